Background: an optimization exercise with open tools, aiming at small area, a short achievable clock period and few clock cycles per item. Do not read the settings as production practice. RTL that was checked went through simulation tests only; none was proved equivalent to the original. Order is by start time. A run may have started before the one above it ended, and the first run may already hold edits. The series may have gaps, and a smaller design here may also do less where the tests do not look. The RTL of run 8 was laid out without a check of its function.

==> flow/design.v <==
module hsv2rgb_scale8 (
    input  wire [7:0] i,
    input  wire [7:0] frac,
    output wire [7:0] y
);
    wire [8:0]  m = {1'b0, frac} + 9'd1;
    wire [16:0] p = i * m;
    assign y = p[15:8];
endmodule
module hsv2rgb_scale8_video (
    input  wire [7:0] i,
    input  wire [7:0] scale,
    output wire [7:0] y
);
    wire [15:0] p = i * scale;
    assign y = p[15:8] + {7'd0, (i != 8'd0) && (scale != 8'd0)};
endmodule
module hsv2rgb_core (
    input  wire [7:0]  hue,
    input  wire [7:0]  sat,
    input  wire [7:0]  val,
    output wire [31:0] rgb
);
    wire [2:0] sector  = hue[7:5];
    wire [7:0] offset8 = {hue[4:0], 3'b000};
    wire [7:0] third;
    wire [7:0] twothirds;
    hsv2rgb_scale8 u_third     (.i(offset8), .frac(8'd85),  .y(third));
    hsv2rgb_scale8 u_twothirds (.i(offset8), .frac(8'd170), .y(twothirds));
    reg [7:0] raw_r, raw_g, raw_b;
    always @(*) begin
        case (sector)
            3'd0: begin raw_r = 8'd255 - third;     raw_g = third;              raw_b = 8'd0;               end
            3'd1: begin raw_r = 8'd171;             raw_g = 8'd85 + third;      raw_b = 8'd0;               end
            3'd2: begin raw_r = 8'd171 - twothirds; raw_g = 8'd170 + third;     raw_b = 8'd0;               end
            3'd3: begin raw_r = 8'd0;               raw_g = 8'd255 - third;     raw_b = third;              end
            3'd4: begin raw_r = 8'd0;               raw_g = 8'd171 - twothirds; raw_b = 8'd85 + twothirds;  end
            3'd5: begin raw_r = third;              raw_g = 8'd0;               raw_b = 8'd255 - third;     end
            3'd6: begin raw_r = 8'd85 + third;      raw_g = 8'd0;               raw_b = 8'd171 - third;     end
            default: begin raw_r = 8'd170 + third;  raw_g = 8'd0;               raw_b = 8'd85 - third;      end
        endcase
    end
    wire [7:0] desat = 8'd255 - sat;
    wire [7:0] brightness_floor;
    wire [7:0] scl_r, scl_g, scl_b;
    hsv2rgb_scale8 u_floor (.i(desat), .frac(desat), .y(brightness_floor));
    hsv2rgb_scale8 u_scl_r (.i(raw_r), .frac(sat),   .y(scl_r));
    hsv2rgb_scale8 u_scl_g (.i(raw_g), .frac(sat),   .y(scl_g));
    hsv2rgb_scale8 u_scl_b (.i(raw_b), .frac(sat),   .y(scl_b));
    reg [7:0] sat_r, sat_g, sat_b;
    always @(*) begin
        if (sat == 8'd255) begin
            sat_r = raw_r;
            sat_g = raw_g;
            sat_b = raw_b;
        end else if (sat == 8'd0) begin
            sat_r = 8'd255;
            sat_g = 8'd255;
            sat_b = 8'd255;
        end else begin
            sat_r = scl_r + brightness_floor;
            sat_g = scl_g + brightness_floor;
            sat_b = scl_b + brightness_floor;
        end
    end
    wire [7:0] valp;
    wire [7:0] dim_r, dim_g, dim_b;
    hsv2rgb_scale8_video u_valp (.i(val), .scale(val), .y(valp));
    hsv2rgb_scale8 u_dim_r (.i(sat_r), .frac(valp), .y(dim_r));
    hsv2rgb_scale8 u_dim_g (.i(sat_g), .frac(valp), .y(dim_g));
    hsv2rgb_scale8 u_dim_b (.i(sat_b), .frac(valp), .y(dim_b));
    reg [7:0] out_r, out_g, out_b;
    always @(*) begin
        if (val == 8'd255) begin
            out_r = sat_r;
            out_g = sat_g;
            out_b = sat_b;
        end else if (valp == 8'd0) begin
            out_r = 8'd0;
            out_g = 8'd0;
            out_b = 8'd0;
        end else begin
            out_r = dim_r;
            out_g = dim_g;
            out_b = dim_b;
        end
    end
    assign rgb = {8'd0, out_r, out_g, out_b};
endmodule
module hsv2rgb_stream (
    input  wire        clk,
    input  wire        rst,
    input  wire        in_valid,
    output wire        in_ready,
    input  wire [7:0]  hue_i,
    input  wire [7:0]  sat_i,
    input  wire [7:0]  val_i,
    output reg         out_valid,
    output reg  [31:0] rgb_o
);
    assign in_ready = 1'b1;
    reg       req_valid;
    reg [7:0] req_hue, req_sat, req_val;
    always @(posedge clk) begin
        if (rst)
            req_valid <= 1'b0;
        else
            req_valid <= in_valid;
    end
    always @(posedge clk) begin
        if (in_valid) begin
            req_hue <= hue_i;
            req_sat <= sat_i;
            req_val <= val_i;
        end
    end
    wire [31:0] rgb;
    hsv2rgb_core u_core (
        .hue (req_hue),
        .sat (req_sat),
        .val (req_val),
        .rgb (rgb)
    );
    always @(posedge clk) begin
        if (rst)
            out_valid <= 1'b0;
        else
            out_valid <= req_valid;
    end
    always @(posedge clk) begin
        if (req_valid)
            rgb_o <= rgb;
    end
endmodule
==> flow/run.sh <==
#!/bin/bash
# synth_recipe.tcl (not shown) runs the flow's synth.tcl, then flattens the netlist and writes it again
# the make line also repeats each setting of config.mk as NAME=value (left out here)
make -C /OpenROAD-flow-scripts/flow DESIGN_CONFIG=/design/flow/config.mk WORK_HOME=/design/flow/orfs CLKGATE_MAP_FILE= SYNTH_SCRIPT=/design/flow/synth_recipe.tcl finish
==> flow/config.mk <==
export PLATFORM = sky130hd
export DESIGN_NAME = hsv2rgb_stream
export DESIGN_NICKNAME = hsv2rgb_stream
export VERILOG_FILES = /design/flow/design.v
export SDC_FILE = /design/flow/constraint.sdc
export NUM_CORES = 4
export LEC_CHECK = 0
export CAP_MARGIN = 20
export CORE_MARGIN = 2
export CORE_UTILIZATION = 40
export SLEW_MARGIN = 20
==> flow/constraint.sdc <==
create_clock -name core_clock -period 16.0 [get_ports {clk}]
set_input_delay 3.2000 -clock core_clock [delete_from_list [all_inputs] [get_ports {clk}]]
set_output_delay 3.2000 -clock core_clock [all_outputs]
set_load 0.01 [all_outputs]
==> flow_summary.yaml, run 1 <==
yosys:
  synth_async_sr_flop_share_pct: 0
  synthTopCellsByArea: "fa_1 (28%), ha_1 (18%), inv_1 (9.1%), edfxtp_1 (6.5%), nor2_1 (5.2%)"
  syn-cell-area_um2: 22060
  yosysWarnings: 2
  synthFlopType: "edfxtp_1"
  synth_commonest_cells: "inv_1 (535), fa_1 (312), ha_1 (310)"
  synthCells: 2656
  yosysUniqueCellTypes: 98
  synth-seq-cells: 50
  yosysTopAreaCellShare_pct: 28.31
  synth_seq_area_share_pct: 6.714
  yosys.area.top_type: "fa_1"
  syn_area_per_cell_um2: 8.307
  synth_edf_count: 48
  yosys.cell_count.top_type: "inv_1"
global_routing:
  grt_pass1_vias: 19160
  gr-total-overflow: 0
  antenna_found_initial: 1
  grt_max_degree: 50
  grt_pass1_wl_mm: 99.62
  grt_usage_pct: 22.08
drt:
  wire_per_inst_um: 18.03
  drt_iter0_drc: 1021
  first_pass_iters: 5
  vias: 18100
  ant_nets: 0
  drc: 0
  wirelength_mm: 60.65
  viasPerCell: 5.380
sta:
  slew_violations: 0
  rsz0062_at_grt: "false"
  fin_skew_ns: 0.01278
  tightest_slew_ns: 1.074
  timing.final.crit_share_pct: 92.93
  fin_tns_setup_ns: 0
  relSlewSlack_pct: 28.22
  max_freq_ghz: 0.06725
  fin_ws_ns: 1.131
  min_period_ns: 14.87
  finalHoldViolations: 0
  setup_violations: 0
floorplanning:
  die_w_um: 238.9
  dieArea_um2: 57050
  start_util_pct: 40.28
  boundaryPins: 61
  core-area_um2: 54770
  die_y_um: 238.9
  num_rows: 86
cts:
  clock_latency_ns: 0.34
  numCtsBuffers: 5
  cts_setup_buffers: 0
  cts_htree_levels: 2
  cts_buffer_depth: 2
  clkTransAtPathRegs_ns: 0.09
  clockRootBuffer: "clkbuf_16"
  tritoncts: "done"
  cts_sinks: 50
place:
  dp_hpwl_mm: 47.99
  place_area_um2: 23340
  globalplace.congestion: 0.8868
  place_ws_ns: 1.199
  io_buffers: 51
cells_and_area:
  drive_gt1_share_pct: 6.015
  syn2layout_area_growth_pct: 6.567
  num-nets-final: 3308
  design_area_um2: 23510
  antenna_cells: 0
critical_path:
  slowest_stage: "ha_1"
  rr_worst_depth: 49
  cp_common_cell: "fa_1"
  cp.required_ns: 16.04
  r2r_start: "req_hue[3]$_DFFE_PP_"
  cp-start-kind: "flop"
  crit_type: "flop to flop"
  critPathCaptureType: "flop"
  r2r-end: "rgb_o[4]$_DFFE_PP_"
  arrival_ns: 14.91
  max_stage_delay_ns: 0.62
  critPathLaunch: "req_hue[3]$_DFFE_PP_"
  timing.critical_path.to: "rgb_o[4]$_DFFE_PP_"
  crit_path_max_fanout: 13
  rrSetupSlack_ns: 1.13
worst_hold_path:
  min_path_type: "flop to flop"
run:
  drv_cap: 0
status:
  outcome: "complete, no violations"
[flip-flops by register name, indices dropped and copies added, names as in the netlist]
name	count
out_valid	1
req_hue	8
req_sat	8
req_val	8
req_valid	1
rgb_o	24
[how the worst min path moves through the flow]
stage / slack (ns) / from / cells after the start / endpoint
final: 0.74 / req_valid$_SDFF_PP0_ / 1 / rgb_o[17]$_DFFE_PP_
after detailed placement: 0.73 / req_valid$_SDFF_PP0_ / 1 / rgb_o[20]$_DFFE_PP_
after global placement: 0.73 / req_valid$_SDFF_PP0_ / 1 / rgb_o[17]$_DFFE_PP_
after CTS: 0.75 / req_valid$_SDFF_PP0_ / 1 / rgb_o[17]$_DFFE_PP_
after global routing: 0.77 / req_valid$_SDFF_PP0_ / 1 / rgb_o[18]$_DFFE_PP_
after floorplan: 0.81 / req_valid$_SDFF_PP0_ / 0 / rgb_o[0]$_DFFE_PP_
[through the flow]
stage / cells / hold slack (ns) / util [%]
2_1_floorplan: 2663 / 0.8137 / -
3_3_place_gp: 3355 / 0.7334 / 42.61
3_5_place_dp: 3355 / 0.7346 / 42.61
4_1_cts: 3363 / 0.7530 / 42.90
5_1_grt: 3364 / 0.7701 / 42.93
6_report: 3364 / 0.7405 / 42.93
[placed cells by master (no fill, tap or decap), types with 7 or more instances in the layout]
cell type / netlist / routed
a211oi_1: 13 / 13
a21o_1: 22 / 22
a21oi_1: 80 / 80
and2_1: 54 / 54
and3_1: 14 / 14
buf_4: 12 / 41
clkdlybuf4s50_1: 0 / 51
conb_1: 2 / 9
edfxtp_1: 48 / 48
fa_1: 312 / 312
ha_1: 310 / 310
inv_1: 535 / 535
mux2i_1: 8 / 8
nand2_1: 198 / 198
nand2b_1: 45 / 45
nand3_1: 28 / 28
nand4_1: 16 / 16
nor2_1: 305 / 305
nor2b_1: 15 / 15
nor3_1: 26 / 26
o211ai_1: 10 / 10
o21a_1: 13 / 13
o21ai_0: 51 / 51
o21ai_1: 10 / 10
o21bai_1: 11 / 11
o22a_1: 8 / 8
o22ai_1: 31 / 31
o31ai_1: 10 / 10
or2_1: 7 / 7
or2_2: 55 / 55
or3_1: 10 / 10
xnor2_1: 115 / 112
xnor2_2: 8 / 11
xor2_1: 38 / 38
[critical path, delay by kind of cell (launching register included)]
kind | cells | cell delay [ns]
compound gates | 16 | 3.78
xor+xnor | 3 | 0.68
fa+ha+maj | 15 | 6.56
buf+inv | 5 | 0.63
flops | 1 | 0.48
simple gates | 10 | 2.42
[cell families (layout without fill, tap and decap cells)]
family          Yosys count  count (layout)  synth area share (%)
buf+inv                 646             643                 11.32
other cells               2               9               0.03404
flops                    50              50                 6.714
simple gates            810             810                 17.33
fa+ha+maj               624             624                 45.98
compound gates          348             348                 11.04
xor+xnor                166             166                 7.111
mux                      10              10                0.4650
[layer usage]
layer,track usage [%],vias to the layer above,wire length (µm)
met1,27.36,9058,25080
met4,9.261,2,2448
met2,38.91,499,29980
met5,0,-,13
li1,-,8409,-
met3,2.471,129,3137
[what timing repair did]
action	in CTS	in global routing
resized for setup	0	1
endpoints found under the hold margin	0	0
hold buffers	0	0
endpoints found under the setup margin	0	1
[layout make-up]
cell class              instances  area [µm²]
fillers                      5362       31260
multi-input cells            1967       18130
inverters                     542        2034
flip-flops and latches         50        1481
well taps                     704       880.8
repair buffers                 93       829.5
clock buffers                   5       125.1
clock inverters                 3       28.78
Testbench counts, summed over its fixed seeds: cycles 16,016, items 16,000.
Power of run 1 is not shown: default switching activity piles up to over one toggle a cycle in this logic, so the estimate is an artifact.
==> inputs of run 2 (changes only) <==
==> flow/design.v (replaced) <==
module hsv2rgb_fa (
    input  wire a,
    input  wire b,
    input  wire c,
    output wire s,
    output wire co
);
    assign s  = a ^ b ^ c;
    assign co = (a & b) | (a & c) | (b & c);
endmodule
module hsv2rgb_ha (
    input  wire a,
    input  wire b,
    output wire s,
    output wire co
);
    assign s  = a ^ b;
    assign co = a & b;
endmodule
module hsv2rgb_fv (
    input  wire [7:0] sat,
    input  wire [7:0] val,
    output wire [7:0] fl,
    output wire [7:0] vp
);
    wire [7:0] d = ~sat;
    wire q1 = d[0] & d[1];
    wire q2 = d[0] & d[2];
    wire q3 = d[0] & d[3];
    wire q4 = d[0] & d[4];
    wire q5 = d[0] & d[5];
    wire q6 = d[0] & d[6];
    wire q7 = d[0] & d[7];
    wire q8 = d[1] & d[2];
    wire q9 = d[1] & d[3];
    wire q10 = d[1] & d[4];
    wire q11 = d[1] & d[5];
    wire q12 = d[1] & d[6];
    wire q13 = d[1] & d[7];
    wire q14 = d[2] & d[3];
    wire q15 = d[2] & d[4];
    wire q16 = d[2] & d[5];
    wire q17 = d[2] & d[6];
    wire q18 = d[2] & d[7];
    wire q19 = d[3] & d[4];
    wire q20 = d[3] & d[5];
    wire q21 = d[3] & d[6];
    wire q22 = d[3] & d[7];
    wire q23 = d[4] & d[5];
    wire q24 = d[4] & d[6];
    wire q25 = d[4] & d[7];
    wire q26 = d[5] & d[6];
    wire q27 = d[5] & d[7];
    wire q28 = d[6] & d[7];
    wire s29, c30;
    hsv2rgb_ha u_s29 (.a(q5), .b(q10), .s(s29), .co(c30));
    wire s31, c32;
    hsv2rgb_ha u_s31 (.a(q6), .b(q11), .s(s31), .co(c32));
    wire s33, c34;
    hsv2rgb_fa u_s33 (.a(q7), .b(q12), .c(q16), .s(s33), .co(c34));
    wire s35, c36;
    hsv2rgb_ha u_s35 (.a(q3), .b(q8), .s(s35), .co(c36));
    wire s37, c38;
    hsv2rgb_ha u_s37 (.a(q4), .b(q9), .s(s37), .co(c38));
    wire s39, c40;
    hsv2rgb_fa u_s39 (.a(s29), .b(q14), .c(d[3]), .s(s39), .co(c40));
    wire s41, c42;
    hsv2rgb_fa u_s41 (.a(s31), .b(q15), .c(d[7]), .s(s41), .co(c42));
    wire s43, c44;
    hsv2rgb_fa u_s43 (.a(s33), .b(q19), .c(d[4]), .s(s43), .co(c44));
    wire s45, c46;
    hsv2rgb_fa u_s45 (.a(q13), .b(q17), .c(q20), .s(s45), .co(c46));
    wire s47, c48;
    hsv2rgb_fa u_s47 (.a(q18), .b(q21), .c(q23), .s(s47), .co(c48));
    wire s49, c50;
    hsv2rgb_ha u_s49 (.a(q1), .b(d[1]), .s(s49), .co(c50));
    wire s51, c52;
    hsv2rgb_ha u_s51 (.a(q2), .b(d[3]), .s(s51), .co(c52));
    wire s53, c54;
    hsv2rgb_fa u_s53 (.a(s35), .b(d[2]), .c(d[4]), .s(s53), .co(c54));
    wire s55, c56;
    hsv2rgb_fa u_s55 (.a(s37), .b(d[5]), .c(c36), .s(s55), .co(c56));
    wire s57, c58;
    hsv2rgb_fa u_s57 (.a(s39), .b(d[6]), .c(c38), .s(s57), .co(c58));
    wire s59, c60;
    hsv2rgb_fa u_s59 (.a(s41), .b(c30), .c(c40), .s(s59), .co(c60));
    wire s61, c62;
    hsv2rgb_fa u_s61 (.a(s43), .b(c32), .c(c42), .s(s61), .co(c62));
    wire s63, c64;
    hsv2rgb_fa u_s63 (.a(s45), .b(c34), .c(c44), .s(s63), .co(c64));
    wire s65, c66;
    hsv2rgb_fa u_s65 (.a(s47), .b(d[5]), .c(c46), .s(s65), .co(c66));
    wire s67, c68;
    hsv2rgb_fa u_s67 (.a(q22), .b(q24), .c(c48), .s(s67), .co(c68));
    wire s69, c70;
    hsv2rgb_fa u_s69 (.a(q25), .b(q26), .c(d[6]), .s(s69), .co(c70));
    wire [15:0] A71 = {1'b0, q28, q27, s69, s67, s65, s63, s61, s59, s57, s55, s53, s51, s49, d[1], d[0]};
    wire [15:0] B72 = {1'b0, d[7], c70, c68, c66, c64, c62, c60, c58, c56, c54, c52, c50, d[2], 1'b0, d[0]};
    wire [15:0] S73 = A71 + B72;
    assign fl = {S73[15], S73[14], S73[13], S73[12], S73[11], S73[10], S73[9], S73[8]};
    wire q74 = val[0] & val[1];
    wire q75 = val[0] & val[2];
    wire q76 = val[0] & val[3];
    wire q77 = val[0] & val[4];
    wire q78 = val[0] & val[5];
    wire q79 = val[0] & val[6];
    wire q80 = val[0] & val[7];
    wire q81 = val[1] & val[2];
    wire q82 = val[1] & val[3];
    wire q83 = val[1] & val[4];
    wire q84 = val[1] & val[5];
    wire q85 = val[1] & val[6];
    wire q86 = val[1] & val[7];
    wire q87 = val[2] & val[3];
    wire q88 = val[2] & val[4];
    wire q89 = val[2] & val[5];
    wire q90 = val[2] & val[6];
    wire q91 = val[2] & val[7];
    wire q92 = val[3] & val[4];
    wire q93 = val[3] & val[5];
    wire q94 = val[3] & val[6];
    wire q95 = val[3] & val[7];
    wire q96 = val[4] & val[5];
    wire q97 = val[4] & val[6];
    wire q98 = val[4] & val[7];
    wire q99 = val[5] & val[6];
    wire q100 = val[5] & val[7];
    wire q101 = val[6] & val[7];
    wire vnz = |val;
    wire s102, c103;
    hsv2rgb_fa u_s102 (.a(q80), .b(q85), .c(q89), .s(s102), .co(c103));
    wire s104, c105;
    hsv2rgb_ha u_s104 (.a(q78), .b(q83), .s(s104), .co(c105));
    wire s106, c107;
    hsv2rgb_ha u_s106 (.a(q79), .b(q84), .s(s106), .co(c107));
    wire s108, c109;
    hsv2rgb_fa u_s108 (.a(s102), .b(q92), .c(val[4]), .s(s108), .co(c109));
    wire s110, c111;
    hsv2rgb_fa u_s110 (.a(q86), .b(q90), .c(q93), .s(s110), .co(c111));
    wire s112, c113;
    hsv2rgb_fa u_s112 (.a(q91), .b(q94), .c(q96), .s(s112), .co(c113));
    wire s114, c115;
    hsv2rgb_ha u_s114 (.a(q76), .b(q81), .s(s114), .co(c115));
    wire s116, c117;
    hsv2rgb_ha u_s116 (.a(q77), .b(q82), .s(s116), .co(c117));
    wire s118, c119;
    hsv2rgb_fa u_s118 (.a(s104), .b(q87), .c(val[3]), .s(s118), .co(c119));
    wire s120, c121;
    hsv2rgb_fa u_s120 (.a(s106), .b(q88), .c(c105), .s(s120), .co(c121));
    wire s122, c123;
    hsv2rgb_fa u_s122 (.a(s108), .b(vnz), .c(c107), .s(s122), .co(c123));
    wire s124, c125;
    hsv2rgb_fa u_s124 (.a(s110), .b(c103), .c(c109), .s(s124), .co(c125));
    wire s126, c127;
    hsv2rgb_fa u_s126 (.a(s112), .b(val[5]), .c(c111), .s(s126), .co(c127));
    wire s128, c129;
    hsv2rgb_fa u_s128 (.a(q95), .b(q97), .c(c113), .s(s128), .co(c129));
    wire s130, c131;
    hsv2rgb_fa u_s130 (.a(q98), .b(q99), .c(val[6]), .s(s130), .co(c131));
    wire [15:0] A132 = {1'b0, q101, q100, s130, s128, s126, s124, s122, s120, s118, s116, s114, q75, q74, 1'b0, val[0]};
    wire [15:0] B133 = {1'b0, val[7], c131, c129, c127, c125, c123, c121, c119, c117, c115, val[2], 1'b0, val[1], 1'b0, 1'b0};
    wire [15:0] S134 = A132 + B133;
    assign vp = {S134[15], S134[14], S134[13], S134[12], S134[11], S134[10], S134[9], S134[8]};
endmodule
module hsv2rgb_bmul (
    input  wire [7:0] raw,
    input  wire [7:0] sat,
    input  wire [7:0] fl,
    output wire [7:0] s
);
    wire p1 = raw[0] & sat[0];
    wire p2 = raw[0] & sat[1];
    wire p3 = raw[0] & sat[2];
    wire p4 = raw[0] & sat[3];
    wire p5 = raw[0] & sat[4];
    wire p6 = raw[0] & sat[5];
    wire p7 = raw[0] & sat[6];
    wire p8 = raw[0] & sat[7];
    wire p9 = raw[1] & sat[0];
    wire p10 = raw[1] & sat[1];
    wire p11 = raw[1] & sat[2];
    wire p12 = raw[1] & sat[3];
    wire p13 = raw[1] & sat[4];
    wire p14 = raw[1] & sat[5];
    wire p15 = raw[1] & sat[6];
    wire p16 = raw[1] & sat[7];
    wire p17 = raw[2] & sat[0];
    wire p18 = raw[2] & sat[1];
    wire p19 = raw[2] & sat[2];
    wire p20 = raw[2] & sat[3];
    wire p21 = raw[2] & sat[4];
    wire p22 = raw[2] & sat[5];
    wire p23 = raw[2] & sat[6];
    wire p24 = raw[2] & sat[7];
    wire p25 = raw[3] & sat[0];
    wire p26 = raw[3] & sat[1];
    wire p27 = raw[3] & sat[2];
    wire p28 = raw[3] & sat[3];
    wire p29 = raw[3] & sat[4];
    wire p30 = raw[3] & sat[5];
    wire p31 = raw[3] & sat[6];
    wire p32 = raw[3] & sat[7];
    wire p33 = raw[4] & sat[0];
    wire p34 = raw[4] & sat[1];
    wire p35 = raw[4] & sat[2];
    wire p36 = raw[4] & sat[3];
    wire p37 = raw[4] & sat[4];
    wire p38 = raw[4] & sat[5];
    wire p39 = raw[4] & sat[6];
    wire p40 = raw[4] & sat[7];
    wire p41 = raw[5] & sat[0];
    wire p42 = raw[5] & sat[1];
    wire p43 = raw[5] & sat[2];
    wire p44 = raw[5] & sat[3];
    wire p45 = raw[5] & sat[4];
    wire p46 = raw[5] & sat[5];
    wire p47 = raw[5] & sat[6];
    wire p48 = raw[5] & sat[7];
    wire p49 = raw[6] & sat[0];
    wire p50 = raw[6] & sat[1];
    wire p51 = raw[6] & sat[2];
    wire p52 = raw[6] & sat[3];
    wire p53 = raw[6] & sat[4];
    wire p54 = raw[6] & sat[5];
    wire p55 = raw[6] & sat[6];
    wire p56 = raw[6] & sat[7];
    wire p57 = raw[7] & sat[0];
    wire p58 = raw[7] & sat[1];
    wire p59 = raw[7] & sat[2];
    wire p60 = raw[7] & sat[3];
    wire p61 = raw[7] & sat[4];
    wire p62 = raw[7] & sat[5];
    wire p63 = raw[7] & sat[6];
    wire p64 = raw[7] & sat[7];
    wire s65, c66;
    hsv2rgb_ha u_s65 (.a(p6), .b(p13), .s(s65), .co(c66));
    wire s67, c68;
    hsv2rgb_fa u_s67 (.a(p7), .b(p14), .c(p21), .s(s67), .co(c68));
    wire s69, c70;
    hsv2rgb_ha u_s69 (.a(p28), .b(p35), .s(s69), .co(c70));
    wire s71, c72;
    hsv2rgb_fa u_s71 (.a(p8), .b(p15), .c(p22), .s(s71), .co(c72));
    wire s73, c74;
    hsv2rgb_fa u_s73 (.a(p29), .b(p36), .c(p43), .s(s73), .co(c74));
    wire s75, c76;
    hsv2rgb_ha u_s75 (.a(p50), .b(p57), .s(s75), .co(c76));
    wire s77, c78;
    hsv2rgb_fa u_s77 (.a(p16), .b(p23), .c(p30), .s(s77), .co(c78));
    wire s79, c80;
    hsv2rgb_fa u_s79 (.a(p37), .b(p44), .c(p51), .s(s79), .co(c80));
    wire s81, c82;
    hsv2rgb_ha u_s81 (.a(p58), .b(fl[0]), .s(s81), .co(c82));
    wire s83, c84;
    hsv2rgb_fa u_s83 (.a(p24), .b(p31), .c(p38), .s(s83), .co(c84));
    wire s85, c86;
    hsv2rgb_fa u_s85 (.a(p45), .b(p52), .c(p59), .s(s85), .co(c86));
    wire s87, c88;
    hsv2rgb_fa u_s87 (.a(p32), .b(p39), .c(p46), .s(s87), .co(c88));
    wire s89, c90;
    hsv2rgb_ha u_s89 (.a(p4), .b(p11), .s(s89), .co(c90));
    wire s91, c92;
    hsv2rgb_fa u_s91 (.a(p5), .b(p12), .c(p19), .s(s91), .co(c92));
    wire s93, c94;
    hsv2rgb_ha u_s93 (.a(p26), .b(p33), .s(s93), .co(c94));
    wire s95, c96;
    hsv2rgb_fa u_s95 (.a(s65), .b(p20), .c(p27), .s(s95), .co(c96));
    wire s97, c98;
    hsv2rgb_fa u_s97 (.a(p34), .b(p41), .c(raw[5]), .s(s97), .co(c98));
    wire s99, c100;
    hsv2rgb_fa u_s99 (.a(s67), .b(s69), .c(p42), .s(s99), .co(c100));
    wire s101, c102;
    hsv2rgb_fa u_s101 (.a(p49), .b(raw[6]), .c(c66), .s(s101), .co(c102));
    wire s103, c104;
    hsv2rgb_fa u_s103 (.a(s71), .b(s73), .c(s75), .s(s103), .co(c104));
    wire s105, c106;
    hsv2rgb_fa u_s105 (.a(raw[7]), .b(c68), .c(c70), .s(s105), .co(c106));
    wire s107, c108;
    hsv2rgb_fa u_s107 (.a(s77), .b(s79), .c(s81), .s(s107), .co(c108));
    wire s109, c110;
    hsv2rgb_fa u_s109 (.a(c72), .b(c74), .c(c76), .s(s109), .co(c110));
    wire s111, c112;
    hsv2rgb_fa u_s111 (.a(s83), .b(s85), .c(fl[1]), .s(s111), .co(c112));
    wire s113, c114;
    hsv2rgb_fa u_s113 (.a(c78), .b(c80), .c(c82), .s(s113), .co(c114));
    wire s115, c116;
    hsv2rgb_fa u_s115 (.a(s87), .b(p53), .c(p60), .s(s115), .co(c116));
    wire s117, c118;
    hsv2rgb_fa u_s117 (.a(fl[2]), .b(c84), .c(c86), .s(s117), .co(c118));
    wire s119, c120;
    hsv2rgb_fa u_s119 (.a(p40), .b(p47), .c(p54), .s(s119), .co(c120));
    wire s121, c122;
    hsv2rgb_fa u_s121 (.a(p61), .b(fl[3]), .c(c88), .s(s121), .co(c122));
    wire s123, c124;
    hsv2rgb_fa u_s123 (.a(p48), .b(p55), .c(p62), .s(s123), .co(c124));
    wire s125, c126;
    hsv2rgb_ha u_s125 (.a(p3), .b(p10), .s(s125), .co(c126));
    wire s127, c128;
    hsv2rgb_fa u_s127 (.a(s89), .b(p18), .c(p25), .s(s127), .co(c128));
    wire s129, c130;
    hsv2rgb_fa u_s129 (.a(s91), .b(s93), .c(raw[4]), .s(s129), .co(c130));
    wire s131, c132;
    hsv2rgb_fa u_s131 (.a(s95), .b(s97), .c(c92), .s(s131), .co(c132));
    wire s133, c134;
    hsv2rgb_fa u_s133 (.a(s99), .b(s101), .c(c96), .s(s133), .co(c134));
    wire s135, c136;
    hsv2rgb_fa u_s135 (.a(s103), .b(s105), .c(c100), .s(s135), .co(c136));
    wire s137, c138;
    hsv2rgb_fa u_s137 (.a(s107), .b(s109), .c(c104), .s(s137), .co(c138));
    wire s139, c140;
    hsv2rgb_fa u_s139 (.a(s111), .b(s113), .c(c108), .s(s139), .co(c140));
    wire s141, c142;
    hsv2rgb_fa u_s141 (.a(s115), .b(s117), .c(c112), .s(s141), .co(c142));
    wire s143, c144;
    hsv2rgb_fa u_s143 (.a(s119), .b(s121), .c(c116), .s(s143), .co(c144));
    wire s145, c146;
    hsv2rgb_fa u_s145 (.a(s123), .b(fl[4]), .c(c120), .s(s145), .co(c146));
    wire s147, c148;
    hsv2rgb_fa u_s147 (.a(p56), .b(p63), .c(fl[5]), .s(s147), .co(c148));
    wire s149, c150;
    hsv2rgb_ha u_s149 (.a(p2), .b(p9), .s(s149), .co(c150));
    wire s151, c152;
    hsv2rgb_fa u_s151 (.a(s125), .b(p17), .c(raw[2]), .s(s151), .co(c152));
    wire s153, c154;
    hsv2rgb_fa u_s153 (.a(s127), .b(raw[3]), .c(c126), .s(s153), .co(c154));
    wire s155, c156;
    hsv2rgb_fa u_s155 (.a(s129), .b(c90), .c(c128), .s(s155), .co(c156));
    wire s157, c158;
    hsv2rgb_fa u_s157 (.a(s131), .b(c94), .c(c130), .s(s157), .co(c158));
    wire s159, c160;
    hsv2rgb_fa u_s159 (.a(s133), .b(c98), .c(c132), .s(s159), .co(c160));
    wire s161, c162;
    hsv2rgb_fa u_s161 (.a(s135), .b(c102), .c(c134), .s(s161), .co(c162));
    wire s163, c164;
    hsv2rgb_fa u_s163 (.a(s137), .b(c106), .c(c136), .s(s163), .co(c164));
    wire s165, c166;
    hsv2rgb_fa u_s165 (.a(s139), .b(c110), .c(c138), .s(s165), .co(c166));
    wire s167, c168;
    hsv2rgb_fa u_s167 (.a(s141), .b(c114), .c(c140), .s(s167), .co(c168));
    wire s169, c170;
    hsv2rgb_fa u_s169 (.a(s143), .b(c118), .c(c142), .s(s169), .co(c170));
    wire s171, c172;
    hsv2rgb_fa u_s171 (.a(s145), .b(c122), .c(c144), .s(s171), .co(c172));
    wire s173, c174;
    hsv2rgb_fa u_s173 (.a(s147), .b(c124), .c(c146), .s(s173), .co(c174));
    wire s175, c176;
    hsv2rgb_fa u_s175 (.a(p64), .b(fl[6]), .c(c148), .s(s175), .co(c176));
    wire [15:0] A177 = {fl[7], s175, s173, s171, s169, s167, s165, s163, s161, s159, s157, s155, s153, s151, s149, p1};
    wire [15:0] B178 = {c176, c174, c172, c170, c168, c166, c164, c162, c160, c158, c156, c154, c152, c150, raw[1], raw[0]};
    wire [15:0] S179 = A177 + B178;
    assign s = {S179[15], S179[14], S179[13], S179[12], S179[11], S179[10], S179[9], S179[8]};
endmodule
module hsv2rgb_cmul (
    input  wire [7:0] x,
    input  wire [7:0] vp,
    output wire [7:0] o
);
    wire p1 = x[0] & vp[0];
    wire p2 = x[0] & vp[1];
    wire p3 = x[0] & vp[2];
    wire p4 = x[0] & vp[3];
    wire p5 = x[0] & vp[4];
    wire p6 = x[0] & vp[5];
    wire p7 = x[0] & vp[6];
    wire p8 = x[0] & vp[7];
    wire p9 = x[1] & vp[0];
    wire p10 = x[1] & vp[1];
    wire p11 = x[1] & vp[2];
    wire p12 = x[1] & vp[3];
    wire p13 = x[1] & vp[4];
    wire p14 = x[1] & vp[5];
    wire p15 = x[1] & vp[6];
    wire p16 = x[1] & vp[7];
    wire p17 = x[2] & vp[0];
    wire p18 = x[2] & vp[1];
    wire p19 = x[2] & vp[2];
    wire p20 = x[2] & vp[3];
    wire p21 = x[2] & vp[4];
    wire p22 = x[2] & vp[5];
    wire p23 = x[2] & vp[6];
    wire p24 = x[2] & vp[7];
    wire p25 = x[3] & vp[0];
    wire p26 = x[3] & vp[1];
    wire p27 = x[3] & vp[2];
    wire p28 = x[3] & vp[3];
    wire p29 = x[3] & vp[4];
    wire p30 = x[3] & vp[5];
    wire p31 = x[3] & vp[6];
    wire p32 = x[3] & vp[7];
    wire p33 = x[4] & vp[0];
    wire p34 = x[4] & vp[1];
    wire p35 = x[4] & vp[2];
    wire p36 = x[4] & vp[3];
    wire p37 = x[4] & vp[4];
    wire p38 = x[4] & vp[5];
    wire p39 = x[4] & vp[6];
    wire p40 = x[4] & vp[7];
    wire p41 = x[5] & vp[0];
    wire p42 = x[5] & vp[1];
    wire p43 = x[5] & vp[2];
    wire p44 = x[5] & vp[3];
    wire p45 = x[5] & vp[4];
    wire p46 = x[5] & vp[5];
    wire p47 = x[5] & vp[6];
    wire p48 = x[5] & vp[7];
    wire p49 = x[6] & vp[0];
    wire p50 = x[6] & vp[1];
    wire p51 = x[6] & vp[2];
    wire p52 = x[6] & vp[3];
    wire p53 = x[6] & vp[4];
    wire p54 = x[6] & vp[5];
    wire p55 = x[6] & vp[6];
    wire p56 = x[6] & vp[7];
    wire p57 = x[7] & vp[0];
    wire p58 = x[7] & vp[1];
    wire p59 = x[7] & vp[2];
    wire p60 = x[7] & vp[3];
    wire p61 = x[7] & vp[4];
    wire p62 = x[7] & vp[5];
    wire p63 = x[7] & vp[6];
    wire p64 = x[7] & vp[7];
    wire s65, c66;
    hsv2rgb_ha u_s65 (.a(p6), .b(p13), .s(s65), .co(c66));
    wire s67, c68;
    hsv2rgb_fa u_s67 (.a(p7), .b(p14), .c(p21), .s(s67), .co(c68));
    wire s69, c70;
    hsv2rgb_ha u_s69 (.a(p28), .b(p35), .s(s69), .co(c70));
    wire s71, c72;
    hsv2rgb_fa u_s71 (.a(p8), .b(p15), .c(p22), .s(s71), .co(c72));
    wire s73, c74;
    hsv2rgb_fa u_s73 (.a(p29), .b(p36), .c(p43), .s(s73), .co(c74));
    wire s75, c76;
    hsv2rgb_ha u_s75 (.a(p50), .b(p57), .s(s75), .co(c76));
    wire s77, c78;
    hsv2rgb_fa u_s77 (.a(p16), .b(p23), .c(p30), .s(s77), .co(c78));
    wire s79, c80;
    hsv2rgb_fa u_s79 (.a(p37), .b(p44), .c(p51), .s(s79), .co(c80));
    wire s81, c82;
    hsv2rgb_fa u_s81 (.a(p24), .b(p31), .c(p38), .s(s81), .co(c82));
    wire s83, c84;
    hsv2rgb_ha u_s83 (.a(p4), .b(p11), .s(s83), .co(c84));
    wire s85, c86;
    hsv2rgb_fa u_s85 (.a(p5), .b(p12), .c(p19), .s(s85), .co(c86));
    wire s87, c88;
    hsv2rgb_ha u_s87 (.a(p26), .b(p33), .s(s87), .co(c88));
    wire s89, c90;
    hsv2rgb_fa u_s89 (.a(s65), .b(p20), .c(p27), .s(s89), .co(c90));
    wire s91, c92;
    hsv2rgb_fa u_s91 (.a(p34), .b(p41), .c(x[5]), .s(s91), .co(c92));
    wire s93, c94;
    hsv2rgb_fa u_s93 (.a(s67), .b(s69), .c(p42), .s(s93), .co(c94));
    wire s95, c96;
    hsv2rgb_fa u_s95 (.a(p49), .b(x[6]), .c(c66), .s(s95), .co(c96));
    wire s97, c98;
    hsv2rgb_fa u_s97 (.a(s71), .b(s73), .c(s75), .s(s97), .co(c98));
    wire s99, c100;
    hsv2rgb_fa u_s99 (.a(x[7]), .b(c68), .c(c70), .s(s99), .co(c100));
    wire s101, c102;
    hsv2rgb_fa u_s101 (.a(s77), .b(s79), .c(p58), .s(s101), .co(c102));
    wire s103, c104;
    hsv2rgb_fa u_s103 (.a(c72), .b(c74), .c(c76), .s(s103), .co(c104));
    wire s105, c106;
    hsv2rgb_fa u_s105 (.a(s81), .b(p45), .c(p52), .s(s105), .co(c106));
    wire s107, c108;
    hsv2rgb_fa u_s107 (.a(p59), .b(c78), .c(c80), .s(s107), .co(c108));
    wire s109, c110;
    hsv2rgb_fa u_s109 (.a(p32), .b(p39), .c(p46), .s(s109), .co(c110));
    wire s111, c112;
    hsv2rgb_fa u_s111 (.a(p53), .b(p60), .c(c82), .s(s111), .co(c112));
    wire s113, c114;
    hsv2rgb_fa u_s113 (.a(p40), .b(p47), .c(p54), .s(s113), .co(c114));
    wire s115, c116;
    hsv2rgb_ha u_s115 (.a(p3), .b(p10), .s(s115), .co(c116));
    wire s117, c118;
    hsv2rgb_fa u_s117 (.a(s83), .b(p18), .c(p25), .s(s117), .co(c118));
    wire s119, c120;
    hsv2rgb_fa u_s119 (.a(s85), .b(s87), .c(x[4]), .s(s119), .co(c120));
    wire s121, c122;
    hsv2rgb_fa u_s121 (.a(s89), .b(s91), .c(c86), .s(s121), .co(c122));
    wire s123, c124;
    hsv2rgb_fa u_s123 (.a(s93), .b(s95), .c(c90), .s(s123), .co(c124));
    wire s125, c126;
    hsv2rgb_fa u_s125 (.a(s97), .b(s99), .c(c94), .s(s125), .co(c126));
    wire s127, c128;
    hsv2rgb_fa u_s127 (.a(s101), .b(s103), .c(c98), .s(s127), .co(c128));
    wire s129, c130;
    hsv2rgb_fa u_s129 (.a(s105), .b(s107), .c(c102), .s(s129), .co(c130));
    wire s131, c132;
    hsv2rgb_fa u_s131 (.a(s109), .b(s111), .c(c106), .s(s131), .co(c132));
    wire s133, c134;
    hsv2rgb_fa u_s133 (.a(s113), .b(p61), .c(c110), .s(s133), .co(c134));
    wire s135, c136;
    hsv2rgb_fa u_s135 (.a(p48), .b(p55), .c(p62), .s(s135), .co(c136));
    wire s137, c138;
    hsv2rgb_ha u_s137 (.a(p2), .b(p9), .s(s137), .co(c138));
    wire s139, c140;
    hsv2rgb_fa u_s139 (.a(s115), .b(p17), .c(x[2]), .s(s139), .co(c140));
    wire s141, c142;
    hsv2rgb_fa u_s141 (.a(s117), .b(x[3]), .c(c116), .s(s141), .co(c142));
    wire s143, c144;
    hsv2rgb_fa u_s143 (.a(s119), .b(c84), .c(c118), .s(s143), .co(c144));
    wire s145, c146;
    hsv2rgb_fa u_s145 (.a(s121), .b(c88), .c(c120), .s(s145), .co(c146));
    wire s147, c148;
    hsv2rgb_fa u_s147 (.a(s123), .b(c92), .c(c122), .s(s147), .co(c148));
    wire s149, c150;
    hsv2rgb_fa u_s149 (.a(s125), .b(c96), .c(c124), .s(s149), .co(c150));
    wire s151, c152;
    hsv2rgb_fa u_s151 (.a(s127), .b(c100), .c(c126), .s(s151), .co(c152));
    wire s153, c154;
    hsv2rgb_fa u_s153 (.a(s129), .b(c104), .c(c128), .s(s153), .co(c154));
    wire s155, c156;
    hsv2rgb_fa u_s155 (.a(s131), .b(c108), .c(c130), .s(s155), .co(c156));
    wire s157, c158;
    hsv2rgb_fa u_s157 (.a(s133), .b(c112), .c(c132), .s(s157), .co(c158));
    wire s159, c160;
    hsv2rgb_fa u_s159 (.a(s135), .b(c114), .c(c134), .s(s159), .co(c160));
    wire s161, c162;
    hsv2rgb_fa u_s161 (.a(p56), .b(p63), .c(c136), .s(s161), .co(c162));
    wire [15:0] A163 = {1'b0, p64, s161, s159, s157, s155, s153, s151, s149, s147, s145, s143, s141, s139, s137, p1};
    wire [15:0] B164 = {1'b0, c162, c160, c158, c156, c154, c152, c150, c148, c146, c144, c142, c140, c138, x[1], x[0]};
    wire [15:0] S165 = A163 + B164;
    assign o = {S165[15], S165[14], S165[13], S165[12], S165[11], S165[10], S165[9], S165[8]};
endmodule
module hsv2rgb_hue (
    input  wire [7:0] hue,
    output reg  [7:0] raw_p,
    output reg  [7:0] raw_q,
    output reg  [1:0] zone
);
    wire [4:0] h5 = hue[4:0];
    reg [7:0] b_t;
    always @(*) begin
        case (h5)
            5'd0: b_t = 8'd0;
            5'd1: b_t = 8'd2;
            5'd2: b_t = 8'd5;
            5'd3: b_t = 8'd8;
            5'd4: b_t = 8'd10;
            5'd5: b_t = 8'd13;
            5'd6: b_t = 8'd16;
            5'd7: b_t = 8'd18;
            5'd8: b_t = 8'd21;
            5'd9: b_t = 8'd24;
            5'd10: b_t = 8'd26;
            5'd11: b_t = 8'd29;
            5'd12: b_t = 8'd32;
            5'd13: b_t = 8'd34;
            5'd14: b_t = 8'd37;
            5'd15: b_t = 8'd40;
            5'd16: b_t = 8'd43;
            5'd17: b_t = 8'd45;
            5'd18: b_t = 8'd48;
            5'd19: b_t = 8'd51;
            5'd20: b_t = 8'd53;
            5'd21: b_t = 8'd56;
            5'd22: b_t = 8'd59;
            5'd23: b_t = 8'd61;
            5'd24: b_t = 8'd64;
            5'd25: b_t = 8'd67;
            5'd26: b_t = 8'd69;
            5'd27: b_t = 8'd72;
            5'd28: b_t = 8'd75;
            5'd29: b_t = 8'd77;
            5'd30: b_t = 8'd80;
            5'd31: b_t = 8'd83;
            default: b_t = 8'd0;
        endcase
    end
    reg [7:0] b_t84;
    always @(*) begin
        case (h5)
            5'd0: b_t84 = 8'd84;
            5'd1: b_t84 = 8'd86;
            5'd2: b_t84 = 8'd89;
            5'd3: b_t84 = 8'd92;
            5'd4: b_t84 = 8'd94;
            5'd5: b_t84 = 8'd97;
            5'd6: b_t84 = 8'd100;
            5'd7: b_t84 = 8'd102;
            5'd8: b_t84 = 8'd105;
            5'd9: b_t84 = 8'd108;
            5'd10: b_t84 = 8'd110;
            5'd11: b_t84 = 8'd113;
            5'd12: b_t84 = 8'd116;
            5'd13: b_t84 = 8'd118;
            5'd14: b_t84 = 8'd121;
            5'd15: b_t84 = 8'd124;
            5'd16: b_t84 = 8'd127;
            5'd17: b_t84 = 8'd129;
            5'd18: b_t84 = 8'd132;
            5'd19: b_t84 = 8'd135;
            5'd20: b_t84 = 8'd137;
            5'd21: b_t84 = 8'd140;
            5'd22: b_t84 = 8'd143;
            5'd23: b_t84 = 8'd145;
            5'd24: b_t84 = 8'd148;
            5'd25: b_t84 = 8'd151;
            5'd26: b_t84 = 8'd153;
            5'd27: b_t84 = 8'd156;
            5'd28: b_t84 = 8'd159;
            5'd29: b_t84 = 8'd161;
            5'd30: b_t84 = 8'd164;
            5'd31: b_t84 = 8'd167;
            default: b_t84 = 8'd0;
        endcase
    end
    reg [7:0] b_t85;
    always @(*) begin
        case (h5)
            5'd0: b_t85 = 8'd85;
            5'd1: b_t85 = 8'd87;
            5'd2: b_t85 = 8'd90;
            5'd3: b_t85 = 8'd93;
            5'd4: b_t85 = 8'd95;
            5'd5: b_t85 = 8'd98;
            5'd6: b_t85 = 8'd101;
            5'd7: b_t85 = 8'd103;
            5'd8: b_t85 = 8'd106;
            5'd9: b_t85 = 8'd109;
            5'd10: b_t85 = 8'd111;
            5'd11: b_t85 = 8'd114;
            5'd12: b_t85 = 8'd117;
            5'd13: b_t85 = 8'd119;
            5'd14: b_t85 = 8'd122;
            5'd15: b_t85 = 8'd125;
            5'd16: b_t85 = 8'd128;
            5'd17: b_t85 = 8'd130;
            5'd18: b_t85 = 8'd133;
            5'd19: b_t85 = 8'd136;
            5'd20: b_t85 = 8'd138;
            5'd21: b_t85 = 8'd141;
            5'd22: b_t85 = 8'd144;
            5'd23: b_t85 = 8'd146;
            5'd24: b_t85 = 8'd149;
            5'd25: b_t85 = 8'd152;
            5'd26: b_t85 = 8'd154;
            5'd27: b_t85 = 8'd157;
            5'd28: b_t85 = 8'd160;
            5'd29: b_t85 = 8'd162;
            5'd30: b_t85 = 8'd165;
            5'd31: b_t85 = 8'd168;
            default: b_t85 = 8'd0;
        endcase
    end
    reg [7:0] b_t170;
    always @(*) begin
        case (h5)
            5'd0: b_t170 = 8'd170;
            5'd1: b_t170 = 8'd172;
            5'd2: b_t170 = 8'd175;
            5'd3: b_t170 = 8'd178;
            5'd4: b_t170 = 8'd180;
            5'd5: b_t170 = 8'd183;
            5'd6: b_t170 = 8'd186;
            5'd7: b_t170 = 8'd188;
            5'd8: b_t170 = 8'd191;
            5'd9: b_t170 = 8'd194;
            5'd10: b_t170 = 8'd196;
            5'd11: b_t170 = 8'd199;
            5'd12: b_t170 = 8'd202;
            5'd13: b_t170 = 8'd204;
            5'd14: b_t170 = 8'd207;
            5'd15: b_t170 = 8'd210;
            5'd16: b_t170 = 8'd213;
            5'd17: b_t170 = 8'd215;
            5'd18: b_t170 = 8'd218;
            5'd19: b_t170 = 8'd221;
            5'd20: b_t170 = 8'd223;
            5'd21: b_t170 = 8'd226;
            5'd22: b_t170 = 8'd229;
            5'd23: b_t170 = 8'd231;
            5'd24: b_t170 = 8'd234;
            5'd25: b_t170 = 8'd237;
            5'd26: b_t170 = 8'd239;
            5'd27: b_t170 = 8'd242;
            5'd28: b_t170 = 8'd245;
            5'd29: b_t170 = 8'd247;
            5'd30: b_t170 = 8'd250;
            5'd31: b_t170 = 8'd253;
            default: b_t170 = 8'd0;
        endcase
    end
    reg [7:0] b_u84;
    always @(*) begin
        case (h5)
            5'd0: b_u84 = 8'd84;
            5'd1: b_u84 = 8'd89;
            5'd2: b_u84 = 8'd94;
            5'd3: b_u84 = 8'd100;
            5'd4: b_u84 = 8'd105;
            5'd5: b_u84 = 8'd110;
            5'd6: b_u84 = 8'd116;
            5'd7: b_u84 = 8'd121;
            5'd8: b_u84 = 8'd126;
            5'd9: b_u84 = 8'd132;
            5'd10: b_u84 = 8'd137;
            5'd11: b_u84 = 8'd142;
            5'd12: b_u84 = 8'd148;
            5'd13: b_u84 = 8'd153;
            5'd14: b_u84 = 8'd158;
            5'd15: b_u84 = 8'd164;
            5'd16: b_u84 = 8'd169;
            5'd17: b_u84 = 8'd174;
            5'd18: b_u84 = 8'd180;
            5'd19: b_u84 = 8'd185;
            5'd20: b_u84 = 8'd190;
            5'd21: b_u84 = 8'd196;
            5'd22: b_u84 = 8'd201;
            5'd23: b_u84 = 8'd206;
            5'd24: b_u84 = 8'd212;
            5'd25: b_u84 = 8'd217;
            5'd26: b_u84 = 8'd222;
            5'd27: b_u84 = 8'd228;
            5'd28: b_u84 = 8'd233;
            5'd29: b_u84 = 8'd238;
            5'd30: b_u84 = 8'd244;
            5'd31: b_u84 = 8'd249;
            default: b_u84 = 8'd0;
        endcase
    end
    reg [7:0] b_u85;
    always @(*) begin
        case (h5)
            5'd0: b_u85 = 8'd85;
            5'd1: b_u85 = 8'd90;
            5'd2: b_u85 = 8'd95;
            5'd3: b_u85 = 8'd101;
            5'd4: b_u85 = 8'd106;
            5'd5: b_u85 = 8'd111;
            5'd6: b_u85 = 8'd117;
            5'd7: b_u85 = 8'd122;
            5'd8: b_u85 = 8'd127;
            5'd9: b_u85 = 8'd133;
            5'd10: b_u85 = 8'd138;
            5'd11: b_u85 = 8'd143;
            5'd12: b_u85 = 8'd149;
            5'd13: b_u85 = 8'd154;
            5'd14: b_u85 = 8'd159;
            5'd15: b_u85 = 8'd165;
            5'd16: b_u85 = 8'd170;
            5'd17: b_u85 = 8'd175;
            5'd18: b_u85 = 8'd181;
            5'd19: b_u85 = 8'd186;
            5'd20: b_u85 = 8'd191;
            5'd21: b_u85 = 8'd197;
            5'd22: b_u85 = 8'd202;
            5'd23: b_u85 = 8'd207;
            5'd24: b_u85 = 8'd213;
            5'd25: b_u85 = 8'd218;
            5'd26: b_u85 = 8'd223;
            5'd27: b_u85 = 8'd229;
            5'd28: b_u85 = 8'd234;
            5'd29: b_u85 = 8'd239;
            5'd30: b_u85 = 8'd245;
            5'd31: b_u85 = 8'd250;
            default: b_u85 = 8'd0;
        endcase
    end
    always @(*) begin
        case (hue[7:5])
            3'd0: begin raw_p = ~b_t;    raw_q = b_t;    zone = 2'd0; end
            3'd1: begin raw_p = 8'd171;  raw_q = b_t85;  zone = 2'd0; end
            3'd2: begin raw_p = ~b_u84;  raw_q = b_t170; zone = 2'd0; end
            3'd3: begin raw_p = ~b_t;    raw_q = b_t;    zone = 2'd1; end
            3'd4: begin raw_p = ~b_u84;  raw_q = b_u85;  zone = 2'd1; end
            3'd5: begin raw_p = b_t;     raw_q = ~b_t;   zone = 2'd2; end
            3'd6: begin raw_p = b_t85;   raw_q = ~b_t84; zone = 2'd2; end
            default: begin raw_p = b_t170; raw_q = ~b_t170; zone = 2'd2; end
        endcase
    end
endmodule
module hsv2rgb_stream (
    input  wire        clk,
    input  wire        rst,
    input  wire        in_valid,
    output wire        in_ready,
    input  wire [7:0]  hue_i,
    input  wire [7:0]  sat_i,
    input  wire [7:0]  val_i,
    output reg         out_valid,
    output wire [31:0] rgb_o
);
    assign in_ready = 1'b1;
    reg        v0;
    reg [7:0]  hue0, sat0, val0;
    always @(posedge clk) begin
        v0   <= ~rst & in_valid;
        hue0 <= hue_i;
        sat0 <= sat_i;
        val0 <= val_i;
    end
    wire [7:0] raw_p0, raw_q0, fl0, vp0;
    wire [1:0] zone0;
    hsv2rgb_hue u_hue (.hue(hue0), .raw_p(raw_p0), .raw_q(raw_q0), .zone(zone0));
    hsv2rgb_fv  u_fv  (.sat(sat0), .val(val0), .fl(fl0), .vp(vp0));
    reg        v1;
    reg [7:0]  raw_p1, raw_q1, sat1, fl1, vp1;
    reg [1:0]  zone1;
    always @(posedge clk) begin
        v1     <= ~rst & v0;
        raw_p1 <= raw_p0;
        raw_q1 <= raw_q0;
        sat1   <= sat0;
        fl1    <= fl0;
        vp1    <= vp0;
        zone1  <= zone0;
    end
    wire [7:0] sp1, sq1;
    hsv2rgb_bmul u_bp (.raw(raw_p1), .sat(sat1), .fl(fl1), .s(sp1));
    hsv2rgb_bmul u_bq (.raw(raw_q1), .sat(sat1), .fl(fl1), .s(sq1));
    reg        v2;
    reg [7:0]  sp2, sq2, fl2, vp2;
    reg [1:0]  zone2;
    always @(posedge clk) begin
        v2    <= ~rst & v1;
        sp2   <= sp1;
        sq2   <= sq1;
        fl2   <= fl1;
        vp2   <= vp1;
        zone2 <= zone1;
    end
    wire [7:0] xr = (zone2 == 2'd1) ? fl2 : sp2;
    wire [7:0] xg = (zone2 == 2'd0) ? sq2 : (zone2 == 2'd1) ? sp2 : fl2;
    wire [7:0] xb = (zone2 == 2'd0) ? fl2 : sq2;
    wire [7:0] or2, og2, ob2;
    hsv2rgb_cmul u_cr (.x(xr), .vp(vp2), .o(or2));
    hsv2rgb_cmul u_cg (.x(xg), .vp(vp2), .o(og2));
    hsv2rgb_cmul u_cb (.x(xb), .vp(vp2), .o(ob2));
    reg [23:0] rgb3;
    always @(posedge clk) begin
        out_valid <= ~rst & v2;
        rgb3      <= {or2, og2, ob2};
    end
    assign rgb_o = {8'd0, rgb3};
endmodule
--- a/flow/config.mk
+++ b/flow/config.mk
@@ -9,3 +9,4 @@
 export CORE_MARGIN = 2
 export CORE_UTILIZATION = 40
 export SLEW_MARGIN = 20
+export SYNTH_HIERARCHICAL = 1
==> run 2 against run 1 <==
Global-route usage decreased by 3.1 points. First-iteration DRC count decreased by 35%. Via count decreased by 28%. Sequential share of layout area increased by 7.5 points. Hold slack got worse by 0.42 ns. Setup slack improved by 9.3 ns. Critical path depth decreased by 37. Fmax increased to 2.7 times the previous value. Critical path type unchanged. Highest routed layer is now met4.
==> flow_summary.yaml, run 2 <==
cells_and_area:
  largest_reg_flops: 24
  mostFrequentLayoutCells: "and2_1 (309), fa_1 (248), ha_1 (147)"
  num-nets-final: 2194
  top_register: "rgb3"
  drive_gt1_share_pct: 7.119
  antenna_cells: 0
  register_area_um2: 2562
  layout_commonest_cell: "and2_1"
  multi_input_area_um2: 14090
  syn2layout_area_growth_pct: 8.949
  fill_cells: 4062
sta:
  min_period_ns: 5.594
  rsz0062_at_grt: "false"
  relSlewSlack_pct: 36.72
  max_freq_ghz: 0.1788
  slew_violations: 0
  fin_tns_setup_ns: 0
  timing.final.crit_share_pct: 34.96
  tightest_slew_ns: 0.9393
  fin_skew_ns: 0.01187
  setup_violations: 0
  finalHoldViolations: 0
drt:
  drc: 0
  vias: 13020
  wirelength_mm: 39.81
  ant_nets: 0
  viasPerCell: 5.606
  wire_per_inst_um: 17.14
  drt_iter0_drc: 668
  first_pass_iters: 5
yosys:
  yosys.area_share.adder_pct: 39.82
  post_synth_and_or_nand_nor_area_fraction_pct: 23.02
  synthCells: 1749
  synth_edf_count: 0
  synthTopCellsByArea: "fa_1 (29%), dfxtp_1 (15%), and2_1 (11%), ha_1 (11%), a21oi_1 (2.9%)"
  yosysWarnings: 8
  yosys.area.top_type: "fa_1"
  syn-cell-area_um2: 17090
  synth_commonest_cells: "and2_1 (309), fa_1 (248), ha_1 (147)"
  synthMuxAreaShare_pct: 2.929
  synth_async_sr_flop_share_pct: 0
  synth-compound-area-share_pct: 14.73
  yosysUniqueCellTypes: 92
  synth_seq_area_share_pct: 15.00
  syn_area_per_cell_um2: 9.769
  synth-seq-cells: 128
  synthFlopType: "dfxtp_1"
  yosys.cell_count.top_type: "and2_1"
  yosysTopAreaCellShare_pct: 29.06
  synth-xor-area-share_pct: 1.794
  synth_comb_area_leader: "adder cells"
place:
  io_buffers: 51
  globalplace.congestion: 0.9278
  dp_hpwl_mm: 30.99
global_routing:
  grt_max_degree: 46
  antenna_found_initial: 0
  grt_usage_pct: 18.96
  grt_pass1_wl_mm: 68.22
  gr-total-overflow: 0
  grt_pass1_vias: 13570
critical_path:
  cp-start-kind: "flop"
  path_cells: "mux2i_1 -> o21ai_0 -> and2_1 -> fa_1 -> fa_1 -> fa_1 -> fa_1 -> ha_1 -> a21oi_1 -> o21ai_1 -> mux2_2 -> a311oi_1"
  slowest_stage: "o21ai_0"
  cp.required_ns: 16.35
  max_stage_delay_ns: 0.76
  crit_type: "flop to flop"
  path_delay_family: "adder cells"
  critPathCaptureType: "flop"
  cp_common_cell: "fa_1"
  arrival_ns: 5.94
  critical_path_buf_inv_count: 0
  crit_path_max_fanout: 10
cts:
  cts_buffer_depth: 2
  post_cts_resized: 0
  numCtsBuffers: 17
  cts_setup_buffers: 0
  tritoncts: "done"
  clockRootBuffer: "clkbuf_16"
  cts_htree_levels: 4
  clock_latency_ns: 0.45
  cts_sinks: 128
  clkTransAtPathRegs_ns: 0.06
  cts_hold_buf: 0
floorplanning:
  core-area_um2: 42040
  die_y_um: 210.7
  num_rows: 75
  boundaryPins: 61
  start_util_pct: 40.64
  dieArea_um2: 44380
  die_w_um: 210.7
worst_hold_path:
  min_path_type: "flop to flop"
run:
  drv_cap: 0
status:
  outcome: "complete, no violations"
run 2: path summary, 6_finish.rpt:
check,startpoint,end,slack (ns),cells past startpoint
min reg2reg,zone1[0]$_DFF_P_,zone2[0]$_DFF_P_,0.32,0
max,zone2[0]$_DFF_P_,rgb3[11]$_DFF_P_,10.41,12
max reg2reg,zone2[0]$_DFF_P_,rgb3[11]$_DFF_P_,10.41,12
min,zone1[0]$_DFF_P_,zone2[0]$_DFF_P_,0.32,0
run 2: cells by family (layout without fill, tap and decap cells):
| family | Yosys count | after routing |
|---|---|---|
| xor+xnor | 35 | 35 |
| buf+inv | 95 | 123 |
| simple gates | 696 | 696 |
| other cells | 2 | 9 |
| mux | 43 | 43 |
| compound gates | 355 | 355 |
| flops | 128 | 128 |
| fa+ha+maj | 395 | 395 |
run 2: stage by stage:
step,cells,util (%),hold WS (ns),area (µm²),worst slack [ns]
after global routing,2323,44.28,0.3302,18610,9.949
after floorplan,1756,-,0.3096,17110,11.28
final,2323,44.28,0.3172,18610,10.41
after global placement,2292,42.86,0.3120,18020,10.57
after detailed placement,2292,42.86,0.3121,18020,10.42
after CTS,2323,44.28,0.3207,18610,10.41
run 2: per-layer routing:
layer  part of all wire, %  global-route usage (%)  vias up
li1                      -                       -     6179
met1                    46                   25.43     6521
met2                    48                   31.68      279
met3                   3.8                   2.810       43
met4                   2.0                   5.780        0
met5                     0                       0        -
run 2: area by class of cell:
cell class                 count  share of cell area [%]
tap                          539                   3.623
inverter                      35                  0.7058
clock inverter                13                  0.8940
clock buffer                  18                   2.306
multi-input combinational   1533                   75.72
timing repair buffer          57                   2.984
sequential                   128                   13.77
run 2: modules after synthesis, one instance, submodules excluded:
module          area, µm²  copies in the design
hsv2rgb_ha          12.51                    47
hsv2rgb_cmul         1144                     3
hsv2rgb_fa          20.02                   248
hsv2rgb_bmul        999.7                     2
hsv2rgb_stream       3085                     1
hsv2rgb_hue          1755                     1
hsv2rgb_fv           1261                     1
run 2: worst register-to-register path, delay by kind of cell (launching register included):
family                     cells  cell delay, ns
adders and majority gates      5            2.39
AOI/OAI and AO/OA              4            1.59
DFF                            1            0.72
muxes                          2            0.56
and+or+nand+nor                1            0.26
Testbench counts for the RTL of run 2, summed over its fixed seeds: cycles 16,032, items 16,000.
Power of run 2 is left out for the same reason.
==> inputs of run 3 (changes only) <==
--- a/flow/config.mk
+++ b/flow/config.mk
@@ -8,5 +8,5 @@
 export CAP_MARGIN = 20
 export CORE_MARGIN = 2
 export CORE_UTILIZATION = 40
-export SLEW_MARGIN = 20
+export SLEW_MARGIN = 85
 export SYNTH_HIERARCHICAL = 1
==> run 3 against run 2 <==
Still clean. Die area did not move. Fmax fell by 63%. Non-clock buffer count rose by 243. Setup slack got worse by 9.7 ns. Highest routed layer unchanged.
==> flow_summary.yaml, run 3 <==
status:
  outcome: "complete, no violations"
yosys:
  synth_edf_count: 0
  synth_async_sr_flop_share_pct: 0
  yosys.cell_count.top_type: "and2_1"
  synth-seq-cells: 128
  synthCells: 1749
  synthTopCellsByArea: "fa_1 (29%), dfxtp_1 (15%), and2_1 (11%), ha_1 (11%), a21oi_1 (2.9%)"
  yosys.area.top_type: "fa_1"
  yosysUniqueCellTypes: 92
  syn_area_per_cell_um2: 9.769
  yosysTopAreaCellShare_pct: 29.06
  syn-cell-area_um2: 17090
  synthFlopType: "dfxtp_1"
  yosysWarnings: 8
  synth_seq_area_share_pct: 15.00
  synth_commonest_cells: "and2_1 (309), fa_1 (248), ha_1 (147)"
place:
  place_ws_ns: 1.226
  io_buffers: 51
  globalplace.congestion: 0.9278
  dp_hpwl_mm: 34.78
  post-place-cells: 2473
sta:
  min_period_ns: 15.25
  finalHoldViolations: 0
  setup_violations: 0
  slew_violations: 0
  timing.final.crit_share_pct: 95.33
  fin_skew_ns: 0.01666
  max_freq_ghz: 0.06556
  fin_tns_setup_ns: 0
  rsz0062_at_grt: "false"
  fin_ws_ns: 0.7467
cells_and_area:
  syn2layout_area_growth_pct: 35.80
  mostFrequentLayoutCells: "and2_1 (309), fa_1 (246), clkdlybuf4s50_1 (202)"
  fill_cells: 3523
  layout_commonest_cell: "and2_1"
  antenna_cells: 0
  final_util_pct: 55.19
  register_area_um2: 2695
  drive_gt1_share_pct: 26.73
  multi_input_area_um2: 16300
  num-nets-final: 2437
  largest_reg_flops: 24
  top_register: "rgb3"
  layoutNonFillerInstCount: 2567
critical_path:
  crit_path_max_fanout: 8
  critPathCaptureType: "flop"
  critical_path_buf_inv_count: 24
  slowest_stage: "fa_2"
  path_delay_family: "buffers and inverters"
  cp-start-kind: "flop"
  arrival_ns: 15.62
  cp_common_cell: "clkdlybuf4s50_1"
  max_stage_delay_ns: 0.60
  cp.required_ns: 16.37
  crit_type: "flop to flop"
drt:
  viasPerCell: 5.565
  drt_iter0_drc: 694
  ant_nets: 0
  wire_per_inst_um: 18.14
  first_pass_iters: 5
  wirelength_mm: 46.57
  vias: 14290
  drc: 0
cts:
  clock_latency_ns: 0.45
  tritoncts: "done"
  clockRootBuffer: "clkbuf_16"
  cts_sinks: 128
  cts_buffer_depth: 2
  clkTransAtPathRegs_ns: 0.06
  cts_htree_levels: 4
  numCtsBuffers: 17
global_routing:
  gr-total-overflow: 0
  grt_usage_pct: 20.67
  top_usage_layer: "met2"
  met1_usage_pct: 27.11
  grt_pass1_wl_mm: 74.90
  met3_usage_pct: 2.215
  grt_max_degree: 29
  grt_pass1_vias: 14960
  antenna_found_initial: 0
  grt_use_met2_pct: 36.21
floorplanning:
  boundaryPins: 61
  die_y_um: 210.7
  core-area_um2: 42040
  dieArea_um2: 44380
  die_w_um: 210.7
  num_rows: 75
  start_util_pct: 40.64
worst_hold_path:
  min_path_type: "flop to flop"
run:
  drv_cap: 0
-- run 3: cell counts after synthesis --
Identical to the previous run, type by type.
-- run 3: cell type report --
class | instances | share of cell area (%)
clock inverters | 11 | 0.4476
flip-flops and latches | 128 | 11.62
clock buffers | 21 | 1.990
repair buffers | 300 | 12.14
multi-input cells | 1533 | 70.27
well taps | 539 | 2.907
inverters | 35 | 0.6363
-- run 3: through the flow --
| stage | instance area, µm² | hold WS [ns] |
|---|---|---|
| finish | 23200 | 0.3214 |
| global route | 23200 | 0.3256 |
| CTS | 21790 | 0.3237 |
| detailed placement | 21220 | 0.3118 |
| global placement | 18020 | 0.3120 |
| floorplan | 17110 | 0.3096 |
-- run 3: modules after synthesis, one instance, submodules excluded --
| module | cell area, µm² | flip-flops and latches |
|---|---|---|
| hsv2rgb_hue | 1755 | 0 |
| hsv2rgb_cmul | 1144 | 0 |
| hsv2rgb_stream | 3085 | 128 |
| hsv2rgb_fv | 1261 | 0 |
| hsv2rgb_ha | 12.51 | 0 |
| hsv2rgb_bmul | 999.7 | 0 |
| hsv2rgb_fa | 20.02 | 0 |
-- run 3: cell families after synthesis --
logic type	count (synthesis)	synth area share [%]
AOI/OAI and AO/OA	355	14.73
xor gates and xnor gates	35	1.794
adders and majority gates	395	39.82
buffers and inverters	95	2.658
DFF	128	15.00
muxes	43	2.929
other	2	0.04396
and+or+nand+nor	696	23.02
-- run 3: layer usage --
metal / up-vias / wire length, µm / share of wire [%]
met1: 7241 / 20240 / 43
met4: 0 / 919 / 2.0
li1: 6668 / - / -
met2: 314 / 23960 / 51
met5: - / 0 / 0
met3: 63 / 1453 / 3.1
-- run 3: final timing paths --
check | from | end | cells past startpoint | slack [ns]
worst max-delay path | zone2[1]$_DFF_P_ | rgb3[22]$_DFF_P_ | 36 | 0.75
worst min-delay path | vp1[4]$_DFF_P_ | vp2[4]$_DFF_P_ | 0 | 0.32
worst max register to register | zone2[1]$_DFF_P_ | rgb3[22]$_DFF_P_ | 36 | 0.75
worst min register to register | vp1[4]$_DFF_P_ | vp2[4]$_DFF_P_ | 0 | 0.32
-- run 3: repair_timing --
item	in CTS	in global routing
hold endpoints to repair	0	0
setup buffers	0	5
endpoints found under the setup margin	0	1
resized for setup	0	7
hold buffers	0	0
Power of run 3 is left out for the same reason.
==> inputs of run 4 (changes only) <==
--- a/flow/config.mk
+++ b/flow/config.mk
@@ -8,5 +8,5 @@
 export CAP_MARGIN = 20
 export CORE_MARGIN = 2
 export CORE_UTILIZATION = 40
-export SLEW_MARGIN = 85
+export SLEW_MARGIN = 60
 export SYNTH_HIERARCHICAL = 1
==> run 4 against run 3 <==
Still clean on timing, DRC and antenna. Utilization shrank 11 points. Count of clock-buffer cells in the layout shrank 2. Via count shrank 8.8%. Non-clock buffer count shrank 243. Final cell count shrank 9.4%. Global-route usage shrank 1.9 points. Fmax grew to 3.0 times the previous value. Die area is the same. Critical endpoint is now rgb3[19]$_DFF_P_. Highest routed layer unchanged.
==> flow_summary.yaml, run 4 <==
worst_hold_path:
  worstHoldPathCells: 0
  hold-path-endpoint: "zone2[0]$_DFF_P_"
  hp-start: "zone1[0]$_DFF_P_"
  min_path_type: "flop to flop"
sta:
  min_period_ns: 5.030
  rsz0062_at_grt: "false"
  setup_violations: 0
  slew_violations: 0
  timing.final.crit_share_pct: 31.44
  fin_skew_ns: 0.01591
  max_freq_ghz: 0.1988
  whs_ns: 0.3141
  tightest_slew_ns: 0.5549
  relSlewSlack_pct: 62.75
  fin_tns_setup_ns: 0
  finalHoldViolations: 0
drt:
  viasPerCell: 5.606
  ant_nets: 0
  wire_per_inst_um: 17.01
  wirelength_mm: 39.56
  vias: 13030
  first_pass_iters: 5
  drt_iter0_drc: 752
  drc: 0
global_routing:
  grt_pass1_wl_mm: 67.81
  grt_usage_pct: 18.81
  grt_use_met2_pct: 31.80
  met1_usage_pct: 25.25
  met3_usage_pct: 2.513
  grt_pass1_vias: 13470
  gr-total-overflow: 0
  antenna_found_initial: 0
  top_usage_layer: "met2"
  grt_max_degree: 46
run:
  drv_cap: 0
cells_and_area:
  register_area_um2: 2584
  final_util_pct: 44.48
  layoutNonFillerInstCount: 2325
  drive_gt1_share_pct: 8.964
  num-nets-final: 2194
  top_register: "rgb3"
  largest_reg_flops: 24
  multi_input_area_um2: 14170
  layout_commonest_cell: "and2_1"
  mostFrequentLayoutCells: "and2_1 (309), fa_1 (248), ha_1 (147)"
  fill_cells: 4048
  syn2layout_area_growth_pct: 9.454
cts:
  numCtsBuffers: 17
  cts_setup_buffers: 0
  clock_latency_ns: 0.45
  cts_htree_levels: 4
  tritoncts: "done"
  cts_buffer_depth: 2
  cts_hold_buf: 0
  clockRootBuffer: "clkbuf_16"
  cts_sinks: 128
  post_cts_resized: 0
  clkTransAtPathRegs_ns: 0.07
floorplanning:
  start_util_pct: 40.64
  die_w_um: 210.7
  boundaryPins: 61
  dieArea_um2: 44380
  die_y_um: 210.7
  num_rows: 75
  core-area_um2: 42040
critical_path:
  cp.depth: 12
  arrival_ns: 5.39
  r2r-end: "rgb3[19]$_DFF_P_"
  r2r_start: "zone2[1]$_DFF_P_"
  cp-start-kind: "flop"
  crit_type: "flop to flop"
  critical_path_buf_inv_count: 0
  critPathCaptureType: "flop"
  slowest_stage: "dfxtp_2"
  crit_path_max_fanout: 18
  max_stage_delay_ns: 0.55
  path_delay_family: "adder cells"
  cp.required_ns: 16.36
  rr_worst_depth: 12
  rrSetupSlack_ns: 10.97
  cp_common_cell: "fa_1"
  path_cells: "nand2b_4 -> mux2_4 -> and2_1 -> fa_1 -> fa_1 -> fa_1 -> fa_1 -> ha_1 -> a21oi_1 -> o21ai_2 -> mux2_2 -> a311oi_1"
yosys:
  synth_edf_count: 0
  syn_area_per_cell_um2: 9.769
  synth-seq-cells: 128
  synth_async_sr_flop_share_pct: 0
  synth_commonest_cells: "and2_1 (309), fa_1 (248), ha_1 (147)"
  yosys.area.top_type: "fa_1"
  synthFlopType: "dfxtp_1"
  yosysTopAreaCellShare_pct: 29.06
  syn-cell-area_um2: 17090
  synthCells: 1749
  synthTopCellsByArea: "fa_1 (29%), dfxtp_1 (15%), and2_1 (11%), ha_1 (11%), a21oi_1 (2.9%)"
  synth_seq_area_share_pct: 15.00
  yosysWarnings: 8
  yosysUniqueCellTypes: 92
  yosys.cell_count.top_type: "and2_1"
place:
  dp_hpwl_mm: 31.01
  io_buffers: 51
  globalplace.congestion: 0.9278
  post-place-cells: 2292
status:
  outcome: "complete, no violations"
run 4: cell counts after synthesis:
No cell type changed its count.
run 4: metal layers:
layer,vias to the layer above,part of all wire [%]
li1,6192,-
met1,6504,46
met2,293,48
met3,45,3.7
met4,0,1.7
met5,-,0
run 4: worst max path at each step:
stage                     slack, ns                to        startpoint
final                         10.97  rgb3[19]$_DFF_P_  zone2[1]$_DFF_P_
after detailed placement      10.65  rgb3[19]$_DFF_P_  zone2[1]$_DFF_P_
after CTS                     10.65  rgb3[19]$_DFF_P_  zone2[1]$_DFF_P_
after global routing          10.68  rgb3[19]$_DFF_P_  zone2[1]$_DFF_P_
after floorplan               11.28  rgb3[11]$_DFF_P_  zone2[1]$_DFF_P_
after global placement        10.57  rgb3[11]$_DFF_P_  zone2[0]$_DFF_P_
run 4: worst reg2reg max path: stages (launching register included):
cell      delay, ns
dfxtp_2        0.55
nand2b_4       0.30
mux2_4         0.37
and2_1         0.19
fa_1           0.51
fa_1           0.53
fa_1           0.52
fa_1           0.49
ha_1           0.41
a21oi_1        0.12
o21ai_2        0.34
mux2_2         0.38
a311oi_1       0.24
run 4: kinds of logic after synthesis:
| group | Yosys count | share of synthesized area, % |
|---|---|---|
| AND/OR/NAND/NOR | 696 | 23.02 |
| adder cells (fa/ha/maj) | 395 | 39.82 |
| AO/OA/AOI/OAI | 355 | 14.73 |
| flip-flops | 128 | 15.00 |
| buffers and inverters | 95 | 2.658 |
| multiplexers | 43 | 2.929 |
| XOR/XNOR | 35 | 1.794 |
| other | 2 | 0.04396 |
run 4: per-module statistics from Yosys (local to each module, per instance):
module / flip-flops and latches / area (µm²) / copies in the design
hsv2rgb_ha: 0 / 12.51 / 47
hsv2rgb_fv: 0 / 1261 / 1
hsv2rgb_cmul: 0 / 1144 / 3
hsv2rgb_stream: 128 / 3085 / 1
hsv2rgb_hue: 0 / 1755 / 1
hsv2rgb_fa: 0 / 20.02 / 248
hsv2rgb_bmul: 0 / 999.7 / 2
run 4: through the flow:
stage / cell area [µm²] / setup WS [ns]
2_1_floorplan: 17110 / 11.28
6_report: 18700 / 10.97
4_1_cts: 18650 / 10.65
3_3_place_gp: 18020 / 10.57
5_1_grt: 18700 / 10.68
3_5_place_dp: 18070 / 10.65
run 4: area by class of cell:
class | count | share of cell area [%]
clock buffer | 19 | 2.315
clock inverter | 13 | 0.8230
multi-input combinational | 1533 | 75.75
inverter | 35 | 0.7025
tap | 539 | 3.606
timing repair buffer | 57 | 2.971
sequential | 128 | 13.82
antenna | 1 | 0.01338
Power of run 4 is left out for the same reason.
==> inputs of run 5 (changes only) <==
==> flow/design.v (replaced) <==
module hsv2rgb_fa (
    input  wire a,
    input  wire b,
    input  wire c,
    output wire s,
    output wire co
);
    assign s  = a ^ b ^ c;
    assign co = (a & b) | (a & c) | (b & c);
endmodule
module hsv2rgb_ha (
    input  wire a,
    input  wire b,
    output wire s,
    output wire co
);
    assign s  = a ^ b;
    assign co = a & b;
endmodule
module hsv2rgb_maj (
    input  wire a,
    input  wire b,
    input  wire c,
    output wire co
);
    assign co = (a & b) | (a & c) | (b & c);
endmodule
module hsv2rgb_floor (
    input  wire [7:0] sat,
    output wire [7:0] fl
);
    wire [7:0] d = ~sat;
    wire p1 = ~(sat[0] | sat[1]);
    wire p2 = ~(sat[0] | sat[2]);
    wire p3 = ~(sat[0] | sat[3]);
    wire p4 = ~(sat[0] | sat[4]);
    wire p5 = ~(sat[0] | sat[5]);
    wire p6 = ~(sat[0] | sat[6]);
    wire p7 = ~(sat[0] | sat[7]);
    wire p8 = ~(sat[1] | sat[2]);
    wire p9 = ~(sat[1] | sat[3]);
    wire p10 = ~(sat[1] | sat[4]);
    wire p11 = ~(sat[1] | sat[5]);
    wire p12 = ~(sat[1] | sat[6]);
    wire p13 = ~(sat[1] | sat[7]);
    wire p14 = ~(sat[2] | sat[3]);
    wire p15 = ~(sat[2] | sat[4]);
    wire p16 = ~(sat[2] | sat[5]);
    wire p17 = ~(sat[2] | sat[6]);
    wire p18 = ~(sat[2] | sat[7]);
    wire p19 = ~(sat[3] | sat[4]);
    wire p20 = ~(sat[3] | sat[5]);
    wire p21 = ~(sat[3] | sat[6]);
    wire p22 = ~(sat[3] | sat[7]);
    wire p23 = ~(sat[4] | sat[5]);
    wire p24 = ~(sat[4] | sat[6]);
    wire p25 = ~(sat[4] | sat[7]);
    wire p26 = ~(sat[5] | sat[6]);
    wire p27 = ~(sat[5] | sat[7]);
    wire p28 = ~(sat[6] | sat[7]);
    wire s29, c30;
    hsv2rgb_ha u_s29 (.a(p5), .b(p10), .s(s29), .co(c30));
    wire s31, c32;
    hsv2rgb_ha u_s31 (.a(p6), .b(p11), .s(s31), .co(c32));
    wire s33, c34;
    hsv2rgb_fa u_s33 (.a(p7), .b(p12), .c(p16), .s(s33), .co(c34));
    wire s35, c36;
    hsv2rgb_ha u_s35 (.a(p3), .b(p8), .s(s35), .co(c36));
    wire s37, c38;
    hsv2rgb_ha u_s37 (.a(p4), .b(p9), .s(s37), .co(c38));
    wire s39, c40;
    hsv2rgb_fa u_s39 (.a(s29), .b(p14), .c(d[3]), .s(s39), .co(c40));
    wire s41, c42;
    hsv2rgb_fa u_s41 (.a(s31), .b(p15), .c(d[7]), .s(s41), .co(c42));
    wire s43, c44;
    hsv2rgb_fa u_s43 (.a(s33), .b(p19), .c(d[4]), .s(s43), .co(c44));
    wire s45, c46;
    hsv2rgb_fa u_s45 (.a(p13), .b(p17), .c(p20), .s(s45), .co(c46));
    wire s47, c48;
    hsv2rgb_fa u_s47 (.a(p18), .b(p21), .c(p23), .s(s47), .co(c48));
    wire s49, c50;
    hsv2rgb_ha u_s49 (.a(p1), .b(d[1]), .s(s49), .co(c50));
    wire s51, c52;
    hsv2rgb_ha u_s51 (.a(p2), .b(d[3]), .s(s51), .co(c52));
    wire s53, c54;
    hsv2rgb_fa u_s53 (.a(s35), .b(d[2]), .c(d[4]), .s(s53), .co(c54));
    wire s55, c56;
    hsv2rgb_fa u_s55 (.a(s37), .b(d[5]), .c(c36), .s(s55), .co(c56));
    wire s57, c58;
    hsv2rgb_fa u_s57 (.a(s39), .b(d[6]), .c(c38), .s(s57), .co(c58));
    wire s59, c60;
    hsv2rgb_fa u_s59 (.a(s41), .b(c30), .c(c40), .s(s59), .co(c60));
    wire s61, c62;
    hsv2rgb_fa u_s61 (.a(s43), .b(c32), .c(c42), .s(s61), .co(c62));
    wire s63, c64;
    hsv2rgb_fa u_s63 (.a(s45), .b(c34), .c(c44), .s(s63), .co(c64));
    wire s65, c66;
    hsv2rgb_fa u_s65 (.a(s47), .b(d[5]), .c(c46), .s(s65), .co(c66));
    wire s67, c68;
    hsv2rgb_fa u_s67 (.a(p22), .b(p24), .c(c48), .s(s67), .co(c68));
    wire s69, c70;
    hsv2rgb_fa u_s69 (.a(p25), .b(p26), .c(d[6]), .s(s69), .co(c70));
    wire [15:0] A71 = {1'b0, p28, p27, s69, s67, s65, s63, s61, s59, s57, s55, s53, s51, s49, d[1], d[0]};
    wire [15:0] B72 = {1'b0, d[7], c70, c68, c66, c64, c62, c60, c58, c56, c54, c52, c50, d[2], 1'b0, d[0]};
    wire [15:0] S73 = A71 + B72;
    assign fl = {S73[15], S73[14], S73[13], S73[12], S73[11], S73[10], S73[9], S73[8]};
endmodule
module hsv2rgb_valp (
    input  wire [7:0] val,
    output wire [7:0] vp
);
    wire [7:0] valn = ~val;
    wire vnz = |val;
    wire p1 = ~(valn[0] | valn[1]);
    wire p2 = ~(valn[0] | valn[2]);
    wire p3 = ~(valn[0] | valn[3]);
    wire p4 = ~(valn[0] | valn[4]);
    wire p5 = ~(valn[0] | valn[5]);
    wire p6 = ~(valn[0] | valn[6]);
    wire p7 = ~(valn[0] | valn[7]);
    wire p8 = ~(valn[1] | valn[2]);
    wire p9 = ~(valn[1] | valn[3]);
    wire p10 = ~(valn[1] | valn[4]);
    wire p11 = ~(valn[1] | valn[5]);
    wire p12 = ~(valn[1] | valn[6]);
    wire p13 = ~(valn[1] | valn[7]);
    wire p14 = ~(valn[2] | valn[3]);
    wire p15 = ~(valn[2] | valn[4]);
    wire p16 = ~(valn[2] | valn[5]);
    wire p17 = ~(valn[2] | valn[6]);
    wire p18 = ~(valn[2] | valn[7]);
    wire p19 = ~(valn[3] | valn[4]);
    wire p20 = ~(valn[3] | valn[5]);
    wire p21 = ~(valn[3] | valn[6]);
    wire p22 = ~(valn[3] | valn[7]);
    wire p23 = ~(valn[4] | valn[5]);
    wire p24 = ~(valn[4] | valn[6]);
    wire p25 = ~(valn[4] | valn[7]);
    wire p26 = ~(valn[5] | valn[6]);
    wire p27 = ~(valn[5] | valn[7]);
    wire p28 = ~(valn[6] | valn[7]);
    wire s29, c30;
    hsv2rgb_fa u_s29 (.a(p7), .b(p12), .c(p16), .s(s29), .co(c30));
    wire s31, c32;
    hsv2rgb_ha u_s31 (.a(p5), .b(p10), .s(s31), .co(c32));
    wire s33, c34;
    hsv2rgb_ha u_s33 (.a(p6), .b(p11), .s(s33), .co(c34));
    wire s35, c36;
    hsv2rgb_fa u_s35 (.a(s29), .b(p19), .c(val[4]), .s(s35), .co(c36));
    wire s37, c38;
    hsv2rgb_fa u_s37 (.a(p13), .b(p17), .c(p20), .s(s37), .co(c38));
    wire s39, c40;
    hsv2rgb_fa u_s39 (.a(p18), .b(p21), .c(p23), .s(s39), .co(c40));
    wire s41, c42;
    hsv2rgb_ha u_s41 (.a(p3), .b(p8), .s(s41), .co(c42));
    wire s43, c44;
    hsv2rgb_ha u_s43 (.a(p4), .b(p9), .s(s43), .co(c44));
    wire s45, c46;
    hsv2rgb_fa u_s45 (.a(s31), .b(p14), .c(val[3]), .s(s45), .co(c46));
    wire s47, c48;
    hsv2rgb_fa u_s47 (.a(s33), .b(p15), .c(c32), .s(s47), .co(c48));
    wire s49, c50;
    hsv2rgb_fa u_s49 (.a(s35), .b(vnz), .c(c34), .s(s49), .co(c50));
    wire s51, c52;
    hsv2rgb_fa u_s51 (.a(s37), .b(c30), .c(c36), .s(s51), .co(c52));
    wire s53, c54;
    hsv2rgb_fa u_s53 (.a(s39), .b(val[5]), .c(c38), .s(s53), .co(c54));
    wire s55, c56;
    hsv2rgb_fa u_s55 (.a(p22), .b(p24), .c(c40), .s(s55), .co(c56));
    wire s57, c58;
    hsv2rgb_fa u_s57 (.a(p25), .b(p26), .c(val[6]), .s(s57), .co(c58));
    wire [15:0] A59 = {1'b0, p28, p27, s57, s55, s53, s51, s49, s47, s45, s43, s41, p2, p1, 1'b0, val[0]};
    wire [15:0] B60 = {1'b0, val[7], c58, c56, c54, c52, c50, c48, c46, c44, c42, val[2], 1'b0, val[1], 1'b0, 1'b0};
    wire [15:0] S61 = A59 + B60;
    assign vp = {S61[15], S61[14], S61[13], S61[12], S61[11], S61[10], S61[9], S61[8]};
endmodule
module hsv2rgb_bmul (
    input  wire [7:0] rawn,
    input  wire [7:0] satn,
    input  wire [7:0] fl,
    output wire [7:0] s
);
    wire [7:0] raw = ~rawn;
    wire p1 = ~(rawn[0] | satn[0]);
    wire p2 = ~(rawn[0] | satn[1]);
    wire p3 = ~(rawn[0] | satn[2]);
    wire p4 = ~(rawn[0] | satn[3]);
    wire p5 = ~(rawn[0] | satn[4]);
    wire p6 = ~(rawn[0] | satn[5]);
    wire p7 = ~(rawn[0] | satn[6]);
    wire p8 = ~(rawn[0] | satn[7]);
    wire p9 = ~(rawn[1] | satn[0]);
    wire p10 = ~(rawn[1] | satn[1]);
    wire p11 = ~(rawn[1] | satn[2]);
    wire p12 = ~(rawn[1] | satn[3]);
    wire p13 = ~(rawn[1] | satn[4]);
    wire p14 = ~(rawn[1] | satn[5]);
    wire p15 = ~(rawn[1] | satn[6]);
    wire p16 = ~(rawn[1] | satn[7]);
    wire p17 = ~(rawn[2] | satn[0]);
    wire p18 = ~(rawn[2] | satn[1]);
    wire p19 = ~(rawn[2] | satn[2]);
    wire p20 = ~(rawn[2] | satn[3]);
    wire p21 = ~(rawn[2] | satn[4]);
    wire p22 = ~(rawn[2] | satn[5]);
    wire p23 = ~(rawn[2] | satn[6]);
    wire p24 = ~(rawn[2] | satn[7]);
    wire p25 = ~(rawn[3] | satn[0]);
    wire p26 = ~(rawn[3] | satn[1]);
    wire p27 = ~(rawn[3] | satn[2]);
    wire p28 = ~(rawn[3] | satn[3]);
    wire p29 = ~(rawn[3] | satn[4]);
    wire p30 = ~(rawn[3] | satn[5]);
    wire p31 = ~(rawn[3] | satn[6]);
    wire p32 = ~(rawn[3] | satn[7]);
    wire p33 = ~(rawn[4] | satn[0]);
    wire p34 = ~(rawn[4] | satn[1]);
    wire p35 = ~(rawn[4] | satn[2]);
    wire p36 = ~(rawn[4] | satn[3]);
    wire p37 = ~(rawn[4] | satn[4]);
    wire p38 = ~(rawn[4] | satn[5]);
    wire p39 = ~(rawn[4] | satn[6]);
    wire p40 = ~(rawn[4] | satn[7]);
    wire p41 = ~(rawn[5] | satn[0]);
    wire p42 = ~(rawn[5] | satn[1]);
    wire p43 = ~(rawn[5] | satn[2]);
    wire p44 = ~(rawn[5] | satn[3]);
    wire p45 = ~(rawn[5] | satn[4]);
    wire p46 = ~(rawn[5] | satn[5]);
    wire p47 = ~(rawn[5] | satn[6]);
    wire p48 = ~(rawn[5] | satn[7]);
    wire p49 = ~(rawn[6] | satn[0]);
    wire p50 = ~(rawn[6] | satn[1]);
    wire p51 = ~(rawn[6] | satn[2]);
    wire p52 = ~(rawn[6] | satn[3]);
    wire p53 = ~(rawn[6] | satn[4]);
    wire p54 = ~(rawn[6] | satn[5]);
    wire p55 = ~(rawn[6] | satn[6]);
    wire p56 = ~(rawn[6] | satn[7]);
    wire p57 = ~(rawn[7] | satn[0]);
    wire p58 = ~(rawn[7] | satn[1]);
    wire p59 = ~(rawn[7] | satn[2]);
    wire p60 = ~(rawn[7] | satn[3]);
    wire p61 = ~(rawn[7] | satn[4]);
    wire p62 = ~(rawn[7] | satn[5]);
    wire p63 = ~(rawn[7] | satn[6]);
    wire p64 = ~(rawn[7] | satn[7]);
    wire s65, c66;
    hsv2rgb_ha u_s65 (.a(p6), .b(p13), .s(s65), .co(c66));
    wire s67, c68;
    hsv2rgb_fa u_s67 (.a(p7), .b(p14), .c(p21), .s(s67), .co(c68));
    wire s69, c70;
    hsv2rgb_ha u_s69 (.a(p28), .b(p35), .s(s69), .co(c70));
    wire s71, c72;
    hsv2rgb_fa u_s71 (.a(p8), .b(p15), .c(p22), .s(s71), .co(c72));
    wire s73, c74;
    hsv2rgb_fa u_s73 (.a(p29), .b(p36), .c(p43), .s(s73), .co(c74));
    wire s75, c76;
    hsv2rgb_ha u_s75 (.a(p50), .b(p57), .s(s75), .co(c76));
    wire s77, c78;
    hsv2rgb_fa u_s77 (.a(fl[0]), .b(p16), .c(p23), .s(s77), .co(c78));
    wire s79, c80;
    hsv2rgb_fa u_s79 (.a(p30), .b(p37), .c(p44), .s(s79), .co(c80));
    wire s81, c82;
    hsv2rgb_ha u_s81 (.a(p51), .b(p58), .s(s81), .co(c82));
    wire s83, c84;
    hsv2rgb_fa u_s83 (.a(fl[1]), .b(p24), .c(p31), .s(s83), .co(c84));
    wire s85, c86;
    hsv2rgb_fa u_s85 (.a(p38), .b(p45), .c(p52), .s(s85), .co(c86));
    wire s87, c88;
    hsv2rgb_fa u_s87 (.a(fl[2]), .b(p32), .c(p39), .s(s87), .co(c88));
    wire s89, c90;
    hsv2rgb_ha u_s89 (.a(p4), .b(p11), .s(s89), .co(c90));
    wire s91, c92;
    hsv2rgb_fa u_s91 (.a(p5), .b(p12), .c(p19), .s(s91), .co(c92));
    wire s93, c94;
    hsv2rgb_ha u_s93 (.a(p26), .b(p33), .s(s93), .co(c94));
    wire s95, c96;
    hsv2rgb_fa u_s95 (.a(s65), .b(p20), .c(p27), .s(s95), .co(c96));
    wire s97, c98;
    hsv2rgb_fa u_s97 (.a(p34), .b(p41), .c(raw[5]), .s(s97), .co(c98));
    wire s99, c100;
    hsv2rgb_fa u_s99 (.a(s67), .b(s69), .c(p42), .s(s99), .co(c100));
    wire s101, c102;
    hsv2rgb_fa u_s101 (.a(p49), .b(raw[6]), .c(c66), .s(s101), .co(c102));
    wire s103, c104;
    hsv2rgb_fa u_s103 (.a(s71), .b(s73), .c(s75), .s(s103), .co(c104));
    wire s105, c106;
    hsv2rgb_fa u_s105 (.a(raw[7]), .b(c68), .c(c70), .s(s105), .co(c106));
    wire s107, c108;
    hsv2rgb_fa u_s107 (.a(s77), .b(s79), .c(s81), .s(s107), .co(c108));
    wire s109, c110;
    hsv2rgb_fa u_s109 (.a(c72), .b(c74), .c(c76), .s(s109), .co(c110));
    wire s111, c112;
    hsv2rgb_fa u_s111 (.a(s83), .b(s85), .c(p59), .s(s111), .co(c112));
    wire s113, c114;
    hsv2rgb_fa u_s113 (.a(c78), .b(c80), .c(c82), .s(s113), .co(c114));
    wire s115, c116;
    hsv2rgb_fa u_s115 (.a(s87), .b(p46), .c(p53), .s(s115), .co(c116));
    wire s117, c118;
    hsv2rgb_fa u_s117 (.a(p60), .b(c84), .c(c86), .s(s117), .co(c118));
    wire s119, c120;
    hsv2rgb_fa u_s119 (.a(fl[3]), .b(p40), .c(p47), .s(s119), .co(c120));
    wire s121, c122;
    hsv2rgb_fa u_s121 (.a(p54), .b(p61), .c(c88), .s(s121), .co(c122));
    wire s123, c124;
    hsv2rgb_fa u_s123 (.a(fl[4]), .b(p48), .c(p55), .s(s123), .co(c124));
    wire s125, c126;
    hsv2rgb_ha u_s125 (.a(p3), .b(p10), .s(s125), .co(c126));
    wire s127, c128;
    hsv2rgb_fa u_s127 (.a(s89), .b(p18), .c(p25), .s(s127), .co(c128));
    wire s129, c130;
    hsv2rgb_fa u_s129 (.a(s91), .b(s93), .c(raw[4]), .s(s129), .co(c130));
    wire s131, c132;
    hsv2rgb_fa u_s131 (.a(s95), .b(s97), .c(c92), .s(s131), .co(c132));
    wire s133, c134;
    hsv2rgb_fa u_s133 (.a(s99), .b(s101), .c(c96), .s(s133), .co(c134));
    wire s135, c136;
    hsv2rgb_fa u_s135 (.a(s103), .b(s105), .c(c100), .s(s135), .co(c136));
    wire s137, c138;
    hsv2rgb_fa u_s137 (.a(s107), .b(s109), .c(c104), .s(s137), .co(c138));
    wire s139, c140;
    hsv2rgb_fa u_s139 (.a(s111), .b(s113), .c(c108), .s(s139), .co(c140));
    wire s141, c142;
    hsv2rgb_fa u_s141 (.a(s115), .b(s117), .c(c112), .s(s141), .co(c142));
    wire s143, c144;
    hsv2rgb_fa u_s143 (.a(s119), .b(s121), .c(c116), .s(s143), .co(c144));
    wire s145, c146;
    hsv2rgb_fa u_s145 (.a(s123), .b(p62), .c(c120), .s(s145), .co(c146));
    wire s147, c148;
    hsv2rgb_fa u_s147 (.a(fl[5]), .b(p56), .c(p63), .s(s147), .co(c148));
    wire s149, c150;
    hsv2rgb_ha u_s149 (.a(p2), .b(p9), .s(s149), .co(c150));
    wire s151, c152;
    hsv2rgb_fa u_s151 (.a(s125), .b(p17), .c(raw[2]), .s(s151), .co(c152));
    wire s153, c154;
    hsv2rgb_fa u_s153 (.a(s127), .b(raw[3]), .c(c126), .s(s153), .co(c154));
    wire s155, c156;
    hsv2rgb_fa u_s155 (.a(s129), .b(c90), .c(c128), .s(s155), .co(c156));
    wire s157, c158;
    hsv2rgb_fa u_s157 (.a(s131), .b(c94), .c(c130), .s(s157), .co(c158));
    wire s159, c160;
    hsv2rgb_fa u_s159 (.a(s133), .b(c98), .c(c132), .s(s159), .co(c160));
    wire s161, c162;
    hsv2rgb_fa u_s161 (.a(s135), .b(c102), .c(c134), .s(s161), .co(c162));
    wire s163, c164;
    hsv2rgb_fa u_s163 (.a(s137), .b(c106), .c(c136), .s(s163), .co(c164));
    wire s165, c166;
    hsv2rgb_fa u_s165 (.a(s139), .b(c110), .c(c138), .s(s165), .co(c166));
    wire s167, c168;
    hsv2rgb_fa u_s167 (.a(s141), .b(c114), .c(c140), .s(s167), .co(c168));
    wire s169, c170;
    hsv2rgb_fa u_s169 (.a(s143), .b(c118), .c(c142), .s(s169), .co(c170));
    wire s171, c172;
    hsv2rgb_fa u_s171 (.a(s145), .b(c122), .c(c144), .s(s171), .co(c172));
    wire s173, c174;
    hsv2rgb_fa u_s173 (.a(s147), .b(c124), .c(c146), .s(s173), .co(c174));
    wire s175, c176;
    hsv2rgb_fa u_s175 (.a(fl[6]), .b(p64), .c(c148), .s(s175), .co(c176));
    wire [15:0] A177 = {fl[7], s175, s173, s171, s169, s167, s165, s163, s161, s159, s157, s155, s153, s151, s149, p1};
    wire [15:0] B178 = {c176, c174, c172, c170, c168, c166, c164, c162, c160, c158, c156, c154, c152, c150, raw[1], raw[0]};
    wire [15:0] S179 = A177 + B178;
    assign s = {S179[15], S179[14], S179[13], S179[12], S179[11], S179[10], S179[9], S179[8]};
endmodule
module hsv2rgb_cmul (
    input  wire [7:0] xn,
    input  wire [7:0] vpn,
    output wire [7:0] o
);
    wire [7:0] x = ~xn;
    wire p1 = ~(xn[0] | vpn[0]);
    wire p2 = ~(xn[0] | vpn[1]);
    wire p3 = ~(xn[0] | vpn[2]);
    wire p4 = ~(xn[0] | vpn[3]);
    wire p5 = ~(xn[0] | vpn[4]);
    wire p6 = ~(xn[0] | vpn[5]);
    wire p7 = ~(xn[0] | vpn[6]);
    wire p8 = ~(xn[0] | vpn[7]);
    wire p9 = ~(xn[1] | vpn[0]);
    wire p10 = ~(xn[1] | vpn[1]);
    wire p11 = ~(xn[1] | vpn[2]);
    wire p12 = ~(xn[1] | vpn[3]);
    wire p13 = ~(xn[1] | vpn[4]);
    wire p14 = ~(xn[1] | vpn[5]);
    wire p15 = ~(xn[1] | vpn[6]);
    wire p16 = ~(xn[1] | vpn[7]);
    wire p17 = ~(xn[2] | vpn[0]);
    wire p18 = ~(xn[2] | vpn[1]);
    wire p19 = ~(xn[2] | vpn[2]);
    wire p20 = ~(xn[2] | vpn[3]);
    wire p21 = ~(xn[2] | vpn[4]);
    wire p22 = ~(xn[2] | vpn[5]);
    wire p23 = ~(xn[2] | vpn[6]);
    wire p24 = ~(xn[2] | vpn[7]);
    wire p25 = ~(xn[3] | vpn[0]);
    wire p26 = ~(xn[3] | vpn[1]);
    wire p27 = ~(xn[3] | vpn[2]);
    wire p28 = ~(xn[3] | vpn[3]);
    wire p29 = ~(xn[3] | vpn[4]);
    wire p30 = ~(xn[3] | vpn[5]);
    wire p31 = ~(xn[3] | vpn[6]);
    wire p32 = ~(xn[3] | vpn[7]);
    wire p33 = ~(xn[4] | vpn[0]);
    wire p34 = ~(xn[4] | vpn[1]);
    wire p35 = ~(xn[4] | vpn[2]);
    wire p36 = ~(xn[4] | vpn[3]);
    wire p37 = ~(xn[4] | vpn[4]);
    wire p38 = ~(xn[4] | vpn[5]);
    wire p39 = ~(xn[4] | vpn[6]);
    wire p40 = ~(xn[4] | vpn[7]);
    wire p41 = ~(xn[5] | vpn[0]);
    wire p42 = ~(xn[5] | vpn[1]);
    wire p43 = ~(xn[5] | vpn[2]);
    wire p44 = ~(xn[5] | vpn[3]);
    wire p45 = ~(xn[5] | vpn[4]);
    wire p46 = ~(xn[5] | vpn[5]);
    wire p47 = ~(xn[5] | vpn[6]);
    wire p48 = ~(xn[5] | vpn[7]);
    wire p49 = ~(xn[6] | vpn[0]);
    wire p50 = ~(xn[6] | vpn[1]);
    wire p51 = ~(xn[6] | vpn[2]);
    wire p52 = ~(xn[6] | vpn[3]);
    wire p53 = ~(xn[6] | vpn[4]);
    wire p54 = ~(xn[6] | vpn[5]);
    wire p55 = ~(xn[6] | vpn[6]);
    wire p56 = ~(xn[6] | vpn[7]);
    wire p57 = ~(xn[7] | vpn[0]);
    wire p58 = ~(xn[7] | vpn[1]);
    wire p59 = ~(xn[7] | vpn[2]);
    wire p60 = ~(xn[7] | vpn[3]);
    wire p61 = ~(xn[7] | vpn[4]);
    wire p62 = ~(xn[7] | vpn[5]);
    wire p63 = ~(xn[7] | vpn[6]);
    wire p64 = ~(xn[7] | vpn[7]);
    wire s65, c66;
    hsv2rgb_ha u_s65 (.a(p6), .b(p13), .s(s65), .co(c66));
    wire s67, c68;
    hsv2rgb_fa u_s67 (.a(p7), .b(p14), .c(p21), .s(s67), .co(c68));
    wire s69, c70;
    hsv2rgb_ha u_s69 (.a(p28), .b(p35), .s(s69), .co(c70));
    wire s71, c72;
    hsv2rgb_fa u_s71 (.a(p8), .b(p15), .c(p22), .s(s71), .co(c72));
    wire s73, c74;
    hsv2rgb_fa u_s73 (.a(p29), .b(p36), .c(p43), .s(s73), .co(c74));
    wire s75, c76;
    hsv2rgb_ha u_s75 (.a(p50), .b(p57), .s(s75), .co(c76));
    wire s77, c78;
    hsv2rgb_fa u_s77 (.a(p16), .b(p23), .c(p30), .s(s77), .co(c78));
    wire s79, c80;
    hsv2rgb_fa u_s79 (.a(p37), .b(p44), .c(p51), .s(s79), .co(c80));
    wire s81, c82;
    hsv2rgb_fa u_s81 (.a(p24), .b(p31), .c(p38), .s(s81), .co(c82));
    wire s83, c84;
    hsv2rgb_ha u_s83 (.a(p4), .b(p11), .s(s83), .co(c84));
    wire s85, c86;
    hsv2rgb_fa u_s85 (.a(p5), .b(p12), .c(p19), .s(s85), .co(c86));
    wire s87, c88;
    hsv2rgb_ha u_s87 (.a(p26), .b(p33), .s(s87), .co(c88));
    wire s89, c90;
    hsv2rgb_fa u_s89 (.a(s65), .b(p20), .c(p27), .s(s89), .co(c90));
    wire s91, c92;
    hsv2rgb_fa u_s91 (.a(p34), .b(p41), .c(x[5]), .s(s91), .co(c92));
    wire s93, c94;
    hsv2rgb_fa u_s93 (.a(s67), .b(s69), .c(p42), .s(s93), .co(c94));
    wire s95, c96;
    hsv2rgb_fa u_s95 (.a(p49), .b(x[6]), .c(c66), .s(s95), .co(c96));
    wire s97, c98;
    hsv2rgb_fa u_s97 (.a(s71), .b(s73), .c(s75), .s(s97), .co(c98));
    wire s99, c100;
    hsv2rgb_fa u_s99 (.a(x[7]), .b(c68), .c(c70), .s(s99), .co(c100));
    wire s101, c102;
    hsv2rgb_fa u_s101 (.a(s77), .b(s79), .c(p58), .s(s101), .co(c102));
    wire s103, c104;
    hsv2rgb_fa u_s103 (.a(c72), .b(c74), .c(c76), .s(s103), .co(c104));
    wire s105, c106;
    hsv2rgb_fa u_s105 (.a(s81), .b(p45), .c(p52), .s(s105), .co(c106));
    wire s107, c108;
    hsv2rgb_fa u_s107 (.a(p59), .b(c78), .c(c80), .s(s107), .co(c108));
    wire s109, c110;
    hsv2rgb_fa u_s109 (.a(p32), .b(p39), .c(p46), .s(s109), .co(c110));
    wire s111, c112;
    hsv2rgb_fa u_s111 (.a(p53), .b(p60), .c(c82), .s(s111), .co(c112));
    wire s113, c114;
    hsv2rgb_fa u_s113 (.a(p40), .b(p47), .c(p54), .s(s113), .co(c114));
    wire s115, c116;
    hsv2rgb_ha u_s115 (.a(p3), .b(p10), .s(s115), .co(c116));
    wire s117, c118;
    hsv2rgb_fa u_s117 (.a(s83), .b(p18), .c(p25), .s(s117), .co(c118));
    wire s119, c120;
    hsv2rgb_fa u_s119 (.a(s85), .b(s87), .c(x[4]), .s(s119), .co(c120));
    wire s121, c122;
    hsv2rgb_fa u_s121 (.a(s89), .b(s91), .c(c86), .s(s121), .co(c122));
    wire s123, c124;
    hsv2rgb_fa u_s123 (.a(s93), .b(s95), .c(c90), .s(s123), .co(c124));
    wire s125, c126;
    hsv2rgb_fa u_s125 (.a(s97), .b(s99), .c(c94), .s(s125), .co(c126));
    wire s127, c128;
    hsv2rgb_fa u_s127 (.a(s101), .b(s103), .c(c98), .s(s127), .co(c128));
    wire s129, c130;
    hsv2rgb_fa u_s129 (.a(s105), .b(s107), .c(c102), .s(s129), .co(c130));
    wire s131, c132;
    hsv2rgb_fa u_s131 (.a(s109), .b(s111), .c(c106), .s(s131), .co(c132));
    wire s133, c134;
    hsv2rgb_fa u_s133 (.a(s113), .b(p61), .c(c110), .s(s133), .co(c134));
    wire s135, c136;
    hsv2rgb_fa u_s135 (.a(p48), .b(p55), .c(p62), .s(s135), .co(c136));
    wire s137, c138;
    hsv2rgb_ha u_s137 (.a(p2), .b(p9), .s(s137), .co(c138));
    wire s139, c140;
    hsv2rgb_fa u_s139 (.a(s115), .b(p17), .c(x[2]), .s(s139), .co(c140));
    wire s141, c142;
    hsv2rgb_fa u_s141 (.a(s117), .b(x[3]), .c(c116), .s(s141), .co(c142));
    wire s143, c144;
    hsv2rgb_fa u_s143 (.a(s119), .b(c84), .c(c118), .s(s143), .co(c144));
    wire s145, c146;
    hsv2rgb_fa u_s145 (.a(s121), .b(c88), .c(c120), .s(s145), .co(c146));
    wire s147, c148;
    hsv2rgb_fa u_s147 (.a(s123), .b(c92), .c(c122), .s(s147), .co(c148));
    wire s149, c150;
    hsv2rgb_fa u_s149 (.a(s125), .b(c96), .c(c124), .s(s149), .co(c150));
    wire s151, c152;
    hsv2rgb_fa u_s151 (.a(s127), .b(c100), .c(c126), .s(s151), .co(c152));
    wire s153, c154;
    hsv2rgb_fa u_s153 (.a(s129), .b(c104), .c(c128), .s(s153), .co(c154));
    wire s155, c156;
    hsv2rgb_fa u_s155 (.a(s131), .b(c108), .c(c130), .s(s155), .co(c156));
    wire s157, c158;
    hsv2rgb_fa u_s157 (.a(s133), .b(c112), .c(c132), .s(s157), .co(c158));
    wire s159, c160;
    hsv2rgb_fa u_s159 (.a(s135), .b(c114), .c(c134), .s(s159), .co(c160));
    wire s161, c162;
    hsv2rgb_fa u_s161 (.a(p56), .b(p63), .c(c136), .s(s161), .co(c162));
    wire [15:0] A163 = {1'b0, p64, s161, s159, s157, s155, s153, s151, s149, s147, s145, s143, s141, s139, s137, p1};
    wire [15:0] B164 = {1'b0, c162, c160, c158, c156, c154, c152, c150, c148, c146, c144, c142, c140, c138, x[1], x[0]};
    wire [15:0] S165 = A163 + B164;
    assign o = {S165[15], S165[14], S165[13], S165[12], S165[11], S165[10], S165[9], S165[8]};
endmodule
module hsv2rgb_hue (
    input  wire [7:0] hue,
    output reg  [7:0] raw_i,
    output reg  [7:0] raw_dn,
    output reg  [1:0] zone
);
    wire [4:0] h5 = hue[4:0];
    wire [11:0] t12  = {h5, 5'd0} + {h5, 3'd0} + {h5, 1'b0} + h5;      
    wire [12:0] u13  = {h5, 7'd0} + {h5, 5'd0} + {h5, 3'd0} + {h5, 1'b0} + h5;    
    wire [7:0] t = t12[11:4];    
    wire [7:0] u = u13[12:5];    
    reg  [7:0] bi, ci, bd, cd;
    always @(*) begin
        case (hue[7:5])
            3'd0: begin ci = 8'd0;   bi = t; cd = 8'd0;   bd = t;    zone = 2'd0; end
            3'd1: begin ci = 8'd85;  bi = t; cd = 8'd84;  bd = 8'd0; zone = 2'd0; end
            3'd2: begin ci = 8'd170; bi = t; cd = 8'd84;  bd = u;    zone = 2'd0; end
            3'd3: begin ci = 8'd0;   bi = t; cd = 8'd0;   bd = t;    zone = 2'd1; end
            3'd4: begin ci = 8'd85;  bi = u; cd = 8'd84;  bd = u;    zone = 2'd1; end
            3'd5: begin ci = 8'd0;   bi = t; cd = 8'd0;   bd = t;    zone = 2'd2; end
            3'd6: begin ci = 8'd85;  bi = t; cd = 8'd84;  bd = t;    zone = 2'd2; end
            default: begin ci = 8'd170; bi = t; cd = 8'd170; bd = t; zone = 2'd2; end
        endcase
        raw_i  = ci + bi;
        raw_dn = cd + bd;
    end
endmodule
module hsv2rgb_stream (
    input  wire        clk,
    input  wire        rst,
    input  wire        in_valid,
    output wire        in_ready,
    input  wire [7:0]  hue_i,
    input  wire [7:0]  sat_i,
    input  wire [7:0]  val_i,
    output reg         out_valid,
    output wire [31:0] rgb_o
);
    assign in_ready = 1'b1;
    reg        v0;
    reg [7:0]  hue0, sat0, val0;
    always @(posedge clk) begin
        v0   <= ~rst & in_valid;
        hue0 <= hue_i;
        sat0 <= sat_i;
        val0 <= val_i;
    end
    wire [7:0] raw_a0, raw_b0, raw_bn0, fl0, vp0;
    wire [1:0] zone0;
    hsv2rgb_hue   u_hue   (.hue(hue0), .raw_i(raw_a0), .raw_dn(raw_bn0), .zone(zone0));
    hsv2rgb_floor u_floor (.sat(sat0), .fl(fl0));
    hsv2rgb_valp  u_valp  (.val(val0), .vp(vp0));
    reg        v1;
    reg [7:0]  raw_an1, raw_bn1, satn1, fl1, vpn1;
    reg        z0_1, z1_1;
    always @(posedge clk) begin
        v1      <= ~rst & v0;
        raw_an1 <= ~raw_a0;
        raw_bn1 <= raw_bn0;
        satn1   <= ~sat0;
        fl1     <= fl0;
        vpn1    <= ~vp0;
        z0_1    <= zone0 == 2'd0;
        z1_1    <= zone0 == 2'd1;
    end
    wire [7:0] sa1, sb1;
    hsv2rgb_bmul u_ba (.rawn(raw_an1), .satn(satn1), .fl(fl1), .s(sa1));
    hsv2rgb_bmul u_bb (.rawn(raw_bn1), .satn(satn1), .fl(fl1), .s(sb1));
    wire [7:0] xr = z0_1 ? sb1 : z1_1 ? fl1 : sa1;
    wire [7:0] xg = z0_1 ? sa1 : z1_1 ? sb1 : fl1;
    wire [7:0] xb = z0_1 ? fl1 : z1_1 ? sa1 : sb1;
    reg        v2;
    reg [7:0]  xrn2, xgn2, xbn2, vpn2;
    always @(posedge clk) begin
        v2   <= ~rst & v1;
        xrn2 <= ~xr;
        xgn2 <= ~xg;
        xbn2 <= ~xb;
        vpn2 <= vpn1;
    end
    wire [7:0] or2, og2, ob2;
    hsv2rgb_cmul u_cr (.xn(xrn2), .vpn(vpn2), .o(or2));
    hsv2rgb_cmul u_cg (.xn(xgn2), .vpn(vpn2), .o(og2));
    hsv2rgb_cmul u_cb (.xn(xbn2), .vpn(vpn2), .o(ob2));
    reg [23:0] rgb3;
    always @(posedge clk) begin
        out_valid <= ~rst & v2;
        rgb3      <= {or2, og2, ob2};
    end
    assign rgb_o = {8'd0, rgb3};
endmodule
==> run 5 against run 4 <==
Still clean on timing, DRC and antenna. Sequential cell count decreased by 2. Clock skew decreased by 0.0043 ns. Critical path depth increased by 1. Via count decreased by 5.1%. Die area decreased by 3.0%. Global-route usage decreased by 0.81 points. Sequential share of layout area increased by 0.43 points. Design area decreased by 4.6%. Wire length decreased by 6.4%. First-iteration DRC count decreased by 6.5%. Area after synthesis decreased by 3.0%. Final cell count decreased by 1.5%.
==> flow_summary.yaml, run 5 <==
status:
  outcome: "complete, no violations"
yosys:
  synth-seq-cells: 126
  synth_commonest_cells: "nor2_1 (391), fa_1 (253), ha_1 (162)"
  synth_async_sr_flop_share_pct: 0
  yosysWarnings: 8
  yosysTopAreaCellShare_pct: 30.58
  yosys.area.top_type: "fa_1"
  yosys.cell_count.top_type: "nor2_1"
  synth_seq_area_share_pct: 15.23
  synthTopCellsByArea: "fa_1 (31%), dfxtp_1 (15%), ha_1 (12%), nor2_1 (8.9%), a21oi_1 (2.5%)"
  syn_area_per_cell_um2: 9.290
  yosysUniqueCellTypes: 83
  synthFlopType: "dfxtp_1"
  syn-cell-area_um2: 16560
  synth_edf_count: 0
  synthCells: 1783
cts:
  cts_htree_levels: 4
  tritoncts: "done"
  numCtsBuffers: 17
  clock_latency_ns: 0.44
  cts_sinks: 126
  cts_buffer_depth: 2
  cts_setup_buffers: 0
  cts_hold_buf: 0
  clockRootBuffer: "clkbuf_16"
  clkTransAtPathRegs_ns: 0.07
  post_cts_resized: 0
cells_and_area:
  mostFrequentLayoutCells: "nor2_1 (391), fa_1 (253), ha_1 (162)"
  antenna_cells: 0
  num-nets-final: 2186
  fill_cells: 3951
  syn2layout_area_growth_pct: 7.720
  layoutNonFillerInstCount: 2289
  drive_gt1_share_pct: 7.740
  layout_commonest_cell: "nor2_1"
  top_register: "rgb3"
  largest_reg_flops: 24
drt:
  viasPerCell: 5.405
  first_pass_iters: 5
  drc: 0
  drt_iter0_drc: 703
  vias: 12370
  wire_per_inst_um: 16.17
  wirelength_mm: 37.01
  ant_nets: 0
global_routing:
  gr-total-overflow: 0
  grt_pass1_wl_mm: 64.30
  grt_pass1_vias: 13120
  antenna_found_initial: 0
  grt_max_degree: 25
  grt_usage_pct: 18.00
floorplanning:
  core-area_um2: 40830
  num_rows: 74
  die_w_um: 207.5
  boundaryPins: 61
  start_util_pct: 40.57
  dieArea_um2: 43060
  die_y_um: 207.5
sta:
  finalHoldViolations: 0
  min_period_ns: 4.765
  rsz0062_at_grt: "false"
  fin_skew_ns: 0.01163
  fin_tns_setup_ns: 0
  tightest_slew_ns: 0.5923
  whs_ns: 0.3257
  relSlewSlack_pct: 60.01
  slew_violations: 0
  fin_ws_ns: 11.24
  setup_violations: 0
  max_freq_ghz: 0.2099
  timing.final.crit_share_pct: 29.78
critical_path:
  slowest_stage: "fa_1"
  rrSetupSlack_ns: 11.24
  critPathCaptureType: "flop"
  rr_worst_depth: 13
  r2r-end: "xgn2[7]$_DFF_P_"
  timing.critical_path.to: "xgn2[7]$_DFF_P_"
  crit_type: "flop to flop"
  path_cells: "nor2_1 -> fa_1 -> fa_1 -> fa_1 -> fa_1 -> ha_1 -> a21oi_1 -> o211ai_1 -> a221oi_1 -> o41ai_2 -> xnor2_1 -> mux2_2 -> mux2i_1"
  cp.required_ns: 16.36
  cp-start-kind: "flop"
  critPathLaunch: "raw_bn1[3]$_DFF_P_"
  r2r_start: "raw_bn1[3]$_DFF_P_"
  arrival_ns: 5.13
  max_stage_delay_ns: 0.59
  cp_common_cell: "fa_1"
  crit_path_max_fanout: 9
place:
  place_ws_ns: 11.09
  io_buffers: 51
  dp_hpwl_mm: 28.92
  post-place-cells: 2257
  globalplace.congestion: 0.9028
worst_hold_path:
  min_path_type: "flop to flop"
run:
  drv_cap: 0
run 5: cell count changes after synthesis, moves of 16 or more:
cell / previous run / this run
clkbuf_1: 28 / 86
a21oi_1: 99 / 83
inv_1: 35 / 92
and2_2: 35 / 8
nor2_1: 91 / 391
and2_1: 309 / 22
nand2_1: 96 / 61
run 5: layout make-up:
class                   instances  area [µm²]  area share, %
clock buffers                  18       439.2          2.461
clock inverters                14       181.4          1.017
inverters                      92       345.3          1.935
multi-input cells            1452       13130          73.58
flip-flops and latches        126        2542          14.25
well taps                     532       665.6          3.730
repair buffers                 55       540.5          3.029
run 5: critical path, delay by kind of cell, from the launching register on:
kind                       cells  cell delay, ns
adders and majority gates      5            2.40
and+or+nand+nor                1            0.13
DFF                            1            0.55
AOI/OAI and AO/OA              4            0.99
xor gates and xnor gates       1            0.19
muxes                          2            0.43
run 5: Yosys stat by module, one instance, submodules excluded, excerpt:
module	area (µm²)	cells inside	copies in the design
hsv2rgb_bmul	950.9	170	2
hsv2rgb_cmul	1112	192	3
hsv2rgb_fa	20.02	1	248
hsv2rgb_floor	650.6	107	1
hsv2rgb_hue	1251	166	1
hsv2rgb_stream	3289	221	1
hsv2rgb_valp	581.8	78	1
run 5: worst min-delay path by stage:
stage / start / end / slack [ns] / cells after the start
2_1_floorplan: vpn1[0]$_DFF_P_ / vpn2[0]$_DFF_P_ / 0.31 / 0
3_3_place_gp: vpn1[1]$_DFF_P_ / vpn2[1]$_DFF_P_ / 0.31 / 0
3_5_place_dp: vpn1[2]$_DFF_P_ / vpn2[2]$_DFF_P_ / 0.31 / 0
4_1_cts: vpn1[7]$_DFF_P_ / vpn2[7]$_DFF_P_ / 0.33 / 0
5_1_grt: vpn1[7]$_DFF_P_ / vpn2[7]$_DFF_P_ / 0.34 / 0
6_report: vpn1[7]$_DFF_P_ / vpn2[7]$_DFF_P_ / 0.33 / 0
run 5: metrics by stage:
| stage | utilization [%] | area (µm²) |
|---|---|---|
| 2_1_floorplan | - | 16590 |
| 3_3_place_gp | 42.08 | 17180 |
| 3_5_place_dp | 42.12 | 17200 |
| 4_1_cts | 43.64 | 17820 |
| 5_1_grt | 43.70 | 17840 |
| 6_report | 43.70 | 17840 |
run 5: cells by family after synthesis:
logic type	after synthesis	share of synthesized area, %
buffers and inverters	212	5.786
flip-flops	126	15.23
AO/OA/AOI/OAI	282	12.19
other	2	0.04534
multiplexers	59	3.769
adder cells (fa/ha/maj)	415	42.81
XOR/XNOR	54	2.855
AND/OR/NAND/NOR	633	17.31
run 5: metal layers:
| layer | vias to the layer above | track usage, % | share of wire, % |
|---|---|---|---|
| met1 | 6182 | 23.42 | 46 |
| li1 | 5897 | - | - |
| met3 | 46 | 2.995 | 3.6 |
| met4 | 0 | 4.704 | 1.7 |
| met2 | 247 | 31.02 | 49 |
| met5 | - | 0 | 0 |
Testbench counts for the RTL of run 5, summed over its fixed seeds: cycles 16,032, items 16,000.
Power of run 5 is left out for the same reason.
==> inputs of run 6 (changes only) <==
--- a/flow/config.mk
+++ b/flow/config.mk
@@ -8,5 +8,5 @@
 export CAP_MARGIN = 20
 export CORE_MARGIN = 2
 export CORE_UTILIZATION = 40
-export SLEW_MARGIN = 60
+export SLEW_MARGIN = 70
 export SYNTH_HIERARCHICAL = 1
==> run 6 against run 5 <==
Still clean on timing, DRC and antenna. Hold slack got worse by 0.00062 ns. First-iteration DRC count grew 13%. Non-clock buffer count is 1 higher. Register-to-register slack about the same. Fmax decreased by 0.10%. Via count increased by 0.39%. Final cell count barely moved. Setup slack worse by 0.0048 ns. Sequential share of layout area is 0.087 points higher. Utilization rose by 0.18 points. Clock skew grew 0.0028 ns.
==> flow_summary.yaml, run 6 <==
place:
  dp_hpwl_mm: 28.87
  place_ws_ns: 11.26
  globalplace.congestion: 0.9028
  io_buffers: 51
global_routing:
  met1_usage_pct: 23.52
  grt_pass1_wl_mm: 63.76
  grt_use_met2_pct: 30.40
  top_usage_layer: "met2"
  met3_usage_pct: 2.663
  gr-total-overflow: 0
  antenna_found_initial: 0
  grt_max_degree: 25
  grt_usage_pct: 17.86
  grt_pass1_vias: 13090
cts:
  clockRootBuffer: "clkbuf_16"
  clkTransAtPathRegs_ns: 0.07
  post_cts_resized: 0
  numCtsBuffers: 17
  cts_htree_levels: 4
  cts_sinks: 126
  cts_setup_buffers: 0
  clock_latency_ns: 0.45
  cts_hold_buf: 0
  cts_buffer_depth: 2
  tritoncts: "done"
critical_path:
  rrSetupSlack_ns: 11.23
  slowest_stage: "fa_1"
  arrival_ns: 5.13
  crit_type: "flop to flop"
  path_cells: "nor2_1 -> fa_1 -> fa_1 -> fa_1 -> fa_1 -> ha_1 -> a21oi_1 -> o211ai_1 -> a221oi_1 -> o41ai_2 -> xnor2_1 -> mux2_2 -> mux2i_1"
  r2r_start: "raw_bn1[3]$_DFF_P_"
  crit_path_max_fanout: 9
  cp-start-kind: "flop"
  critPathCaptureType: "flop"
  critPathLaunch: "raw_bn1[3]$_DFF_P_"
  cp_common_cell: "fa_1"
  rr_worst_depth: 13
  max_stage_delay_ns: 0.59
  cp.required_ns: 16.36
  r2r-end: "xgn2[7]$_DFF_P_"
  path_delay_family: "adder cells"
  critical_path_buf_inv_count: 0
sta:
  fin_ws_ns: 11.23
  timing.final.crit_share_pct: 29.81
  max_freq_ghz: 0.2097
  whs_ns: 0.3251
  finalHoldViolations: 0
  setup_violations: 0
  rsz0062_at_grt: "false"
  fin_tns_setup_ns: 0
  slew_violations: 0
  fin_skew_ns: 0.01440
  min_period_ns: 4.769
floorplanning:
  start_util_pct: 40.57
  core-area_um2: 40830
  num_rows: 74
  die_y_um: 207.5
  die_w_um: 207.5
  dieArea_um2: 43060
  boundaryPins: 61
cells_and_area:
  layout_commonest_cell: "nor2_1"
  num-nets-final: 2187
  top_register: "rgb3"
  drive_gt1_share_pct: 8.760
  largest_reg_flops: 24
  mostFrequentLayoutCells: "nor2_1 (389), fa_1 (253), ha_1 (162)"
  antenna_cells: 0
  syn2layout_area_growth_pct: 8.173
yosys:
  yosysUniqueCellTypes: 83
  syn_area_per_cell_um2: 9.290
  yosysWarnings: 8
  synthTopCellsByArea: "fa_1 (31%), dfxtp_1 (15%), ha_1 (12%), nor2_1 (8.9%), a21oi_1 (2.5%)"
  yosysTopAreaCellShare_pct: 30.58
  synth_async_sr_flop_share_pct: 0
  synthFlopType: "dfxtp_1"
  yosys.cell_count.top_type: "nor2_1"
  yosys.area.top_type: "fa_1"
  synth-seq-cells: 126
  synthCells: 1783
  synth_edf_count: 0
  syn-cell-area_um2: 16560
  synth_seq_area_share_pct: 15.23
  synth_commonest_cells: "nor2_1 (391), fa_1 (253), ha_1 (162)"
drt:
  drt_iter0_drc: 794
  vias: 12420
  wirelength_mm: 37.03
  wire_per_inst_um: 16.17
  drc: 0
  ant_nets: 0
  viasPerCell: 5.424
  first_pass_iters: 5
worst_hold_path:
  min_path_type: "flop to flop"
  worstHoldPathCells: 0
  hp-start: "vpn1[7]$_DFF_P_"
  hold-path-endpoint: "vpn2[7]$_DFF_P_"
run:
  drv_cap: 0
status:
  outcome: "complete, no violations"
## run 6: cell count changes in the layout (fill, tap and decap cells not counted), sizes merged
| cell | delta |
|---|---|
| clkbuf | -1 |
| bufinv | -1 |
| clkinv | +2 |
| buf | +1 |
## run 6: logic make-up (layout without fill, tap and decap cells)
logic type,count (synthesis),in the layout,synth area share (%)
other,2,9,0.04534
XOR/XNOR,54,54,2.855
buffers and inverters,212,180,5.786
AND/OR/NAND/NOR,633,633,17.31
multiplexers,59,59,3.769
AO/OA/AOI/OAI,282,282,12.19
adder cells (fa/ha/maj),415,415,42.81
flip-flops,126,126,15.23
## run 6: modules after synthesis, one instance, submodules excluded
module | area (µm²) | flops+latches
hsv2rgb_stream | 3289 | 126
hsv2rgb_hue | 1251 | 0
hsv2rgb_cmul | 1112 | 0
hsv2rgb_bmul | 950.9 | 0
hsv2rgb_floor | 650.6 | 0
hsv2rgb_valp | 581.8 | 0
hsv2rgb_fa | 20.02 | 0
hsv2rgb_ha | 12.51 | 0
## run 6: metal layers
layer	vias up	wire, µm	share of wire (%)
li1	5904	-	-
met1	6199	16860	46
met2	269	18160	49
met3	48	1393	3.8
met4	0	620	1.7
met5	-	0	0
## run 6: how the worst max path moves through the flow
stage | end | slack (ns) | cells past startpoint
floorplan | xgn2[7]$_DFF_P_ | 11.68 | 14
detailed placement | xgn2[4]$_DFF_P_ | 11.26 | 13
global route | xgn2[7]$_DFF_P_ | 10.93 | 13
global placement | xbn2[7]$_DFF_P_ | 11.06 | 13
CTS | xgn2[7]$_DFF_P_ | 11.24 | 13
finish | xgn2[7]$_DFF_P_ | 11.23 | 13
## run 6: area by class of cell
type | count | area [µm²]
fillers | 3908 | 22910
multi-input cells | 1452 | 13200
flip-flops and latches | 126 | 2569
well taps | 532 | 665.6
repair buffers | 56 | 551.8
clock buffers | 17 | 425.4
inverters | 92 | 345.3
clock inverters | 15 | 158.9
## run 6: worst reg2reg max path: stages, from the launching register on
cell and delay, ns:
dfxtp_1 0.54, nor2_1 0.14, fa_1 0.59, fa_1 0.46
fa_1 0.52, fa_1 0.45, ha_1 0.38, a21oi_1 0.31
o211ai_1 0.17, a221oi_1 0.31, o41ai_2 0.16, xnor2_1 0.19
mux2_2 0.29, mux2i_1 0.17
## run 6: per-stage QoR
step,utilization [%],std cells,area (µm²)
final,43.88,2290,17920
after global routing,43.88,2290,17920
after CTS,43.74,2289,17860
after detailed placement,42.31,2257,17270
after global placement,42.08,2257,17180
after floorplan,-,1790,16590
Power of run 6 is left out for the same reason.
==> inputs of run 7 (changes only) <==
==> flow/design.v (replaced) <==
module hsv2rgb_fa (
    input  wire a,
    input  wire b,
    input  wire c,
    output wire s,
    output wire co
);
    assign s  = a ^ b ^ c;
    assign co = (a & b) | (a & c) | (b & c);
endmodule
module hsv2rgb_ha (
    input  wire a,
    input  wire b,
    output wire s,
    output wire co
);
    assign s  = a ^ b;
    assign co = a & b;
endmodule
module hsv2rgb_maj (
    input  wire a,
    input  wire b,
    input  wire c,
    output wire co
);
    assign co = (a & b) | (a & c) | (b & c);
endmodule
module hsv2rgb_floor (
    input  wire [7:0] sat,
    output wire [7:0] fl
);
    wire [7:0] d = ~sat;
    wire p1 = ~(sat[0] | sat[1]);
    wire p2 = ~(sat[0] | sat[2]);
    wire p3 = ~(sat[0] | sat[3]);
    wire p4 = ~(sat[0] | sat[4]);
    wire p5 = ~(sat[0] | sat[5]);
    wire p6 = ~(sat[0] | sat[6]);
    wire p7 = ~(sat[0] | sat[7]);
    wire p8 = ~(sat[1] | sat[2]);
    wire p9 = ~(sat[1] | sat[3]);
    wire p10 = ~(sat[1] | sat[4]);
    wire p11 = ~(sat[1] | sat[5]);
    wire p12 = ~(sat[1] | sat[6]);
    wire p13 = ~(sat[1] | sat[7]);
    wire p14 = ~(sat[2] | sat[3]);
    wire p15 = ~(sat[2] | sat[4]);
    wire p16 = ~(sat[2] | sat[5]);
    wire p17 = ~(sat[2] | sat[6]);
    wire p18 = ~(sat[2] | sat[7]);
    wire p19 = ~(sat[3] | sat[4]);
    wire p20 = ~(sat[3] | sat[5]);
    wire p21 = ~(sat[3] | sat[6]);
    wire p22 = ~(sat[3] | sat[7]);
    wire p23 = ~(sat[4] | sat[5]);
    wire p24 = ~(sat[4] | sat[6]);
    wire p25 = ~(sat[4] | sat[7]);
    wire p26 = ~(sat[5] | sat[6]);
    wire p27 = ~(sat[5] | sat[7]);
    wire p28 = ~(sat[6] | sat[7]);
    wire s29, c30;
    hsv2rgb_ha u_s29 (.a(p5), .b(p10), .s(s29), .co(c30));
    wire s31, c32;
    hsv2rgb_ha u_s31 (.a(p6), .b(p11), .s(s31), .co(c32));
    wire s33, c34;
    hsv2rgb_fa u_s33 (.a(p7), .b(p12), .c(p16), .s(s33), .co(c34));
    wire s35, c36;
    hsv2rgb_ha u_s35 (.a(p3), .b(p8), .s(s35), .co(c36));
    wire s37, c38;
    hsv2rgb_ha u_s37 (.a(p4), .b(p9), .s(s37), .co(c38));
    wire s39, c40;
    hsv2rgb_fa u_s39 (.a(s29), .b(p14), .c(d[3]), .s(s39), .co(c40));
    wire s41, c42;
    hsv2rgb_fa u_s41 (.a(s31), .b(p15), .c(d[7]), .s(s41), .co(c42));
    wire s43, c44;
    hsv2rgb_fa u_s43 (.a(s33), .b(p19), .c(d[4]), .s(s43), .co(c44));
    wire s45, c46;
    hsv2rgb_fa u_s45 (.a(p13), .b(p17), .c(p20), .s(s45), .co(c46));
    wire s47, c48;
    hsv2rgb_fa u_s47 (.a(p18), .b(p21), .c(p23), .s(s47), .co(c48));
    wire s49, c50;
    hsv2rgb_ha u_s49 (.a(p1), .b(d[1]), .s(s49), .co(c50));
    wire s51, c52;
    hsv2rgb_ha u_s51 (.a(p2), .b(d[3]), .s(s51), .co(c52));
    wire s53, c54;
    hsv2rgb_fa u_s53 (.a(s35), .b(d[2]), .c(d[4]), .s(s53), .co(c54));
    wire s55, c56;
    hsv2rgb_fa u_s55 (.a(s37), .b(d[5]), .c(c36), .s(s55), .co(c56));
    wire s57, c58;
    hsv2rgb_fa u_s57 (.a(s39), .b(d[6]), .c(c38), .s(s57), .co(c58));
    wire s59, c60;
    hsv2rgb_fa u_s59 (.a(s41), .b(c30), .c(c40), .s(s59), .co(c60));
    wire s61, c62;
    hsv2rgb_fa u_s61 (.a(s43), .b(c32), .c(c42), .s(s61), .co(c62));
    wire s63, c64;
    hsv2rgb_fa u_s63 (.a(s45), .b(c34), .c(c44), .s(s63), .co(c64));
    wire s65, c66;
    hsv2rgb_fa u_s65 (.a(s47), .b(d[5]), .c(c46), .s(s65), .co(c66));
    wire s67, c68;
    hsv2rgb_fa u_s67 (.a(p22), .b(p24), .c(c48), .s(s67), .co(c68));
    wire s69, c70;
    hsv2rgb_fa u_s69 (.a(p25), .b(p26), .c(d[6]), .s(s69), .co(c70));
    wire [15:0] A71 = {1'b0, p28, p27, s69, s67, s65, s63, s61, s59, s57, s55, s53, s51, s49, d[1], d[0]};
    wire [15:0] B72 = {1'b0, d[7], c70, c68, c66, c64, c62, c60, c58, c56, c54, c52, c50, d[2], 1'b0, d[0]};
    wire [15:0] S73 = A71 + B72;
    assign fl = {S73[15], S73[14], S73[13], S73[12], S73[11], S73[10], S73[9], S73[8]};
endmodule
module hsv2rgb_valp (
    input  wire [7:0] val,
    output wire [8:0] v1
);
    wire [7:0] valn = ~val;
    wire vnz = |val;
    wire p1 = ~(valn[0] | valn[1]);
    wire p2 = ~(valn[0] | valn[2]);
    wire p3 = ~(valn[0] | valn[3]);
    wire p4 = ~(valn[0] | valn[4]);
    wire p5 = ~(valn[0] | valn[5]);
    wire p6 = ~(valn[0] | valn[6]);
    wire p7 = ~(valn[0] | valn[7]);
    wire p8 = ~(valn[1] | valn[2]);
    wire p9 = ~(valn[1] | valn[3]);
    wire p10 = ~(valn[1] | valn[4]);
    wire p11 = ~(valn[1] | valn[5]);
    wire p12 = ~(valn[1] | valn[6]);
    wire p13 = ~(valn[1] | valn[7]);
    wire p14 = ~(valn[2] | valn[3]);
    wire p15 = ~(valn[2] | valn[4]);
    wire p16 = ~(valn[2] | valn[5]);
    wire p17 = ~(valn[2] | valn[6]);
    wire p18 = ~(valn[2] | valn[7]);
    wire p19 = ~(valn[3] | valn[4]);
    wire p20 = ~(valn[3] | valn[5]);
    wire p21 = ~(valn[3] | valn[6]);
    wire p22 = ~(valn[3] | valn[7]);
    wire p23 = ~(valn[4] | valn[5]);
    wire p24 = ~(valn[4] | valn[6]);
    wire p25 = ~(valn[4] | valn[7]);
    wire p26 = ~(valn[5] | valn[6]);
    wire p27 = ~(valn[5] | valn[7]);
    wire p28 = ~(valn[6] | valn[7]);
    wire vz = ~vnz;
    wire s29, c30;
    hsv2rgb_fa u_s29 (.a(p7), .b(p12), .c(p16), .s(s29), .co(c30));
    wire s31, c32;
    hsv2rgb_ha u_s31 (.a(p13), .b(p17), .s(s31), .co(c32));
    wire s33, c34;
    hsv2rgb_ha u_s33 (.a(p18), .b(p21), .s(s33), .co(c34));
    wire s35, c36;
    hsv2rgb_ha u_s35 (.a(p5), .b(p10), .s(s35), .co(c36));
    wire s37, c38;
    hsv2rgb_ha u_s37 (.a(p6), .b(p11), .s(s37), .co(c38));
    wire s39, c40;
    hsv2rgb_fa u_s39 (.a(s29), .b(p19), .c(val[4]), .s(s39), .co(c40));
    wire s41, c42;
    hsv2rgb_fa u_s41 (.a(s31), .b(p20), .c(vnz), .s(s41), .co(c42));
    wire s43, c44;
    hsv2rgb_fa u_s43 (.a(s33), .b(p23), .c(val[5]), .s(s43), .co(c44));
    wire s45, c46;
    hsv2rgb_ha u_s45 (.a(p22), .b(p24), .s(s45), .co(c46));
    wire s47, c48;
    hsv2rgb_ha u_s47 (.a(p25), .b(p26), .s(s47), .co(c48));
    wire s49, c50;
    hsv2rgb_ha u_s49 (.a(p3), .b(p8), .s(s49), .co(c50));
    wire s51, c52;
    hsv2rgb_ha u_s51 (.a(p4), .b(p9), .s(s51), .co(c52));
    wire s53, c54;
    hsv2rgb_fa u_s53 (.a(s35), .b(p14), .c(val[3]), .s(s53), .co(c54));
    wire s55, c56;
    hsv2rgb_fa u_s55 (.a(s37), .b(p15), .c(c36), .s(s55), .co(c56));
    wire s57, c58;
    hsv2rgb_fa u_s57 (.a(s39), .b(vz), .c(c38), .s(s57), .co(c58));
    wire s59, c60;
    hsv2rgb_fa u_s59 (.a(s41), .b(c30), .c(c40), .s(s59), .co(c60));
    wire s61, c62;
    hsv2rgb_fa u_s61 (.a(s43), .b(c32), .c(c42), .s(s61), .co(c62));
    wire s63, c64;
    hsv2rgb_fa u_s63 (.a(s45), .b(c34), .c(c44), .s(s63), .co(c64));
    wire s65, c66;
    hsv2rgb_fa u_s65 (.a(s47), .b(val[6]), .c(c46), .s(s65), .co(c66));
    wire s67, c68;
    hsv2rgb_ha u_s67 (.a(p27), .b(c48), .s(s67), .co(c68));
    wire s69, c70;
    hsv2rgb_ha u_s69 (.a(p28), .b(val[7]), .s(s69), .co(c70));
    wire [16:0] A71 = {1'b0, c70, s69, s67, s65, s63, s61, s59, s57, s55, s53, s51, s49, p2, p1, 1'b0, val[0]};
    wire [16:0] B72 = {1'b0, 1'b0, c68, c66, c64, c62, c60, c58, c56, c54, c52, c50, val[2], 1'b0, val[1], 1'b0, 1'b0};
    wire [16:0] S73 = A71 + B72;
    assign v1 = {S73[16], S73[15], S73[14], S73[13], S73[12], S73[11], S73[10], S73[9], S73[8]};
endmodule
module hsv2rgb_dig (
    input  wire [7:0] x,
    output wire [11:0] s
);
    genvar k;
    generate for (k = 0; k < 4; k = k + 1) begin : g_d
        assign s[3*k]   =  x[2*k] & ~x[2*k+1];
        assign s[3*k+1] = ~x[2*k] &  x[2*k+1];
        assign s[3*k+2] =  x[2*k] &  x[2*k+1];
    end endgenerate
endmodule
module hsv2rgb_r4mul (
    input  wire [11:0] s,
    input  wire [8:0] m1,
    input  wire [9:0] m3,
    output wire [7:0] o
);
    wire p1 = (s[0] & m1[0]) | (s[2] & m3[0]);
    wire p2 = (s[0] & m1[1]) | (s[1] & m1[0]) | (s[2] & m3[1]);
    wire p3 = (s[0] & m1[2]) | (s[1] & m1[1]) | (s[2] & m3[2]);
    wire p4 = (s[0] & m1[3]) | (s[1] & m1[2]) | (s[2] & m3[3]);
    wire p5 = (s[0] & m1[4]) | (s[1] & m1[3]) | (s[2] & m3[4]);
    wire p6 = (s[0] & m1[5]) | (s[1] & m1[4]) | (s[2] & m3[5]);
    wire p7 = (s[0] & m1[6]) | (s[1] & m1[5]) | (s[2] & m3[6]);
    wire p8 = (s[0] & m1[7]) | (s[1] & m1[6]) | (s[2] & m3[7]);
    wire p9 = (s[0] & m1[8]) | (s[1] & m1[7]) | (s[2] & m3[8]);
    wire p10 = (s[1] & m1[8]) | (s[2] & m3[9]);
    wire p11 = (s[3] & m1[0]) | (s[5] & m3[0]);
    wire p12 = (s[3] & m1[1]) | (s[4] & m1[0]) | (s[5] & m3[1]);
    wire p13 = (s[3] & m1[2]) | (s[4] & m1[1]) | (s[5] & m3[2]);
    wire p14 = (s[3] & m1[3]) | (s[4] & m1[2]) | (s[5] & m3[3]);
    wire p15 = (s[3] & m1[4]) | (s[4] & m1[3]) | (s[5] & m3[4]);
    wire p16 = (s[3] & m1[5]) | (s[4] & m1[4]) | (s[5] & m3[5]);
    wire p17 = (s[3] & m1[6]) | (s[4] & m1[5]) | (s[5] & m3[6]);
    wire p18 = (s[3] & m1[7]) | (s[4] & m1[6]) | (s[5] & m3[7]);
    wire p19 = (s[3] & m1[8]) | (s[4] & m1[7]) | (s[5] & m3[8]);
    wire p20 = (s[4] & m1[8]) | (s[5] & m3[9]);
    wire p21 = (s[6] & m1[0]) | (s[8] & m3[0]);
    wire p22 = (s[6] & m1[1]) | (s[7] & m1[0]) | (s[8] & m3[1]);
    wire p23 = (s[6] & m1[2]) | (s[7] & m1[1]) | (s[8] & m3[2]);
    wire p24 = (s[6] & m1[3]) | (s[7] & m1[2]) | (s[8] & m3[3]);
    wire p25 = (s[6] & m1[4]) | (s[7] & m1[3]) | (s[8] & m3[4]);
    wire p26 = (s[6] & m1[5]) | (s[7] & m1[4]) | (s[8] & m3[5]);
    wire p27 = (s[6] & m1[6]) | (s[7] & m1[5]) | (s[8] & m3[6]);
    wire p28 = (s[6] & m1[7]) | (s[7] & m1[6]) | (s[8] & m3[7]);
    wire p29 = (s[6] & m1[8]) | (s[7] & m1[7]) | (s[8] & m3[8]);
    wire p30 = (s[7] & m1[8]) | (s[8] & m3[9]);
    wire p31 = (s[9] & m1[0]) | (s[11] & m3[0]);
    wire p32 = (s[9] & m1[1]) | (s[10] & m1[0]) | (s[11] & m3[1]);
    wire p33 = (s[9] & m1[2]) | (s[10] & m1[1]) | (s[11] & m3[2]);
    wire p34 = (s[9] & m1[3]) | (s[10] & m1[2]) | (s[11] & m3[3]);
    wire p35 = (s[9] & m1[4]) | (s[10] & m1[3]) | (s[11] & m3[4]);
    wire p36 = (s[9] & m1[5]) | (s[10] & m1[4]) | (s[11] & m3[5]);
    wire p37 = (s[9] & m1[6]) | (s[10] & m1[5]) | (s[11] & m3[6]);
    wire p38 = (s[9] & m1[7]) | (s[10] & m1[6]) | (s[11] & m3[7]);
    wire p39 = (s[9] & m1[8]) | (s[10] & m1[7]) | (s[11] & m3[8]);
    wire p40 = (s[10] & m1[8]) | (s[11] & m3[9]);
    wire s41, c42;
    hsv2rgb_ha u_s41 (.a(p7), .b(p15), .s(s41), .co(c42));
    wire s43, c44;
    hsv2rgb_fa u_s43 (.a(p8), .b(p16), .c(p24), .s(s43), .co(c44));
    wire s45, c46;
    hsv2rgb_fa u_s45 (.a(p9), .b(p17), .c(p25), .s(s45), .co(c46));
    wire s47, c48;
    hsv2rgb_fa u_s47 (.a(p10), .b(p18), .c(p26), .s(s47), .co(c48));
    wire s49, c50;
    hsv2rgb_ha u_s49 (.a(p19), .b(p27), .s(s49), .co(c50));
    wire s51, c52;
    hsv2rgb_ha u_s51 (.a(p20), .b(p28), .s(s51), .co(c52));
    wire s53, c54;
    hsv2rgb_ha u_s53 (.a(p5), .b(p13), .s(s53), .co(c54));
    wire s55, c56;
    hsv2rgb_fa u_s55 (.a(p6), .b(p14), .c(p22), .s(s55), .co(c56));
    wire s57, c58;
    hsv2rgb_fa u_s57 (.a(s41), .b(p23), .c(p31), .s(s57), .co(c58));
    wire s59, c60;
    hsv2rgb_fa u_s59 (.a(s43), .b(p32), .c(c42), .s(s59), .co(c60));
    wire s61, c62;
    hsv2rgb_fa u_s61 (.a(s45), .b(p33), .c(c44), .s(s61), .co(c62));
    wire s63, c64;
    hsv2rgb_fa u_s63 (.a(s47), .b(p34), .c(c46), .s(s63), .co(c64));
    wire s65, c66;
    hsv2rgb_fa u_s65 (.a(s49), .b(p35), .c(c48), .s(s65), .co(c66));
    wire s67, c68;
    hsv2rgb_fa u_s67 (.a(s51), .b(p36), .c(c50), .s(s67), .co(c68));
    wire s69, c70;
    hsv2rgb_fa u_s69 (.a(p29), .b(p37), .c(c52), .s(s69), .co(c70));
    wire s71, c72;
    hsv2rgb_ha u_s71 (.a(p30), .b(p38), .s(s71), .co(c72));
    wire [15:0] A73 = {p40, p39, s71, s69, s67, s65, s63, s61, s59, s57, s55, s53, p4, p3, p2, p1};
    wire [15:0] B74 = {1'b0, c72, c70, c68, c66, c64, c62, c60, c58, c56, c54, p21, p12, p11, 1'b0, 1'b0};
    wire [15:0] S75 = A73 + B74;
    assign o = {S75[15], S75[14], S75[13], S75[12], S75[11], S75[10], S75[9], S75[8]};
endmodule
module hsv2rgb_r4desat (
    input  wire [11:0] d,
    input  wire [8:0] m1,
    input  wire [9:0] m3,
    input  wire [7:0] fl,
    output wire [7:0] o
);
    wire p1 = (d[0] & m1[0]) | (d[2] & m3[0]);
    wire p2 = (d[0] & m1[1]) | (d[1] & m1[0]) | (d[2] & m3[1]);
    wire p3 = (d[0] & m1[2]) | (d[1] & m1[1]) | (d[2] & m3[2]);
    wire p4 = (d[0] & m1[3]) | (d[1] & m1[2]) | (d[2] & m3[3]);
    wire p5 = (d[0] & m1[4]) | (d[1] & m1[3]) | (d[2] & m3[4]);
    wire p6 = (d[0] & m1[5]) | (d[1] & m1[4]) | (d[2] & m3[5]);
    wire p7 = (d[0] & m1[6]) | (d[1] & m1[5]) | (d[2] & m3[6]);
    wire p8 = (d[0] & m1[7]) | (d[1] & m1[6]) | (d[2] & m3[7]);
    wire p9 = (d[0] & m1[8]) | (d[1] & m1[7]) | (d[2] & m3[8]);
    wire p10 = (d[1] & m1[8]) | (d[2] & m3[9]);
    wire p11 = (d[3] & m1[0]) | (d[5] & m3[0]);
    wire p12 = (d[3] & m1[1]) | (d[4] & m1[0]) | (d[5] & m3[1]);
    wire p13 = (d[3] & m1[2]) | (d[4] & m1[1]) | (d[5] & m3[2]);
    wire p14 = (d[3] & m1[3]) | (d[4] & m1[2]) | (d[5] & m3[3]);
    wire p15 = (d[3] & m1[4]) | (d[4] & m1[3]) | (d[5] & m3[4]);
    wire p16 = (d[3] & m1[5]) | (d[4] & m1[4]) | (d[5] & m3[5]);
    wire p17 = (d[3] & m1[6]) | (d[4] & m1[5]) | (d[5] & m3[6]);
    wire p18 = (d[3] & m1[7]) | (d[4] & m1[6]) | (d[5] & m3[7]);
    wire p19 = (d[3] & m1[8]) | (d[4] & m1[7]) | (d[5] & m3[8]);
    wire p20 = (d[4] & m1[8]) | (d[5] & m3[9]);
    wire p21 = (d[6] & m1[0]) | (d[8] & m3[0]);
    wire p22 = (d[6] & m1[1]) | (d[7] & m1[0]) | (d[8] & m3[1]);
    wire p23 = (d[6] & m1[2]) | (d[7] & m1[1]) | (d[8] & m3[2]);
    wire p24 = (d[6] & m1[3]) | (d[7] & m1[2]) | (d[8] & m3[3]);
    wire p25 = (d[6] & m1[4]) | (d[7] & m1[3]) | (d[8] & m3[4]);
    wire p26 = (d[6] & m1[5]) | (d[7] & m1[4]) | (d[8] & m3[5]);
    wire p27 = (d[6] & m1[6]) | (d[7] & m1[5]) | (d[8] & m3[6]);
    wire p28 = (d[6] & m1[7]) | (d[7] & m1[6]) | (d[8] & m3[7]);
    wire p29 = (d[6] & m1[8]) | (d[7] & m1[7]) | (d[8] & m3[8]);
    wire p30 = (d[7] & m1[8]) | (d[8] & m3[9]);
    wire p31 = (d[9] & m1[0]) | (d[11] & m3[0]);
    wire p32 = (d[9] & m1[1]) | (d[10] & m1[0]) | (d[11] & m3[1]);
    wire p33 = (d[9] & m1[2]) | (d[10] & m1[1]) | (d[11] & m3[2]);
    wire p34 = (d[9] & m1[3]) | (d[10] & m1[2]) | (d[11] & m3[3]);
    wire p35 = (d[9] & m1[4]) | (d[10] & m1[3]) | (d[11] & m3[4]);
    wire p36 = (d[9] & m1[5]) | (d[10] & m1[4]) | (d[11] & m3[5]);
    wire p37 = (d[9] & m1[6]) | (d[10] & m1[5]) | (d[11] & m3[6]);
    wire p38 = (d[9] & m1[7]) | (d[10] & m1[6]) | (d[11] & m3[7]);
    wire p39 = (d[9] & m1[8]) | (d[10] & m1[7]) | (d[11] & m3[8]);
    wire p40 = (d[10] & m1[8]) | (d[11] & m3[9]);
    wire s41, c42;
    hsv2rgb_ha u_s41 (.a(p9), .b(p17), .s(s41), .co(c42));
    wire s43, c44;
    hsv2rgb_fa u_s43 (.a(p10), .b(p18), .c(p26), .s(s43), .co(c44));
    wire s45, c46;
    hsv2rgb_ha u_s45 (.a(p19), .b(p27), .s(s45), .co(c46));
    wire s47, c48;
    hsv2rgb_ha u_s47 (.a(p20), .b(p28), .s(s47), .co(c48));
    wire s49, c50;
    hsv2rgb_ha u_s49 (.a(p7), .b(p15), .s(s49), .co(c50));
    wire s51, c52;
    hsv2rgb_fa u_s51 (.a(p8), .b(p16), .c(p24), .s(s51), .co(c52));
    wire s53, c54;
    hsv2rgb_fa u_s53 (.a(s41), .b(p25), .c(p33), .s(s53), .co(c54));
    wire s55, c56;
    hsv2rgb_fa u_s55 (.a(s43), .b(p34), .c(fl[1]), .s(s55), .co(c56));
    wire s57, c58;
    hsv2rgb_fa u_s57 (.a(s45), .b(p35), .c(fl[2]), .s(s57), .co(c58));
    wire s59, c60;
    hsv2rgb_fa u_s59 (.a(s47), .b(p36), .c(fl[3]), .s(s59), .co(c60));
    wire s61, c62;
    hsv2rgb_fa u_s61 (.a(p29), .b(p37), .c(fl[4]), .s(s61), .co(c62));
    wire s63, c64;
    hsv2rgb_ha u_s63 (.a(p30), .b(p38), .s(s63), .co(c64));
    wire s65, c66;
    hsv2rgb_ha u_s65 (.a(p5), .b(p13), .s(s65), .co(c66));
    wire s67, c68;
    hsv2rgb_fa u_s67 (.a(p6), .b(p14), .c(p22), .s(s67), .co(c68));
    wire s69, c70;
    hsv2rgb_fa u_s69 (.a(s49), .b(p23), .c(p31), .s(s69), .co(c70));
    wire s71, c72;
    hsv2rgb_fa u_s71 (.a(s51), .b(p32), .c(c50), .s(s71), .co(c72));
    wire s73, c74;
    hsv2rgb_fa u_s73 (.a(s53), .b(fl[0]), .c(c52), .s(s73), .co(c74));
    wire s75, c76;
    hsv2rgb_fa u_s75 (.a(s55), .b(c42), .c(c54), .s(s75), .co(c76));
    wire s77, c78;
    hsv2rgb_fa u_s77 (.a(s57), .b(c44), .c(c56), .s(s77), .co(c78));
    wire s79, c80;
    hsv2rgb_fa u_s79 (.a(s59), .b(c46), .c(c58), .s(s79), .co(c80));
    wire s81, c82;
    hsv2rgb_fa u_s81 (.a(s61), .b(c48), .c(c60), .s(s81), .co(c82));
    wire s83, c84;
    hsv2rgb_fa u_s83 (.a(s63), .b(fl[5]), .c(c62), .s(s83), .co(c84));
    wire s85, c86;
    hsv2rgb_fa u_s85 (.a(p39), .b(fl[6]), .c(c64), .s(s85), .co(c86));
    wire s87, c88;
    hsv2rgb_ha u_s87 (.a(p40), .b(fl[7]), .s(s87), .co(c88));
    wire [15:0] A89 = {s87, s85, s83, s81, s79, s77, s75, s73, s71, s69, s67, s65, p4, p3, p2, p1};
    wire [15:0] B90 = {c86, c84, c82, c80, c78, c76, c74, c72, c70, c68, c66, p21, p12, p11, 1'b0, 1'b0};
    wire [15:0] S91 = A89 + B90;
    assign o = {S91[15], S91[14], S91[13], S91[12], S91[11], S91[10], S91[9], S91[8]};
endmodule
module hsv2rgb_hue (
    input  wire [7:0] hue,
    output reg  [7:0] raw_i,
    output reg  [7:0] raw_d,
    output reg  [1:0] zone
);
    wire [4:0] h5 = hue[4:0];
    reg [7:0] b_t;
    always @(*) begin
        case (h5)
            5'd0: b_t = 8'd0;
            5'd1: b_t = 8'd2;
            5'd2: b_t = 8'd5;
            5'd3: b_t = 8'd8;
            5'd4: b_t = 8'd10;
            5'd5: b_t = 8'd13;
            5'd6: b_t = 8'd16;
            5'd7: b_t = 8'd18;
            5'd8: b_t = 8'd21;
            5'd9: b_t = 8'd24;
            5'd10: b_t = 8'd26;
            5'd11: b_t = 8'd29;
            5'd12: b_t = 8'd32;
            5'd13: b_t = 8'd34;
            5'd14: b_t = 8'd37;
            5'd15: b_t = 8'd40;
            5'd16: b_t = 8'd43;
            5'd17: b_t = 8'd45;
            5'd18: b_t = 8'd48;
            5'd19: b_t = 8'd51;
            5'd20: b_t = 8'd53;
            5'd21: b_t = 8'd56;
            5'd22: b_t = 8'd59;
            5'd23: b_t = 8'd61;
            5'd24: b_t = 8'd64;
            5'd25: b_t = 8'd67;
            5'd26: b_t = 8'd69;
            5'd27: b_t = 8'd72;
            5'd28: b_t = 8'd75;
            5'd29: b_t = 8'd77;
            5'd30: b_t = 8'd80;
            5'd31: b_t = 8'd83;
            default: b_t = 8'd0;
        endcase
    end
    reg [7:0] b_t84;
    always @(*) begin
        case (h5)
            5'd0: b_t84 = 8'd84;
            5'd1: b_t84 = 8'd86;
            5'd2: b_t84 = 8'd89;
            5'd3: b_t84 = 8'd92;
            5'd4: b_t84 = 8'd94;
            5'd5: b_t84 = 8'd97;
            5'd6: b_t84 = 8'd100;
            5'd7: b_t84 = 8'd102;
            5'd8: b_t84 = 8'd105;
            5'd9: b_t84 = 8'd108;
            5'd10: b_t84 = 8'd110;
            5'd11: b_t84 = 8'd113;
            5'd12: b_t84 = 8'd116;
            5'd13: b_t84 = 8'd118;
            5'd14: b_t84 = 8'd121;
            5'd15: b_t84 = 8'd124;
            5'd16: b_t84 = 8'd127;
            5'd17: b_t84 = 8'd129;
            5'd18: b_t84 = 8'd132;
            5'd19: b_t84 = 8'd135;
            5'd20: b_t84 = 8'd137;
            5'd21: b_t84 = 8'd140;
            5'd22: b_t84 = 8'd143;
            5'd23: b_t84 = 8'd145;
            5'd24: b_t84 = 8'd148;
            5'd25: b_t84 = 8'd151;
            5'd26: b_t84 = 8'd153;
            5'd27: b_t84 = 8'd156;
            5'd28: b_t84 = 8'd159;
            5'd29: b_t84 = 8'd161;
            5'd30: b_t84 = 8'd164;
            5'd31: b_t84 = 8'd167;
            default: b_t84 = 8'd0;
        endcase
    end
    reg [7:0] b_t85;
    always @(*) begin
        case (h5)
            5'd0: b_t85 = 8'd85;
            5'd1: b_t85 = 8'd87;
            5'd2: b_t85 = 8'd90;
            5'd3: b_t85 = 8'd93;
            5'd4: b_t85 = 8'd95;
            5'd5: b_t85 = 8'd98;
            5'd6: b_t85 = 8'd101;
            5'd7: b_t85 = 8'd103;
            5'd8: b_t85 = 8'd106;
            5'd9: b_t85 = 8'd109;
            5'd10: b_t85 = 8'd111;
            5'd11: b_t85 = 8'd114;
            5'd12: b_t85 = 8'd117;
            5'd13: b_t85 = 8'd119;
            5'd14: b_t85 = 8'd122;
            5'd15: b_t85 = 8'd125;
            5'd16: b_t85 = 8'd128;
            5'd17: b_t85 = 8'd130;
            5'd18: b_t85 = 8'd133;
            5'd19: b_t85 = 8'd136;
            5'd20: b_t85 = 8'd138;
            5'd21: b_t85 = 8'd141;
            5'd22: b_t85 = 8'd144;
            5'd23: b_t85 = 8'd146;
            5'd24: b_t85 = 8'd149;
            5'd25: b_t85 = 8'd152;
            5'd26: b_t85 = 8'd154;
            5'd27: b_t85 = 8'd157;
            5'd28: b_t85 = 8'd160;
            5'd29: b_t85 = 8'd162;
            5'd30: b_t85 = 8'd165;
            5'd31: b_t85 = 8'd168;
            default: b_t85 = 8'd0;
        endcase
    end
    reg [7:0] b_t170;
    always @(*) begin
        case (h5)
            5'd0: b_t170 = 8'd170;
            5'd1: b_t170 = 8'd172;
            5'd2: b_t170 = 8'd175;
            5'd3: b_t170 = 8'd178;
            5'd4: b_t170 = 8'd180;
            5'd5: b_t170 = 8'd183;
            5'd6: b_t170 = 8'd186;
            5'd7: b_t170 = 8'd188;
            5'd8: b_t170 = 8'd191;
            5'd9: b_t170 = 8'd194;
            5'd10: b_t170 = 8'd196;
            5'd11: b_t170 = 8'd199;
            5'd12: b_t170 = 8'd202;
            5'd13: b_t170 = 8'd204;
            5'd14: b_t170 = 8'd207;
            5'd15: b_t170 = 8'd210;
            5'd16: b_t170 = 8'd213;
            5'd17: b_t170 = 8'd215;
            5'd18: b_t170 = 8'd218;
            5'd19: b_t170 = 8'd221;
            5'd20: b_t170 = 8'd223;
            5'd21: b_t170 = 8'd226;
            5'd22: b_t170 = 8'd229;
            5'd23: b_t170 = 8'd231;
            5'd24: b_t170 = 8'd234;
            5'd25: b_t170 = 8'd237;
            5'd26: b_t170 = 8'd239;
            5'd27: b_t170 = 8'd242;
            5'd28: b_t170 = 8'd245;
            5'd29: b_t170 = 8'd247;
            5'd30: b_t170 = 8'd250;
            5'd31: b_t170 = 8'd253;
            default: b_t170 = 8'd0;
        endcase
    end
    reg [7:0] b_u84;
    always @(*) begin
        case (h5)
            5'd0: b_u84 = 8'd84;
            5'd1: b_u84 = 8'd89;
            5'd2: b_u84 = 8'd94;
            5'd3: b_u84 = 8'd100;
            5'd4: b_u84 = 8'd105;
            5'd5: b_u84 = 8'd110;
            5'd6: b_u84 = 8'd116;
            5'd7: b_u84 = 8'd121;
            5'd8: b_u84 = 8'd126;
            5'd9: b_u84 = 8'd132;
            5'd10: b_u84 = 8'd137;
            5'd11: b_u84 = 8'd142;
            5'd12: b_u84 = 8'd148;
            5'd13: b_u84 = 8'd153;
            5'd14: b_u84 = 8'd158;
            5'd15: b_u84 = 8'd164;
            5'd16: b_u84 = 8'd169;
            5'd17: b_u84 = 8'd174;
            5'd18: b_u84 = 8'd180;
            5'd19: b_u84 = 8'd185;
            5'd20: b_u84 = 8'd190;
            5'd21: b_u84 = 8'd196;
            5'd22: b_u84 = 8'd201;
            5'd23: b_u84 = 8'd206;
            5'd24: b_u84 = 8'd212;
            5'd25: b_u84 = 8'd217;
            5'd26: b_u84 = 8'd222;
            5'd27: b_u84 = 8'd228;
            5'd28: b_u84 = 8'd233;
            5'd29: b_u84 = 8'd238;
            5'd30: b_u84 = 8'd244;
            5'd31: b_u84 = 8'd249;
            default: b_u84 = 8'd0;
        endcase
    end
    reg [7:0] b_u85;
    always @(*) begin
        case (h5)
            5'd0: b_u85 = 8'd85;
            5'd1: b_u85 = 8'd90;
            5'd2: b_u85 = 8'd95;
            5'd3: b_u85 = 8'd101;
            5'd4: b_u85 = 8'd106;
            5'd5: b_u85 = 8'd111;
            5'd6: b_u85 = 8'd117;
            5'd7: b_u85 = 8'd122;
            5'd8: b_u85 = 8'd127;
            5'd9: b_u85 = 8'd133;
            5'd10: b_u85 = 8'd138;
            5'd11: b_u85 = 8'd143;
            5'd12: b_u85 = 8'd149;
            5'd13: b_u85 = 8'd154;
            5'd14: b_u85 = 8'd159;
            5'd15: b_u85 = 8'd165;
            5'd16: b_u85 = 8'd170;
            5'd17: b_u85 = 8'd175;
            5'd18: b_u85 = 8'd181;
            5'd19: b_u85 = 8'd186;
            5'd20: b_u85 = 8'd191;
            5'd21: b_u85 = 8'd197;
            5'd22: b_u85 = 8'd202;
            5'd23: b_u85 = 8'd207;
            5'd24: b_u85 = 8'd213;
            5'd25: b_u85 = 8'd218;
            5'd26: b_u85 = 8'd223;
            5'd27: b_u85 = 8'd229;
            5'd28: b_u85 = 8'd234;
            5'd29: b_u85 = 8'd239;
            5'd30: b_u85 = 8'd245;
            5'd31: b_u85 = 8'd250;
            default: b_u85 = 8'd0;
        endcase
    end
    reg [7:0] dn;
    always @(*) begin
        case (hue[7:5])
            3'd0: begin raw_i = b_t;    dn = b_t;    zone = 2'd0; end
            3'd1: begin raw_i = b_t85;  dn = 8'd84;  zone = 2'd0; end
            3'd2: begin raw_i = b_t170; dn = b_u84;  zone = 2'd0; end
            3'd3: begin raw_i = b_t;    dn = b_t;    zone = 2'd1; end
            3'd4: begin raw_i = b_u85;  dn = b_u84;  zone = 2'd1; end
            3'd5: begin raw_i = b_t;    dn = b_t;    zone = 2'd2; end
            3'd6: begin raw_i = b_t85;  dn = b_t84;  zone = 2'd2; end
            default: begin raw_i = b_t170; dn = b_t170; zone = 2'd2; end
        endcase
        raw_d = ~dn;
    end
endmodule
module hsv2rgb_stream (
    input  wire        clk,
    input  wire        rst,
    input  wire        in_valid,
    output wire        in_ready,
    input  wire [7:0]  hue_i,
    input  wire [7:0]  sat_i,
    input  wire [7:0]  val_i,
    output reg         out_valid,
    output wire [31:0] rgb_o
);
    assign in_ready = 1'b1;
    reg        v0;
    reg [7:0]  hue0, sat0, val0;
    always @(posedge clk) begin
        v0   <= ~rst & in_valid;
        hue0 <= hue_i;
        sat0 <= sat_i;
        val0 <= val_i;
    end
    wire [7:0] raw_i0, raw_d0, fl0;
    wire [8:0] v10;
    wire [1:0] zone0;
    hsv2rgb_hue   u_hue   (.hue(hue0), .raw_i(raw_i0), .raw_d(raw_d0), .zone(zone0));
    hsv2rgb_floor u_floor (.sat(sat0), .fl(fl0));
    hsv2rgb_valp  u_valp  (.val(val0), .v1(v10));
    wire [8:0] s10 = {1'b0, sat0} + 9'd1;
    wire [9:0] s30 = {s10, 1'b0} + s10;
    reg        v1;
    reg [11:0] di1, dd1;
    wire [11:0] di0, dd0;
    hsv2rgb_dig u_di (.x(raw_i0), .s(di0));
    hsv2rgb_dig u_dd (.x(raw_d0), .s(dd0));
    reg [8:0]  s11, v11;
    reg [9:0]  s31;
    reg [7:0]  fl1;
    reg        z0_1, z1_1;
    always @(posedge clk) begin
        v1      <= ~rst & v0;
        di1     <= di0;
        dd1     <= dd0;
        s11     <= s10;
        s31     <= s30;
        fl1     <= fl0;
        v11     <= v10;
        z0_1    <= zone0 == 2'd0;
        z1_1    <= zone0 == 2'd1;
    end
    wire [7:0] si1, sd1;
    hsv2rgb_r4desat u_bi (.d(di1), .m1(s11), .m3(s31), .fl(fl1), .o(si1));
    hsv2rgb_r4desat u_bd (.d(dd1), .m1(s11), .m3(s31), .fl(fl1), .o(sd1));
    wire [9:0] v31 = {v11, 1'b0} + v11;
    wire [7:0] xr = z0_1 ? sd1 : z1_1 ? fl1 : si1;
    wire [7:0] xg = z0_1 ? si1 : z1_1 ? sd1 : fl1;
    wire [7:0] xb = z0_1 ? fl1 : z1_1 ? si1 : sd1;
    reg        v2;
    reg [7:0]  xr2, xg2, xb2;
    reg [8:0]  v12;
    reg [9:0]  v32;
    always @(posedge clk) begin
        v2  <= ~rst & v1;
        xr2 <= xr;
        xg2 <= xg;
        xb2 <= xb;
        v12 <= v11;
        v32 <= v31;
    end
    wire [11:0] dr2, dg2, db2;
    hsv2rgb_dig u_dr (.x(xr2), .s(dr2));
    hsv2rgb_dig u_dg (.x(xg2), .s(dg2));
    hsv2rgb_dig u_db (.x(xb2), .s(db2));
    wire [7:0] or2, og2, ob2;
    hsv2rgb_r4mul u_cr (.s(dr2), .m1(v12), .m3(v32), .o(or2));
    hsv2rgb_r4mul u_cg (.s(dg2), .m1(v12), .m3(v32), .o(og2));
    hsv2rgb_r4mul u_cb (.s(db2), .m1(v12), .m3(v32), .o(ob2));
    reg [23:0] rgb3;
    always @(posedge clk) begin
        out_valid <= ~rst & v2;
        rgb3      <= {or2, og2, ob2};
    end
    assign rgb_o = {8'd0, rgb3};
endmodule
--- a/flow/config.mk
+++ b/flow/config.mk
@@ -8,5 +8,5 @@
 export CAP_MARGIN = 20
 export CORE_MARGIN = 2
 export CORE_UTILIZATION = 40
-export SLEW_MARGIN = 70
+export SLEW_MARGIN = 60
 export SYNTH_HIERARCHICAL = 1
==> run 7 against run 6 <==
Utilization is 0.60 points lower. Final cell count is 1.5% lower. Synthesized cell count is 0.17% lower. Die area is 3.8% lower. Largest cell class unchanged. Critical path depth is 12 lower.
==> flow_summary.yaml, run 7 <==
status:
  outcome: "complete, no violations"
critical_path:
  crit_path_max_fanout: 1
  rrSetupSlack_ns: 11.59
  crit_type: "flop to primary output"
  critPathCaptureType: "primary output"
  path_cells: "clkdlybuf4s50_1"
  critical_path_buf_inv_count: 1
  slowest_stage: "clkdlybuf4s50_1"
  arrival_ns: 1.30
  cp.required_ns: 12.80
  path_delay_family: "buffers and inverters"
  cp-start-kind: "flop"
  max_stage_delay_ns: 0.53
yosys:
  synth_seq_area_share_pct: 19.49
  yosys.cell_count.top_type: "inv_1"
  synthFlopType: "dfxtp_1"
  yosysUniqueCellTypes: 97
  yosysTopAreaCellShare_pct: 19.49
  yosysWarnings: 8
  yosys.area.top_type: "dfxtp_1"
  synth_commonest_cells: "inv_1 (194), a222oi_1 (156), dfxtp_1 (155)"
  syn_area_per_cell_um2: 8.945
  synthCells: 1780
  syn-cell-area_um2: 15920
  synth-seq-cells: 155
  synth_async_sr_flop_share_pct: 0
  synth_edf_count: 0
  synthTopCellsByArea: "dfxtp_1 (19%), fa_1 (12%), ha_1 (12%), a222oi_1 (9.8%), inv_1 (4.6%)"
cells_and_area:
  final_util_pct: 43.28
  mostFrequentLayoutCells: "inv_1 (194), a222oi_1 (156), ha_1 (148)"
  num-nets-final: 1988
  syn2layout_area_growth_pct: 7.496
  drive_gt1_share_pct: 10.17
  layout_commonest_cell: "inv_1"
  reg.largest.list: "rgb3: 24 flops, dd1: 12 flops, di1: 12 flops"
  top_register: "rgb3"
  largest_reg_flops: 24
  antenna_cells: 0
sta:
  max_freq_ghz: 0.2221
  relSlewSlack_pct: 58.71
  min_period_ns: 4.502
  finalHoldViolations: 0
  rsz0062_at_grt: "false"
  slew_violations: 0
  setup_violations: 0
  timing.final.crit_share_pct: 28.13
  fin_skew_ns: 0.01212
  tightest_slew_ns: 0.6185
  fin_tns_setup_ns: 0
place:
  io_buffers: 51
  globalplace.congestion: 0.8730
  dp_hpwl_mm: 30.15
global_routing:
  grt_max_degree: 49
  grt_pass1_vias: 12900
  gr-total-overflow: 0
  grt_pass1_wl_mm: 65.84
  antenna_found_initial: 0
  grt_usage_pct: 19.24
drt:
  ant_nets: 0
  drt_iter0_drc: 1885
  vias: 13450
  wl_met2_mm: 18.88
  viasPerCell: 5.961
  met1_length_mm: 17.24
  highest_layer: "met4"
  first_pass_iters: 12
  wl_met3_mm: 2.518
  wirelength_mm: 39.83
  drc: 0
  wire_per_inst_um: 17.65
floorplanning:
  die_y_um: 203.5
  num_rows: 73
  start_util_pct: 40.26
  die_w_um: 203.5
  core-area_um2: 39550
  boundaryPins: 61
  dieArea_um2: 41420
run:
  drv_cap: 0
cts:
  clkTransAtPathRegs_ns: 0.07
  clock_latency_ns: 0.44
  cts_hold_buf: 0
  post_cts_resized: 0
  numCtsBuffers: 17
  cts_htree_levels: 4
  cts_setup_buffers: 0
  cts_buffer_depth: 2
  cts_sinks: 155
  tritoncts: "done"
  clockRootBuffer: "clkbuf_16"
worst_hold_path:
  min_path_type: "flop to flop"
## run 7: changes by cell type in the layout (fill, tap and decap cells not counted), sizes merged, moves of 29 or more
cell and change:
inv +101, a222oi +156, fa -159, and2b +42, dfxtp +29, nor2 -324
## run 7: cells by family after synthesis
logic type               synth area share, %
buffers and inverters                  9.013
other                                0.04717
AND/OR/NAND/NOR                        13.45
XOR/XNOR                               4.848
multiplexers                           2.617
flip-flops                             19.49
adder cells (fa/ha/maj)                23.53
AO/OA/AOI/OAI                          27.02
## run 7: final cells by class
type	count	area [µm²]
clock buffer	22	494.2
multi-input combinational	1290	11430
tap	525	656.9
fill	3891	22430
timing repair buffer	58	563.0
clock inverter	10	103.9
sequential	155	3134
inverter	196	735.7
## run 7: through the flow
stage / std cells / worst slack [ns] / hold WS (ns) / cell area (µm²)
6_report: 2256 / 11.50 / 0.3579 / 17120
3_5_place_dp: 2224 / 11.64 / 0.3480 / 16510
2_1_floorplan: 1787 / 12.04 / 0.3368 / 15950
4_1_cts: 2256 / 11.46 / 0.3592 / 17100
5_1_grt: 2256 / 11.26 / 0.3614 / 17120
3_3_place_gp: 2224 / 11.73 / 0.3496 / 16470
## run 7: per-layer routing
metal / global-route usage (%) / vias up
met3: 2.748 / 82
met2: 32.08 / 541
met4: 8.055 / 0
met1: 24.93 / 6376
met5: 0 / -
li1: - / 6450
## run 7: Yosys stat by module (local to each module, per instance)
module           flip-flops and latches  times used  cells inside  area [µm²]
hsv2rgb_r4desat                       0           2           151        1065
hsv2rgb_r4mul                         0           3           149        1060
hsv2rgb_valp                          0           1            77       569.3
hsv2rgb_ha                            0          45             1       12.51
hsv2rgb_floor                         0           1           107       650.6
hsv2rgb_dig                           0           5            12       100.1
hsv2rgb_fa                            0          93             1       20.02
hsv2rgb_stream                      155           1           394        4730
hsv2rgb_hue                           0           1           255        1739
## run 7: final timing paths
check                        from              to  depth (start not counted)
hold / removal     v11[0]$_DFF_P_  v32[0]$_DFF_P_                          0
hold reg to reg    v11[0]$_DFF_P_  v32[0]$_DFF_P_                          0
setup / recovery  rgb3[3]$_DFF_P_        rgb_o[3]                          1
setup reg to reg   s11[6]$_DFF_P_  xb2[7]$_DFF_P_                         13
Testbench counts for the RTL of run 7, summed over its fixed seeds: cycles 16,032, items 16,000.
Power of run 7 is not shown: the default activity estimate is doubtful for this run.
==> inputs of run 8 (changes only) <==
--- a/flow/design.v
+++ b/flow/design.v
@@ -204,48 +204,48 @@
     input  wire [9:0] m3,
     output wire [7:0] o
 );
-    wire p1 = (s[0] & m1[0]) | (s[2] & m3[0]);
-    wire p2 = (s[0] & m1[1]) | (s[1] & m1[0]) | (s[2] & m3[1]);
-    wire p3 = (s[0] & m1[2]) | (s[1] & m1[1]) | (s[2] & m3[2]);
-    wire p4 = (s[0] & m1[3]) | (s[1] & m1[2]) | (s[2] & m3[3]);
-    wire p5 = (s[0] & m1[4]) | (s[1] & m1[3]) | (s[2] & m3[4]);
-    wire p6 = (s[0] & m1[5]) | (s[1] & m1[4]) | (s[2] & m3[5]);
-    wire p7 = (s[0] & m1[6]) | (s[1] & m1[5]) | (s[2] & m3[6]);
-    wire p8 = (s[0] & m1[7]) | (s[1] & m1[6]) | (s[2] & m3[7]);
-    wire p9 = (s[0] & m1[8]) | (s[1] & m1[7]) | (s[2] & m3[8]);
-    wire p10 = (s[1] & m1[8]) | (s[2] & m3[9]);
-    wire p11 = (s[3] & m1[0]) | (s[5] & m3[0]);
-    wire p12 = (s[3] & m1[1]) | (s[4] & m1[0]) | (s[5] & m3[1]);
-    wire p13 = (s[3] & m1[2]) | (s[4] & m1[1]) | (s[5] & m3[2]);
-    wire p14 = (s[3] & m1[3]) | (s[4] & m1[2]) | (s[5] & m3[3]);
-    wire p15 = (s[3] & m1[4]) | (s[4] & m1[3]) | (s[5] & m3[4]);
-    wire p16 = (s[3] & m1[5]) | (s[4] & m1[4]) | (s[5] & m3[5]);
-    wire p17 = (s[3] & m1[6]) | (s[4] & m1[5]) | (s[5] & m3[6]);
-    wire p18 = (s[3] & m1[7]) | (s[4] & m1[6]) | (s[5] & m3[7]);
-    wire p19 = (s[3] & m1[8]) | (s[4] & m1[7]) | (s[5] & m3[8]);
-    wire p20 = (s[4] & m1[8]) | (s[5] & m3[9]);
-    wire p21 = (s[6] & m1[0]) | (s[8] & m3[0]);
-    wire p22 = (s[6] & m1[1]) | (s[7] & m1[0]) | (s[8] & m3[1]);
-    wire p23 = (s[6] & m1[2]) | (s[7] & m1[1]) | (s[8] & m3[2]);
-    wire p24 = (s[6] & m1[3]) | (s[7] & m1[2]) | (s[8] & m3[3]);
-    wire p25 = (s[6] & m1[4]) | (s[7] & m1[3]) | (s[8] & m3[4]);
-    wire p26 = (s[6] & m1[5]) | (s[7] & m1[4]) | (s[8] & m3[5]);
-    wire p27 = (s[6] & m1[6]) | (s[7] & m1[5]) | (s[8] & m3[6]);
-    wire p28 = (s[6] & m1[7]) | (s[7] & m1[6]) | (s[8] & m3[7]);
-    wire p29 = (s[6] & m1[8]) | (s[7] & m1[7]) | (s[8] & m3[8]);
-    wire p30 = (s[7] & m1[8]) | (s[8] & m3[9]);
-    wire p31 = (s[9] & m1[0]) | (s[11] & m3[0]);
-    wire p32 = (s[9] & m1[1]) | (s[10] & m1[0]) | (s[11] & m3[1]);
-    wire p33 = (s[9] & m1[2]) | (s[10] & m1[1]) | (s[11] & m3[2]);
-    wire p34 = (s[9] & m1[3]) | (s[10] & m1[2]) | (s[11] & m3[3]);
-    wire p35 = (s[9] & m1[4]) | (s[10] & m1[3]) | (s[11] & m3[4]);
-    wire p36 = (s[9] & m1[5]) | (s[10] & m1[4]) | (s[11] & m3[5]);
-    wire p37 = (s[9] & m1[6]) | (s[10] & m1[5]) | (s[11] & m3[6]);
-    wire p38 = (s[9] & m1[7]) | (s[10] & m1[6]) | (s[11] & m3[7]);
-    wire p39 = (s[9] & m1[8]) | (s[10] & m1[7]) | (s[11] & m3[8]);
-    wire p40 = (s[10] & m1[8]) | (s[11] & m3[9]);
+    wire p1 = ~((s[0] & m1[0]) | (s[2] & m3[0]));
+    wire p2 = ~((s[0] & m1[1]) | (s[1] & m1[0]) | (s[2] & m3[1]));
+    wire p3 = ~((s[0] & m1[2]) | (s[1] & m1[1]) | (s[2] & m3[2]));
+    wire p4 = ~((s[0] & m1[3]) | (s[1] & m1[2]) | (s[2] & m3[3]));
+    wire p5 = ~((s[0] & m1[4]) | (s[1] & m1[3]) | (s[2] & m3[4]));
+    wire p6 = ~((s[0] & m1[5]) | (s[1] & m1[4]) | (s[2] & m3[5]));
+    wire p7 = ~((s[0] & m1[6]) | (s[1] & m1[5]) | (s[2] & m3[6]));
+    wire p8 = ~((s[0] & m1[7]) | (s[1] & m1[6]) | (s[2] & m3[7]));
+    wire p9 = ~((s[0] & m1[8]) | (s[1] & m1[7]) | (s[2] & m3[8]));
+    wire p10 = ~((s[1] & m1[8]) | (s[2] & m3[9]));
+    wire p11 = ~((s[3] & m1[0]) | (s[5] & m3[0]));
+    wire p12 = ~((s[3] & m1[1]) | (s[4] & m1[0]) | (s[5] & m3[1]));
+    wire p13 = ~((s[3] & m1[2]) | (s[4] & m1[1]) | (s[5] & m3[2]));
+    wire p14 = ~((s[3] & m1[3]) | (s[4] & m1[2]) | (s[5] & m3[3]));
+    wire p15 = ~((s[3] & m1[4]) | (s[4] & m1[3]) | (s[5] & m3[4]));
+    wire p16 = ~((s[3] & m1[5]) | (s[4] & m1[4]) | (s[5] & m3[5]));
+    wire p17 = ~((s[3] & m1[6]) | (s[4] & m1[5]) | (s[5] & m3[6]));
+    wire p18 = ~((s[3] & m1[7]) | (s[4] & m1[6]) | (s[5] & m3[7]));
+    wire p19 = ~((s[3] & m1[8]) | (s[4] & m1[7]) | (s[5] & m3[8]));
+    wire p20 = ~((s[4] & m1[8]) | (s[5] & m3[9]));
+    wire p21 = ~((s[6] & m1[0]) | (s[8] & m3[0]));
+    wire p22 = ~((s[6] & m1[1]) | (s[7] & m1[0]) | (s[8] & m3[1]));
+    wire p23 = ~((s[6] & m1[2]) | (s[7] & m1[1]) | (s[8] & m3[2]));
+    wire p24 = ~((s[6] & m1[3]) | (s[7] & m1[2]) | (s[8] & m3[3]));
+    wire p25 = ~((s[6] & m1[4]) | (s[7] & m1[3]) | (s[8] & m3[4]));
+    wire p26 = ~((s[6] & m1[5]) | (s[7] & m1[4]) | (s[8] & m3[5]));
+    wire p27 = ~((s[6] & m1[6]) | (s[7] & m1[5]) | (s[8] & m3[6]));
+    wire p28 = ~((s[6] & m1[7]) | (s[7] & m1[6]) | (s[8] & m3[7]));
+    wire p29 = ~((s[6] & m1[8]) | (s[7] & m1[7]) | (s[8] & m3[8]));
+    wire p30 = ~((s[7] & m1[8]) | (s[8] & m3[9]));
+    wire p31 = ~((s[9] & m1[0]) | (s[11] & m3[0]));
+    wire p32 = ~((s[9] & m1[1]) | (s[10] & m1[0]) | (s[11] & m3[1]));
+    wire p33 = ~((s[9] & m1[2]) | (s[10] & m1[1]) | (s[11] & m3[2]));
+    wire p34 = ~((s[9] & m1[3]) | (s[10] & m1[2]) | (s[11] & m3[3]));
+    wire p35 = ~((s[9] & m1[4]) | (s[10] & m1[3]) | (s[11] & m3[4]));
+    wire p36 = ~((s[9] & m1[5]) | (s[10] & m1[4]) | (s[11] & m3[5]));
+    wire p37 = ~((s[9] & m1[6]) | (s[10] & m1[5]) | (s[11] & m3[6]));
+    wire p38 = ~((s[9] & m1[7]) | (s[10] & m1[6]) | (s[11] & m3[7]));
+    wire p39 = ~((s[9] & m1[8]) | (s[10] & m1[7]) | (s[11] & m3[8]));
+    wire p40 = ~((s[10] & m1[8]) | (s[11] & m3[9]));
     wire s41, c42;
-    hsv2rgb_ha u_s41 (.a(p7), .b(p15), .s(s41), .co(c42));
+    hsv2rgb_fa u_s41 (.a(p7), .b(p15), .c(1'b1), .s(s41), .co(c42));    
     wire s43, c44;
     hsv2rgb_fa u_s43 (.a(p8), .b(p16), .c(p24), .s(s43), .co(c44));
     wire s45, c46;
@@ -253,11 +253,11 @@
     wire s47, c48;
     hsv2rgb_fa u_s47 (.a(p10), .b(p18), .c(p26), .s(s47), .co(c48));
     wire s49, c50;
-    hsv2rgb_ha u_s49 (.a(p19), .b(p27), .s(s49), .co(c50));
+    hsv2rgb_fa u_s49 (.a(p19), .b(p27), .c(1'b1), .s(s49), .co(c50));    
     wire s51, c52;
-    hsv2rgb_ha u_s51 (.a(p20), .b(p28), .s(s51), .co(c52));
+    hsv2rgb_fa u_s51 (.a(p20), .b(p28), .c(1'b1), .s(s51), .co(c52));    
     wire s53, c54;
-    hsv2rgb_ha u_s53 (.a(p5), .b(p13), .s(s53), .co(c54));
+    hsv2rgb_fa u_s53 (.a(p5), .b(p13), .c(1'b1), .s(s53), .co(c54));    
     wire s55, c56;
     hsv2rgb_fa u_s55 (.a(p6), .b(p14), .c(p22), .s(s55), .co(c56));
     wire s57, c58;
@@ -275,10 +275,10 @@
     wire s69, c70;
     hsv2rgb_fa u_s69 (.a(p29), .b(p37), .c(c52), .s(s69), .co(c70));
     wire s71, c72;
-    hsv2rgb_ha u_s71 (.a(p30), .b(p38), .s(s71), .co(c72));
+    hsv2rgb_fa u_s71 (.a(p30), .b(p38), .c(1'b1), .s(s71), .co(c72));    
     wire [15:0] A73 = {p40, p39, s71, s69, s67, s65, s63, s61, s59, s57, s55, s53, p4, p3, p2, p1};
-    wire [15:0] B74 = {1'b0, c72, c70, c68, c66, c64, c62, c60, c58, c56, c54, p21, p12, p11, 1'b0, 1'b0};
-    wire [15:0] S75 = A73 + B74;
+    wire [15:0] B74 = {1'b1, c72, c70, c68, c66, c64, c62, c60, c58, c56, c54, p21, p12, p11, 1'b1, 1'b1};
+    wire [15:0] S75 = ~(A73 + B74 + 1'b1);
     assign o = {S75[15], S75[14], S75[13], S75[12], S75[11], S75[10], S75[9], S75[8]};
 endmodule
 module hsv2rgb_r4desat (
@@ -288,72 +288,73 @@
     input  wire [7:0] fl,
     output wire [7:0] o
 );
-    wire p1 = (d[0] & m1[0]) | (d[2] & m3[0]);
-    wire p2 = (d[0] & m1[1]) | (d[1] & m1[0]) | (d[2] & m3[1]);
-    wire p3 = (d[0] & m1[2]) | (d[1] & m1[1]) | (d[2] & m3[2]);
-    wire p4 = (d[0] & m1[3]) | (d[1] & m1[2]) | (d[2] & m3[3]);
-    wire p5 = (d[0] & m1[4]) | (d[1] & m1[3]) | (d[2] & m3[4]);
-    wire p6 = (d[0] & m1[5]) | (d[1] & m1[4]) | (d[2] & m3[5]);
-    wire p7 = (d[0] & m1[6]) | (d[1] & m1[5]) | (d[2] & m3[6]);
-    wire p8 = (d[0] & m1[7]) | (d[1] & m1[6]) | (d[2] & m3[7]);
-    wire p9 = (d[0] & m1[8]) | (d[1] & m1[7]) | (d[2] & m3[8]);
-    wire p10 = (d[1] & m1[8]) | (d[2] & m3[9]);
-    wire p11 = (d[3] & m1[0]) | (d[5] & m3[0]);
-    wire p12 = (d[3] & m1[1]) | (d[4] & m1[0]) | (d[5] & m3[1]);
-    wire p13 = (d[3] & m1[2]) | (d[4] & m1[1]) | (d[5] & m3[2]);
-    wire p14 = (d[3] & m1[3]) | (d[4] & m1[2]) | (d[5] & m3[3]);
-    wire p15 = (d[3] & m1[4]) | (d[4] & m1[3]) | (d[5] & m3[4]);
-    wire p16 = (d[3] & m1[5]) | (d[4] & m1[4]) | (d[5] & m3[5]);
-    wire p17 = (d[3] & m1[6]) | (d[4] & m1[5]) | (d[5] & m3[6]);
-    wire p18 = (d[3] & m1[7]) | (d[4] & m1[6]) | (d[5] & m3[7]);
-    wire p19 = (d[3] & m1[8]) | (d[4] & m1[7]) | (d[5] & m3[8]);
-    wire p20 = (d[4] & m1[8]) | (d[5] & m3[9]);
-    wire p21 = (d[6] & m1[0]) | (d[8] & m3[0]);
-    wire p22 = (d[6] & m1[1]) | (d[7] & m1[0]) | (d[8] & m3[1]);
-    wire p23 = (d[6] & m1[2]) | (d[7] & m1[1]) | (d[8] & m3[2]);
-    wire p24 = (d[6] & m1[3]) | (d[7] & m1[2]) | (d[8] & m3[3]);
-    wire p25 = (d[6] & m1[4]) | (d[7] & m1[3]) | (d[8] & m3[4]);
-    wire p26 = (d[6] & m1[5]) | (d[7] & m1[4]) | (d[8] & m3[5]);
-    wire p27 = (d[6] & m1[6]) | (d[7] & m1[5]) | (d[8] & m3[6]);
-    wire p28 = (d[6] & m1[7]) | (d[7] & m1[6]) | (d[8] & m3[7]);
-    wire p29 = (d[6] & m1[8]) | (d[7] & m1[7]) | (d[8] & m3[8]);
-    wire p30 = (d[7] & m1[8]) | (d[8] & m3[9]);
-    wire p31 = (d[9] & m1[0]) | (d[11] & m3[0]);
-    wire p32 = (d[9] & m1[1]) | (d[10] & m1[0]) | (d[11] & m3[1]);
-    wire p33 = (d[9] & m1[2]) | (d[10] & m1[1]) | (d[11] & m3[2]);
-    wire p34 = (d[9] & m1[3]) | (d[10] & m1[2]) | (d[11] & m3[3]);
-    wire p35 = (d[9] & m1[4]) | (d[10] & m1[3]) | (d[11] & m3[4]);
-    wire p36 = (d[9] & m1[5]) | (d[10] & m1[4]) | (d[11] & m3[5]);
-    wire p37 = (d[9] & m1[6]) | (d[10] & m1[5]) | (d[11] & m3[6]);
-    wire p38 = (d[9] & m1[7]) | (d[10] & m1[6]) | (d[11] & m3[7]);
-    wire p39 = (d[9] & m1[8]) | (d[10] & m1[7]) | (d[11] & m3[8]);
-    wire p40 = (d[10] & m1[8]) | (d[11] & m3[9]);
+    wire [7:0] fln = ~fl;
+    wire p1 = ~((d[0] & m1[0]) | (d[2] & m3[0]));
+    wire p2 = ~((d[0] & m1[1]) | (d[1] & m1[0]) | (d[2] & m3[1]));
+    wire p3 = ~((d[0] & m1[2]) | (d[1] & m1[1]) | (d[2] & m3[2]));
+    wire p4 = ~((d[0] & m1[3]) | (d[1] & m1[2]) | (d[2] & m3[3]));
+    wire p5 = ~((d[0] & m1[4]) | (d[1] & m1[3]) | (d[2] & m3[4]));
+    wire p6 = ~((d[0] & m1[5]) | (d[1] & m1[4]) | (d[2] & m3[5]));
+    wire p7 = ~((d[0] & m1[6]) | (d[1] & m1[5]) | (d[2] & m3[6]));
+    wire p8 = ~((d[0] & m1[7]) | (d[1] & m1[6]) | (d[2] & m3[7]));
+    wire p9 = ~((d[0] & m1[8]) | (d[1] & m1[7]) | (d[2] & m3[8]));
+    wire p10 = ~((d[1] & m1[8]) | (d[2] & m3[9]));
+    wire p11 = ~((d[3] & m1[0]) | (d[5] & m3[0]));
+    wire p12 = ~((d[3] & m1[1]) | (d[4] & m1[0]) | (d[5] & m3[1]));
+    wire p13 = ~((d[3] & m1[2]) | (d[4] & m1[1]) | (d[5] & m3[2]));
+    wire p14 = ~((d[3] & m1[3]) | (d[4] & m1[2]) | (d[5] & m3[3]));
+    wire p15 = ~((d[3] & m1[4]) | (d[4] & m1[3]) | (d[5] & m3[4]));
+    wire p16 = ~((d[3] & m1[5]) | (d[4] & m1[4]) | (d[5] & m3[5]));
+    wire p17 = ~((d[3] & m1[6]) | (d[4] & m1[5]) | (d[5] & m3[6]));
+    wire p18 = ~((d[3] & m1[7]) | (d[4] & m1[6]) | (d[5] & m3[7]));
+    wire p19 = ~((d[3] & m1[8]) | (d[4] & m1[7]) | (d[5] & m3[8]));
+    wire p20 = ~((d[4] & m1[8]) | (d[5] & m3[9]));
+    wire p21 = ~((d[6] & m1[0]) | (d[8] & m3[0]));
+    wire p22 = ~((d[6] & m1[1]) | (d[7] & m1[0]) | (d[8] & m3[1]));
+    wire p23 = ~((d[6] & m1[2]) | (d[7] & m1[1]) | (d[8] & m3[2]));
+    wire p24 = ~((d[6] & m1[3]) | (d[7] & m1[2]) | (d[8] & m3[3]));
+    wire p25 = ~((d[6] & m1[4]) | (d[7] & m1[3]) | (d[8] & m3[4]));
+    wire p26 = ~((d[6] & m1[5]) | (d[7] & m1[4]) | (d[8] & m3[5]));
+    wire p27 = ~((d[6] & m1[6]) | (d[7] & m1[5]) | (d[8] & m3[6]));
+    wire p28 = ~((d[6] & m1[7]) | (d[7] & m1[6]) | (d[8] & m3[7]));
+    wire p29 = ~((d[6] & m1[8]) | (d[7] & m1[7]) | (d[8] & m3[8]));
+    wire p30 = ~((d[7] & m1[8]) | (d[8] & m3[9]));
+    wire p31 = ~((d[9] & m1[0]) | (d[11] & m3[0]));
+    wire p32 = ~((d[9] & m1[1]) | (d[10] & m1[0]) | (d[11] & m3[1]));
+    wire p33 = ~((d[9] & m1[2]) | (d[10] & m1[1]) | (d[11] & m3[2]));
+    wire p34 = ~((d[9] & m1[3]) | (d[10] & m1[2]) | (d[11] & m3[3]));
+    wire p35 = ~((d[9] & m1[4]) | (d[10] & m1[3]) | (d[11] & m3[4]));
+    wire p36 = ~((d[9] & m1[5]) | (d[10] & m1[4]) | (d[11] & m3[5]));
+    wire p37 = ~((d[9] & m1[6]) | (d[10] & m1[5]) | (d[11] & m3[6]));
+    wire p38 = ~((d[9] & m1[7]) | (d[10] & m1[6]) | (d[11] & m3[7]));
+    wire p39 = ~((d[9] & m1[8]) | (d[10] & m1[7]) | (d[11] & m3[8]));
+    wire p40 = ~((d[10] & m1[8]) | (d[11] & m3[9]));
     wire s41, c42;
-    hsv2rgb_ha u_s41 (.a(p9), .b(p17), .s(s41), .co(c42));
+    hsv2rgb_fa u_s41 (.a(p9), .b(p17), .c(1'b1), .s(s41), .co(c42));    
     wire s43, c44;
     hsv2rgb_fa u_s43 (.a(p10), .b(p18), .c(p26), .s(s43), .co(c44));
     wire s45, c46;
-    hsv2rgb_ha u_s45 (.a(p19), .b(p27), .s(s45), .co(c46));
+    hsv2rgb_fa u_s45 (.a(p19), .b(p27), .c(1'b1), .s(s45), .co(c46));    
     wire s47, c48;
-    hsv2rgb_ha u_s47 (.a(p20), .b(p28), .s(s47), .co(c48));
+    hsv2rgb_fa u_s47 (.a(p20), .b(p28), .c(1'b1), .s(s47), .co(c48));    
     wire s49, c50;
-    hsv2rgb_ha u_s49 (.a(p7), .b(p15), .s(s49), .co(c50));
+    hsv2rgb_fa u_s49 (.a(p7), .b(p15), .c(1'b1), .s(s49), .co(c50));    
     wire s51, c52;
     hsv2rgb_fa u_s51 (.a(p8), .b(p16), .c(p24), .s(s51), .co(c52));
     wire s53, c54;
     hsv2rgb_fa u_s53 (.a(s41), .b(p25), .c(p33), .s(s53), .co(c54));
     wire s55, c56;
-    hsv2rgb_fa u_s55 (.a(s43), .b(p34), .c(fl[1]), .s(s55), .co(c56));
+    hsv2rgb_fa u_s55 (.a(s43), .b(p34), .c(fln[1]), .s(s55), .co(c56));
     wire s57, c58;
-    hsv2rgb_fa u_s57 (.a(s45), .b(p35), .c(fl[2]), .s(s57), .co(c58));
+    hsv2rgb_fa u_s57 (.a(s45), .b(p35), .c(fln[2]), .s(s57), .co(c58));
     wire s59, c60;
-    hsv2rgb_fa u_s59 (.a(s47), .b(p36), .c(fl[3]), .s(s59), .co(c60));
+    hsv2rgb_fa u_s59 (.a(s47), .b(p36), .c(fln[3]), .s(s59), .co(c60));
     wire s61, c62;
-    hsv2rgb_fa u_s61 (.a(p29), .b(p37), .c(fl[4]), .s(s61), .co(c62));
+    hsv2rgb_fa u_s61 (.a(p29), .b(p37), .c(fln[4]), .s(s61), .co(c62));
     wire s63, c64;
-    hsv2rgb_ha u_s63 (.a(p30), .b(p38), .s(s63), .co(c64));
+    hsv2rgb_fa u_s63 (.a(p30), .b(p38), .c(1'b1), .s(s63), .co(c64));    
     wire s65, c66;
-    hsv2rgb_ha u_s65 (.a(p5), .b(p13), .s(s65), .co(c66));
+    hsv2rgb_fa u_s65 (.a(p5), .b(p13), .c(1'b1), .s(s65), .co(c66));    
     wire s67, c68;
     hsv2rgb_fa u_s67 (.a(p6), .b(p14), .c(p22), .s(s67), .co(c68));
     wire s69, c70;
@@ -361,7 +362,7 @@
     wire s71, c72;
     hsv2rgb_fa u_s71 (.a(s51), .b(p32), .c(c50), .s(s71), .co(c72));
     wire s73, c74;
-    hsv2rgb_fa u_s73 (.a(s53), .b(fl[0]), .c(c52), .s(s73), .co(c74));
+    hsv2rgb_fa u_s73 (.a(s53), .b(fln[0]), .c(c52), .s(s73), .co(c74));
     wire s75, c76;
     hsv2rgb_fa u_s75 (.a(s55), .b(c42), .c(c54), .s(s75), .co(c76));
     wire s77, c78;
@@ -371,14 +372,14 @@
     wire s81, c82;
     hsv2rgb_fa u_s81 (.a(s61), .b(c48), .c(c60), .s(s81), .co(c82));
     wire s83, c84;
-    hsv2rgb_fa u_s83 (.a(s63), .b(fl[5]), .c(c62), .s(s83), .co(c84));
+    hsv2rgb_fa u_s83 (.a(s63), .b(fln[5]), .c(c62), .s(s83), .co(c84));
     wire s85, c86;
-    hsv2rgb_fa u_s85 (.a(p39), .b(fl[6]), .c(c64), .s(s85), .co(c86));
+    hsv2rgb_fa u_s85 (.a(p39), .b(fln[6]), .c(c64), .s(s85), .co(c86));
     wire s87, c88;
-    hsv2rgb_ha u_s87 (.a(p40), .b(fl[7]), .s(s87), .co(c88));
+    hsv2rgb_fa u_s87 (.a(p40), .b(fln[7]), .c(1'b1), .s(s87), .co(c88));    
     wire [15:0] A89 = {s87, s85, s83, s81, s79, s77, s75, s73, s71, s69, s67, s65, p4, p3, p2, p1};
-    wire [15:0] B90 = {c86, c84, c82, c80, c78, c76, c74, c72, c70, c68, c66, p21, p12, p11, 1'b0, 1'b0};
-    wire [15:0] S91 = A89 + B90;
+    wire [15:0] B90 = {c86, c84, c82, c80, c78, c76, c74, c72, c70, c68, c66, p21, p12, p11, 1'b1, 1'b1};
+    wire [15:0] S91 = ~(A89 + B90 + 1'b1);
     assign o = {S91[15], S91[14], S91[13], S91[12], S91[11], S91[10], S91[9], S91[8]};
 endmodule
 module hsv2rgb_hue (
--- a/flow/config.mk
+++ b/flow/config.mk
@@ -7,6 +7,6 @@
 export LEC_CHECK = 0
 export CAP_MARGIN = 20
 export CORE_MARGIN = 2
-export CORE_UTILIZATION = 40
+export CORE_UTILIZATION = 35
 export SLEW_MARGIN = 60
 export SYNTH_HIERARCHICAL = 1
==> run 8 against run 7 <==
Final cell count shrank 2.7%. Via count shrank 4.2%. Count of clock-buffer cells in the layout shrank 5. Hold slack lost 0.0084 ns. Critical endpoint is now rgb_o[10]. Fmax shrank 0.98%.
==> flow_summary.yaml, run 8 <==
status:
  outcome: "complete, no violations"
cts:
  cts_buffer_depth: 2
  post_cts_resized: 0
  cts_htree_levels: 4
  cts_sinks: 155
  clockRootBuffer: "clkbuf_16"
  clock_latency_ns: 0.48
  numCtsBuffers: 17
  tritoncts: "done"
  cts_hold_buf: 0
  cts_setup_buffers: 0
  clkTransAtPathRegs_ns: 0.07
cells_and_area:
  mostFrequentLayoutCells: "a222oi_1 (155), dfxtp_1 (136), fa_1 (123)"
  reg.largest.list: "rgb3: 24 flops, dd1: 12 flops, di1: 12 flops"
  final_util_pct: 38.77
  design_area_um2: 16740
  layout_commonest_cell: "a222oi_1"
  num-nets-final: 1868
  fill_cells: 4374
  antenna_cells: 0
  largest_reg_flops: 24
  top_register: "rgb3"
  drive_gt1_share_pct: 10.37
  syn2layout_area_growth_pct: 9.191
sta:
  slew_violations: 0
  timing.final.crit_share_pct: 28.41
  finalHoldViolations: 0
  setup_violations: 0
  fin_tns_setup_ns: 0
  tightest_slew_ns: 0.6249
  fin_skew_ns: 0.01338
  min_period_ns: 4.546
  relSlewSlack_pct: 58.28
  max_freq_ghz: 0.2200
  rsz0062_at_grt: "false"
yosys:
  synth-seq-cells: 155
  synth_edf_count: 0
  synth_seq_area_share_pct: 20.24
  synthFlopType: "dfxtp_1"
  yosysWarnings: 8
  synthTopCellsByArea: "dfxtp_1 (20%), fa_1 (16%), a222oi_1 (10%), ha_1 (9.8%), nand2_1 (2.3%)"
  yosys.area.top_type: "dfxtp_1"
  syn_area_per_cell_um2: 9.434
  syn-cell-area_um2: 15330
  synth_async_sr_flop_share_pct: 0
  yosysUniqueCellTypes: 101
  yosysTopAreaCellShare_pct: 20.24
  synthCells: 1625
  synth_commonest_cells: "a222oi_1 (155), dfxtp_1 (155), fa_1 (123)"
critical_path:
  critical_path_buf_inv_count: 1
  crit_path_max_fanout: 1
  cp-start-kind: "flop"
  path_delay_family: "buffers and inverters"
  critPathCaptureType: "primary output"
  arrival_ns: 1.35
  slowest_stage: "clkdlybuf4s50_1"
  path_cells: "clkdlybuf4s50_1"
  max_stage_delay_ns: 0.54
  cp.required_ns: 12.80
  crit_type: "flop to primary output"
drt:
  wire_per_inst_um: 17.51
  first_pass_iters: 17
  ant_nets: 0
  drt_iter0_drc: 1698
  vias: 12890
  drc: 0
  wirelength_mm: 38.46
  viasPerCell: 5.868
floorplanning:
  boundaryPins: 61
  dieArea_um2: 45490
  die_y_um: 213.3
  start_util_pct: 35.51
  num_rows: 76
  core-area_um2: 43170
  die_w_um: 213.3
global_routing:
  grt_use_met2_pct: 27.61
  gr-total-overflow: 0
  grt_max_degree: 49
  top_usage_layer: "met2"
  met3_usage_pct: 3.736
  grt_usage_pct: 17.17
  met1_usage_pct: 22.34
  grt_pass1_vias: 12090
  antenna_found_initial: 0
  grt_pass1_wl_mm: 62.80
place:
  place_area_um2: 16100
  dp_hpwl_mm: 28.71
  globalplace.congestion: 0.8829
  io_buffers: 51
worst_hold_path:
  min_path_type: "flop to flop"
run:
  drv_cap: 0
## run 8: changes by cell type after synthesis, sizes merged, moves of 8 or more
cell / previous run / this run
inv: 195 / 52
fa: 94 / 123
ha: 149 / 120
a22o: 28 / 1
a22oi: 11 / 38
nor2: 68 / 94
o21bai: 18 / 2
a21oi: 80 / 65
and3: 18 / 5
a21o: 29 / 19
nand2b: 12 / 20
## run 8: metal layers
layer	vias to the layer above	part of all wire, %
li1	6056	-
met4	0	2.7
met5	-	0
met1	6175	44
met2	587	47
met3	69	6.7
## run 8: modules after synthesis (local to each module, per instance)
module,copies in the design,cells inside
hsv2rgb_ha,16,1
hsv2rgb_hue,1,246
hsv2rgb_dig,5,12
hsv2rgb_fa,122,1
hsv2rgb_valp,1,77
hsv2rgb_r4desat,2,130
hsv2rgb_stream,1,389
hsv2rgb_floor,1,107
hsv2rgb_r4mul,3,116
## run 8: path summary, 6_finish.rpt
| check | startpoint | cells past startpoint | to | slack, ns |
|---|---|---|---|---|
| hold / removal | v11[0]$_DFF_P_ | 0 | v32[0]$_DFF_P_ | 0.35 |
| hold reg to reg | v11[0]$_DFF_P_ | 0 | v32[0]$_DFF_P_ | 0.35 |
| setup reg to reg | s11[7]$_DFF_P_ | 12 | xr2[7]$_DFF_P_ | 11.54 |
| setup / recovery | rgb3[10]$_DFF_P_ | 1 | rgb_o[10] | 11.45 |
## run 8: area by class of cell
cell class                 instances  area, µm²  share of cell area [%]
sequential                       155       3127                   18.68
multi-input combinational       1306      11460                   68.44
inverter                          53      198.9                   1.189
timing repair buffer              65      626.9                   3.745
clock inverter                    15      172.7                   1.032
clock buffer                      17      425.4                   2.541
tap                              585      732.0                   4.373
## run 8: kinds of logic (layout without fill, tap and decap cells)
logic type               Yosys count  in the layout  share of synthesized area, %
adder cells (fa/ha/maj)          244            244                         25.92
multiplexers                      37             37                         2.604
other                              7             38                        0.1714
flip-flops                       155            155                         20.24
AND/OR/NAND/NOR                  425            425                         15.25
XOR/XNOR                          79             79                         4.783
AO/OA/AOI/OAI                    483            483                         25.24
buffers and inverters            195            150                         5.795
## run 8: per-stage QoR
| step | hold WS (ns) | cells | setup WS, ns |
|---|---|---|---|
| finish | 0.3495 | 2196 | 11.45 |
| global route | 0.3587 | 2196 | 11.24 |
| CTS | 0.3534 | 2193 | 11.39 |
| detailed placement | 0.3439 | 2161 | 11.58 |
| global placement | 0.3550 | 2160 | 11.69 |
| floorplan | 0.3368 | 1656 | 12.02 |
## run 8: worst register-to-register path, stage by stage (launching register included)
cell	delay, ns
dfxtp_1	0.49
a222oi_1	0.54
fa_1	0.51
fa_1	0.52
fa_1	0.49
ha_1	0.36
and2_1	0.18
nand3_1	0.13
o32ai_4	0.41
a41oi_2	0.18
xnor2_1	0.28
mux2i_1	0.13
o21ai_0	0.17
Power of run 8 is not shown: default switching activity piles up to over one toggle a cycle in this logic, so the estimate is an artifact.
==> inputs of run 9 (changes only) <==
==> flow/design.v: back to that of run 7 <==
==> flow/flow/run.sh (new file) <==
#!/bin/bash
# Layout flow: the standard flow (standard.sh: the standard synthesis,
# floorplan, placement, clock tree, routing and finish, at the design's
# clock and constraints), except that the port buffers that placement adds
# to every input and output are buf_4 cells instead of the default pick
# (a slow delay cell).  The whole output of the flow goes to flow.log.
set -euo pipefail
cd "$(dirname "$0")/.."
bash standard.sh BUFFER_PORTS_ARGS="-buffer_cell sky130_fd_sc_hd__buf_4" finish > flow.log 2>&1
==> flow/standard.sh (new file) <==
#!/bin/bash
# synth_recipe.tcl (not shown) runs the flow's synth.tcl, then flattens the netlist and writes it again
# the make line also repeats each setting of config.mk as NAME=value (left out here)
make -C /OpenROAD-flow-scripts/flow DESIGN_CONFIG=/design/flow/config.mk WORK_HOME=/design/flow/orfs CLKGATE_MAP_FILE= SYNTH_SCRIPT=/design/flow/synth_recipe.tcl "${@:-finish}"
--- a/flow/config.mk
+++ b/flow/config.mk
@@ -6,7 +6,8 @@
 export NUM_CORES = 4
 export LEC_CHECK = 0
 export CAP_MARGIN = 20
+export CELL_PAD_IN_SITES_DETAIL_PLACEMENT = 1
 export CORE_MARGIN = 2
-export CORE_UTILIZATION = 35
+export CORE_UTILIZATION = 40
 export SLEW_MARGIN = 60
 export SYNTH_HIERARCHICAL = 1
removed: flow/run.sh
==> run 9 against run 8 <==
Via count is 6.2% higher. Design area is 1.4% higher. First-iteration DRC count is 7.2% lower. Final cell count increased by 2.6%. Critical endpoint is now xr2[4]$_DFF_P_. Largest cell class unchanged.
==> flow_summary.yaml, run 9 <==
floorplanning:
  core-area_um2: 39550
  dieArea_um2: 41420
  boundaryPins: 61
  die_w_um: 203.5
  start_util_pct: 40.26
  num_rows: 73
  die_y_um: 203.5
sta:
  relSlewSlack_pct: 60.70
  tightest_slew_ns: 0.5887
  min_period_ns: 4.407
  finalHoldViolations: 0
  timing.final.crit_share_pct: 27.54
  setup_violations: 0
  max_freq_ghz: 0.2269
  fin_skew_ns: 0.009245
  fin_tns_setup_ns: 0
  rsz0062_at_grt: "false"
  whs_ns: 0.3662
  slew_violations: 0
  fin_ws_ns: 11.59
cells_and_area:
  drive_gt1_share_pct: 13.42
  fill_cells: 4567
  num-nets-final: 1986
  mostFrequentLayoutCells: "inv_1 (194), a222oi_1 (156), ha_1 (148)"
  reg.largest.list: "rgb3: 24 flops, dd1: 12 flops, di1: 12 flops"
  syn2layout_area_growth_pct: 6.577
  layout_commonest_cell: "inv_1"
  antenna_cells: 0
  top_register: "rgb3"
  largest_reg_flops: 24
  design_area_um2: 16970
global_routing:
  grt_max_degree: 49
  grt_pass1_wl_mm: 72.50
  gr-total-overflow: 0
  grt_usage_pct: 21.37
  grt_pass1_vias: 14000
  antenna_found_initial: 0
yosys:
  synth_async_sr_flop_share_pct: 0
  synthCells: 1780
  synthFlopType: "dfxtp_1"
  syn-cell-area_um2: 15920
  synth_seq_area_share_pct: 19.49
  yosysWarnings: 8
  yosysUniqueCellTypes: 97
  yosys.area.top_type: "dfxtp_1"
  synth_edf_count: 0
  synth_commonest_cells: "inv_1 (194), a222oi_1 (156), dfxtp_1 (155)"
  synth-seq-cells: 155
  synthTopCellsByArea: "dfxtp_1 (19%), fa_1 (12%), ha_1 (12%), a222oi_1 (9.8%), inv_1 (4.6%)"
  yosysTopAreaCellShare_pct: 19.49
  syn_area_per_cell_um2: 8.945
  yosys.cell_count.top_type: "inv_1"
critical_path:
  critPathCaptureType: "flop"
  r2r-end: "xr2[4]$_DFF_P_"
  rr_worst_depth: 13
  max_stage_delay_ns: 0.52
  crit_path_max_fanout: 16
  cp-start-kind: "flop"
  r2r_start: "s11[6]$_DFF_P_"
  arrival_ns: 4.78
  cp.required_ns: 16.37
  path_cells: "a222oi_1 -> inv_1 -> fa_1 -> fa_1 -> fa_1 -> ha_1 -> and4_1 -> and3_1 -> a211oi_2 -> o21bai_1 -> xor2_1 -> mux2i_1 -> o21ai_0"
  slowest_stage: "fa_1"
  rrSetupSlack_ns: 11.59
  crit_type: "flop to flop"
  cp_common_cell: "fa_1"
drt:
  drc: 0
  wirelength_mm: 44.21
  drt_iter0_drc: 1575
  viasPerCell: 6.070
  ant_nets: 0
  wire_per_inst_um: 19.61
  first_pass_iters: 14
  vias: 13680
worst_hold_path:
  hold-path-endpoint: "v32[0]$_DFF_P_"
  min_path_type: "flop to flop"
  hp-start: "v11[0]$_DFF_P_"
  worstHoldPathCells: 0
place:
  globalplace.congestion: 0.8714
  dp_hpwl_mm: 33.89
  place_area_um2: 16370
  place_ws_ns: 11.59
  io_buffers: 51
cts:
  tritoncts: "done"
  post_cts_resized: 0
  cts_htree_levels: 4
  cts_hold_buf: 0
  clockRootBuffer: "clkbuf_16"
  clkTransAtPathRegs_ns: 0.07
  clock_latency_ns: 0.46
  cts_sinks: 155
  cts_setup_buffers: 0
  cts_buffer_depth: 2
  numCtsBuffers: 17
status:
  outcome: "complete, no violations"
run:
  drv_cap: 0
## run 9: cell count changes after synthesis, moves of 9 or more
cell | before | now
ha_1 | 120 | 149
clkbuf_1 | 89 | 98
a21o_1 | 17 | 27
o21bai_1 | 2 | 17
nor2_1 | 90 | 66
and3_1 | 4 | 18
inv_1 | 51 | 194
fa_1 | 123 | 94
a21oi_1 | 65 | 74
a22oi_1 | 37 | 11
a22o_1 | 1 | 28
## run 9: logic make-up (layout without fill, tap and decap cells)
group,count (synthesis),in the layout,share of synthesized area [%]
xor gates and xnor gates,86,86,4.848
adders and majority gates,243,243,23.53
buffers and inverters,342,284,9.013
muxes,38,38,2.617
and+or+nand+nor,380,380,13.45
AOI/OAI and AO/OA,534,534,27.02
other,2,9,0.04717
DFF,155,155,19.49
## run 9: final cells by class
type / count / area (µm²) / area share, %
repair buffers: 56 / 420.4 / 2.477
clock buffers: 19 / 452.9 / 2.669
well taps: 525 / 656.9 / 3.871
flip-flops and latches: 155 / 3146 / 18.54
inverters: 196 / 735.7 / 4.335
clock inverters: 13 / 130.1 / 0.7668
multi-input cells: 1290 / 11430 / 67.35
## run 9: worst max-delay path by stage
stage                endpoint  slack, ns           start  cells after the start
5_1_grt        xg2[7]$_DFF_P_      11.30  s11[6]$_DFF_P_                     13
4_1_cts        xr2[4]$_DFF_P_      11.58  s11[6]$_DFF_P_                     13
3_3_place_gp   xr2[4]$_DFF_P_      11.69  s11[6]$_DFF_P_                     13
3_5_place_dp   xr2[4]$_DFF_P_      11.59  s11[6]$_DFF_P_                     13
2_1_floorplan  xb2[4]$_DFF_P_      12.04  s11[6]$_DFF_P_                     14
6_report       xr2[4]$_DFF_P_      11.59  s11[6]$_DFF_P_                     13
## run 9: critical path, delay by kind of cell (launching register included)
kind	cells	cell delay [ns]
multiplexers	1	0.11
flip-flops	1	0.47
buffers and inverters	1	0.11
XOR/XNOR	1	0.24
adder cells (fa/ha/maj)	4	1.89
AND/OR/NAND/NOR	2	0.44
AO/OA/AOI/OAI	4	1.06
## run 9: through the flow
step / util [%] / std cells
final: 42.91 / 2254
after global routing: 42.91 / 2254
after CTS: 42.86 / 2254
after detailed placement: 41.39 / 2222
after global placement: 41.28 / 2222
after floorplan: - / 1787
## run 9: Yosys stat by module, one instance, submodules excluded
module	cells inside	cell area [µm²]	times used
hsv2rgb_stream	394	4730	1
hsv2rgb_hue	255	1739	1
hsv2rgb_r4desat	151	1065	2
hsv2rgb_r4mul	149	1060	3
hsv2rgb_floor	107	650.6	1
hsv2rgb_valp	77	569.3	1
hsv2rgb_dig	12	100.1	5
hsv2rgb_fa	1	20.02	93
hsv2rgb_ha	1	12.51	45
## run 9: per-layer routing
metal,GRT usage (%),up-vias,part of all wire (%)
met2,36.64,469,49
li1,-,6442,-
met1,27.00,6689,43
met5,0,-,0
met3,3.244,81,5.2
met4,8.238,0,2.5
Testbench counts for the RTL of run 9, summed over its fixed seeds: cycles 16,032, items 16,000.
Power of run 9 is not shown: the default activity estimate is doubtful for this run.
==> inputs of run 10 (changes only) <==
--- a/flow/design.v
+++ b/flow/design.v
@@ -17,6 +17,15 @@
     assign s  = a ^ b;
     assign co = a & b;
 endmodule
+module hsv2rgb_han (
+    input  wire an,
+    input  wire bn,
+    output wire sn,
+    output wire con
+);
+    assign sn  = ~(an ^ bn);
+    assign con = an | bn;
+endmodule
 module hsv2rgb_maj (
     input  wire a,
     input  wire b,
@@ -204,48 +213,48 @@
     input  wire [9:0] m3,
     output wire [7:0] o
 );
-    wire p1 = (s[0] & m1[0]) | (s[2] & m3[0]);
-    wire p2 = (s[0] & m1[1]) | (s[1] & m1[0]) | (s[2] & m3[1]);
-    wire p3 = (s[0] & m1[2]) | (s[1] & m1[1]) | (s[2] & m3[2]);
-    wire p4 = (s[0] & m1[3]) | (s[1] & m1[2]) | (s[2] & m3[3]);
-    wire p5 = (s[0] & m1[4]) | (s[1] & m1[3]) | (s[2] & m3[4]);
-    wire p6 = (s[0] & m1[5]) | (s[1] & m1[4]) | (s[2] & m3[5]);
-    wire p7 = (s[0] & m1[6]) | (s[1] & m1[5]) | (s[2] & m3[6]);
-    wire p8 = (s[0] & m1[7]) | (s[1] & m1[6]) | (s[2] & m3[7]);
-    wire p9 = (s[0] & m1[8]) | (s[1] & m1[7]) | (s[2] & m3[8]);
-    wire p10 = (s[1] & m1[8]) | (s[2] & m3[9]);
-    wire p11 = (s[3] & m1[0]) | (s[5] & m3[0]);
-    wire p12 = (s[3] & m1[1]) | (s[4] & m1[0]) | (s[5] & m3[1]);
-    wire p13 = (s[3] & m1[2]) | (s[4] & m1[1]) | (s[5] & m3[2]);
-    wire p14 = (s[3] & m1[3]) | (s[4] & m1[2]) | (s[5] & m3[3]);
-    wire p15 = (s[3] & m1[4]) | (s[4] & m1[3]) | (s[5] & m3[4]);
-    wire p16 = (s[3] & m1[5]) | (s[4] & m1[4]) | (s[5] & m3[5]);
-    wire p17 = (s[3] & m1[6]) | (s[4] & m1[5]) | (s[5] & m3[6]);
-    wire p18 = (s[3] & m1[7]) | (s[4] & m1[6]) | (s[5] & m3[7]);
-    wire p19 = (s[3] & m1[8]) | (s[4] & m1[7]) | (s[5] & m3[8]);
-    wire p20 = (s[4] & m1[8]) | (s[5] & m3[9]);
-    wire p21 = (s[6] & m1[0]) | (s[8] & m3[0]);
-    wire p22 = (s[6] & m1[1]) | (s[7] & m1[0]) | (s[8] & m3[1]);
-    wire p23 = (s[6] & m1[2]) | (s[7] & m1[1]) | (s[8] & m3[2]);
-    wire p24 = (s[6] & m1[3]) | (s[7] & m1[2]) | (s[8] & m3[3]);
-    wire p25 = (s[6] & m1[4]) | (s[7] & m1[3]) | (s[8] & m3[4]);
-    wire p26 = (s[6] & m1[5]) | (s[7] & m1[4]) | (s[8] & m3[5]);
-    wire p27 = (s[6] & m1[6]) | (s[7] & m1[5]) | (s[8] & m3[6]);
-    wire p28 = (s[6] & m1[7]) | (s[7] & m1[6]) | (s[8] & m3[7]);
-    wire p29 = (s[6] & m1[8]) | (s[7] & m1[7]) | (s[8] & m3[8]);
-    wire p30 = (s[7] & m1[8]) | (s[8] & m3[9]);
-    wire p31 = (s[9] & m1[0]) | (s[11] & m3[0]);
-    wire p32 = (s[9] & m1[1]) | (s[10] & m1[0]) | (s[11] & m3[1]);
-    wire p33 = (s[9] & m1[2]) | (s[10] & m1[1]) | (s[11] & m3[2]);
-    wire p34 = (s[9] & m1[3]) | (s[10] & m1[2]) | (s[11] & m3[3]);
-    wire p35 = (s[9] & m1[4]) | (s[10] & m1[3]) | (s[11] & m3[4]);
-    wire p36 = (s[9] & m1[5]) | (s[10] & m1[4]) | (s[11] & m3[5]);
-    wire p37 = (s[9] & m1[6]) | (s[10] & m1[5]) | (s[11] & m3[6]);
-    wire p38 = (s[9] & m1[7]) | (s[10] & m1[6]) | (s[11] & m3[7]);
-    wire p39 = (s[9] & m1[8]) | (s[10] & m1[7]) | (s[11] & m3[8]);
-    wire p40 = (s[10] & m1[8]) | (s[11] & m3[9]);
+    wire p1 = ~((s[0] & m1[0]) | (s[2] & m3[0]));
+    wire p2 = ~((s[0] & m1[1]) | (s[1] & m1[0]) | (s[2] & m3[1]));
+    wire p3 = ~((s[0] & m1[2]) | (s[1] & m1[1]) | (s[2] & m3[2]));
+    wire p4 = ~((s[0] & m1[3]) | (s[1] & m1[2]) | (s[2] & m3[3]));
+    wire p5 = ~((s[0] & m1[4]) | (s[1] & m1[3]) | (s[2] & m3[4]));
+    wire p6 = ~((s[0] & m1[5]) | (s[1] & m1[4]) | (s[2] & m3[5]));
+    wire p7 = ~((s[0] & m1[6]) | (s[1] & m1[5]) | (s[2] & m3[6]));
+    wire p8 = ~((s[0] & m1[7]) | (s[1] & m1[6]) | (s[2] & m3[7]));
+    wire p9 = ~((s[0] & m1[8]) | (s[1] & m1[7]) | (s[2] & m3[8]));
+    wire p10 = ~((s[1] & m1[8]) | (s[2] & m3[9]));
+    wire p11 = ~((s[3] & m1[0]) | (s[5] & m3[0]));
+    wire p12 = ~((s[3] & m1[1]) | (s[4] & m1[0]) | (s[5] & m3[1]));
+    wire p13 = ~((s[3] & m1[2]) | (s[4] & m1[1]) | (s[5] & m3[2]));
+    wire p14 = ~((s[3] & m1[3]) | (s[4] & m1[2]) | (s[5] & m3[3]));
+    wire p15 = ~((s[3] & m1[4]) | (s[4] & m1[3]) | (s[5] & m3[4]));
+    wire p16 = ~((s[3] & m1[5]) | (s[4] & m1[4]) | (s[5] & m3[5]));
+    wire p17 = ~((s[3] & m1[6]) | (s[4] & m1[5]) | (s[5] & m3[6]));
+    wire p18 = ~((s[3] & m1[7]) | (s[4] & m1[6]) | (s[5] & m3[7]));
+    wire p19 = ~((s[3] & m1[8]) | (s[4] & m1[7]) | (s[5] & m3[8]));
+    wire p20 = ~((s[4] & m1[8]) | (s[5] & m3[9]));
+    wire p21 = ~((s[6] & m1[0]) | (s[8] & m3[0]));
+    wire p22 = ~((s[6] & m1[1]) | (s[7] & m1[0]) | (s[8] & m3[1]));
+    wire p23 = ~((s[6] & m1[2]) | (s[7] & m1[1]) | (s[8] & m3[2]));
+    wire p24 = ~((s[6] & m1[3]) | (s[7] & m1[2]) | (s[8] & m3[3]));
+    wire p25 = ~((s[6] & m1[4]) | (s[7] & m1[3]) | (s[8] & m3[4]));
+    wire p26 = ~((s[6] & m1[5]) | (s[7] & m1[4]) | (s[8] & m3[5]));
+    wire p27 = ~((s[6] & m1[6]) | (s[7] & m1[5]) | (s[8] & m3[6]));
+    wire p28 = ~((s[6] & m1[7]) | (s[7] & m1[6]) | (s[8] & m3[7]));
+    wire p29 = ~((s[6] & m1[8]) | (s[7] & m1[7]) | (s[8] & m3[8]));
+    wire p30 = ~((s[7] & m1[8]) | (s[8] & m3[9]));
+    wire p31 = ~((s[9] & m1[0]) | (s[11] & m3[0]));
+    wire p32 = ~((s[9] & m1[1]) | (s[10] & m1[0]) | (s[11] & m3[1]));
+    wire p33 = ~((s[9] & m1[2]) | (s[10] & m1[1]) | (s[11] & m3[2]));
+    wire p34 = ~((s[9] & m1[3]) | (s[10] & m1[2]) | (s[11] & m3[3]));
+    wire p35 = ~((s[9] & m1[4]) | (s[10] & m1[3]) | (s[11] & m3[4]));
+    wire p36 = ~((s[9] & m1[5]) | (s[10] & m1[4]) | (s[11] & m3[5]));
+    wire p37 = ~((s[9] & m1[6]) | (s[10] & m1[5]) | (s[11] & m3[6]));
+    wire p38 = ~((s[9] & m1[7]) | (s[10] & m1[6]) | (s[11] & m3[7]));
+    wire p39 = ~((s[9] & m1[8]) | (s[10] & m1[7]) | (s[11] & m3[8]));
+    wire p40 = ~((s[10] & m1[8]) | (s[11] & m3[9]));
     wire s41, c42;
-    hsv2rgb_ha u_s41 (.a(p7), .b(p15), .s(s41), .co(c42));
+    hsv2rgb_han u_s41 (.an(p7), .bn(p15), .sn(s41), .con(c42));
     wire s43, c44;
     hsv2rgb_fa u_s43 (.a(p8), .b(p16), .c(p24), .s(s43), .co(c44));
     wire s45, c46;
@@ -253,11 +262,11 @@
     wire s47, c48;
     hsv2rgb_fa u_s47 (.a(p10), .b(p18), .c(p26), .s(s47), .co(c48));
     wire s49, c50;
-    hsv2rgb_ha u_s49 (.a(p19), .b(p27), .s(s49), .co(c50));
+    hsv2rgb_han u_s49 (.an(p19), .bn(p27), .sn(s49), .con(c50));
     wire s51, c52;
-    hsv2rgb_ha u_s51 (.a(p20), .b(p28), .s(s51), .co(c52));
+    hsv2rgb_han u_s51 (.an(p20), .bn(p28), .sn(s51), .con(c52));
     wire s53, c54;
-    hsv2rgb_ha u_s53 (.a(p5), .b(p13), .s(s53), .co(c54));
+    hsv2rgb_han u_s53 (.an(p5), .bn(p13), .sn(s53), .con(c54));
     wire s55, c56;
     hsv2rgb_fa u_s55 (.a(p6), .b(p14), .c(p22), .s(s55), .co(c56));
     wire s57, c58;
@@ -275,10 +284,10 @@
     wire s69, c70;
     hsv2rgb_fa u_s69 (.a(p29), .b(p37), .c(c52), .s(s69), .co(c70));
     wire s71, c72;
-    hsv2rgb_ha u_s71 (.a(p30), .b(p38), .s(s71), .co(c72));
+    hsv2rgb_han u_s71 (.an(p30), .bn(p38), .sn(s71), .con(c72));
     wire [15:0] A73 = {p40, p39, s71, s69, s67, s65, s63, s61, s59, s57, s55, s53, p4, p3, p2, p1};
-    wire [15:0] B74 = {1'b0, c72, c70, c68, c66, c64, c62, c60, c58, c56, c54, p21, p12, p11, 1'b0, 1'b0};
-    wire [15:0] S75 = A73 + B74;
+    wire [15:0] B74 = {1'b1, c72, c70, c68, c66, c64, c62, c60, c58, c56, c54, p21, p12, p11, 1'b1, 1'b1};
+    wire [15:0] S75 = ~(A73 + B74 + 1'b1);
     assign o = {S75[15], S75[14], S75[13], S75[12], S75[11], S75[10], S75[9], S75[8]};
 endmodule
 module hsv2rgb_r4desat (
@@ -288,72 +297,73 @@
     input  wire [7:0] fl,
     output wire [7:0] o
 );
-    wire p1 = (d[0] & m1[0]) | (d[2] & m3[0]);
-    wire p2 = (d[0] & m1[1]) | (d[1] & m1[0]) | (d[2] & m3[1]);
-    wire p3 = (d[0] & m1[2]) | (d[1] & m1[1]) | (d[2] & m3[2]);
-    wire p4 = (d[0] & m1[3]) | (d[1] & m1[2]) | (d[2] & m3[3]);
-    wire p5 = (d[0] & m1[4]) | (d[1] & m1[3]) | (d[2] & m3[4]);
-    wire p6 = (d[0] & m1[5]) | (d[1] & m1[4]) | (d[2] & m3[5]);
-    wire p7 = (d[0] & m1[6]) | (d[1] & m1[5]) | (d[2] & m3[6]);
-    wire p8 = (d[0] & m1[7]) | (d[1] & m1[6]) | (d[2] & m3[7]);
-    wire p9 = (d[0] & m1[8]) | (d[1] & m1[7]) | (d[2] & m3[8]);
-    wire p10 = (d[1] & m1[8]) | (d[2] & m3[9]);
-    wire p11 = (d[3] & m1[0]) | (d[5] & m3[0]);
-    wire p12 = (d[3] & m1[1]) | (d[4] & m1[0]) | (d[5] & m3[1]);
-    wire p13 = (d[3] & m1[2]) | (d[4] & m1[1]) | (d[5] & m3[2]);
-    wire p14 = (d[3] & m1[3]) | (d[4] & m1[2]) | (d[5] & m3[3]);
-    wire p15 = (d[3] & m1[4]) | (d[4] & m1[3]) | (d[5] & m3[4]);
-    wire p16 = (d[3] & m1[5]) | (d[4] & m1[4]) | (d[5] & m3[5]);
-    wire p17 = (d[3] & m1[6]) | (d[4] & m1[5]) | (d[5] & m3[6]);
-    wire p18 = (d[3] & m1[7]) | (d[4] & m1[6]) | (d[5] & m3[7]);
-    wire p19 = (d[3] & m1[8]) | (d[4] & m1[7]) | (d[5] & m3[8]);
-    wire p20 = (d[4] & m1[8]) | (d[5] & m3[9]);
-    wire p21 = (d[6] & m1[0]) | (d[8] & m3[0]);
-    wire p22 = (d[6] & m1[1]) | (d[7] & m1[0]) | (d[8] & m3[1]);
-    wire p23 = (d[6] & m1[2]) | (d[7] & m1[1]) | (d[8] & m3[2]);
-    wire p24 = (d[6] & m1[3]) | (d[7] & m1[2]) | (d[8] & m3[3]);
-    wire p25 = (d[6] & m1[4]) | (d[7] & m1[3]) | (d[8] & m3[4]);
-    wire p26 = (d[6] & m1[5]) | (d[7] & m1[4]) | (d[8] & m3[5]);
-    wire p27 = (d[6] & m1[6]) | (d[7] & m1[5]) | (d[8] & m3[6]);
-    wire p28 = (d[6] & m1[7]) | (d[7] & m1[6]) | (d[8] & m3[7]);
-    wire p29 = (d[6] & m1[8]) | (d[7] & m1[7]) | (d[8] & m3[8]);
-    wire p30 = (d[7] & m1[8]) | (d[8] & m3[9]);
-    wire p31 = (d[9] & m1[0]) | (d[11] & m3[0]);
-    wire p32 = (d[9] & m1[1]) | (d[10] & m1[0]) | (d[11] & m3[1]);
-    wire p33 = (d[9] & m1[2]) | (d[10] & m1[1]) | (d[11] & m3[2]);
-    wire p34 = (d[9] & m1[3]) | (d[10] & m1[2]) | (d[11] & m3[3]);
-    wire p35 = (d[9] & m1[4]) | (d[10] & m1[3]) | (d[11] & m3[4]);
-    wire p36 = (d[9] & m1[5]) | (d[10] & m1[4]) | (d[11] & m3[5]);
-    wire p37 = (d[9] & m1[6]) | (d[10] & m1[5]) | (d[11] & m3[6]);
-    wire p38 = (d[9] & m1[7]) | (d[10] & m1[6]) | (d[11] & m3[7]);
-    wire p39 = (d[9] & m1[8]) | (d[10] & m1[7]) | (d[11] & m3[8]);
-    wire p40 = (d[10] & m1[8]) | (d[11] & m3[9]);
+    wire [7:0] fln = ~fl;
+    wire p1 = ~((d[0] & m1[0]) | (d[2] & m3[0]));
+    wire p2 = ~((d[0] & m1[1]) | (d[1] & m1[0]) | (d[2] & m3[1]));
+    wire p3 = ~((d[0] & m1[2]) | (d[1] & m1[1]) | (d[2] & m3[2]));
+    wire p4 = ~((d[0] & m1[3]) | (d[1] & m1[2]) | (d[2] & m3[3]));
+    wire p5 = ~((d[0] & m1[4]) | (d[1] & m1[3]) | (d[2] & m3[4]));
+    wire p6 = ~((d[0] & m1[5]) | (d[1] & m1[4]) | (d[2] & m3[5]));
+    wire p7 = ~((d[0] & m1[6]) | (d[1] & m1[5]) | (d[2] & m3[6]));
+    wire p8 = ~((d[0] & m1[7]) | (d[1] & m1[6]) | (d[2] & m3[7]));
+    wire p9 = ~((d[0] & m1[8]) | (d[1] & m1[7]) | (d[2] & m3[8]));
+    wire p10 = ~((d[1] & m1[8]) | (d[2] & m3[9]));
+    wire p11 = ~((d[3] & m1[0]) | (d[5] & m3[0]));
+    wire p12 = ~((d[3] & m1[1]) | (d[4] & m1[0]) | (d[5] & m3[1]));
+    wire p13 = ~((d[3] & m1[2]) | (d[4] & m1[1]) | (d[5] & m3[2]));
+    wire p14 = ~((d[3] & m1[3]) | (d[4] & m1[2]) | (d[5] & m3[3]));
+    wire p15 = ~((d[3] & m1[4]) | (d[4] & m1[3]) | (d[5] & m3[4]));
+    wire p16 = ~((d[3] & m1[5]) | (d[4] & m1[4]) | (d[5] & m3[5]));
+    wire p17 = ~((d[3] & m1[6]) | (d[4] & m1[5]) | (d[5] & m3[6]));
+    wire p18 = ~((d[3] & m1[7]) | (d[4] & m1[6]) | (d[5] & m3[7]));
+    wire p19 = ~((d[3] & m1[8]) | (d[4] & m1[7]) | (d[5] & m3[8]));
+    wire p20 = ~((d[4] & m1[8]) | (d[5] & m3[9]));
+    wire p21 = ~((d[6] & m1[0]) | (d[8] & m3[0]));
+    wire p22 = ~((d[6] & m1[1]) | (d[7] & m1[0]) | (d[8] & m3[1]));
+    wire p23 = ~((d[6] & m1[2]) | (d[7] & m1[1]) | (d[8] & m3[2]));
+    wire p24 = ~((d[6] & m1[3]) | (d[7] & m1[2]) | (d[8] & m3[3]));
+    wire p25 = ~((d[6] & m1[4]) | (d[7] & m1[3]) | (d[8] & m3[4]));
+    wire p26 = ~((d[6] & m1[5]) | (d[7] & m1[4]) | (d[8] & m3[5]));
+    wire p27 = ~((d[6] & m1[6]) | (d[7] & m1[5]) | (d[8] & m3[6]));
+    wire p28 = ~((d[6] & m1[7]) | (d[7] & m1[6]) | (d[8] & m3[7]));
+    wire p29 = ~((d[6] & m1[8]) | (d[7] & m1[7]) | (d[8] & m3[8]));
+    wire p30 = ~((d[7] & m1[8]) | (d[8] & m3[9]));
+    wire p31 = ~((d[9] & m1[0]) | (d[11] & m3[0]));
+    wire p32 = ~((d[9] & m1[1]) | (d[10] & m1[0]) | (d[11] & m3[1]));
+    wire p33 = ~((d[9] & m1[2]) | (d[10] & m1[1]) | (d[11] & m3[2]));
+    wire p34 = ~((d[9] & m1[3]) | (d[10] & m1[2]) | (d[11] & m3[3]));
+    wire p35 = ~((d[9] & m1[4]) | (d[10] & m1[3]) | (d[11] & m3[4]));
+    wire p36 = ~((d[9] & m1[5]) | (d[10] & m1[4]) | (d[11] & m3[5]));
+    wire p37 = ~((d[9] & m1[6]) | (d[10] & m1[5]) | (d[11] & m3[6]));
+    wire p38 = ~((d[9] & m1[7]) | (d[10] & m1[6]) | (d[11] & m3[7]));
+    wire p39 = ~((d[9] & m1[8]) | (d[10] & m1[7]) | (d[11] & m3[8]));
+    wire p40 = ~((d[10] & m1[8]) | (d[11] & m3[9]));
     wire s41, c42;
-    hsv2rgb_ha u_s41 (.a(p9), .b(p17), .s(s41), .co(c42));
+    hsv2rgb_han u_s41 (.an(p9), .bn(p17), .sn(s41), .con(c42));
     wire s43, c44;
     hsv2rgb_fa u_s43 (.a(p10), .b(p18), .c(p26), .s(s43), .co(c44));
     wire s45, c46;
-    hsv2rgb_ha u_s45 (.a(p19), .b(p27), .s(s45), .co(c46));
+    hsv2rgb_han u_s45 (.an(p19), .bn(p27), .sn(s45), .con(c46));
     wire s47, c48;
-    hsv2rgb_ha u_s47 (.a(p20), .b(p28), .s(s47), .co(c48));
+    hsv2rgb_han u_s47 (.an(p20), .bn(p28), .sn(s47), .con(c48));
     wire s49, c50;
-    hsv2rgb_ha u_s49 (.a(p7), .b(p15), .s(s49), .co(c50));
+    hsv2rgb_han u_s49 (.an(p7), .bn(p15), .sn(s49), .con(c50));
     wire s51, c52;
     hsv2rgb_fa u_s51 (.a(p8), .b(p16), .c(p24), .s(s51), .co(c52));
     wire s53, c54;
     hsv2rgb_fa u_s53 (.a(s41), .b(p25), .c(p33), .s(s53), .co(c54));
     wire s55, c56;
-    hsv2rgb_fa u_s55 (.a(s43), .b(p34), .c(fl[1]), .s(s55), .co(c56));
+    hsv2rgb_fa u_s55 (.a(s43), .b(p34), .c(fln[1]), .s(s55), .co(c56));
     wire s57, c58;
-    hsv2rgb_fa u_s57 (.a(s45), .b(p35), .c(fl[2]), .s(s57), .co(c58));
+    hsv2rgb_fa u_s57 (.a(s45), .b(p35), .c(fln[2]), .s(s57), .co(c58));
     wire s59, c60;
-    hsv2rgb_fa u_s59 (.a(s47), .b(p36), .c(fl[3]), .s(s59), .co(c60));
+    hsv2rgb_fa u_s59 (.a(s47), .b(p36), .c(fln[3]), .s(s59), .co(c60));
     wire s61, c62;
-    hsv2rgb_fa u_s61 (.a(p29), .b(p37), .c(fl[4]), .s(s61), .co(c62));
+    hsv2rgb_fa u_s61 (.a(p29), .b(p37), .c(fln[4]), .s(s61), .co(c62));
     wire s63, c64;
-    hsv2rgb_ha u_s63 (.a(p30), .b(p38), .s(s63), .co(c64));
+    hsv2rgb_han u_s63 (.an(p30), .bn(p38), .sn(s63), .con(c64));
     wire s65, c66;
-    hsv2rgb_ha u_s65 (.a(p5), .b(p13), .s(s65), .co(c66));
+    hsv2rgb_han u_s65 (.an(p5), .bn(p13), .sn(s65), .con(c66));
     wire s67, c68;
     hsv2rgb_fa u_s67 (.a(p6), .b(p14), .c(p22), .s(s67), .co(c68));
     wire s69, c70;
@@ -361,7 +371,7 @@
     wire s71, c72;
     hsv2rgb_fa u_s71 (.a(s51), .b(p32), .c(c50), .s(s71), .co(c72));
     wire s73, c74;
-    hsv2rgb_fa u_s73 (.a(s53), .b(fl[0]), .c(c52), .s(s73), .co(c74));
+    hsv2rgb_fa u_s73 (.a(s53), .b(fln[0]), .c(c52), .s(s73), .co(c74));
     wire s75, c76;
     hsv2rgb_fa u_s75 (.a(s55), .b(c42), .c(c54), .s(s75), .co(c76));
     wire s77, c78;
@@ -371,14 +381,14 @@
     wire s81, c82;
     hsv2rgb_fa u_s81 (.a(s61), .b(c48), .c(c60), .s(s81), .co(c82));
     wire s83, c84;
-    hsv2rgb_fa u_s83 (.a(s63), .b(fl[5]), .c(c62), .s(s83), .co(c84));
+    hsv2rgb_fa u_s83 (.a(s63), .b(fln[5]), .c(c62), .s(s83), .co(c84));
     wire s85, c86;
-    hsv2rgb_fa u_s85 (.a(p39), .b(fl[6]), .c(c64), .s(s85), .co(c86));
+    hsv2rgb_fa u_s85 (.a(p39), .b(fln[6]), .c(c64), .s(s85), .co(c86));
     wire s87, c88;
-    hsv2rgb_ha u_s87 (.a(p40), .b(fl[7]), .s(s87), .co(c88));
+    hsv2rgb_han u_s87 (.an(p40), .bn(fln[7]), .sn(s87), .con(c88));
     wire [15:0] A89 = {s87, s85, s83, s81, s79, s77, s75, s73, s71, s69, s67, s65, p4, p3, p2, p1};
-    wire [15:0] B90 = {c86, c84, c82, c80, c78, c76, c74, c72, c70, c68, c66, p21, p12, p11, 1'b0, 1'b0};
-    wire [15:0] S91 = A89 + B90;
+    wire [15:0] B90 = {c86, c84, c82, c80, c78, c76, c74, c72, c70, c68, c66, p21, p12, p11, 1'b1, 1'b1};
+    wire [15:0] S91 = ~(A89 + B90 + 1'b1);
     assign o = {S91[15], S91[14], S91[13], S91[12], S91[11], S91[10], S91[9], S91[8]};
 endmodule
 module hsv2rgb_hue (
==> run 10 against run 9 <==
Clock skew up 0.0022 ns. Via count fell by 2.2%. Largest cell class unchanged. First-iteration DRC count down 6.0%. Still clean. Setup slack worse by 0.0045 ns.
==> flow_summary.yaml, run 10 <==
status:
  outcome: "complete, no violations"
cts:
  cts_sinks: 155
  cts_hold_buf: 0
  clockRootBuffer: "clkbuf_16"
  cts_setup_buffers: 0
  cts_htree_levels: 4
  numCtsBuffers: 17
  cts_buffer_depth: 2
  clock_latency_ns: 0.46
  tritoncts: "done"
  post_cts_resized: 0
  clkTransAtPathRegs_ns: 0.07
floorplanning:
  boundaryPins: 61
  die_y_um: 201.0
  core-area_um2: 38470
  num_rows: 72
  start_util_pct: 40.35
  die_w_um: 201.0
  dieArea_um2: 40400
place:
  dp_hpwl_mm: 32.22
  post-place-cells: 2177
  globalplace.congestion: 0.8603
  io_buffers: 51
sta:
  fin_skew_ns: 0.01140
  relSlewSlack_pct: 58.86
  slew_violations: 0
  tightest_slew_ns: 0.6162
  fin_tns_setup_ns: 0
  finalHoldViolations: 0
  max_freq_ghz: 0.2267
  min_period_ns: 4.411
  timing.final.crit_share_pct: 27.57
  rsz0062_at_grt: "false"
  setup_violations: 0
run:
  drv_cap: 0
cells_and_area:
  antenna_cells: 0
  layout_commonest_cell: "inv_1"
  fill_cells: 4483
  top_register: "rgb3"
  register_area_um2: 3131
  num-nets-final: 1951
  layoutNonFillerInstCount: 2212
  mostFrequentLayoutCells: "inv_1 (165), a222oi_1 (155), ha_1 (149)"
  drive_gt1_share_pct: 12.81
  syn2layout_area_growth_pct: 7.094
  multi_input_area_um2: 11130
  reg.largest.list: "rgb3: 24 flops, dd1: 12 flops, di1: 12 flops"
  largest_reg_flops: 24
global_routing:
  met1_usage_pct: 25.99
  gr-total-overflow: 0
  met3_usage_pct: 2.776
  antenna_found_initial: 0
  grt_pass1_wl_mm: 70.61
  grt_usage_pct: 20.95
  grt_pass1_vias: 13920
  grt_max_degree: 49
  top_usage_layer: "met2"
  grt_use_met2_pct: 36.73
drt:
  first_pass_iters: 13
  wire_per_inst_um: 19.06
  wirelength_mm: 42.16
  viasPerCell: 6.047
  vias: 13380
  drc: 0
  drt_iter0_drc: 1481
  ant_nets: 0
yosys:
  syn_area_per_cell_um2: 8.951
  syn-cell-area_um2: 15520
  yosysWarnings: 8
  synthCells: 1734
worst_hold_path:
  min_path_type: "flop to flop"
critical_path:
  critPathCaptureType: "flop"
  crit_path_max_fanout: 16
  cp-start-kind: "flop"
  cp.required_ns: 16.38
  crit_type: "flop to flop"
  arrival_ns: 4.79
-- run 10: worst max-delay path: stages (launching register included) --
cell,delay (ns)
dfxtp_1,0.46
a222oi_1,0.51
fa_1,0.54
fa_1,0.53
fa_1,0.51
ha_1,0.23
a2111oi_0,0.42
o21a_1,0.24
o32ai_4,0.13
a21boi_1,0.20
xor2_1,0.28
mux2i_1,0.12
o21ai_0,0.16
-- run 10: layout make-up --
class / instances / area share [%]
timing repair buffer: 63 / 2.936
multi-input combinational: 1277 / 66.95
clock buffer: 18 / 2.582
inverter: 167 / 3.771
clock inverter: 14 / 1.031
sequential: 155 / 18.83
tap: 518 / 3.899
-- run 10: final timing paths --
path / from / to / slack (ns) / depth (start not counted)
worst max-delay path: s11[6]$_DFF_P_ / xb2[4]$_DFF_P_ / 11.59 / 12
worst min register to register: v11[0]$_DFF_P_ / v32[0]$_DFF_P_ / 0.35 / 0
worst max register to register: s11[6]$_DFF_P_ / xb2[4]$_DFF_P_ / 11.59 / 12
worst min-delay path: v11[0]$_DFF_P_ / v32[0]$_DFF_P_ / 0.35 / 0
-- run 10: metal layers --
metal / wire (µm) / up-vias / part of all wire (%)
met4: 1128 / 0 / 2.7
met3: 2185 / 76 / 5.2
met5: 0 / - / 0
met1: 17900 / 6579 / 42
met2: 20940 / 478 / 50
li1: - / 6243 / -
-- run 10: per-stage QoR --
step / utilization, % / setup slack [ns] / hold slack (ns) / instance area (µm²)
final: 43.21 / 11.59 / 0.3547 / 16620
after detailed placement: 41.54 / 11.63 / 0.3440 / 15980
after global routing: 43.21 / 11.41 / 0.3634 / 16620
after CTS: 43.10 / 11.63 / 0.3526 / 16580
after floorplan: - / 12.16 / 0.3368 / 15550
after global placement: 41.48 / 11.83 / 0.3538 / 15960
Testbench counts for the RTL of run 10, summed over its fixed seeds: cycles 16,032, items 16,000.
Power of run 10 is not shown: default switching activity piles up to over one toggle a cycle in this logic, so the estimate is an artifact.
==> inputs of run 11 (changes only) <==
--- a/flow/design.v
+++ b/flow/design.v
@@ -398,247 +398,96 @@
     output reg  [1:0] zone
 );
     wire [4:0] h5 = hue[4:0];
-    reg [7:0] b_t;
+    reg [7:0] t;
     always @(*) begin
         case (h5)
-            5'd0: b_t = 8'd0;
-            5'd1: b_t = 8'd2;
-            5'd2: b_t = 8'd5;
-            5'd3: b_t = 8'd8;
-            5'd4: b_t = 8'd10;
-            5'd5: b_t = 8'd13;
-            5'd6: b_t = 8'd16;
-            5'd7: b_t = 8'd18;
-            5'd8: b_t = 8'd21;
-            5'd9: b_t = 8'd24;
-            5'd10: b_t = 8'd26;
-            5'd11: b_t = 8'd29;
-            5'd12: b_t = 8'd32;
-            5'd13: b_t = 8'd34;
-            5'd14: b_t = 8'd37;
-            5'd15: b_t = 8'd40;
-            5'd16: b_t = 8'd43;
-            5'd17: b_t = 8'd45;
-            5'd18: b_t = 8'd48;
-            5'd19: b_t = 8'd51;
-            5'd20: b_t = 8'd53;
-            5'd21: b_t = 8'd56;
-            5'd22: b_t = 8'd59;
-            5'd23: b_t = 8'd61;
-            5'd24: b_t = 8'd64;
-            5'd25: b_t = 8'd67;
-            5'd26: b_t = 8'd69;
-            5'd27: b_t = 8'd72;
-            5'd28: b_t = 8'd75;
-            5'd29: b_t = 8'd77;
-            5'd30: b_t = 8'd80;
-            5'd31: b_t = 8'd83;
-            default: b_t = 8'd0;
+            5'd0: t = 8'd0;
+            5'd1: t = 8'd2;
+            5'd2: t = 8'd5;
+            5'd3: t = 8'd8;
+            5'd4: t = 8'd10;
+            5'd5: t = 8'd13;
+            5'd6: t = 8'd16;
+            5'd7: t = 8'd18;
+            5'd8: t = 8'd21;
+            5'd9: t = 8'd24;
+            5'd10: t = 8'd26;
+            5'd11: t = 8'd29;
+            5'd12: t = 8'd32;
+            5'd13: t = 8'd34;
+            5'd14: t = 8'd37;
+            5'd15: t = 8'd40;
+            5'd16: t = 8'd43;
+            5'd17: t = 8'd45;
+            5'd18: t = 8'd48;
+            5'd19: t = 8'd51;
+            5'd20: t = 8'd53;
+            5'd21: t = 8'd56;
+            5'd22: t = 8'd59;
+            5'd23: t = 8'd61;
+            5'd24: t = 8'd64;
+            5'd25: t = 8'd67;
+            5'd26: t = 8'd69;
+            5'd27: t = 8'd72;
+            5'd28: t = 8'd75;
+            5'd29: t = 8'd77;
+            5'd30: t = 8'd80;
+            5'd31: t = 8'd83;
+            default: t = 8'd0;
+        endcase
+    end
+    reg [7:0] u;
+    always @(*) begin
+        case (h5)
+            5'd0: u = 8'd0;
+            5'd1: u = 8'd5;
+            5'd2: u = 8'd10;
+            5'd3: u = 8'd16;
+            5'd4: u = 8'd21;
+            5'd5: u = 8'd26;
+            5'd6: u = 8'd32;
+            5'd7: u = 8'd37;
+            5'd8: u = 8'd42;
+            5'd9: u = 8'd48;
+            5'd10: u = 8'd53;
+            5'd11: u = 8'd58;
+            5'd12: u = 8'd64;
+            5'd13: u = 8'd69;
+            5'd14: u = 8'd74;
+            5'd15: u = 8'd80;
+            5'd16: u = 8'd85;
+            5'd17: u = 8'd90;
+            5'd18: u = 8'd96;
+            5'd19: u = 8'd101;
+            5'd20: u = 8'd106;
+            5'd21: u = 8'd112;
+            5'd22: u = 8'd117;
+            5'd23: u = 8'd122;
+            5'd24: u = 8'd128;
+            5'd25: u = 8'd133;
+            5'd26: u = 8'd138;
+            5'd27: u = 8'd144;
+            5'd28: u = 8'd149;
+            5'd29: u = 8'd154;
+            5'd30: u = 8'd160;
+            5'd31: u = 8'd165;
+            default: u = 8'd0;
         endcase
     end
-    reg [7:0] b_t84;
-    always @(*) begin
-        case (h5)
-            5'd0: b_t84 = 8'd84;
-            5'd1: b_t84 = 8'd86;
-            5'd2: b_t84 = 8'd89;
-            5'd3: b_t84 = 8'd92;
-            5'd4: b_t84 = 8'd94;
-            5'd5: b_t84 = 8'd97;
-            5'd6: b_t84 = 8'd100;
-            5'd7: b_t84 = 8'd102;
-            5'd8: b_t84 = 8'd105;
-            5'd9: b_t84 = 8'd108;
-            5'd10: b_t84 = 8'd110;
-            5'd11: b_t84 = 8'd113;
-            5'd12: b_t84 = 8'd116;
-            5'd13: b_t84 = 8'd118;
-            5'd14: b_t84 = 8'd121;
-            5'd15: b_t84 = 8'd124;
-            5'd16: b_t84 = 8'd127;
-            5'd17: b_t84 = 8'd129;
-            5'd18: b_t84 = 8'd132;
-            5'd19: b_t84 = 8'd135;
-            5'd20: b_t84 = 8'd137;
-            5'd21: b_t84 = 8'd140;
-            5'd22: b_t84 = 8'd143;
-            5'd23: b_t84 = 8'd145;
-            5'd24: b_t84 = 8'd148;
-            5'd25: b_t84 = 8'd151;
-            5'd26: b_t84 = 8'd153;
-            5'd27: b_t84 = 8'd156;
-            5'd28: b_t84 = 8'd159;
-            5'd29: b_t84 = 8'd161;
-            5'd30: b_t84 = 8'd164;
-            5'd31: b_t84 = 8'd167;
-            default: b_t84 = 8'd0;
-        endcase
-    end
-    reg [7:0] b_t85;
-    always @(*) begin
-        case (h5)
-            5'd0: b_t85 = 8'd85;
-            5'd1: b_t85 = 8'd87;
-            5'd2: b_t85 = 8'd90;
-            5'd3: b_t85 = 8'd93;
-            5'd4: b_t85 = 8'd95;
-            5'd5: b_t85 = 8'd98;
-            5'd6: b_t85 = 8'd101;
-            5'd7: b_t85 = 8'd103;
-            5'd8: b_t85 = 8'd106;
-            5'd9: b_t85 = 8'd109;
-            5'd10: b_t85 = 8'd111;
-            5'd11: b_t85 = 8'd114;
-            5'd12: b_t85 = 8'd117;
-            5'd13: b_t85 = 8'd119;
-            5'd14: b_t85 = 8'd122;
-            5'd15: b_t85 = 8'd125;
-            5'd16: b_t85 = 8'd128;
-            5'd17: b_t85 = 8'd130;
-            5'd18: b_t85 = 8'd133;
-            5'd19: b_t85 = 8'd136;
-            5'd20: b_t85 = 8'd138;
-            5'd21: b_t85 = 8'd141;
-            5'd22: b_t85 = 8'd144;
-            5'd23: b_t85 = 8'd146;
-            5'd24: b_t85 = 8'd149;
-            5'd25: b_t85 = 8'd152;
-            5'd26: b_t85 = 8'd154;
-            5'd27: b_t85 = 8'd157;
-            5'd28: b_t85 = 8'd160;
-            5'd29: b_t85 = 8'd162;
-            5'd30: b_t85 = 8'd165;
-            5'd31: b_t85 = 8'd168;
-            default: b_t85 = 8'd0;
-        endcase
-    end
-    reg [7:0] b_t170;
-    always @(*) begin
-        case (h5)
-            5'd0: b_t170 = 8'd170;
-            5'd1: b_t170 = 8'd172;
-            5'd2: b_t170 = 8'd175;
-            5'd3: b_t170 = 8'd178;
-            5'd4: b_t170 = 8'd180;
-            5'd5: b_t170 = 8'd183;
-            5'd6: b_t170 = 8'd186;
-            5'd7: b_t170 = 8'd188;
-            5'd8: b_t170 = 8'd191;
-            5'd9: b_t170 = 8'd194;
-            5'd10: b_t170 = 8'd196;
-            5'd11: b_t170 = 8'd199;
-            5'd12: b_t170 = 8'd202;
-            5'd13: b_t170 = 8'd204;
-            5'd14: b_t170 = 8'd207;
-            5'd15: b_t170 = 8'd210;
-            5'd16: b_t170 = 8'd213;
-            5'd17: b_t170 = 8'd215;
-            5'd18: b_t170 = 8'd218;
-            5'd19: b_t170 = 8'd221;
-            5'd20: b_t170 = 8'd223;
-            5'd21: b_t170 = 8'd226;
-            5'd22: b_t170 = 8'd229;
-            5'd23: b_t170 = 8'd231;
-            5'd24: b_t170 = 8'd234;
-            5'd25: b_t170 = 8'd237;
-            5'd26: b_t170 = 8'd239;
-            5'd27: b_t170 = 8'd242;
-            5'd28: b_t170 = 8'd245;
-            5'd29: b_t170 = 8'd247;
-            5'd30: b_t170 = 8'd250;
-            5'd31: b_t170 = 8'd253;
-            default: b_t170 = 8'd0;
-        endcase
-    end
-    reg [7:0] b_u84;
-    always @(*) begin
-        case (h5)
-            5'd0: b_u84 = 8'd84;
-            5'd1: b_u84 = 8'd89;
-            5'd2: b_u84 = 8'd94;
-            5'd3: b_u84 = 8'd100;
-            5'd4: b_u84 = 8'd105;
-            5'd5: b_u84 = 8'd110;
-            5'd6: b_u84 = 8'd116;
-            5'd7: b_u84 = 8'd121;
-            5'd8: b_u84 = 8'd126;
-            5'd9: b_u84 = 8'd132;
-            5'd10: b_u84 = 8'd137;
-            5'd11: b_u84 = 8'd142;
-            5'd12: b_u84 = 8'd148;
-            5'd13: b_u84 = 8'd153;
-            5'd14: b_u84 = 8'd158;
-            5'd15: b_u84 = 8'd164;
-            5'd16: b_u84 = 8'd169;
-            5'd17: b_u84 = 8'd174;
-            5'd18: b_u84 = 8'd180;
-            5'd19: b_u84 = 8'd185;
-            5'd20: b_u84 = 8'd190;
-            5'd21: b_u84 = 8'd196;
-            5'd22: b_u84 = 8'd201;
-            5'd23: b_u84 = 8'd206;
-            5'd24: b_u84 = 8'd212;
-            5'd25: b_u84 = 8'd217;
-            5'd26: b_u84 = 8'd222;
-            5'd27: b_u84 = 8'd228;
-            5'd28: b_u84 = 8'd233;
-            5'd29: b_u84 = 8'd238;
-            5'd30: b_u84 = 8'd244;
-            5'd31: b_u84 = 8'd249;
-            default: b_u84 = 8'd0;
-        endcase
-    end
-    reg [7:0] b_u85;
-    always @(*) begin
-        case (h5)
-            5'd0: b_u85 = 8'd85;
-            5'd1: b_u85 = 8'd90;
-            5'd2: b_u85 = 8'd95;
-            5'd3: b_u85 = 8'd101;
-            5'd4: b_u85 = 8'd106;
-            5'd5: b_u85 = 8'd111;
-            5'd6: b_u85 = 8'd117;
-            5'd7: b_u85 = 8'd122;
-            5'd8: b_u85 = 8'd127;
-            5'd9: b_u85 = 8'd133;
-            5'd10: b_u85 = 8'd138;
-            5'd11: b_u85 = 8'd143;
-            5'd12: b_u85 = 8'd149;
-            5'd13: b_u85 = 8'd154;
-            5'd14: b_u85 = 8'd159;
-            5'd15: b_u85 = 8'd165;
-            5'd16: b_u85 = 8'd170;
-            5'd17: b_u85 = 8'd175;
-            5'd18: b_u85 = 8'd181;
-            5'd19: b_u85 = 8'd186;
-            5'd20: b_u85 = 8'd191;
-            5'd21: b_u85 = 8'd197;
-            5'd22: b_u85 = 8'd202;
-            5'd23: b_u85 = 8'd207;
-            5'd24: b_u85 = 8'd213;
-            5'd25: b_u85 = 8'd218;
-            5'd26: b_u85 = 8'd223;
-            5'd27: b_u85 = 8'd229;
-            5'd28: b_u85 = 8'd234;
-            5'd29: b_u85 = 8'd239;
-            5'd30: b_u85 = 8'd245;
-            5'd31: b_u85 = 8'd250;
-            default: b_u85 = 8'd0;
-        endcase
-    end
-    reg [7:0] dn;
+    reg  [7:0] bi, ci, bd, cd;
     always @(*) begin
         case (hue[7:5])
-            3'd0: begin raw_i = b_t;    dn = b_t;    zone = 2'd0; end
-            3'd1: begin raw_i = b_t85;  dn = 8'd84;  zone = 2'd0; end
-            3'd2: begin raw_i = b_t170; dn = b_u84;  zone = 2'd0; end
-            3'd3: begin raw_i = b_t;    dn = b_t;    zone = 2'd1; end
-            3'd4: begin raw_i = b_u85;  dn = b_u84;  zone = 2'd1; end
-            3'd5: begin raw_i = b_t;    dn = b_t;    zone = 2'd2; end
-            3'd6: begin raw_i = b_t85;  dn = b_t84;  zone = 2'd2; end
-            default: begin raw_i = b_t170; dn = b_t170; zone = 2'd2; end
+            3'd0: begin ci = 8'd0;   bi = t; cd = 8'd0;   bd = t;    zone = 2'd0; end
+            3'd1: begin ci = 8'd85;  bi = t; cd = 8'd84;  bd = 8'd0; zone = 2'd0; end
+            3'd2: begin ci = 8'd170; bi = t; cd = 8'd84;  bd = u;    zone = 2'd0; end
+            3'd3: begin ci = 8'd0;   bi = t; cd = 8'd0;   bd = t;    zone = 2'd1; end
+            3'd4: begin ci = 8'd85;  bi = u; cd = 8'd84;  bd = u;    zone = 2'd1; end
+            3'd5: begin ci = 8'd0;   bi = t; cd = 8'd0;   bd = t;    zone = 2'd2; end
+            3'd6: begin ci = 8'd85;  bi = t; cd = 8'd84;  bd = t;    zone = 2'd2; end
+            default: begin ci = 8'd170; bi = t; cd = 8'd170; bd = t; zone = 2'd2; end
         endcase
-        raw_d = ~dn;
+        raw_i = ci + bi;
+        raw_d = ~(cd + bd);
     end
 endmodule
 module hsv2rgb_stream (
==> run 11 against run 10 <==
Wire length decreased by 3.4%. Synthesized cell count decreased by 6.1%. Area after synthesis decreased by 4.3%. Critical path depth unchanged. Die area decreased by 4.2%. Final cell count decreased by 6.1%. Clock skew increased by 0.0014 ns. Register-to-register slack improved by 0.05 ns. Non-clock buffer count increased by 3. Design area decreased by 3.4%. Setup slack improved by 0.051 ns.
==> flow_summary.yaml, run 11 <==
status:
  outcome: "complete, no violations"
sta:
  slew_violations: 0
  timing.final.crit_share_pct: 27.25
  tightest_slew_ns: 0.5916
  fin_tns_setup_ns: 0
  setup_violations: 0
  max_freq_ghz: 0.2293
  whs_ns: 0.3507
  min_period_ns: 4.360
  relSlewSlack_pct: 60.56
  finalHoldViolations: 0
  rsz0062_at_grt: "false"
  fin_skew_ns: 0.01285
cts:
  tritoncts: "done"
  cts_hold_buf: 0
  cts_htree_levels: 4
  clkTransAtPathRegs_ns: 0.07
  clockRootBuffer: "clkbuf_16"
  clock_latency_ns: 0.45
  cts_setup_buffers: 0
  numCtsBuffers: 17
  cts_buffer_depth: 2
  cts_sinks: 155
  post_cts_resized: 0
global_routing:
  gr-total-overflow: 0
  grt_max_degree: 49
  grt_pass1_wl_mm: 65.82
  grt_usage_pct: 21.00
  antenna_found_initial: 0
  grt_pass1_vias: 12860
cells_and_area:
  fill_cells: 4188
  syn2layout_area_growth_pct: 8.041
  register_area_um2: 3134
  drive_gt1_share_pct: 13.99
  layout_commonest_cell: "inv_1"
  multi_input_area_um2: 10580
  antenna_cells: 0
  largest_reg_flops: 24
  design_area_um2: 16050
  num-nets-final: 1876
  reg.largest.list: "rgb3: 24 flops, dd1: 12 flops, di1: 12 flops"
  mostFrequentLayoutCells: "inv_1 (170), ha_1 (158), a222oi_1 (155)"
  top_register: "rgb3"
yosys:
  synthCells: 1628
  syn-cell-area_um2: 14860
  yosysWarnings: 8
  syn_area_per_cell_um2: 9.127
drt:
  drt_iter0_drc: 1715
  ant_nets: 0
  wirelength_mm: 40.73
  viasPerCell: 6.087
  wire_per_inst_um: 19.62
  drc: 0
  first_pass_iters: 15
  vias: 12640
place:
  dp_hpwl_mm: 31.12
  io_buffers: 51
  globalplace.congestion: 0.8679
  place_area_um2: 15380
critical_path:
  slowest_stage: "fa_1"
  path_cells: "a222oi_1 -> fa_1 -> fa_1 -> fa_1 -> ha_1 -> a2111oi_0 -> o21a_1 -> o32ai_4 -> a21boi_1 -> xor2_1 -> mux2i_1 -> o21ai_0"
  critPathCaptureType: "flop"
  path_delay_family: "adder cells"
  cp.required_ns: 16.35
  crit_type: "flop to flop"
  cp_common_cell: "fa_1"
  crit_path_max_fanout: 16
  cp-start-kind: "flop"
  arrival_ns: 4.71
  max_stage_delay_ns: 0.52
  critical_path_buf_inv_count: 0
floorplanning:
  boundaryPins: 61
  start_util_pct: 40.59
  die_y_um: 196.7
  core-area_um2: 36610
  num_rows: 70
  dieArea_um2: 38710
  die_w_um: 196.7
run:
  drv_cap: 0
worst_hold_path:
  min_path_type: "flop to flop"
[run 11: worst paths after layout]
kind,start,to,slack (ns),depth (start not counted)
hold reg to reg,v11[0]$_DFF_P_,v32[0]$_DFF_P_,0.35,0
setup reg to reg,s11[6]$_DFF_P_,xb2[4]$_DFF_P_,11.64,12
setup / recovery,s11[6]$_DFF_P_,xb2[4]$_DFF_P_,11.64,12
hold / removal,v11[0]$_DFF_P_,v32[0]$_DFF_P_,0.35,0
[run 11: per-stage QoR]
step	utilization (%)	instances	setup WS, ns
final	43.85	2076	11.64
after global routing	43.85	2076	11.42
after CTS	43.67	2071	11.66
after detailed placement	42.01	2039	11.68
after global placement	41.93	2037	11.85
after floorplan	-	1635	12.15
[run 11: layer usage]
metal	track usage (%)	routed length, µm
met3	4.021	2420
met5	0	0
met2	36.80	20060
met4	6.850	963
met1	25.90	17290
[run 11: cell type report]
| class | count | share of cell area [%] |
|---|---|---|
| clock inverters | 14 | 1.052 |
| clock buffers | 18 | 2.736 |
| well taps | 468 | 3.647 |
| inverters | 172 | 4.022 |
| repair buffers | 66 | 3.102 |
| multi-input cells | 1183 | 65.92 |
| flip-flops and latches | 155 | 19.52 |
[run 11: worst register-to-register path, cell delays in order (launching register included)]
cell and delay [ns]:
dfxtp_1 0.47, a222oi_1 0.50, fa_1 0.52, fa_1 0.52, fa_1 0.50, ha_1 0.23
a2111oi_0 0.36, o21a_1 0.22, o32ai_4 0.12, a21boi_1 0.18, xor2_1 0.29, mux2i_1 0.13
o21ai_0 0.22
Testbench counts for the RTL of run 11, summed over its fixed seeds: cycles 16,032, items 16,000.
Power of run 11 is left out for the same reason.
==> inputs of run 12 (changes only) <==
--- a/flow/config.mk
+++ b/flow/config.mk
@@ -6,7 +6,6 @@
 export NUM_CORES = 4
 export LEC_CHECK = 0
 export CAP_MARGIN = 20
-export CELL_PAD_IN_SITES_DETAIL_PLACEMENT = 1
 export CORE_MARGIN = 2
 export CORE_UTILIZATION = 40
 export SLEW_MARGIN = 60
==> run 12 against run 11 <==
Still clean on timing, DRC and antenna. Clock skew down 0.0021 ns. First-iteration DRC count rose by 11%. Die area unchanged. Highest routed layer unchanged.
==> flow_summary.yaml, run 12 <==
status:
  outcome: "complete, no violations"
critical_path:
  cp_common_cell: "fa_1"
  critical_path_buf_inv_count: 0
  cp.required_ns: 16.36
  crit_path_max_fanout: 16
  crit_type: "flop to flop"
  cp.depth: 12
  critPathCaptureType: "flop"
  r2r_start: "s11[6]$_DFF_P_"
  cp-start-kind: "flop"
  rrSetupSlack_ns: 11.71
  slowest_stage: "fa_1"
  path_cells: "a222oi_1 -> fa_1 -> fa_1 -> fa_1 -> ha_1 -> a2111oi_0 -> o21a_1 -> o32ai_4 -> a21boi_1 -> xor2_1 -> mux2i_1 -> o21ai_0"
  path_delay_family: "adder cells"
  rr_worst_depth: 12
  timing.critical_path.to: "xb2[4]$_DFF_P_"
  max_stage_delay_ns: 0.52
  critPathLaunch: "s11[6]$_DFF_P_"
  arrival_ns: 4.65
  r2r-end: "xb2[4]$_DFF_P_"
cells_and_area:
  syn2layout_area_growth_pct: 8.378
  num-nets-final: 1876
  layout_commonest_cell: "inv_1"
  drive_gt1_share_pct: 13.68
  largest_reg_flops: 24
  antenna_cells: 0
  top_register: "rgb3"
  reg.largest.list: "rgb3: 24 flops, dd1: 12 flops, di1: 12 flops"
  mostFrequentLayoutCells: "inv_1 (170), ha_1 (158), a222oi_1 (155)"
floorplanning:
  die_y_um: 196.7
  dieArea_um2: 38710
  num_rows: 70
  die_w_um: 196.7
  core-area_um2: 36610
  boundaryPins: 61
  start_util_pct: 40.59
yosys:
  yosysWarnings: 8
  syn_area_per_cell_um2: 9.127
  synthCells: 1628
  syn-cell-area_um2: 14860
global_routing:
  grt_pass1_wl_mm: 59.21
  grt_usage_pct: 18.90
  grt_pass1_vias: 11620
  gr-total-overflow: 0
  antenna_found_initial: 0
  grt_max_degree: 49
sta:
  fin_tns_setup_ns: 0
  slew_violations: 0
  max_freq_ghz: 0.2332
  rsz0062_at_grt: "false"
  fin_skew_ns: 0.01070
  relSlewSlack_pct: 60.95
  setup_violations: 0
  timing.final.crit_share_pct: 26.80
  min_period_ns: 4.288
  finalHoldViolations: 0
  tightest_slew_ns: 0.5850
place:
  io_buffers: 51
  dp_hpwl_mm: 27.71
  globalplace.congestion: 0.8679
cts:
  clockRootBuffer: "clkbuf_16"
  cts_sinks: 155
  cts_setup_buffers: 0
  numCtsBuffers: 17
  clock_latency_ns: 0.44
  tritoncts: "done"
  clkTransAtPathRegs_ns: 0.07
  cts_buffer_depth: 2
  post_cts_resized: 0
  cts_hold_buf: 0
  cts_htree_levels: 4
drt:
  viasPerCell: 5.955
  vias: 12360
  first_pass_iters: 13
  wire_per_inst_um: 17.62
  wirelength_mm: 36.59
  drc: 0
  ant_nets: 0
  drt_iter0_drc: 1904
run:
  drv_cap: 0
worst_hold_path:
  min_path_type: "flop to flop"
==> run 12: cell types whose count changed in the layout (fill, tap and decap cells not counted) <==
cell	change
bufinv_16	+2
clkbuf_8	+2
clkinv_2	-1
clkinvlp_4	-2
dfxtp_1	+5
dfxtp_2	-5
inv_8	-1
==> run 12: how the worst min path moves through the flow <==
stage	start	endpoint	cells past startpoint
after floorplan	v11[0]$_DFF_P_	v32[0]$_DFF_P_	0
after global placement	v11[0]$_DFF_P_	v32[0]$_DFF_P_	0
after detailed placement	v11[0]$_DFF_P_	v32[0]$_DFF_P_	0
after CTS	v11[0]$_DFF_P_	v32[0]$_DFF_P_	0
after global routing	v11[0]$_DFF_P_	v32[0]$_DFF_P_	0
final	v11[0]$_DFF_P_	v32[0]$_DFF_P_	0
==> run 12: per-layer routing <==
layer | track usage [%] | vias to the layer above | part of all wire (%)
met5 | 0 | - | 0
met4 | 6.321 | 0 | 2.3
met3 | 3.525 | 66 | 7.0
met2 | 31.65 | 581 | 47
met1 | 24.51 | 5827 | 44
li1 | - | 5889 | -
==> run 12: area by class of cell <==
class | instances | area [µm²]
clock inverters | 12 | 197.7
inverters | 172 | 645.6
repair buffers | 66 | 498.0
fillers | 3553 | 20510
flip-flops and latches | 155 | 3128
multi-input cells | 1183 | 10580
clock buffers | 20 | 466.7
well taps | 468 | 585.6
==> run 12: metrics by stage <==
| step | cell area (µm²) | setup slack [ns] | instances | util [%] | hold slack [ns] |
|---|---|---|---|---|---|
| final | 16100 | 11.71 | 2076 | 43.99 | 0.3482 |
| after global routing | 16100 | 11.31 | 2076 | 43.99 | 0.3599 |
| after CTS | 16040 | 11.73 | 2071 | 43.82 | 0.3509 |
| after detailed placement | 15380 | 11.74 | 2039 | 42.01 | 0.3390 |
| after global placement | 15350 | 11.85 | 2037 | 41.93 | 0.3442 |
| after floorplan | 14890 | 12.15 | 1635 | - | 0.3368 |
==> run 12: worst reg2reg max path: stages (launching register included) <==
cell and delay [ns]:
dfxtp_1 0.48, a222oi_1 0.49, fa_1 0.52, fa_1 0.52
fa_1 0.49, ha_1 0.22, a2111oi_0 0.41, o21a_1 0.23
o32ai_4 0.11, a21boi_1 0.17, xor2_1 0.29, mux2i_1 0.12
o21ai_0 0.15
Power of run 12 is left out for the same reason.
==> inputs of run 13 (changes only) <==
==> flow/run.sh (new file) <==
#!/bin/bash
# synth_recipe.tcl (not shown) runs the flow's synth.tcl, then flattens the netlist and writes it again
# the make line also repeats each setting of config.mk as NAME=value (left out here)
make -C /OpenROAD-flow-scripts/flow DESIGN_CONFIG=/design/flow/config.mk WORK_HOME=/design/flow/orfs CLKGATE_MAP_FILE= SYNTH_SCRIPT=/design/flow/synth_recipe.tcl finish
removed: flow/flow/run.sh
removed: flow/standard.sh
==> run 13 against run 12 <==
Wire length down 3.6%. Highest routed layer unchanged. Fmax down 4.8%. Largest cell class unchanged. Still clean on timing, DRC and antenna. Critical endpoint is now rgb_o[9]. Clock skew down 0.0018 ns. Utilization up 0.13 points. Critical path type is now flop to primary output.
==> flow_summary.yaml, run 13 <==
yosys:
  synthCells: 1628
  syn-cell-area_um2: 14860
  yosysWarnings: 8
  syn_area_per_cell_um2: 9.127
sta:
  slew_violations: 0
  fin_skew_ns: 0.008878
  finalHoldViolations: 0
  timing.final.crit_share_pct: 28.15
  relSlewSlack_pct: 60.90
  rsz0062_at_grt: "false"
  min_period_ns: 4.505
  fin_tns_setup_ns: 0
  tightest_slew_ns: 0.5858
  max_freq_ghz: 0.2220
  setup_violations: 0
cts:
  cts_hold_buf: 0
  clock_latency_ns: 0.44
  clockRootBuffer: "clkbuf_16"
  post_cts_resized: 0
  numCtsBuffers: 17
  cts_buffer_depth: 2
  clkTransAtPathRegs_ns: 0.07
  cts_htree_levels: 4
  tritoncts: "done"
  cts_setup_buffers: 0
  cts_sinks: 155
drt:
  wirelength_mm: 35.29
  viasPerCell: 5.899
  vias: 12240
  first_pass_iters: 12
  highest_layer: "met4"
  ant_nets: 0
  wire_per_inst_um: 17.01
  wl_met3_mm: 2.223
  wl_met2_mm: 16.52
  met1_length_mm: 15.83
  drc: 0
  drt_iter0_drc: 2019
critical_path:
  r2r-end: "xr2[4]$_DFF_P_"
  r2r_start: "s11[6]$_DFF_P_"
  crit_path_max_fanout: 1
  max_stage_delay_ns: 0.54
  critical_path_buf_inv_count: 1
  rr_worst_depth: 12
  rrSetupSlack_ns: 11.64
  crit_type: "flop to primary output"
  cp-start-kind: "flop"
  slowest_stage: "clkdlybuf4s50_1"
  arrival_ns: 1.30
  critPathCaptureType: "primary output"
  path_cells: "clkdlybuf4s50_1"
  cp.required_ns: 12.80
  path_delay_family: "buffers and inverters"
place:
  dp_hpwl_mm: 26.52
  io_buffers: 51
  globalplace.congestion: 0.9130
  place_area_um2: 15510
  post-place-cells: 2040
cells_and_area:
  layout_commonest_cell: "inv_1"
  top_register: "rgb3"
  layoutNonFillerInstCount: 2075
  design_area_um2: 16150
  reg.largest.list: "rgb3: 24 flops, dd1: 12 flops, di1: 12 flops"
  num-nets-final: 1876
  mostFrequentLayoutCells: "inv_1 (170), ha_1 (158), a222oi_1 (155)"
  largest_reg_flops: 24
  syn2layout_area_growth_pct: 8.698
  final_util_pct: 44.12
  drive_gt1_share_pct: 10.33
  antenna_cells: 0
worst_hold_path:
  hold-path-endpoint: "v32[0]$_DFF_P_"
  hp-start: "v11[0]$_DFF_P_"
  worstHoldPathCells: 0
  min_path_type: "flop to flop"
floorplanning:
  dieArea_um2: 38710
  die_w_um: 196.7
  num_rows: 70
  start_util_pct: 40.59
  core-area_um2: 36610
  die_y_um: 196.7
  boundaryPins: 61
status:
  outcome: "complete, no violations"
global_routing:
  antenna_found_initial: 0
  grt_pass1_wl_mm: 57.11
  grt_usage_pct: 18.09
  grt_pass1_vias: 11280
  grt_max_degree: 49
  gr-total-overflow: 0
run:
  drv_cap: 0
[run 13: cell types whose count changed in the layout (fill, tap and decap cells not counted), sizes merged]
cell	delta
buf	-50
bufinv	-2
clkdlybuf4s50	+51
clkinv	+3
clkinvlp	+2
dlymetal6s2s	-1
inv	-4
[run 13: layout make-up]
cell class	instances	area, µm²
clock buffers	20	456.7
clock inverters	11	135.1
fillers	3521	20460
inverters	172	645.6
multi-input cells	1183	10580
flip-flops and latches	155	3122
well taps	468	585.6
repair buffers	66	624.3
[run 13: worst max-delay path by stage]
| stage | startpoint | end | slack [ns] | cells after the start |
|---|---|---|---|---|
| final | rgb3[9]$_DFF_P_ | rgb_o[9] | 11.50 | 1 |
| after global routing | s11[6]$_DFF_P_ | xb2[4]$_DFF_P_ | 11.36 | 12 |
| after CTS | rgb3[12]$_DFF_P_ | rgb_o[12] | 11.45 | 1 |
| after detailed placement | s11[6]$_DFF_P_ | xr2[4]$_DFF_P_ | 11.66 | 12 |
| after global placement | s11[6]$_DFF_P_ | xb2[5]$_DFF_P_ | 11.87 | 12 |
| after floorplan | s11[6]$_DFF_P_ | xb2[4]$_DFF_P_ | 12.15 | 13 |
[run 13: metal layers]
layer | GRT usage [%] | up-vias
met5 | 0 | -
met2 | 29.89 | 487
met3 | 2.772 | 56
met1 | 24.27 | 5810
li1 | - | 5887
met4 | 5.848 | 0
[run 13: metrics by stage]
step	setup WS (ns)	hold WS [ns]
final	11.50	0.3623
after global routing	11.36	0.3681
after CTS	11.45	0.3651
after detailed placement	11.66	0.3550
after global placement	11.87	0.3472
after floorplan	12.15	0.3368
Power of run 13 is left out for the same reason.

## re-timing with driven ports
No port has a modelled driver above. Below, the same layouts with a new extraction and two added sets of constraints. Step 1 sets driving cells, clkbuf_16 on the clock port and buf_2 on the other inputs (assumed; they add their load-dependent delay and slew). Step 2 moves the port delays by t, midway between the first and last clock arrival at a register: inputs arrive t later, outputs are due t later. That takes back most of the time a late clock gives input paths. Slacks: ideal ports / drivers / drivers and shift; pairs: ideal ports / drivers.
run	t (ns)	slack for setup (ns)	worst slew at a driven data input, ns
run 1	0.394	1.131 / 1.131 / 1.131	0.04
run 2	0.497	10.406 / 10.406 / 10.406	0.04
run 3	0.493	0.747 / 0.747 / 0.747	0.03
run 4	0.495	10.970 / 10.970 / 10.970	0.03
run 5	0.488	11.235 / 11.235 / 11.235	0.04
run 6	0.493	11.231 / 11.231 / 11.231	0.04
run 7	0.486	11.498 / 11.447 / 11.586	0.04
run 8	0.524	11.454 / 11.404 / 11.541	0.04
run 9	0.502	11.593 / 11.593 / 11.593	0.04
run 10	0.506	11.589 / 11.589 / 11.589	0.04
run 11	0.494	11.640 / 11.640 / 11.640	0.04
run 12	0.488	11.712 / 11.712 / 11.712	0.04
run 13	0.491	11.496 / 11.445 / 11.642	0.04
After both steps every run listed still meets setup and hold.
